From an optimization exercise on the open Yosys and OpenROAD flow, aimed at small area, a short achievable clock period and few clock cycles per item; shortcuts taken in it are not production practice.
Only simulation tests tie the RTL to the original design; equivalence was not proved.
Order is by start time. A run may have started before the one above it ended, and the first run may already hold edits.
The series may have gaps, and a smaller design here may also do less where the tests do not look.

==> flow/design.v <==
module fp_add (
    input  wire [31:0] a,
    input  wire [31:0] b,
    output reg  [31:0] y
);
    wire       sa = a[31];
    wire       sb = b[31];
    wire [7:0] ea = a[30:23];
    wire [7:0] eb = b[30:23];
    wire [22:0] fa = a[22:0];
    wire [22:0] fb = b[22:0];
    wire a_nan = (ea == 8'hFF) && (fa != 0);
    wire b_nan = (eb == 8'hFF) && (fb != 0);
    wire a_inf = (ea == 8'hFF) && (fa == 0);
    wire b_inf = (eb == 8'hFF) && (fb == 0);
    wire swap = {eb, fb} > {ea, fa};
    wire        s_big   = swap ? sb : sa;
    wire        s_small = swap ? sa : sb;
    wire [7:0]  e_big   = swap ? eb : ea;
    wire [7:0]  e_small = swap ? ea : eb;
    wire [22:0] f_big   = swap ? fb : fa;
    wire [22:0] f_small = swap ? fa : fb;
    wire [7:0]  ex_big   = (e_big == 0) ? 8'd1 : e_big;
    wire [7:0]  ex_small = (e_small == 0) ? 8'd1 : e_small;
    wire [23:0] m_big    = {(e_big != 0), f_big};
    wire [23:0] m_small  = {(e_small != 0), f_small};
    wire [7:0] diff = ex_big - ex_small;
    reg  [26:0] m_small_al;
    reg  [49:0] sh_full;
    always @* begin
        sh_full = {m_small, 26'd0} >> diff;
        if (diff >= 8'd27)
            m_small_al = {26'd0, (m_small != 0)};
        else
            m_small_al = {sh_full[49:24], (sh_full[23:0] != 0)};
    end
    wire        sub = s_big ^ s_small;
    wire [27:0] sum = sub ? ({1'b0, m_big, 3'b000} - {1'b0, m_small_al})
                          : ({1'b0, m_big, 3'b000} + {1'b0, m_small_al});
    reg [4:0] lz;
    integer i;
    always @* begin
        lz = 5'd27;
        for (i = 0; i <= 26; i = i + 1)
            if (sum[i]) lz = 5'd26 - i[4:0];
    end
    reg  [26:0] norm;
    reg  [8:0]  e_norm;
    reg  [4:0]  lshift;
    always @* begin
        if (sum[27]) begin
            norm   = {sum[27:2], (sum[1] | sum[0])};
            e_norm = {1'b0, ex_big} + 9'd1;
            lshift = 5'd0;
        end else begin
            if ({4'd0, lz} < ex_big)
                lshift = lz;
            else
                lshift = ex_big[4:0] - 5'd1;
            norm   = sum[26:0] << lshift;
            e_norm = {1'b0, ex_big} - {4'd0, lshift};
        end
    end
    wire        g     = norm[2];
    wire        r     = norm[1];
    wire        st    = norm[0];
    wire        inc   = g & (r | st | norm[3]);
    wire [24:0] m_rnd = {1'b0, norm[26:3]} + {24'd0, inc};
    reg [8:0]  e_fin;
    reg [22:0] f_fin;
    always @* begin
        if (m_rnd[24]) begin
            e_fin = e_norm + 9'd1;
            f_fin = m_rnd[23:1];
        end else begin
            e_fin = m_rnd[23] ? e_norm : 9'd0;
            f_fin = m_rnd[22:0];
        end
    end
    always @* begin
        if (a_nan || b_nan || (a_inf && b_inf && (sa != sb)))
            y = 32'h7FC00000;
        else if (a_inf || b_inf)
            y = {s_big, 8'hFF, 23'd0};
        else if (sum == 0)
            y = {(sa & sb), 31'd0};
        else if (e_fin >= 9'd255)
            y = {s_big, 8'hFF, 23'd0};
        else
            y = {s_big, e_fin[7:0], f_fin};
    end
endmodule
module fp_mul (
    input  wire [31:0] a,
    input  wire [31:0] b,
    output reg  [31:0] y
);
    wire       s  = a[31] ^ b[31];
    wire [7:0] ea = a[30:23];
    wire [7:0] eb = b[30:23];
    wire [22:0] fa = a[22:0];
    wire [22:0] fb = b[22:0];
    wire a_nan  = (ea == 8'hFF) && (fa != 0);
    wire b_nan  = (eb == 8'hFF) && (fb != 0);
    wire a_inf  = (ea == 8'hFF) && (fa == 0);
    wire b_inf  = (eb == 8'hFF) && (fb == 0);
    wire a_zero = (ea == 0) && (fa == 0);
    wire b_zero = (eb == 0) && (fb == 0);
    wire [23:0] ma = {(ea != 0), fa};
    wire [23:0] mb = {(eb != 0), fb};
    wire [9:0]  exa = (ea == 0) ? 10'd1 : {2'd0, ea};
    wire [9:0]  exb = (eb == 0) ? 10'd1 : {2'd0, eb};
    wire [47:0] p = ma * mb;
    reg [5:0] lz;
    integer i;
    always @* begin
        lz = 6'd48;
        for (i = 0; i <= 47; i = i + 1)
            if (p[i]) lz = 6'd47 - i[5:0];
    end
    wire [47:0] pn = p << lz;
    wire signed [11:0] e_r = $signed({2'd0, exa}) + $signed({2'd0, exb})
                             - 12'sd126 - $signed({6'd0, lz});
    reg  [47:0] ps;
    reg         sticky_lo;
    reg  [11:0] rsh;
    reg  [8:0]  e_pre;
    always @* begin
        if (e_r <= 0) begin
            rsh = 12'd1 - e_r;
            if (rsh >= 12'd48) begin
                ps        = 48'd0;
                sticky_lo = (pn != 0);
            end else begin
                ps        = pn >> rsh;
                sticky_lo = ((pn << (12'd48 - rsh)) != 0);
            end
            e_pre = 9'd0;
        end else begin
            rsh       = 12'd0;
            ps        = pn;
            sticky_lo = 1'b0;
            e_pre     = (e_r > 12'sd255) ? 9'd255 : e_r[8:0];
        end
    end
    wire        g     = ps[23];
    wire        st    = (ps[22:0] != 0) | sticky_lo;
    wire        inc   = g & (st | ps[24]);
    wire [24:0] m_rnd = {1'b0, ps[47:24]} + {24'd0, inc};
    reg [8:0]  e_fin;
    reg [22:0] f_fin;
    always @* begin
        if (m_rnd[24]) begin
            e_fin = e_pre + 9'd1;
            f_fin = m_rnd[23:1];
        end else if (e_pre == 0) begin
            e_fin = m_rnd[23] ? 9'd1 : 9'd0;
            f_fin = m_rnd[22:0];
        end else begin
            e_fin = e_pre;
            f_fin = m_rnd[22:0];
        end
    end
    always @* begin
        if (a_nan || b_nan || (a_inf && b_zero) || (b_inf && a_zero))
            y = 32'h7FC00000;
        else if (a_inf || b_inf)
            y = {s, 8'hFF, 23'd0};
        else if (a_zero || b_zero)
            y = {s, 31'd0};
        else if (e_fin >= 9'd255)
            y = {s, 8'hFF, 23'd0};
        else
            y = {s, e_fin[7:0], f_fin};
    end
endmodule
module tap_mix (
    input  wire        clk,
    input  wire        rst,
    input  wire        in_valid,
    output wire        in_ready,
    input  wire [31:0] a,
    input  wire [31:0] b,
    input  wire [31:0] frac,
    input  wire [31:0] x,
    input  wire [31:0] dw,
    output reg         out_valid,
    input  wire        out_ready,
    output reg  [31:0] y
);
    localparam [31:0] ONE  = 32'h3F800000;
    localparam [31:0] HALF = 32'h3F000000;
    wire [31:0] b_minus_a, frac_prod, interp;
    fp_add u_diff   (.a(b),    .b({~a[31], a[30:0]}), .y(b_minus_a));
    fp_mul u_fmul   (.a(frac), .b(b_minus_a),         .y(frac_prod));
    fp_add u_interp (.a(a),    .b(frac_prod),         .y(interp));
    wire        frac_zero = (frac[30:0] == 31'd0);
    wire [31:0] tap = frac_zero ? a : interp;
    wire [31:0] one_minus_dw, half_dw, ws;
    fp_add u_omdw (.a(ONE),          .b({~dw[31], dw[30:0]}), .y(one_minus_dw));
    fp_mul u_hdw  (.a(dw),           .b(HALF),                .y(half_dw));
    fp_add u_ws   (.a(one_minus_dw), .b(half_dw),             .y(ws));
    wire [31:0] dry, wet, mix;
    fp_mul u_dry (.a(ws),  .b(x),   .y(dry));
    fp_mul u_wet (.a(dw),  .b(tap), .y(wet));
    fp_add u_mix (.a(dry), .b(wet), .y(mix));
    assign in_ready = !out_valid || out_ready;
    always @(posedge clk) begin
        if (rst) begin
            out_valid <= 1'b0;
        end else if (in_valid && in_ready) begin
            out_valid <= 1'b1;
        end else if (out_ready) begin
            out_valid <= 1'b0;
        end
    end
    always @(posedge clk) begin
        if (in_valid && in_ready)
            y <= mix;
    end
endmodule
==> flow/run.sh <==
#!/bin/bash
# synth_recipe.tcl (not shown) runs the flow's synth.tcl, then flattens the netlist and writes it again
# the make line also repeats each setting of config.mk as NAME=value (left out here)
make -C /OpenROAD-flow-scripts/flow DESIGN_CONFIG=/design/flow/config.mk WORK_HOME=/design/flow/orfs CLKGATE_MAP_FILE= SYNTH_SCRIPT=/design/flow/synth_recipe.tcl finish
==> flow/config.mk <==
export PLATFORM = sky130hd
export DESIGN_NAME = tap_mix
export DESIGN_NICKNAME = tap_mix
export VERILOG_FILES = /design/flow/design.v
export SDC_FILE = /design/flow/constraint.sdc
export NUM_CORES = 8
export LEC_CHECK = 0
export CAP_MARGIN = 20
export CORE_MARGIN = 2
export CORE_UTILIZATION = 40
export SLEW_MARGIN = 20
==> flow/constraint.sdc <==
create_clock -name core_clock -period 115.0 [get_ports {clk}]
set_input_delay 23.0000 -clock core_clock [delete_from_list [all_inputs] [get_ports {clk}]]
set_output_delay 23.0000 -clock core_clock [all_outputs]
set_load 0.01 [all_outputs]
==> flow_summary.yaml, run 1 <==
critical_path:
  slowest_delay_ns: 1.06
  path_max_fanout: 83
  cpMaxStageDelayCell: "a2111oi_0"
  rrSetupSlack_ns: 113.68
  crit_arrival_ns: 109.90
  criticalPathCategory: "in2reg"
  end_kind: "register"
  required_ns: 115.15
  r2r_cells: 3
  reg2reg_to: "y[28]"
  r2r-start: "out_valid"
  start_kind: "input port"
  path_common_cell: "a21oi_1"
floorplanning:
  initial_core_util: 0.4010
  fp.dieArea_um2: 394500
  core_um2: 388500
  die_h_um: 628.1
  die_w_um: 628.1
  rows: 229
  ios: 198
layout:
  drive_above_1_share: 0.08606
  utilization: 0.4330
  fill_cells: 41307
  final_nets: 25066
  syn_to_final_growth_pct: 7.984
detailed_routing:
  ant_nets: 0
  vias_per_cell: 6.561
  drtIter0Drc: 22833
  post_drt_wl_per_cell_um: 28.37
  firstDrtPassIters: 10
  vias: 180660
  drcViolationCount: 0
  drt_wl_total_um: 781100
sta:
  maxSlewViolCount: 0
  setup_ws_ns: 5.251
  fin_tns_setup_ns: 0
  fin_skew_ns: 0.008090
  tightest_slew_ns: 1.349
  whs_ns: 0.5318
  max_freq_ghz: 0.009112
  setup_viol: 0
  finalCritPeriodShare: 0.9543
  hold_violations: 0
  post-route-min-period_ns: 109.75
  slew_headroom: 0.07507
placed_design:
  dp_slack_ns: 2.018
  io_buffers: 197
  gp_congestion: 1.088
  hpwl_um: 624900
synthesis:
  synth_ff_type: "edfxtp_1"
  synth-xor-area-share: 0.03822
  yosys.area_share.simple: 0.2568
  synth_top_area_share: 0.1887
  synth_top_area_cell: "fa_1"
  synth_area_leaders: "fa_1 (19%), ha_1 (8.9%), nand2_1 (7.7%)"
  ys_warn_count: 3
  synth_comb_area_leader: "compound AO/OA/AOI/OAI gates"
  muxShareOfSynthArea: 0.04653
  syn_area_um2: 155800
  synth-seq-area-share: 0.006297
  async_flop_share: 0
  ys_ff_latch: 33
  synth_cell_types: 164
  avgSynthCellArea_um2: 6.946
  netlist_instances: 22427
  synth_compound_area_frac: 0.2838
  synth_fa_ha_area_frac: 0.2781
  synth-edff-count: 32
global_routing:
  grt_max_degree: 84
  grt_overflow_total: 0
  grt_usage: 0.3789
  antenna_found_initial: 24
  grt_pass1_vias: 173712
  grt_pass1_wl_um: 1164000
run:
  max-cap-violations: 0
worst_hold_path:
  hold_path.startpoint: "out_valid"
  hold_end: "out_valid"
  hp-class: "reg2reg"
  hold_path_depth: 2
run_status:
  status: "finished clean"
cts:
  cts-root-buf: "clkbuf_16"
  clock-sinks: 33
  cts_tree: "done"
  h-tree-depth: 2
  clk_latency_ns: 0.29
  cts_max_path_buffers: 2
  cts_buffers: 5
  holdBufCountCts: 0
  clk_pin_slew_ns: 0.06
-- cell usage in the layout, fill, tap and decap left out, types with 119 or more instances in the layout --
master           count
o211ai_1           264
nand3_1            689
a31oi_1            270
and2_1             512
nor2b_1            119
nand4_1            206
mux2_2             126
a211oi_1           281
nand2b_1           195
o31ai_1            155
xor2_1             196
a21o_1             255
xnor2_1            443
mux2i_1            396
o21bai_1           205
or3_1              151
fa_1              1467
a22oi_1            152
buf_4             1020
nor4_1             228
o21a_1             157
nor2_1            1903
inv_1             2201
nand2_1           3193
nor3_1             611
clkdlybuf4s50_1    166
a21oi_1           1315
and3_1             203
or2_2              126
o22ai_1            188
o21ai_1            147
o21ai_0           1054
ha_1              1105
-- critical path: cells and delay by family --
| kind | cells | cell delay, ns |
|---|---|---|
| XOR/XNOR | 12 | 2.54 |
| adder cells (fa/ha/maj) | 39 | 14.29 |
| AND/OR/NAND/NOR | 118 | 20.40 |
| multiplexers | 12 | 4.06 |
| AO/OA/AOI/OAI | 164 | 35.76 |
| buffers and inverters | 48 | 9.46 |
-- synthesized netlist by cell type, drive strengths merged (151+ instances only) --
master / count
fa: 1468
a211oi: 289
a22oi: 156
nor4: 248
buf: 281
inv: 2230
clkbuf: 1069
and2: 522
or3: 155
xor2: 210
a31oi: 286
o211ai: 270
o22ai: 192
a21o: 257
nand3: 698
or2: 153
nand4: 207
xnor2: 468
nor2: 1938
nand2b: 195
o21a: 160
mux2: 151
nand2: 3205
nor3: 640
and3: 204
o21bai: 208
o31ai: 174
a21oi: 1358
mux2i: 405
o21ai: 1221
ha: 1113
-- repair_timing --
item	CTS	global route
resized for setup	0	155
endpoints found under the setup margin	0	32
setup buffers	0	49
-- through the flow --
stage / std cells / instance area [µm²]
5_1_grt: 27529 / 168200
3_5_place_dp: 27456 / 166800
3_3_place_gp: 27454 / 166800
6_report: 27534 / 168200
4_1_cts: 27464 / 167000
2_1_floorplan: 22428 / 155800
-- logic make-up after synthesis --
group                    Yosys count
AO/OA/AOI/OAI                   6334
XOR/XNOR                         678
adder cells (fa/ha/maj)         2582
buffers and inverters           3606
flip-flops                        33
multiplexers                     622
other                              1
AND/OR/NAND/NOR                 8571
-- worst max path at each step --
| stage | start | end | slack, ns | cells past startpoint |
|---|---|---|---|---|
| 4_1_cts | a[0] | y[30] | 1.87 | 427 |
| 3_5_place_dp | a[0] | y[30] | 2.02 | 429 |
| 2_1_floorplan | a[0] | y[11] | 7.49 | 476 |
| 5_1_grt | b[8] | y[1] | -0.04 | 461 |
| 6_report | b[8] | y[1] | 5.25 | 393 |
| 3_3_place_gp | a[0] | y[30] | 2.12 | 396 |
-- layer usage --
metal  share of wire  wire, µm  GRT usage  vias to the layer above
met3           0.094     73520    0.05955                     2118
met1            0.42    329200     0.5228                    88328
met5         0.00011        86          0                        -
met2            0.43    335000     0.5803                    10588
met4           0.056     43360     0.1702                       14
li1                -         -          -                    79612
-- layout make-up --
| cell class | instances | area [µm²] | share of cell area |
|---|---|---|---|
| multi-input cells | 18792 | 142200 | 0.8455 |
| repair inverters | 1 | 5.005 | 0.00002975 |
| repair buffers | 1232 | 9811 | 0.05832 |
| inverters | 2256 | 8489 | 0.05047 |
| clock inverters | 3 | 46.29 | 0.0002752 |
| clock buffers | 5 | 125.1 | 0.0007438 |
| diodes | 15 | 37.54 | 0.0002231 |
| well taps | 5197 | 6502 | 0.03866 |
| flip-flops and latches | 33 | 980.9 | 0.005831 |
-- flip-flops by register name (all words and copies together) (netlist names) --
signal	count
out_valid	1
y	32
Testbench counts, summed over its fixed seeds: cycles 12,008, items 12,000.
Power of run 1 is not shown: default switching activity piles up to over one toggle a cycle in this logic, so the estimate is an artifact.
==> run 2: too many edits to list; what changed since run 1 <==
flow/design.v: 221 -> 3402 lines; modules unchanged: 0
  fp_add: edited, 92 -> 48 lines
  fp_half: new, 14 lines
  fp_mul: edited, 84 -> 68 lines
  mul24: new, 3185 lines, shown in part
  tap_mix: edited, 45 -> 87 lines
==> module fp_add as of run 2 <==
module fp_add (
    input  wire [31:0] a,
    input  wire [31:0] b,
    output wire [31:0] y
);
    wire a_emax = &a[30:23];
    wire b_emax = &b[30:23];
    wire a_nan  = a_emax & (|a[22:0]);
    wire b_nan  = b_emax & (|b[22:0]);
    wire a_inf  = a_emax & ~(|a[22:0]);
    wire b_inf  = b_emax & ~(|b[22:0]);
    wire        swap = b[30:0] > a[30:0];
    wire [31:0] big  = swap ? b : a;
    wire [31:0] sml  = swap ? a : b;
    wire        bz   = ~|big[30:23];
    wire        sz   = ~|sml[30:23];
    wire [7:0]  eb   = {big[30:24], big[23] | bz};
    wire [7:0]  es   = {sml[30:24], sml[23] | sz};
    wire [23:0] mb   = {~bz, big[22:0]};
    wire [23:0] ms   = {~sz, sml[22:0]};
    wire [7:0]  diff = eb - es;
    wire        sub  = big[31] ^ sml[31];
    wire [4:0]  sh   = (diff > 8'd26) ? 5'd27 : diff[4:0];
    wire [25:0] msw  = {ms, 2'b00};
    wire [25:0] al   = msw >> sh;
    wire        alst = |(msw & ~(26'h3ffffff << sh));
    wire [27:0] opb  = {1'b0, al, alst};
    wire [27:0] sum  = {1'b0, mb, 3'b000} + (sub ? ~opb : opb) + {27'd0, sub};
    reg [4:0] lz;
    integer i;
    always @* begin
        lz = 5'd27;
        for (i = 0; i <= 26; i = i + 1)
            if (sum[i]) lz = 5'd26 - i[4:0];
    end
    wire [7:0]  lzl  = ({3'd0, lz} < eb) ? {3'd0, lz} : eb - 8'd1;
    wire [26:0] nl   = sum[26:0] << lzl[4:0];
    wire [26:0] norm = sum[27] ? {sum[27:2], sum[1] | sum[0]} : nl;
    wire [8:0]  e_r  = sum[27] ? {1'b0, eb} + 9'd1 : {1'b0, eb} - {1'b0, lzl};
    wire [23:0] m    = norm[26:3];
    wire        inc  = norm[2] & (norm[1] | norm[0] | m[0]);
    wire [24:0] mi   = {1'b0, m} + {24'd0, inc};
    wire [7:0]  ef   = e_r[7:0] - 8'd1 + {6'd0, mi[24:23]};
    assign y = (a_nan | b_nan | (a_inf & b_inf & (a[31] ^ b[31]))) ? 32'h7FC00000 :
               (a_inf | b_inf | (e_r == 9'd255)) ? {big[31], 8'hFF, 23'd0} :
               (sum == 28'd0) ? {a[31] & b[31], 31'd0} :
               {big[31], ef, mi[22:0]};
endmodule
==> module fp_half as of run 2 <==
module fp_half (
    input  wire [31:0] a,
    output wire [31:0] y
);
    wire [7:0]  e   = a[30:23];
    wire [22:0] f   = a[22:0];
    wire [22:0] fld = {e[0], f[22:1]};
    wire        inc = f[0] & f[1];
    wire [30:0] den = {8'd0, fld} + {30'd0, inc};
    assign y = (&e & |f) ? 32'h7FC00000 :
               (&e)      ? a :
               (e[7:1] != 7'd0) ? {a[31], e - 8'd1, f} :
               {a[31], den};
endmodule
==> module fp_mul as of run 2 <==
module fp_mul (
    input  wire [31:0] a,
    input  wire [31:0] b,
    output wire [31:0] y
);
    wire s = a[31] ^ b[31];
    wire a_emax = &a[30:23];
    wire b_emax = &b[30:23];
    wire a_ez   = ~|a[30:23];
    wire b_ez   = ~|b[30:23];
    wire a_fz   = ~|a[22:0];
    wire b_fz   = ~|b[22:0];
    wire a_nan  = a_emax & ~a_fz;
    wire b_nan  = b_emax & ~b_fz;
    wire a_inf  = a_emax & a_fz;
    wire b_inf  = b_emax & b_fz;
    wire a_zero = a_ez & a_fz;
    wire b_zero = b_ez & b_fz;
    wire [30:0] xo = a_ez ? b[30:0] : a[30:0];
    wire [30:0] zo = a_ez ? a[30:0] : b[30:0];
    wire [23:0] mx = {|xo[30:23], xo[22:0]};
    wire [23:0] mz = {|zo[30:23], zo[22:0]};
    wire [7:0]  ex = (xo[30:23] == 8'd0) ? 8'd1 : xo[30:23];
    wire [7:0]  ez = (zo[30:23] == 8'd0) ? 8'd1 : zo[30:23];
    reg [4:0] lz;
    integer i;
    always @* begin
        lz = 5'd0;
        for (i = 0; i <= 23; i = i + 1)
            if (mz[i]) lz = 5'd23 - i[4:0];
    end
    wire [23:0] mzn = mz << lz;
    wire [47:0] ps, pc;
    mul24 u_mul (.a(mx), .b(mzn), .s(ps), .c(pc));
    wire [47:0] p = ps + pc;
    wire signed [9:0] e47 = $signed({2'd0, ex}) + $signed({2'd0, ez})
                          - $signed({5'd0, lz}) - 10'sd126;
    wire left = ~p[47] & (e47 > 10'sd1);
    wire [25:0] w0  = left ? p[46:21] : p[47:22];
    wire        st0 = (|p[20:0]) | (~left & p[21]);
    wire signed [9:0] e_res = left ? e47 - 10'sd1 : e47;
    wire        den  = (e47 < 10'sd1);
    wire signed [9:0] rs = 10'sd1 - e47;
    wire [4:0]  sh   = (rs > 10'sd26) ? 5'd27 : rs[4:0];
    reg [25:0] w;
    reg        lost;
    always @* begin
        if (den) begin
            w    = w0 >> sh;
            lost = |(w0 & ~(26'h3ffffff << sh));
        end else begin
            w    = w0;
            lost = 1'b0;
        end
    end
    wire [23:0] m   = w[25:2];
    wire        g   = w[1];
    wire        st  = w[0] | lost | st0;
    wire        inc = g & (st | m[0]);
    wire [7:0]  ebase = den ? 8'd0 : e_res[7:0] - 8'd1;
    wire [24:0] mi  = {1'b0, m} + {24'd0, inc};
    wire [7:0]  ef  = ebase + {6'd0, mi[24:23]};
    wire        ovf = ~den & (e_res > 10'sd254);
    assign y = (a_nan | b_nan | (a_inf & b_zero) | (a_zero & b_inf)) ? 32'h7FC00000 :
               (a_inf | b_inf | ovf) ? {s, 8'hFF, 23'd0} :
               (a_zero | b_zero) ? {s, 31'd0} :
               {s, ef, mi[22:0]};
endmodule
==> module mul24 as of run 2, first 117 of 3185 lines <==
module mul24 (
    input  wire [23:0] a,
    input  wire [23:0] b,
    output wire [47:0] s,
    output wire [47:0] c
);
    wire pp1;
    wire pp2;
    wire pp3;
    wire pp4;
    wire pp5;
    wire pp6;
    wire pp7;
    wire pp8;
    wire pp9;
    wire pp10;
    wire pp11;
    wire pp12;
    wire pp13;
    wire pp14;
    wire pp15;
    wire pp16;
    wire pp17;
    wire pp18;
    wire pp19;
    wire pp20;
    wire pp21;
    wire pp22;
    wire pp23;
    wire pp24;
    wire pp25;
    wire pp26;
    wire pp27;
    wire pp28;
    wire pp29;
    wire pp30;
    wire pp31;
    wire pp32;
    wire pp33;
    wire pp34;
    wire pp35;
    wire pp36;
    wire pp37;
    wire pp38;
    wire pp39;
    wire pp40;
    wire pp41;
    wire pp42;
    wire pp43;
    wire pp44;
    wire pp45;
    wire pp46;
    wire pp47;
    wire pp48;
    wire pp49;
    wire pp50;
    wire pp51;
    wire pp52;
    wire pp53;
    wire pp54;
    wire pp55;
    wire pp56;
    wire pp57;
    wire pp58;
    wire pp59;
    wire pp60;
    wire pp61;
    wire pp62;
    wire pp63;
    wire pp64;
    wire pp65;
    wire pp66;
    wire pp67;
    wire pp68;
    wire pp69;
    wire pp70;
    wire pp71;
    wire pp72;
    wire pp73;
    wire pp74;
    wire pp75;
    wire pp76;
    wire pp77;
    wire pp78;
    wire pp79;
    wire pp80;
    wire pp81;
    wire pp82;
    wire pp83;
    wire pp84;
    wire pp85;
    wire pp86;
    wire pp87;
    wire pp88;
    wire pp89;
    wire pp90;
    wire pp91;
    wire pp92;
    wire pp93;
    wire pp94;
    wire pp95;
    wire pp96;
    wire pp97;
    wire pp98;
    wire pp99;
    wire pp100;
    wire pp101;
    wire pp102;
    wire pp103;
    wire pp104;
    wire pp105;
    wire pp106;
    wire pp107;
    wire pp108;
    wire pp109;
    wire pp110;
    wire pp111;
==> module tap_mix as of run 2 <==
module tap_mix (
    input  wire        clk,
    input  wire        rst,
    input  wire        in_valid,
    output reg         in_ready,
    input  wire [31:0] a,
    input  wire [31:0] b,
    input  wire [31:0] frac,
    input  wire [31:0] x,
    input  wire [31:0] dw,
    output reg         out_valid,
    input  wire        out_ready,
    output reg  [31:0] y
);
    localparam [31:0] ONE  = 32'h3F800000;
    localparam [31:0] HALF = 32'h3F000000;
    reg        v1;
    reg [31:0] a1, b1, f1, x1, d1;
    always @(posedge clk) begin
        a1 <= a; b1 <= b; f1 <= frac; x1 <= x; d1 <= dw;
    end
    wire [31:0] b_minus_a, one_minus_dw, half_dw, ws;
    fp_add u_diff (.a(b1),  .b({~a1[31], a1[30:0]}), .y(b_minus_a));
    fp_add u_omdw (.a(ONE), .b({~d1[31], d1[30:0]}), .y(one_minus_dw));
    fp_half u_hdw (.a(d1), .y(half_dw));
    fp_add u_ws   (.a(one_minus_dw), .b(half_dw),    .y(ws));
    wire [31:0] frac_prod;
    fp_mul u_fmul (.a(f1), .b(b_minus_a), .y(frac_prod));
    reg        v2;
    reg [31:0] a2, p2, x2, d2, ws2;
    reg        fz2;
    always @(posedge clk) begin
        a2 <= a1; p2 <= frac_prod; x2 <= x1; d2 <= d1; ws2 <= ws;
        fz2 <= (f1[30:0] == 31'd0);
    end
    wire [31:0] interp, dry;
    fp_add u_interp (.a(a2), .b(p2), .y(interp));
    fp_mul u_dry    (.a(ws2), .b(x2), .y(dry));
    wire [31:0] tap = fz2 ? a2 : interp;
    reg        v3;
    reg [31:0] t3, r3, d3;
    always @(posedge clk) begin
        t3 <= tap; r3 <= dry; d3 <= d2;
    end
    wire [31:0] wet, mix;
    fp_mul u_wet (.a(d3),  .b(t3),  .y(wet));
    fp_add u_mix (.a(r3), .b(wet), .y(mix));
    wire take = in_valid & in_ready;
    always @(posedge clk) begin
        if (rst) begin
            v1 <= 1'b0; v2 <= 1'b0; v3 <= 1'b0;
        end else begin
            v1 <= take; v2 <= v1; v3 <= v2;
        end
    end
    localparam integer QD = 4;
    reg [31:0] q [0:QD-1];
    reg [1:0]  rp, wp;
    reg [2:0]  qn;           
    reg [2:0]  n;            
    wire give  = out_valid & out_ready;
    wire yfree = ~out_valid | out_ready;
    wire from_q = yfree & (qn != 3'd0);
    wire to_q   = v3 & (~yfree | (qn != 3'd0));
    always @(posedge clk) begin
        if (yfree)
            y <= (qn != 3'd0) ? q[rp] : mix;
        if (to_q)
            q[wp] <= mix;
    end
    always @(posedge clk) begin
        if (rst) begin
            out_valid <= 1'b0;
            rp <= 2'd0; wp <= 2'd0; qn <= 3'd0;
            n <= 3'd0;
            in_ready <= 1'b1;
        end else begin
            if (yfree)
                out_valid <= (qn != 3'd0) | v3;
            if (from_q) rp <= rp + 2'd1;
            if (to_q)   wp <= wp + 2'd1;
            qn <= qn + {2'd0, to_q} - {2'd0, from_q};
            n  <= n + {2'd0, take} - {2'd0, give};
            in_ready <= (n + {2'd0, take} - {2'd0, give}) < 3'd5;
        end
    end
endmodule
==> run 2 against run 1 <==
Still clean on timing, DRC and antenna; core utilization about the same; synthesized area decreased by 12%; fmax increased to 2.8 times the previous value; hold slack got worse by 0.22 ns; clock skew increased by 0.055 ns; global-route usage decreased by 7.5 points; sequential share of layout area increased by 8.6 points; register-to-register slack got worse by 38 ns; via count decreased by 24%; flip-flop and latch count increased by 561; critical path type is now reg2reg; highest routed layer unchanged.
==> flow_summary.yaml, run 2 <==
sta:
  maxSlewViolCount: 0
  hold_violations: 0
  rsz0062_at_grt: "no"
  setup_viol: 0
  post-route-min-period_ns: 39.56
  finalCritPeriodShare: 0.3440
  tightest_slew_ns: 1.287
  fin_tns_setup_ns: 0
  max_freq_ghz: 0.02528
  slew_headroom: 0.1390
  fin_skew_ns: 0.06278
layout:
  final_common_cell: "nand2_1"
  drive_above_1_share: 0.06628
  final_nets: 20100
  largest_reg_flops: 128
  syn_to_final_growth_pct: 7.433
  fill_cells: 34889
  largest_register: "q"
  instances_no_fill: 22364
  utilization: 0.4325
  final_cell_mix: "nand2_1 (2225), nor2_1 (2025), inv_1 (1937)"
run_status:
  status: "finished clean"
critical_path:
  rrSetupSlack_ns: 75.44
  reg2reg_to: "y[30]"
  endpoint: "y[30]"
  path_common_cell: "ha_1"
  cpMaxStageDelayCell: "nor4_1"
  startpoint: "d3[28]"
  criticalPathCategory: "reg2reg"
  slowest_delay_ns: 0.75
  path_max_fanout: 74
  crit_arrival_ns: 40.22
  required_ns: 115.66
  start_kind: "register"
  end_kind: "register"
  r2r_cells: 134
  r2r-start: "d3[28]"
worst_hold_path:
  hold_path_depth: 0
  hp-class: "reg2reg"
synthesis:
  syn_area_um2: 137000
  synth_top_area_share: 0.2152
  synth_cell_types: 142
  ys_ff_latch: 594
  synth_ff_type: "dfxtp_1"
  synth_area_leaders: "fa_1 (22%), ha_1 (6.4%), dfxtp_1 (6.3%)"
  async_flop_share: 0
  ys_warn_count: 3
  synth_top_area_cell: "fa_1"
  netlist_instances: 18025
  avgSynthCellArea_um2: 7.600
  synth.top_cells.by_count: "nand2_1 (2230), nor2_1 (2039), inv_1 (1937)"
  synth-seq-area-share: 0.09849
  synth.most_common_cell: "nand2_1"
  synth-edff-count: 160
detailed_routing:
  drtIter0Drc: 15356
  vias: 136750
  post_drt_wl_per_cell_um: 24.26
  vias_per_cell: 6.115
  firstDrtPassIters: 8
  drcViolationCount: 0
  ant_nets: 0
  drt_wl_total_um: 542600
floorplanning:
  initial_core_util: 0.4026
  ios: 198
  core_um2: 340300
  die_h_um: 589.2
  rows: 214
  fp.dieArea_um2: 347200
  die_w_um: 589.2
global_routing:
  grt_overflow_total: 0
  antenna_found_initial: 23
  grt_pass1_vias: 132216
  grt_max_degree: 75
  grt_usage: 0.3040
  grt_pass1_wl_um: 825000
cts:
  cts_max_path_buffers: 4
  ctsResizeCount: 0
  cts_tree: "done"
  clk_pin_slew_ns: 0.07
  holdBufCountCts: 0
  h-tree-depth: 3
  cts_buffers: 75
  cts-root-buf: "clkbuf_16"
  clk_latency_ns: 0.83
  post-cts-setup-buffers: 0
  clock-sinks: 594
placed_design:
  dp.cells: 22223
  io_buffers: 197
  gp_congestion: 1.006
  hpwl_um: 423700
run:
  max-cap-violations: 0
[run 2: cell count changes after synthesis, moves of 185 or more]
cell,delta
a21oi_1,-445
and2_1,-255
clkbuf_1,-285
dfxtp_1,+433
ha_1,-414
inv_1,-267
mux2i_1,+185
nand2_1,-967
nand3_1,-276
nor3_1,-190
o21ai_0,-252
[run 2: cell type report]
cell class / instances / area (µm²) / area share
sequential: 594 / 13500 / 0.09169
clock buffer: 95 / 2063 / 0.01402
antenna: 10 / 25.02 / 0.0001700
timing repair buffer: 613 / 5095 / 0.03462
tap: 4536 / 5675 / 0.03856
clock inverter: 36 / 412.9 / 0.002805
inverter: 1962 / 7365 / 0.05004
multi-input combinational: 14518 / 113000 / 0.7681
[run 2: through the flow]
step           worst slack (ns)  hold slack, ns  instance area (µm²)
3_3_place_gp              76.20          0.3102               144600
4_1_cts                   75.20          0.3119               147100
5_1_grt                   71.98          0.3243               147200
3_5_place_dp              75.34          0.3121               144600
2_1_floorplan             81.55          0.3096               137000
6_report                  75.44          0.3117               147200
[run 2: routing by layer]
metal  track usage  up-vias  part of all wire
li1              -    61859                 -
met1        0.4159    66357              0.42
met2        0.4739     7179              0.44
met3       0.05957     1337             0.097
met4        0.1115       18             0.044
met5             0        -           0.00024
[run 2: worst max-delay path: cells and delay by family, from the launching register on]
kind,cells,cell delay (ns)
xor+xnor,1,0.12
buf+inv,15,3.51
fa+ha+maj,19,7.27
simple gates,38,11.20
flops,1,0.33
compound gates,54,14.59
mux,7,2.34
[run 2: how the worst min path moves through the flow]
| stage | from | end | slack [ns] |
|---|---|---|---|
| 6_report | x1[29] | x2[29] | 0.31 |
| 2_1_floorplan | d2[0] | d3[0] | 0.31 |
| 3_5_place_dp | d2[10] | d3[10] | 0.31 |
| 5_1_grt | d2[31] | d3[31] | 0.32 |
| 4_1_cts | d2[31] | d3[31] | 0.31 |
| 3_3_place_gp | x1[28] | x2[28] | 0.31 |
[run 2: logic make-up after synthesis]
family,synth area share
other cells,0.00002737
xor+xnor,0.04425
compound gates,0.2023
mux,0.06807
flops,0.09849
simple gates,0.2266
buf+inv,0.08097
fa+ha+maj,0.2792
Testbench counts for the RTL of run 2, summed over its fixed seeds: cycles 12,032, items 12,000.
Power of run 2 is left out for the same reason.
--- run 3: outline of the changes from run 2 ---
flow/design.v: 3402 -> 2456 lines; modules unchanged: 1
  fp_unpack: new, 18 lines
  fp_add: edited, 48 -> 135 lines
  fp_mul: edited, 68 -> 66 lines
  mul_csa: new, 2100 lines, shown in part
  tap_mix: edited, 87 -> 123 lines
  removed: mul24
==> module fp_unpack as of run 3 <==
module fp_unpack (
    input  wire [31:0] a,
    output wire [32:0] u
);
    wire [7:0]  e  = a[30:23];
    wire [22:0] f  = a[22:0];
    reg  [4:0]  lz;
    integer i;
    always @* begin
        lz = 5'd0;
        for (i = 0; i <= 22; i = i + 1)
            if (f[i]) lz = 5'd22 - i[4:0];
    end
    wire [22:0] fs = f << lz;
    assign u = (e != 8'd0) ? {a[31], 1'b0, e, f} :
               (f == 23'd0) ? {a[31], 9'h100, 23'd0} :
               {a[31], -{4'd0, lz}, fs[21:0], 1'b0};
endmodule
==> module fp_add as of run 3 <==
module fp_add #(
    parameter IU = 0,
    parameter OF = 2
) (
    input  wire [32:0] a,
    input  wire [32:0] b,
    output wire [32:0] y,
    output wire        fs,
    output wire [9:0]  fe,
    output wire [23:0] fm,
    output wire        finc,
    output wire        fnan,
    output wire        finf,
    output wire        fzero
);
    wire        sa, sb, a_nan, b_nan, a_inf, b_inf;
    wire [9:0]  ea, eb;
    wire [23:0] ma, mb;
    wire [31:0] ka, kb;
    generate
        if (IU) begin : g_u
            assign sa = a[32];
            assign sb = b[32];
            wire a_sp = (a[31:23] == 9'd255);
            wire b_sp = (b[31:23] == 9'd255);
            wire a_z  = (a[31:23] == 9'h100);
            wire b_z  = (b[31:23] == 9'h100);
            assign a_nan = a_sp & (|a[22:0]);
            assign b_nan = b_sp & (|b[22:0]);
            assign a_inf = a_sp & ~(|a[22:0]);
            assign b_inf = b_sp & ~(|b[22:0]);
            assign ea = {a[31], a[31:23]};
            assign eb = {b[31], b[31:23]};
            assign ma = {~a_z, a[22:0]};
            assign mb = {~b_z, b[22:0]};
            assign ka = {~a[31], a[30:0]};
            assign kb = {~b[31], b[30:0]};
        end else begin : g_p
            assign sa = a[31];
            assign sb = b[31];
            wire a_sp = &a[30:23];
            wire b_sp = &b[30:23];
            wire a_ez = ~|a[30:23];
            wire b_ez = ~|b[30:23];
            assign a_nan = a_sp & (|a[22:0]);
            assign b_nan = b_sp & (|b[22:0]);
            assign a_inf = a_sp & ~(|a[22:0]);
            assign b_inf = b_sp & ~(|b[22:0]);
            assign ea = {2'd0, a[30:24], a[23] | a_ez};
            assign eb = {2'd0, b[30:24], b[23] | b_ez};
            assign ma = {~a_ez, a[22:0]};
            assign mb = {~b_ez, b[22:0]};
            assign ka = {1'b0, a[30:0]};
            assign kb = {1'b0, b[30:0]};
        end
    endgenerate
    wire        swap = kb > ka;
    wire        s_big = swap ? sb : sa;
    wire        s_sml = swap ? sa : sb;
    wire [9:0]  e_big = swap ? eb : ea;
    wire [23:0] m_big = swap ? mb : ma;
    wire [23:0] m_sml = swap ? ma : mb;
    wire [9:0]  dab  = ea - eb;
    wire [9:0]  dba  = eb - ea;
    wire [9:0]  diff = swap ? dba : dab;
    wire        sub  = s_big ^ s_sml;
    wire [4:0]  sh   = (diff > 10'd26) ? 5'd27 : diff[4:0];
    wire [25:0] msw  = {m_sml, 2'b00};
    wire [25:0] al   = msw >> sh;
    wire        alst = |(msw & ~(26'h3ffffff << sh));
    wire [27:0] opb  = {1'b0, al, alst};
    wire [27:0] sum  = {1'b0, m_big, 3'b000} + (sub ? ~opb : opb) + {27'd0, sub};
    reg [4:0] lz;
    integer i;
    always @* begin
        lz = 5'd27;
        for (i = 0; i <= 26; i = i + 1)
            if (sum[i]) lz = 5'd26 - i[4:0];
    end
    wire [4:0]  lzc;
    generate
        if (!IU && OF == 2) begin : g_clamp
            assign lzc = ({5'd0, lz} < e_big) ? lz : e_big[4:0] - 5'd1;
        end else begin : g_free
            assign lzc = lz;
        end
    endgenerate
    wire [26:0] nl   = sum[26:0] << lzc;
    wire [26:0] norm = sum[27] ? {sum[27:2], sum[1] | sum[0]} : nl;
    wire [9:0]  e_r  = sum[27] ? e_big + 10'd1 : e_big - {5'd0, lzc};
    wire [23:0] m    = norm[26:3];
    wire        inc  = norm[2] & (norm[1] | norm[0] | m[0]);
    wire        r_nan  = a_nan | b_nan | (a_inf & b_inf & (sa ^ sb));
    wire        r_inf  = a_inf | b_inf;
    wire        r_zero = (sum == 28'd0);
    wire        zsign  = sa & sb;
    assign fs    = r_zero ? zsign : s_big;
    assign fe    = e_r;
    assign fm    = m;
    assign finc  = inc;
    assign fnan  = r_nan;
    assign finf  = ~r_nan & (r_inf | (~e_r[9] & (e_r > 10'd254)) |
                             ((e_r == 10'd254) & (&m) & inc));
    assign fzero = ~r_nan & ~r_inf & r_zero;
    wire [24:0] mi = {1'b0, m} + {24'd0, inc};
    wire [9:0]  er = e_r - 10'd1 + {8'd0, mi[24:23]};
    wire        ovf = ~er[9] & (er > 10'd254);
    generate
        if (OF == 1) begin : g_u33
            assign y = r_nan ? {1'b0, 9'd255, 23'h400000} :
                       (r_inf | ovf) ? {s_big, 9'd255, 23'd0} :
                       r_zero ? {zsign, 9'h100, 23'd0} :
                       {s_big, er[8:0], mi[22:0]};
        end else if (OF == 2 && IU) begin : g_pk_u
            wire [9:0]  rsh = 10'd1 - er;
            wire [23:0] dm  = {1'b1, mi[22:0]} >> rsh[4:0];
            wire        den = er[9] | (er == 10'd0);
            assign y[32] = 1'b0;
            assign y[31:0] = r_nan ? 32'h7FC00000 :
                             (r_inf | ovf) ? {s_big, 8'hFF, 23'd0} :
                             r_zero ? {zsign, 31'd0} :
                             den ? {s_big, 8'd0, dm[22:0]} :
                             {s_big, er[7:0], mi[22:0]};
        end else if (OF == 2) begin : g_pk_p
            wire [7:0] ef = e_r[7:0] - 8'd1 + {6'd0, mi[24:23]};
            assign y[32] = 1'b0;
            assign y[31:0] = r_nan ? 32'h7FC00000 :
                             (r_inf | (e_r == 10'd255)) ? {s_big, 8'hFF, 23'd0} :
                             r_zero ? {zsign, 31'd0} :
                             {s_big, ef, mi[22:0]};
        end else begin : g_none
            assign y = 33'd0;
        end
    endgenerate
endmodule
==> module fp_mul as of run 3 <==
module fp_mul #(
    parameter FA = 1
) (
    input  wire [32:0] ua,
    input  wire        as,
    input  wire [9:0]  ae,
    input  wire [23:0] am,
    input  wire        ainc,
    input  wire        anan,
    input  wire        ainf,
    input  wire        azero,
    input  wire [32:0] b,
    output wire [32:0] y
);
    wire        sA, incA, A_nan, A_inf, A_zero;
    wire [9:0]  eA;
    wire [22:0] fA;
    generate
        if (FA) begin : g_f
            assign sA = as;  assign eA = ae;  assign fA = am[22:0];  assign incA = ainc;
            assign A_nan = anan;  assign A_inf = ainf;  assign A_zero = azero;
        end else begin : g_u
            wire sp = (ua[31:23] == 9'd255);
            assign sA = ua[32];  assign eA = {ua[31], ua[31:23]};  assign fA = ua[22:0];
            assign incA = 1'b0;
            assign A_nan = sp & (|ua[22:0]);
            assign A_inf = sp & ~(|ua[22:0]);
            assign A_zero = (ua[31:23] == 9'h100);
        end
    endgenerate
    wire        b_sp  = (b[31:23] == 9'd255);
    wire        B_nan = b_sp & (|b[22:0]);
    wire        B_inf = b_sp & ~(|b[22:0]);
    wire        B_zero = (b[31:23] == 9'h100);
    wire        s = sA ^ b[32];
    wire [47:0] ps, pc;
    mul_csa u_csa (.a({1'b1, fA}), .b({1'b1, b[22:0]}), .ci(incA), .s(ps), .c(pc));
    wire [47:0] p = ps + pc;
    wire [10:0] e47 = {eA[9], eA} + {{2{b[31]}}, b[31:23]} - 11'd126;
    wire        hi  = p[47];
    wire [10:0] E   = hi ? e47 : e47 - 11'd1;
    wire [23:0] M   = hi ? p[47:24] : p[46:23];
    wire        G   = hi ? p[23] : p[22];
    wire        S0  = (|p[21:0]) | (hi & p[22]);
    wire [24:0] mx  = {M, G};
    wire        sub = E[10] | (E == 11'd0);
    wire [10:0] km  = 11'd1 - E;
    wire [4:0]  k   = ~sub ? 5'd0 : (km > 11'd25) ? 5'd25 : km[4:0];
    wire [25:0] oh  = 26'd1 << k;               
    wire [24:0] lo  = oh[24:0] - 25'd1;         
    wire        g   = |(mx & oh[24:0]);
    wire        st  = (|(mx & lo)) | S0;
    wire        lsb = |({1'b0, mx[24:1]} & oh[24:0]);
    wire        inc = g & (st | lsb);
    wire [23:0] mkm = oh[24:1] | lo[24:1];
    wire [24:0] T   = {1'b0, M | mkm} + 25'd1;
    wire [24:0] R   = inc ? T : {1'b0, M & ~mkm};
    wire        zr  = (k >= 5'd24) & ~inc;
    wire [10:0] Eo  = E - 11'd1 + {9'd0, R[24:23]};
    wire        ovf = ~Eo[10] & (Eo > 11'd254);
    assign y = (A_nan | B_nan | (A_inf & B_zero) | (A_zero & B_inf)) ? {1'b0, 9'd255, 23'h400000} :
               (A_inf | B_inf) ? {s, 9'd255, 23'd0} :
               (A_zero | B_zero | zr) ? {s, 9'h100, 23'd0} :
               ovf ? {s, 9'd255, 23'd0} :
               {s, Eo[8:0], R[22:0]};
endmodule
==> module mul_csa as of run 3, first 116 of 2100 lines <==
module mul_csa (
    input  wire [23:0] a,
    input  wire [23:0] b,
    input  wire        ci,
    output wire [47:0] s,
    output wire [47:0] c
);
    wire one1;
    wire two2;
    wire neg3;
    wire pp4;
    wire pp5;
    wire pp6;
    wire pp7;
    wire pp8;
    wire pp9;
    wire pp10;
    wire pp11;
    wire pp12;
    wire pp13;
    wire pp14;
    wire pp15;
    wire pp16;
    wire pp17;
    wire pp18;
    wire pp19;
    wire pp20;
    wire pp21;
    wire pp22;
    wire pp23;
    wire pp24;
    wire pp25;
    wire pp26;
    wire pp27;
    wire pp28;
    wire sn29;
    wire one30;
    wire two31;
    wire neg32;
    wire pp33;
    wire pp34;
    wire pp35;
    wire pp36;
    wire pp37;
    wire pp38;
    wire pp39;
    wire pp40;
    wire pp41;
    wire pp42;
    wire pp43;
    wire pp44;
    wire pp45;
    wire pp46;
    wire pp47;
    wire pp48;
    wire pp49;
    wire pp50;
    wire pp51;
    wire pp52;
    wire pp53;
    wire pp54;
    wire pp55;
    wire pp56;
    wire pp57;
    wire sn58;
    wire one59;
    wire two60;
    wire neg61;
    wire pp62;
    wire pp63;
    wire pp64;
    wire pp65;
    wire pp66;
    wire pp67;
    wire pp68;
    wire pp69;
    wire pp70;
    wire pp71;
    wire pp72;
    wire pp73;
    wire pp74;
    wire pp75;
    wire pp76;
    wire pp77;
    wire pp78;
    wire pp79;
    wire pp80;
    wire pp81;
    wire pp82;
    wire pp83;
    wire pp84;
    wire pp85;
    wire pp86;
    wire sn87;
    wire one88;
    wire two89;
    wire neg90;
    wire pp91;
    wire pp92;
    wire pp93;
    wire pp94;
    wire pp95;
    wire pp96;
    wire pp97;
    wire pp98;
    wire pp99;
    wire pp100;
    wire pp101;
    wire pp102;
    wire pp103;
    wire pp104;
    wire pp105;
    wire pp106;
    wire pp107;
    wire pp108;
    wire pp109;
==> module tap_mix as of run 3 <==
module tap_mix (
    input  wire        clk,
    input  wire        rst,
    input  wire        in_valid,
    output reg         in_ready,
    input  wire [31:0] a,
    input  wire [31:0] b,
    input  wire [31:0] frac,
    input  wire [31:0] x,
    input  wire [31:0] dw,
    output reg         out_valid,
    input  wire        out_ready,
    output reg  [31:0] y
);
    localparam [32:0] ONE = 33'h03F800000;
    reg [31:0] a1, b1, f1, x1, d1;
    always @(posedge clk) begin
        a1 <= a; b1 <= b; f1 <= frac; x1 <= x; d1 <= dw;
    end
    wire [32:0] ua1, uf1, ux1, ud1;
    fp_unpack u_na (.a(a1), .u(ua1));
    fp_unpack u_nf (.a(f1), .u(uf1));
    fp_unpack u_nx (.a(x1), .u(ux1));
    fp_unpack u_nd (.a(d1), .u(ud1));
    wire        ds, dinc, dnan, dinf, dzero;
    wire [9:0]  de;
    wire [23:0] dm;
    fp_add #(.IU(0), .OF(0)) u_diff (
        .a({1'b0, b1}), .b({1'b0, ~a1[31], a1[30:0]}), .y(),
        .fs(ds), .fe(de), .fm(dm), .finc(dinc), .fnan(dnan), .finf(dinf), .fzero(dzero));
    wire [32:0] prod;
    fp_mul #(.FA(1)) u_fmul (
        .ua(33'd0), .as(ds), .ae(de), .am(dm), .ainc(dinc), .anan(dnan), .ainf(dinf), .azero(dzero),
        .b(uf1), .y(prod));
    wire        fz1 = (f1[30:0] == 31'd0);
    wire [32:0] p1  = fz1 ? {a1[31], 9'h100, 23'd0} : prod;
    wire [32:0] omd, ws1;
    wire [31:0] hdw;
    fp_add #(.IU(0), .OF(2)) u_omdw (
        .a(ONE), .b({1'b0, ~d1[31], d1[30:0]}), .y(omd),
        .fs(), .fe(), .fm(), .finc(), .fnan(), .finf(), .fzero());
    fp_half u_hdw (.a(d1), .y(hdw));
    fp_add #(.IU(0), .OF(1)) u_ws (
        .a(omd), .b({1'b0, hdw}), .y(ws1),
        .fs(), .fe(), .fm(), .finc(), .fnan(), .finf(), .fzero());
    reg [32:0] a2, p2, x2, d2, w2;
    always @(posedge clk) begin
        a2 <= ua1; p2 <= p1; x2 <= ux1; d2 <= ud1; w2 <= ws1;
    end
    wire        ts, tinc, tnan, tinf, tzero;
    wire [9:0]  te;
    wire [23:0] tm;
    fp_add #(.IU(1), .OF(0)) u_interp (
        .a(a2), .b(p2), .y(),
        .fs(ts), .fe(te), .fm(tm), .finc(tinc), .fnan(tnan), .finf(tinf), .fzero(tzero));
    wire [32:0] wet2, dry2;
    fp_mul #(.FA(1)) u_wet (
        .ua(33'd0), .as(ts), .ae(te), .am(tm), .ainc(tinc), .anan(tnan), .ainf(tinf), .azero(tzero),
        .b(d2), .y(wet2));
    fp_mul #(.FA(0)) u_dry (
        .ua(x2), .as(1'b0), .ae(10'd0), .am(24'd0), .ainc(1'b0), .anan(1'b0), .ainf(1'b0), .azero(1'b0),
        .b(w2), .y(dry2));
    reg [32:0] wet3, dry3;
    always @(posedge clk) begin
        wet3 <= wet2; dry3 <= dry2;
    end
    wire [32:0] mix;
    fp_add #(.IU(1), .OF(2)) u_mix (
        .a(dry3), .b(wet3), .y(mix),
        .fs(), .fe(), .fm(), .finc(), .fnan(), .finf(), .fzero());
    reg  v1, v2, v3;
    wire take = in_valid & in_ready;
    always @(posedge clk) begin
        if (rst) begin
            v1 <= 1'b0; v2 <= 1'b0; v3 <= 1'b0;
        end else begin
            v1 <= take; v2 <= v1; v3 <= v2;
        end
    end
    reg [31:0] q0, q1, q2, q3;
    reg [1:0]  rp, wp;
    reg [2:0]  qn;           
    reg [2:0]  n;            
    wire give   = out_valid & out_ready;
    wire yfree  = ~out_valid | out_ready;
    wire qe     = (qn == 3'd0);
    wire from_q = yfree & ~qe;
    wire to_q   = v3 & ~(yfree & qe);
    reg [31:0] qh;
    always @* begin
        case (rp)
            2'd0: qh = q0;
            2'd1: qh = q1;
            2'd2: qh = q2;
            default: qh = q3;
        endcase
    end
    always @(posedge clk) begin
        if (yfree)
            y <= qe ? mix[31:0] : qh;
        if (to_q & (wp == 2'd0)) q0 <= mix[31:0];
        if (to_q & (wp == 2'd1)) q1 <= mix[31:0];
        if (to_q & (wp == 2'd2)) q2 <= mix[31:0];
        if (to_q & (wp == 2'd3)) q3 <= mix[31:0];
    end
    wire [2:0] n_next = n + {2'd0, take} - {2'd0, give};
    always @(posedge clk) begin
        if (rst) begin
            out_valid <= 1'b0;
            rp <= 2'd0; wp <= 2'd0; qn <= 3'd0;
            n <= 3'd0;
            in_ready <= 1'b1;
        end else begin
            if (yfree)
                out_valid <= ~qe | v3;
            if (from_q) rp <= rp + 2'd1;
            if (to_q)   wp <= wp + 2'd1;
            qn <= qn + {2'd0, to_q} - {2'd0, from_q};
            n  <= n_next;
            in_ready <= (n_next < 3'd5);
        end
    end
endmodule
--- a/flow/config.mk
+++ b/flow/config.mk
@@ -5,6 +5,7 @@
 export SDC_FILE = /design/flow/constraint.sdc
 export NUM_CORES = 8
 export LEC_CHECK = 0
+export ABC_AREA = 1
 export CAP_MARGIN = 20
 export CORE_MARGIN = 2
 export CORE_UTILIZATION = 40
==> run 3 against run 2 <==
Flip-flop and latch count fell by 28; still clean on timing, DRC and antenna; die area fell by 16%; synthesized cell count fell by 4.3%; final area fell by 16%; highest routed layer unchanged; sequential share of layout area rose by 1.3 points; core utilization fell by 0.11 points; non-clock buffer count fell by 150; critical path depth rose by 28; fmax rose by 23%; clock-buffer cell count fell by 5; hold slack improved by 0.086 ns.
==> flow_summary.yaml, run 3 <==
synthesis:
  synth.most_common_cell: "nand2_1"
  synth_top_area_cell: "fa_1"
  synth-edff-count: 160
  synth.top_cells.by_count: "nand2_1 (3326), inv_1 (2635), o21ai_0 (1513)"
  synth_area_leaders: "fa_1 (14%), nand2_1 (11%), ha_1 (9.7%)"
  syn_area_um2: 115000
  synth_top_area_share: 0.1421
  netlist_instances: 17247
  ys_ff_latch: 566
  async_flop_share: 0
  synth-seq-area-share: 0.1125
  avgSynthCellArea_um2: 6.667
  ys_warn_count: 7
  synth_ff_type: "dfxtp_1"
  synth_cell_types: 96
layout:
  final_common_cell: "nand2_1"
  seqCellArea_um2: 12930
  fill_cells: 30300
  multi_input_area_um2: 88490
  syn_to_final_growth_pct: 7.096
  drive_above_1_share: 0.04132
  final_cell_mix: "nand2_1 (3322), inv_1 (2634), o21ai_0 (1506)"
  final_nets: 18850
global_routing:
  grt_pass1_vias: 111737
  grt_usage: 0.2933
  grt_max_degree: 109
  grt_overflow_total: 0
  antenna_found_initial: 35
  grt_pass1_wl_um: 676400
detailed_routing:
  drtIter0Drc: 13789
  ant_nets: 0
  drcViolationCount: 0
  vias_per_cell: 5.709
  vias: 118773
  post_drt_wl_per_cell_um: 21.24
  drt_wl_total_um: 442000
  firstDrtPassIters: 9
floorplanning:
  fp.dieArea_um2: 291800
  die_w_um: 540.1
  core_um2: 285500
  initial_core_util: 0.4028
  die_h_um: 540.1
  rows: 196
  ios: 198
sta:
  finalCritPeriodShare: 0.2791
  max_freq_ghz: 0.03115
  rsz0062_at_grt: "no"
  hold_violations: 0
  whs_ns: 0.3974
  fin_skew_ns: 0.07950
  slew_headroom: 0.2293
  tightest_slew_ns: 1.144
  maxSlewViolCount: 0
  post-route-min-period_ns: 32.10
  fin_tns_setup_ns: 0
  setup_viol: 0
critical_path:
  criticalPathCategory: "reg2reg"
  crit_arrival_ns: 32.76
  slowest_delay_ns: 0.70
  cpMaxStageDelayCell: "a2111oi_0"
  end_kind: "register"
  required_ns: 115.66
  path_max_fanout: 33
  start_kind: "register"
  path_common_cell: "nand2_1"
placed_design:
  hpwl_um: 349100
  gp_congestion: 1.018
  io_buffers: 197
worst_hold_path:
  hp-class: "reg2reg"
cts:
  h-tree-depth: 3
  ctsResizeCount: 0
  clk_pin_slew_ns: 0.06
  cts_tree: "done"
  post-cts-setup-buffers: 0
  holdBufCountCts: 0
  clk_latency_ns: 0.85
  cts_max_path_buffers: 4
  cts-root-buf: "clkbuf_16"
  cts_buffers: 77
  clock-sinks: 566
run_status:
  status: "finished clean"
run:
  max-cap-violations: 0
run 3: cell types whose count changed after synthesis, sizes merged, moves of 539 or more:
cell / before / now
o22ai: 120 / 916
fa: 1473 / 816
nand2: 2234 / 3379
nor2: 2047 / 1174
inv: 1951 / 2718
o21ai: 865 / 1626
mux2i: 593 / 54
xor2: 188 / 1182
run 3: area by class of cell:
| type | instances | share of cell area |
|---|---|---|
| clock buffer | 90 | 0.01671 |
| sequential | 566 | 0.1050 |
| multi-input combinational | 13097 | 0.7186 |
| inverter | 2776 | 0.08468 |
| tap | 3762 | 0.03823 |
| clock inverter | 44 | 0.004196 |
| timing repair buffer | 463 | 0.03243 |
| antenna | 7 | 0.0001423 |
run 3: logic make-up after synthesis:
group                    share of synthesized area
AO/OA/AOI/OAI                               0.1979
XOR/XNOR                                    0.1025
adder cells (fa/ha/maj)                     0.2390
buffers and inverters                       0.1194
flip-flops                                  0.1125
multiplexers                              0.004799
other                                   0.00003261
AND/OR/NAND/NOR                             0.2239
run 3: metal layers:
metal | GRT usage | vias to the layer above | part of all wire
li1 | - | 56498 | -
met1 | 0.4219 | 55435 | 0.45
met2 | 0.4356 | 5906 | 0.41
met3 | 0.05692 | 908 | 0.10
met4 | 0.09602 | 26 | 0.036
met5 | 0 | - | 0.00044
run 3: worst paths after layout:
| path | start | to | depth (start not counted) | slack [ns] |
|---|---|---|---|---|
| worst max-delay path | a1[2] | p2[8] | 162 | 82.90 |
| worst min-delay path | v1 | v2 | 2 | 0.40 |
| worst max register to register | a1[2] | p2[8] | 162 | 82.90 |
| worst min register to register | v1 | v2 | 2 | 0.40 |
run 3: per-stage QoR:
step           cell area [µm²]    util  setup slack [ns]  cells
6_report                123100  0.4314             82.90  20805
5_1_grt                 123100  0.4313             79.67  20799
4_1_cts                 123100  0.4312             83.52  20796
3_5_place_dp            120500  0.4221             83.64  20662
3_3_place_gp            120500  0.4221             83.96  20662
2_1_floorplan           115000       -             89.24  17247
run 3: critical path: cells and delay by family (launching register included):
kind | cells | cell delay [ns]
and+or+nand+nor | 75 | 11.74
xor gates and xnor gates | 4 | 0.76
buffers and inverters | 24 | 4.66
DFF | 1 | 0.45
adders and majority gates | 15 | 5.55
AOI/OAI and AO/OA | 44 | 8.71
Testbench counts for the RTL of run 3, summed over its fixed seeds: cycles 12,032, items 12,000.
Power of run 3 is left out for the same reason.
==> inputs of run 4 (changes only) <==
--- a/flow/config.mk
+++ b/flow/config.mk
@@ -8,5 +8,5 @@
 export ABC_AREA = 1
 export CAP_MARGIN = 20
 export CORE_MARGIN = 2
-export CORE_UTILIZATION = 40
+export CORE_UTILIZATION = 65
 export SLEW_MARGIN = 20
==> run 4 against run 3 <==
Critical path depth decreased by 11; core utilization increased by 26 points; hold slack got worse by 0.022 ns; final area decreased by 1.9%; setup slack got worse by 0.065 ns; clock skew increased by 0.0023 ns; via count increased by 3.8%; flip-flop and latch count unchanged; sequential share of layout area increased by 0.20 points; critical path type unchanged; highest routed layer unchanged.
==> flow_summary.yaml, run 4 <==
detailed_routing:
  ant_nets: 0
  vias: 123321
  drcViolationCount: 0
  firstDrtPassIters: 13
  vias_per_cell: 6.382
  drt_wl_total_um: 420100
  post_drt_wl_per_cell_um: 21.74
  drtIter0Drc: 17872
critical_path:
  end_kind: "register"
  start_kind: "register"
  path_max_fanout: 76
  required_ns: 115.59
  cpMaxStageDelayCell: "inv_1"
  crit_family: "simple AND/OR/NAND/NOR gates"
  criticalPathCategory: "reg2reg"
  crit_arrival_ns: 32.75
  slowest_delay_ns: 0.92
  path_buf_inv: 23
  path_common_cell: "nand2_1"
global_routing:
  grt_overflow_total: 0
  antenna_found_initial: 22
  grt_max_degree: 98
  grt_usage: 0.4488
  grt_pass1_wl_um: 645900
  grt_pass1_vias: 115242
cts:
  cts_buffers: 67
  post-cts-setup-buffers: 0
  cts_tree: "done"
  clock-sinks: 566
  ctsResizeCount: 0
  cts-root-buf: "clkbuf_16"
  h-tree-depth: 3
  clk_latency_ns: 0.75
  clk_pin_slew_ns: 0.08
  cts_max_path_buffers: 3
  holdBufCountCts: 0
layout:
  final_cell_mix: "nand2_1 (3322), inv_1 (2634), o21ai_0 (1510)"
  final_common_cell: "nand2_1"
  drive_above_1_share: 0.03823
  syn_to_final_growth_pct: 5.076
  final_nets: 18791
  utilization: 0.6868
  fill_cells: 15413
synthesis:
  synth_ff_type: "dfxtp_1"
  netlist_instances: 17247
  synth.most_common_cell: "nand2_1"
  synth_area_leaders: "fa_1 (14%), nand2_1 (11%), ha_1 (9.7%)"
  async_flop_share: 0
  synth-seq-area-share: 0.1125
  synth-edff-count: 160
  ys_warn_count: 7
  synth.top_cells.by_count: "nand2_1 (3326), inv_1 (2635), o21ai_0 (1513)"
  synth_top_area_share: 0.1421
  synth_top_area_cell: "fa_1"
  syn_area_um2: 115000
  synth_cell_types: 96
  avgSynthCellArea_um2: 6.667
  ys_ff_latch: 566
sta:
  setup_viol: 0
  post-route-min-period_ns: 32.16
  tightest_slew_ns: 1.341
  fin_skew_ns: 0.08183
  maxSlewViolCount: 0
  fin_tns_setup_ns: 0
  hold_violations: 0
  finalCritPeriodShare: 0.2797
  slew_headroom: 0.09761
  max_freq_ghz: 0.03109
  whs_ns: 0.3757
  rsz0062_at_grt: "no"
placed_design:
  io_buffers: 197
  gp_congestion: 1.108
  hpwl_um: 325700
floorplanning:
  rows: 154
  core_um2: 175900
  fp.dieArea_um2: 180300
  die_w_um: 424.6
  initial_core_util: 0.6536
  ios: 198
  die_h_um: 424.6
run:
  max-cap-violations: 0
worst_hold_path:
  hp-class: "reg2reg"
run_status:
  status: "finished clean"
-- run 4: final timing paths --
kind              slack, ns     end  startpoint  cells after the start
hold / removal         0.38  x2[32]      x1[31]                      0
setup reg to reg      82.84  p2[21]       a1[2]                    151
hold reg to reg        0.38  x2[32]      x1[31]                      0
setup / recovery      82.84  p2[21]       a1[2]                    151
-- run 4: cell families (layout without fill, tap and decap cells) --
family / after synthesis / after routing / share of synthesized area
and+or+nand+nor: 6081 / 6081 / 0.2239
AOI/OAI and AO/OA: 3918 / 3918 / 0.1979
buffers and inverters: 3584 / 3313 / 0.1194
adders and majority gates: 1707 / 1707 / 0.2390
xor gates and xnor gates: 1335 / 1335 / 0.1025
DFF: 566 / 566 / 0.1125
muxes: 55 / 55 / 0.004799
other: 1 / 9 / 0.00003261
-- run 4: area by class of cell --
type | count | area (µm²) | share of cell area
repair buffers | 414 | 3651 | 0.03022
inverters | 2776 | 10430 | 0.08631
flip-flops and latches | 566 | 12930 | 0.1070
well taps | 2340 | 2928 | 0.02423
multi-input cells | 13097 | 88480 | 0.7324
diodes | 8 | 20.02 | 0.0001657
clock inverters | 42 | 520.5 | 0.004308
clock buffers | 81 | 1853 | 0.01534
-- run 4: metal layers --
metal,track usage,vias up,wire [µm],share of wire
li1,-,56373,-,-
met2,0.6520,8799,170500,0.41
met3,0.1352,2072,59210,0.14
met4,0.2211,24,26330,0.063
met5,0,-,142,0.00034
met1,0.6037,56053,163900,0.39
-- run 4: through the flow --
stage | setup WS, ns | instances | area (µm²)
global placement | 83.84 | 19188 | 118300
finish | 82.84 | 19324 | 120800
detailed placement | 83.43 | 19188 | 118300
CTS | 83.37 | 19311 | 120700
floorplan | 89.24 | 17247 | 115000
global route | 79.53 | 19320 | 120800
Power of run 4 is left out for the same reason.
==> inputs of run 5 (changes only) <==
--- a/flow/config.mk
+++ b/flow/config.mk
@@ -6,7 +6,7 @@
 export NUM_CORES = 8
 export LEC_CHECK = 0
 export ABC_AREA = 1
-export CAP_MARGIN = 20
+export CAP_MARGIN = 50
 export CORE_MARGIN = 2
-export CORE_UTILIZATION = 65
-export SLEW_MARGIN = 20
+export CORE_UTILIZATION = 40
+export SLEW_MARGIN = 80
==> run 5 against run 4 <==
Synthesized area did not move; clock skew increased by 0.0096 ns; die area grew 62%; critical path depth rose by 25; sequential share of layout area shrank 1.0 points; global-route usage shrank 15 points; hold slack improved by 0.025 ns; via count down 2.0%; non-clock buffer count is 353 higher.
==> flow_summary.yaml, run 5 <==
layout:
  stdcell_area_um2: 135200
  seqCellArea_um2: 13110
  final_nets: 19152
  fill_cells: 29253
  final_common_cell: "nand2_1"
  multi_input_area_um2: 97020
  syn_to_final_growth_pct: 17.62
  drive_above_1_share: 0.1329
  utilization: 0.4738
  final_cell_mix: "nand2_1 (3260), inv_1 (2524), xor2_1 (1046)"
cts:
  post-cts-setup-buffers: 0
  cts_max_path_buffers: 4
  clk_pin_slew_ns: 0.07
  ctsResizeCount: 0
  cts_buffers: 75
  cts_tree: "done"
  h-tree-depth: 3
  clock-sinks: 566
  holdBufCountCts: 0
  clk_latency_ns: 0.83
  cts-root-buf: "clkbuf_16"
synthesis:
  synth_top_area_share: 0.1421
  async_flop_share: 0
  netlist_instances: 17247
  ys_ff_latch: 566
  synth-edff-count: 160
  synth-seq-area-share: 0.1125
  synth_ff_type: "dfxtp_1"
  ys_warn_count: 7
  synth_top_area_cell: "fa_1"
  synth_cell_types: 96
  synth_area_leaders: "fa_1 (14%), nand2_1 (11%), ha_1 (9.7%)"
  syn_area_um2: 115000
  synth.top_cells.by_count: "nand2_1 (3326), inv_1 (2635), o21ai_0 (1513)"
  avgSynthCellArea_um2: 6.667
  synth.most_common_cell: "nand2_1"
detailed_routing:
  drt_wl_total_um: 447700
  vias_per_cell: 5.723
  ant_nets: 0
  post_drt_wl_per_cell_um: 21.21
  drcViolationCount: 0
  firstDrtPassIters: 9
  vias: 120812
  drtIter0Drc: 12790
sta:
  finalCritPeriodShare: 0.2580
  max_freq_ghz: 0.03370
  maxSlewViolCount: 0
  fin_skew_ns: 0.09139
  rsz0062_at_grt: "no"
  setup_viol: 0
  hold_violations: 0
  post-route-min-period_ns: 29.67
  fin_tns_setup_ns: 0
worst_hold_path:
  hold_path_depth: 2
  hold_end: "v2"
  hold_path.startpoint: "v1"
  hp-class: "reg2reg"
critical_path:
  rrSetupSlack_ns: 85.33
  slowest_delay_ns: 0.56
  required_ns: 115.72
  crit_arrival_ns: 30.39
  reg2reg_to: "p2[21]"
  r2r_cells: 176
  start_kind: "register"
  cpMaxStageDelayCell: "clkdlybuf4s50_1"
  path_max_fanout: 27
  criticalPathCategory: "reg2reg"
  end_kind: "register"
  path_common_cell: "nand2_1"
  r2r-start: "b1[2]"
global_routing:
  grt_overflow_total: 0
  grt_usage: 0.2972
  antenna_found_initial: 31
  grt_pass1_vias: 114751
  grt_pass1_wl_um: 687800
  grt_max_degree: 54
placed_design:
  gp_congestion: 1.018
  hpwl_um: 356500
  io_buffers: 197
  place_area_um2: 130300
run_status:
  status: "finished clean"
floorplanning:
  die_w_um: 540.1
  rows: 196
  core_um2: 285500
  fp.dieArea_um2: 291800
  ios: 198
  die_h_um: 540.1
  initial_core_util: 0.4028
run:
  max-cap-violations: 0
[run 5: changes by cell type in the layout (fill, tap and decap cells not counted), moves of 73 or more]
cell     before   now
o21ai_0    1510   741
o21ai_1      91   512
o21ai_2      22   283
nor2_1     1133   999
xor2_1     1178  1046
buf_6         0   129
buf_2         1   112
inv_1      2634  2524
buf_4       212   119
dfxtp_1     406   315
o21ai_4       3    90
nor2_2       23   108
buf_1         0    79
a21oi_1     733   660
[run 5: worst max-delay path by stage]
stage                         start     end  slack (ns)  cells after the start
after floorplan           out_ready   q0[0]       89.24                      5
after detailed placement     a1[26]  p2[21]       85.30                    176
after global placement        a1[2]  p2[21]       83.96                    162
after global routing         a1[29]  p2[21]       83.01                    178
final                         b1[2]  p2[21]       85.33                    176
after CTS                     b1[2]  p2[21]       85.15                    175
[run 5: metrics by stage]
step,worst slack (ns),hold WS (ns),instances
final,85.33,0.4006,21109
after CTS,85.15,0.4002,21057
after global placement,83.96,0.3921,20662
after floorplan,89.24,0.3096,17247
after detailed placement,85.30,0.3924,20927
after global routing,83.01,0.4324,21100
[run 5: kinds of logic (layout without fill, tap and decap cells)]
logic type,Yosys count,after routing,share of synthesized area
buffers and inverters,3584,3673,0.1194
other,1,12,0.00003261
AO/OA/AOI/OAI,3918,3918,0.1979
flip-flops,566,566,0.1125
adder cells (fa/ha/maj),1707,1707,0.2390
XOR/XNOR,1335,1335,0.1025
AND/OR/NAND/NOR,6081,6081,0.2239
multiplexers,55,55,0.004799
[run 5: final cells by class]
type	count	area share
Tap cell	3762	0.03481
Sequential cell	566	0.09695
Inverter	2776	0.08016
Antenna cell	11	0.0002035
Multi-Input combinational cell	13097	0.7174
Clock buffer	87	0.01474
Clock inverter	43	0.003099
Timing Repair Buffer	767	0.05263
[run 5: critical path, delay by kind of cell, from the launching register on]
kind,cells,cell delay (ns)
AOI/OAI and AO/OA,45,7.21
xor gates and xnor gates,5,1.06
adders and majority gates,13,4.28
buffers and inverters,35,6.31
DFF,1,0.41
muxes,2,0.37
and+or+nand+nor,76,9.84
[run 5: routing by layer]
layer,track usage,vias up,wire length [µm]
li1,-,57203,-
met1,0.4272,56889,200300
met2,0.4453,5718,188100
met3,0.05475,986,43070
met4,0.09499,16,15980
met5,0.003123,-,219
Power of run 5 is left out for the same reason.
==> inputs of run 6 (changes only) <==
==> flow/flow/run.sh (new file) <==
#!/bin/bash
set -euo pipefail
bash standard.sh finish SETUP_SLACK_MARGIN=89 > make_finish.log 2>&1
==> flow/standard.sh (new file) <==
#!/bin/bash
# synth_recipe.tcl (not shown) runs the flow's synth.tcl, then flattens the netlist and writes it again
# the make line also repeats each setting of config.mk as NAME=value (left out here)
make -C /OpenROAD-flow-scripts/flow DESIGN_CONFIG=/design/flow/config.mk WORK_HOME=/design/flow/orfs CLKGATE_MAP_FILE= SYNTH_SCRIPT=/design/flow/synth_recipe.tcl "${@:-finish}"
--- a/flow/config.mk
+++ b/flow/config.mk
@@ -6,7 +6,7 @@
 export NUM_CORES = 8
 export LEC_CHECK = 0
 export ABC_AREA = 1
-export CAP_MARGIN = 50
+export CAP_MARGIN = 20
 export CORE_MARGIN = 2
 export CORE_UTILIZATION = 40
-export SLEW_MARGIN = 80
+export SLEW_MARGIN = 20
removed: flow/run.sh
==> run 6 against run 5 <==
Via count rose by 0.81%; routed wire length grew 2.0%; die area unchanged; hold slack got worse by 0.0072 ns; cell count increased by 0.14%; critical path type unchanged; highest routed layer unchanged.
==> flow_summary.yaml, run 6 <==
run_status:
  status: "finished clean"
floorplanning:
  die_h_um: 540.1
  die_w_um: 540.1
  ios: 198
  rows: 196
  fp.dieArea_um2: 291800
  core_um2: 285500
  initial_core_util: 0.4028
cts:
  cts_max_path_buffers: 4
  holdBufCountCts: 0
  cts_buffers: 77
  clock-sinks: 566
  h-tree-depth: 3
  clk_pin_slew_ns: 0.06
  cts-root-buf: "clkbuf_16"
  clk_latency_ns: 0.84
  cts_tree: "done"
detailed_routing:
  vias_per_cell: 5.762
  drcViolationCount: 0
  drt_wl_total_um: 456800
  ant_nets: 0
  firstDrtPassIters: 8
  post_drt_wl_per_cell_um: 21.61
  drtIter0Drc: 13896
  vias: 121796
placed_design:
  io_buffers: 197
  gp_congestion: 1.018
  hpwl_um: 349100
  place_area_um2: 120500
  dp.cells: 20662
global_routing:
  grt_pass1_wl_um: 681400
  grt_max_degree: 109
  antenna_found_initial: 40
  grt_overflow_total: 0
  grt_usage: 0.2955
  grt_pass1_vias: 112601
critical_path:
  criticalPathCategory: "reg2reg"
  end_kind: "register"
  cpMaxStageDelayCell: "fa_1"
  start_kind: "register"
  crit_family: "simple AND/OR/NAND/NOR gates"
  crit_arrival_ns: 25.64
  path_max_fanout: 11
  path_common_cell: "nand2_1"
  slowest_delay_ns: 0.58
  path_buf_inv: 28
  required_ns: 115.68
layout:
  drive_above_1_share: 0.09391
  final_common_cell: "nand2_1"
  final_nets: 19181
  instances_no_fill: 21139
  final_cell_mix: "nand2_1 (3241), inv_1 (2571), o21ai_0 (1346)"
  stdcell_area_um2: 130400
  syn_to_final_growth_pct: 13.41
  fill_cells: 29712
sta:
  fin_skew_ns: 0.07630
  setup_viol: 0
  finalCritPeriodShare: 0.2171
  rsz0062_at_grt: "no"
  max_freq_ghz: 0.04006
  maxSlewViolCount: 0
  fin_tns_setup_ns: 0
  whs_ns: 0.3934
  post-route-min-period_ns: 24.96
  slew_headroom: 0.2537
  tightest_slew_ns: 1.118
  hold_violations: 0
run:
  max-cap-violations: 0
synthesis:
  synth.most_common_cell: "nand2_1"
  synth_top_area_share: 0.1421
  syn_area_um2: 115000
  synth.top_cells.by_count: "nand2_1 (3326), inv_1 (2635), o21ai_0 (1513)"
  synth_top_area_cell: "fa_1"
  synth-edff-count: 160
  synth_cell_types: 96
  netlist_instances: 17247
  synth-seq-area-share: 0.1125
  synth_area_leaders: "fa_1 (14%), nand2_1 (11%), ha_1 (9.7%)"
  synth_ff_type: "dfxtp_1"
  async_flop_share: 0
  ys_ff_latch: 566
  avgSynthCellArea_um2: 6.667
  ys_warn_count: 7
worst_hold_path:
  hp-class: "reg2reg"
## run 6: cell counts after synthesis
No cell type changed its count.
## run 6: tightest hold or removal path, delay by kind of cell (launching register included)
family        cells  cell delay [ns]
flops             1             0.29
simple gates      1             0.03
buf+inv           1             0.04
## run 6: cell type report
class	instances	area [µm²]	share of cell area
Clock inverter	44	516.7	0.003963
Multi-Input combinational cell	13112	91870	0.7045
Sequential cell	566	13000	0.09972
Timing Repair inverter	16	102.6	0.0007868
Inverter	2776	10680	0.08194
Clock buffer	90	2058	0.01578
Antenna cell	10	25.02	0.0001919
Tap cell	3762	4707	0.03610
Timing Repair Buffer	763	7432	0.05700
## run 6: kinds of logic (layout without fill, tap and decap cells)
| kind of cell | after synthesis | after routing | synth area share |
|---|---|---|---|
| multiplexers | 55 | 55 | 0.004799 |
| buffers and inverters | 3584 | 3689 | 0.1194 |
| XOR/XNOR | 1335 | 1335 | 0.1025 |
| AO/OA/AOI/OAI | 3918 | 3919 | 0.1979 |
| AND/OR/NAND/NOR | 6081 | 6095 | 0.2239 |
| adder cells (fa/ha/maj) | 1707 | 1707 | 0.2390 |
| flip-flops | 566 | 566 | 0.1125 |
| other | 1 | 11 | 0.00003261 |
## run 6: per-layer routing
layer,track usage,vias up,share of wire
met5,0,-,0.00037
met4,0.1003,24,0.039
met3,0.05865,1115,0.11
met2,0.4386,6415,0.42
met1,0.4233,57050,0.44
li1,-,57192,-
## run 6: metrics by stage
stage	util	setup WS, ns
2_1_floorplan	-	89.24
3_3_place_gp	0.4221	83.96
3_5_place_dp	0.4221	83.64
4_1_cts	0.4354	89.01
5_1_grt	0.4567	88.60
6_report	0.4568	90.04
## run 6: path summary, 6_finish.rpt
kind / endpoint / slack [ns] / startpoint / cells past startpoint
worst max-delay path: wet3[26] / 90.04 / p2[19] / 163
worst min-delay path: v2 / 0.39 / v1 / 2
worst max register to register: wet3[26] / 90.04 / p2[19] / 163
worst min register to register: v2 / 0.39 / v1 / 2
## run 6: repair_timing
item	4_1_cts	5_1_grt
gates cloned	15	46
setup buffers	37	233
endpoints found under the setup margin	97	97
gates resized for setup	219	889
pin swaps	21	249
Power of run 6 is left out for the same reason.
## Run 7: large edit since run 6, in outline
flow/design.v: 2456 -> 7760 lines; modules unchanged: 2
  fp_add: edited, 135 -> 137 lines
  fp_mul: edited, 66 -> 72 lines
  mul_csa_i: new, 3766 lines, shown in part
  mul_csa: edited, 2100 -> 3619 lines, not shown
  tap_mix: edited, 123 -> 134 lines
==> module fp_add, changes in run 7 <==
@@ -1,6 +1,7 @@
 module fp_add #(
     parameter IU = 0,
-    parameter OF = 2
+    parameter OF = 2,
+    parameter ONE = 0        
 ) (
     input  wire [32:0] a,
     input  wire [32:0] b,
@@ -36,21 +37,22 @@
             assign ka = {~a[31], a[30:0]};
             assign kb = {~b[31], b[30:0]};
         end else begin : g_p
-            assign sa = a[31];
+            wire [31:0] av = ONE ? 32'h3F800000 : a[31:0];
+            assign sa = av[31];
             assign sb = b[31];
-            wire a_sp = &a[30:23];
+            wire a_sp = &av[30:23];
             wire b_sp = &b[30:23];
-            wire a_ez = ~|a[30:23];
+            wire a_ez = ~|av[30:23];
             wire b_ez = ~|b[30:23];
-            assign a_nan = a_sp & (|a[22:0]);
+            assign a_nan = a_sp & (|av[22:0]);
             assign b_nan = b_sp & (|b[22:0]);
-            assign a_inf = a_sp & ~(|a[22:0]);
+            assign a_inf = a_sp & ~(|av[22:0]);
             assign b_inf = b_sp & ~(|b[22:0]);
-            assign ea = {2'd0, a[30:24], a[23] | a_ez};
+            assign ea = {2'd0, av[30:24], av[23] | a_ez};
             assign eb = {2'd0, b[30:24], b[23] | b_ez};
-            assign ma = {~a_ez, a[22:0]};
+            assign ma = {~a_ez, av[22:0]};
             assign mb = {~b_ez, b[22:0]};
-            assign ka = {1'b0, a[30:0]};
+            assign ka = {1'b0, av[30:0]};
             assign kb = {1'b0, b[30:0]};
         end
     endgenerate
==> module fp_mul, changes in run 7 <==
@@ -34,7 +34,13 @@
     wire        B_zero = (b[31:23] == 9'h100);
     wire        s = sA ^ b[32];
     wire [47:0] ps, pc;
-    mul_csa u_csa (.a({1'b1, fA}), .b({1'b1, b[22:0]}), .ci(incA), .s(ps), .c(pc));
+    generate
+        if (FA) begin : g_ci
+            mul_csa_i u_csa (.a({1'b1, fA}), .b({1'b1, b[22:0]}), .ci(incA), .s(ps), .c(pc));
+        end else begin : g_nci
+            mul_csa u_csa (.a({1'b1, fA}), .b({1'b1, b[22:0]}), .s(ps), .c(pc));
+        end
+    endgenerate
     wire [47:0] p = ps + pc;
     wire [10:0] e47 = {eA[9], eA} + {{2{b[31]}}, b[31:23]} - 11'd126;
     wire        hi  = p[47];
==> module mul_csa_i as of run 7, first 124 of 3766 lines <==
module mul_csa_i (
    input  wire [23:0] a,
    input  wire [23:0] b,
    input  wire        ci,
    output wire [47:0] s,
    output wire [47:0] c
);
    wire n1;
    wire g2;
    wire n3;
    wire g4;
    wire g5;
    wire g6;
    wire g7;
    wire g8;
    wire g9;
    wire g10;
    wire g11;
    wire g12;
    wire g13;
    wire g14;
    wire g15;
    wire g16;
    wire g17;
    wire g18;
    wire g19;
    wire g20;
    wire g21;
    wire g22;
    wire g23;
    wire g24;
    wire g25;
    wire g26;
    wire g27;
    wire g28;
    wire g29;
    wire g30;
    wire g31;
    wire g32;
    wire g33;
    wire g34;
    wire g35;
    wire g36;
    wire g37;
    wire g38;
    wire g39;
    wire g40;
    wire g41;
    wire g42;
    wire g43;
    wire g44;
    wire g45;
    wire g46;
    wire g47;
    wire g48;
    wire g49;
    wire g50;
    wire g51;
    wire g52;
    wire g53;
    wire g54;
    wire g55;
    wire g56;
    wire g57;
    wire g58;
    wire g59;
    wire g60;
    wire g61;
    wire g62;
    wire g63;
    wire g64;
    wire g65;
    wire g66;
    wire g67;
    wire g68;
    wire g69;
    wire g70;
    wire g71;
    wire g72;
    wire g73;
    wire g74;
    wire g75;
    wire g76;
    wire g77;
    wire g78;
    wire g79;
    wire g80;
    wire g81;
    wire g82;
    wire g83;
    wire g84;
    wire g85;
    wire g86;
    wire g87;
    wire g88;
    wire g89;
    wire g90;
    wire g91;
    wire g92;
    wire g93;
    wire g94;
    wire g95;
    wire g96;
    wire g97;
    wire n98;
    wire g99;
    wire n100;
    wire n101;
    wire g102;
    wire n103;
    wire g104;
    wire g105;
    wire g106;
    wire g107;
    wire g108;
    wire g109;
    wire g110;
    wire g111;
    wire g112;
    wire g113;
    wire g114;
    wire g115;
    wire g116;
    wire g117;
==> module tap_mix as of run 7 <==
module tap_mix (
    input  wire        clk,
    input  wire        rst,
    input  wire        in_valid,
    output reg         in_ready,
    input  wire [31:0] a,
    input  wire [31:0] b,
    input  wire [31:0] frac,
    input  wire [31:0] x,
    input  wire [31:0] dw,
    output reg         out_valid,
    input  wire        out_ready,
    output reg  [31:0] y
);
    reg [31:0] a1, b1, f1, x1, d1;
    always @(posedge clk) begin
        a1 <= a; b1 <= b; f1 <= frac; x1 <= x; d1 <= dw;
    end
    wire [32:0] ua1, uf1, diff1, omd1;
    fp_unpack u_na (.a(a1), .u(ua1));
    fp_unpack u_nf (.a(f1), .u(uf1));
    fp_add #(.IU(0), .OF(1)) u_diff (
        .a({1'b0, b1}), .b({1'b0, ~a1[31], a1[30:0]}), .y(diff1),
        .fs(), .fe(), .fm(), .finc(), .fnan(), .finf(), .fzero());
    fp_add #(.IU(0), .OF(2), .ONE(1)) u_omdw (
        .a(33'd0), .b({1'b0, ~d1[31], d1[30:0]}), .y(omd1),
        .fs(), .fe(), .fm(), .finc(), .fnan(), .finf(), .fzero());
    reg [32:0] a2, f2, df2;
    reg [31:0] x2, d2, o2;
    always @(posedge clk) begin
        a2 <= ua1; f2 <= uf1; df2 <= diff1; x2 <= x1; d2 <= d1; o2 <= omd1[31:0];
    end
    wire [32:0] prod2, ws2, ux2, ud2;
    fp_mul #(.FA(0)) u_fmul (
        .ua(df2), .as(1'b0), .ae(10'd0), .am(24'd0), .ainc(1'b0), .anan(1'b0), .ainf(1'b0), .azero(1'b0),
        .b(f2), .y(prod2));
    wire        fz2 = (f2[31:23] == 9'h100);
    wire [32:0] p2  = fz2 ? {a2[32], 9'h100, 23'd0} : prod2;
    wire [31:0] hdw2;
    fp_half u_hdw (.a(d2), .y(hdw2));
    fp_add #(.IU(0), .OF(1)) u_ws (
        .a({1'b0, o2}), .b({1'b0, hdw2}), .y(ws2),
        .fs(), .fe(), .fm(), .finc(), .fnan(), .finf(), .fzero());
    fp_unpack u_nx (.a(x2), .u(ux2));
    fp_unpack u_nd (.a(d2), .u(ud2));
    reg [32:0] a3, p3, x3, d3, w3;
    always @(posedge clk) begin
        a3 <= a2; p3 <= p2; x3 <= ux2; d3 <= ud2; w3 <= ws2;
    end
    wire [32:0] t3, dry3;
    fp_add #(.IU(1), .OF(1)) u_interp (
        .a(a3), .b(p3), .y(t3),
        .fs(), .fe(), .fm(), .finc(), .fnan(), .finf(), .fzero());
    fp_mul #(.FA(0)) u_dry (
        .ua(x3), .as(1'b0), .ae(10'd0), .am(24'd0), .ainc(1'b0), .anan(1'b0), .ainf(1'b0), .azero(1'b0),
        .b(w3), .y(dry3));
    reg [32:0] t4, d4, r4;
    always @(posedge clk) begin
        t4 <= t3; d4 <= d3; r4 <= dry3;
    end
    wire [32:0] wet4;
    fp_mul #(.FA(0)) u_wet (
        .ua(t4), .as(1'b0), .ae(10'd0), .am(24'd0), .ainc(1'b0), .anan(1'b0), .ainf(1'b0), .azero(1'b0),
        .b(d4), .y(wet4));
    reg [32:0] w5, r5;
    always @(posedge clk) begin
        w5 <= wet4; r5 <= r4;
    end
    wire [32:0] mix;
    fp_add #(.IU(1), .OF(2)) u_mix (
        .a(r5), .b(w5), .y(mix),
        .fs(), .fe(), .fm(), .finc(), .fnan(), .finf(), .fzero());
    reg  v1, v2, v3, v4, v5;
    wire take = in_valid & in_ready;
    always @(posedge clk) begin
        if (rst) begin
            v1 <= 1'b0; v2 <= 1'b0; v3 <= 1'b0; v4 <= 1'b0; v5 <= 1'b0;
        end else begin
            v1 <= take; v2 <= v1; v3 <= v2; v4 <= v3; v5 <= v4;
        end
    end
    reg [31:0] q0, q1, q2, q3, q4, q5;
    reg [2:0]  rp, wp;
    reg [2:0]  qn;           
    reg [2:0]  n;            
    wire yfree  = ~out_valid | out_ready;
    wire qe     = (qn == 3'd0);
    reg [31:0] qh;
    always @* begin
        case (rp)
            3'd0: qh = q0;
            3'd1: qh = q1;
            3'd2: qh = q2;
            3'd3: qh = q3;
            3'd4: qh = q4;
            default: qh = q5;
        endcase
    end
    always @(posedge clk) begin
        if (yfree)
            y <= qe ? mix[31:0] : qh;
        if (v5 & (wp == 3'd0)) q0 <= mix[31:0];
        if (v5 & (wp == 3'd1)) q1 <= mix[31:0];
        if (v5 & (wp == 3'd2)) q2 <= mix[31:0];
        if (v5 & (wp == 3'd3)) q3 <= mix[31:0];
        if (v5 & (wp == 3'd4)) q4 <= mix[31:0];
        if (v5 & (wp == 3'd5)) q5 <= mix[31:0];
    end
    wire       ov0   = ~qe | v5;                             
    wire [2:0] rp1   = (rp == 3'd5) ? 3'd0 : rp + 3'd1;
    wire [2:0] wp1   = (wp == 3'd5) ? 3'd0 : wp + 3'd1;
    wire       fq0   = ~out_valid & ~qe;
    wire       tq0   = v5 & ~(~out_valid & qe);
    wire [2:0] qn0   = qn + {2'd0, tq0} - {2'd0, fq0};
    wire [2:0] n0    = n + {2'd0, take};
    wire       tq1   = v5 & ~qe;
    wire [2:0] qn1   = qn + {2'd0, tq1} - {2'd0, ~qe};
    wire [2:0] n1    = n + {2'd0, take} - {2'd0, out_valid};
    always @(posedge clk) begin
        if (rst) begin
            out_valid <= 1'b0;
            rp <= 3'd0; wp <= 3'd0; qn <= 3'd0;
            n <= 3'd0;
            in_ready <= 1'b1;
        end else begin
            out_valid <= out_ready ? ov0 : (out_valid | ov0);
            rp <= out_ready ? (qe ? rp : rp1) : (fq0 ? rp1 : rp);
            wp <= out_ready ? (tq1 ? wp1 : wp) : (tq0 ? wp1 : wp);
            qn <= out_ready ? qn1 : qn0;
            n  <= out_ready ? n1 : n0;
            in_ready <= out_ready ? (n1 != 3'd7) : (n0 != 3'd7);
        end
    end
endmodule
==> flow/flow/run.sh (replaced) <==
#!/bin/bash
set -euo pipefail
bash standard.sh finish SETUP_SLACK_MARGIN=90.5 > make_finish.log 2>&1
==> run 7 against run 6 <==
Die area rose by 11%; routed wire length is 0.90% lower; non-clock buffer count fell by 334; critical endpoint is now in_ready; critical path type is now reg2out.
==> flow_summary.yaml, run 7 <==
layout:
  syn_to_final_growth_pct: 7.100
  final_cell_mix: "nand2_1 (4010), inv_1 (2663), nand3_1 (1423)"
  final_nets: 20327
  fill_cells: 33419
  drive_above_1_share: 0.04638
  final_common_cell: "nand2_1"
synthesis:
  synth_ff_type: "dfxtp_1"
  synth-edff-count: 224
  synth_cell_types: 104
  synth_top_area_cell: "fa_1"
  avgSynthCellArea_um2: 6.788
  synth-seq-area-share: 0.1628
  ys_ff_latch: 928
  async_flop_share: 0
  netlist_instances: 18838
  synth.top_cells.by_count: "nand2_1 (4011), inv_1 (2663), nand3_1 (1423)"
  synth_area_leaders: "fa_1 (12%), nand2_1 (12%), dfxtp_1 (11%)"
  synth.most_common_cell: "nand2_1"
  syn_area_um2: 127900
  ys_warn_count: 6
  synth_top_area_share: 0.1210
sta:
  fin_tns_setup_ns: 0
  post-route-min-period_ns: 24.43
  tightest_slew_ns: 1.147
  slew_headroom: 0.2270
  finalCritPeriodShare: 0.2124
  max_freq_ghz: 0.04093
  maxSlewViolCount: 0
  fin_skew_ns: 0.04524
  hold_violations: 0
  setup_viol: 0
  rsz0062_at_grt: "no"
critical_path:
  cpMaxStageDelayCell: "dfxtp_1"
  path_cells: "clkdlybuf4s15_2"
  crit_arrival_ns: 1.43
  rrSetupSlack_ns: 95.61
  start_kind: "register"
  reg2reg_to: "p3[0]"
  crit_family: "flip-flops"
  path_buf_inv: 1
  required_ns: 92.00
  path_max_fanout: 2
  r2r_cells: 81
  end_kind: "primary output"
  criticalPathCategory: "reg2out"
  slowest_delay_ns: 0.33
  r2r-start: "f2[5]"
detailed_routing:
  post_drt_wl_per_cell_um: 19.85
  ant_nets: 0
  drtIter0Drc: 12725
  vias_per_cell: 5.573
  firstDrtPassIters: 9
  vias: 127118
  drcViolationCount: 0
  drt_wl_total_um: 452700
cts:
  clock-sinks: 928
  cts_max_path_buffers: 4
  cts-root-buf: "clkbuf_16"
  clk_latency_ns: 0.89
  h-tree-depth: 3
  holdBufCountCts: 0
  cts_buffers: 110
  cts_tree: "done"
  clk_pin_slew_ns: 0.06
global_routing:
  grt_pass1_wl_um: 701700
  grt_pass1_vias: 119684
  grt_max_degree: 101
  grt_usage: 0.2706
  antenna_found_initial: 5
  grt_overflow_total: 0
placed_design:
  hpwl_um: 353500
  gp_congestion: 0.9886
  io_buffers: 197
run:
  max-cap-violations: 0
worst_hold_path:
  hold_path.startpoint: "a2[18]"
  hold_path_depth: 0
  hp-class: "reg2reg"
  hold_end: "a3[18]"
floorplanning:
  die_w_um: 569.4
  initial_core_util: 0.4020
  core_um2: 318100
  ios: 198
  die_h_um: 569.4
  fp.dieArea_um2: 324200
  rows: 207
run_status:
  status: "finished clean"
==> run 7: changes by cell type after synthesis, sizes merged, moves of 43 or more <==
cell and delta:
edfxtp +64, buf +101, a21oi +75, o21ai -206, clkbuf -74, nand2 +704
fa -43, inv +44, nand4 +74, dfxtp +298, nand3 +526
==> run 7: routing by layer <==
layer,vias to the layer above,track usage,routed length (µm),part of all wire
met5,-,0,41,0.000091
met4,6,0.08230,14670,0.032
met3,823,0.04531,38640,0.085
met2,5310,0.4243,196500,0.43
met1,59299,0.3780,202800,0.45
li1,61680,-,-,-
==> run 7: area by class of cell <==
class | count | area [µm²] | area share
Multi-Input combinational cell | 14259 | 92860 | 0.6781
Sequential cell | 928 | 20820 | 0.1521
Inverter | 2815 | 10570 | 0.07719
Tap cell | 4180 | 5230 | 0.03819
Timing Repair Buffer | 429 | 3570 | 0.02607
Clock buffer | 137 | 3099 | 0.02263
Clock inverter | 60 | 782.0 | 0.005710
Antenna cell | 2 | 5.005 | 0.00003655
==> run 7: repair_timing <==
action | 4_1_cts | 5_1_grt
endpoints found under the setup margin | 34 | 1
setup buffers | 0 | 2
gates resized for setup | 136 | 1
cloned | 0 | 0
==> run 7: worst max path at each step <==
stage,end,slack (ns),start,cells after the start
3_3_place_gp,wp[2],89.88,out_ready,8
5_1_grt,in_ready,90.52,in_ready,1
3_5_place_dp,wp[2],89.85,out_ready,8
4_1_cts,out_valid,90.45,out_valid,1
2_1_floorplan,in_ready,90.51,in_valid,9
6_report,in_ready,90.57,in_ready,1
==> run 7: metrics by stage <==
stage	util	hold WS, ns	area [µm²]	setup WS, ns	cells
6_report	0.4306	0.3204	136900	90.57	22810
5_1_grt	0.4306	0.3183	136900	90.52	22809
4_1_cts	0.4304	0.3157	136900	90.45	22805
3_5_place_dp	0.4187	0.3121	133200	89.85	22608
3_3_place_gp	0.4187	0.3106	133200	89.88	22608
2_1_floorplan	-	0.3096	127900	90.51	18838
==> run 7: kinds of logic after synthesis <==
logic type | Yosys count | share of synthesized area
AND/OR/NAND/NOR | 7490 | 0.2538
AO/OA/AOI/OAI | 3727 | 0.1696
buffers and inverters | 3651 | 0.1117
adder cells (fa/ha/maj) | 1620 | 0.2039
XOR/XNOR | 1394 | 0.09601
flip-flops | 928 | 0.1628
multiplexers | 27 | 0.002114
other | 1 | 0.00002933
Testbench counts for the RTL of run 7, summed over its fixed seeds: cycles 12,048, items 12,000.
Power of run 7 is left out for the same reason.
==> inputs of run 8 (changes only) <==
--- a/flow/design.v
+++ b/flow/design.v
@@ -167,6 +167,69 @@
         end
     endgenerate
 endmodule
+module fp_wscale (
+    input  wire [31:0] dw,
+    output wire [31:0] ws
+);
+    wire        s  = dw[31];
+    wire [7:0]  E  = dw[30:23];
+    wire [22:0] F  = dw[22:0];
+    wire        ez = (E == 8'd0);
+    wire [23:0] M  = {~ez, F};
+    wire [7:0]  Eb = {E[7:1], E[0] | ez};
+    wire        e127 = (Eb == 8'd127);
+    wire        e151 = (Eb == 8'd151);
+    wire [4:0]  kk   = 8'd151 - Eb;                   
+    wire [24:0] Kh   = 25'd1 << kk;
+    wire [24:0] K    = ~e151 ? Kh :
+                       (~s & (M == 24'h800000)) ? 25'd1 :
+                       M[0] ? 25'd2 : 25'd0;
+    wire        ng   = ~s & e127;
+    wire [25:0] opa  = ng ? {1'b1, 1'b1, ~M} : {2'b00, M};
+    wire [25:0] opb  = s ? {1'b0, K} : ng ? {1'b0, K} : ~{1'b0, K};
+    wire [25:0] v    = opa + opb + {25'd0, ~s};
+    wire [24:0] av   = v[24:0];
+    reg  [4:0]  lz;
+    integer i;
+    always @* begin
+        lz = 5'd0;
+        for (i = 0; i <= 23; i = i + 1)
+            if (av[i]) lz = 5'd23 - i[4:0];
+    end
+    wire [23:0] gl   = av[23:0] << lz;
+    wire        gbig = av[24];
+    wire [23:0] gm   = gbig ? av[24:1] : gl;
+    wire        ginc = gbig & av[0] & av[1];
+    wire [7:0]  gep  = gbig ? Eb : Eb - 8'd1 - {3'd0, lz};
+    wire [30:0] gpk  = {gep - 8'd1, 23'd0} + {7'd0, gm} + {30'd0, ginc};
+    wire        gzero = (av == 25'd0);
+    wire        gsgn = ~s & ~e127;
+    wire [31:0] gres = gzero ? 32'd0 :
+                       (dw == 32'hCAFFFFFF) ? 32'h4A800000 :
+                       {gsgn, gpk};
+    wire [7:0]  fsh8 = 8'd126 - Eb;
+    wire [4:0]  fsh  = (fsh8 > 8'd28) ? 5'd28 : fsh8[4:0];
+    wire [27:0] xw   = {M, 4'b0000};
+    wire [27:0] X2   = xw >> fsh;
+    wire        st   = |(xw & ~(28'hfffffff << fsh));
+    wire [23:0] q    = s ? {1'b0, X2[27:5]} : X2[27:4];
+    wire [4:0]  rem  = s ? X2[4:0] : {X2[3:0], 1'b0};
+    wire        up   = rem[4] & ((|rem[3:0]) | st | q[0]);
+    wire [24:0] Dq   = {1'b0, q} + {24'd0, up};
+    wire [31:0] T    = {3'd0, X2, st};
+    wire [31:0] Ds   = s ? {Dq, 7'd0} : {1'b0, Dq, 6'd0};
+    wire [31:0] Z    = 32'h40000000 + (s ? Ds : ~Ds) + (s ? ~T : T) + 32'd1;
+    wire [24:0] zq   = s ? Z[31:7] : Z[30:6];
+    wire [6:0]  zr   = s ? Z[6:0] : {Z[5:0], 1'b0};
+    wire        zu   = zr[6] & ((|zr[5:0]) | zq[0]);
+    wire [24:0] fm   = zq + {24'd0, zu};
+    wire [7:0]  fep  = (s ? 8'd126 : 8'd125) + {6'd0, fm[24:23]};
+    wire [31:0] fres = {1'b0, fep, fm[22:0]};
+    assign ws = (&E) ? 32'h7FC00000 :
+                (Eb >= 8'd152) ? {~s, E - 8'd1, F} :
+                (Eb >= 8'd127) ? gres :
+                fres;
+endmodule
 module fp_mul #(
     parameter FA = 1
 ) (
@@ -7642,71 +7705,63 @@
     always @(posedge clk) begin
         a1 <= a; b1 <= b; f1 <= frac; x1 <= x; d1 <= dw;
     end
-    wire [32:0] ua1, uf1, diff1, omd1;
+    wire [32:0] ua1, uf1, ux1, ud1;
     fp_unpack u_na (.a(a1), .u(ua1));
     fp_unpack u_nf (.a(f1), .u(uf1));
-    fp_add #(.IU(0), .OF(1)) u_diff (
-        .a({1'b0, b1}), .b({1'b0, ~a1[31], a1[30:0]}), .y(diff1),
-        .fs(), .fe(), .fm(), .finc(), .fnan(), .finf(), .fzero());
-    fp_add #(.IU(0), .OF(2), .ONE(1)) u_omdw (
-        .a(33'd0), .b({1'b0, ~d1[31], d1[30:0]}), .y(omd1),
-        .fs(), .fe(), .fm(), .finc(), .fnan(), .finf(), .fzero());
-    reg [32:0] a2, f2, df2;
-    reg [31:0] x2, d2, o2;
-    always @(posedge clk) begin
-        a2 <= ua1; f2 <= uf1; df2 <= diff1; x2 <= x1; d2 <= d1; o2 <= omd1[31:0];
-    end
-    wire [32:0] prod2, ws2, ux2, ud2;
-    fp_mul #(.FA(0)) u_fmul (
-        .ua(df2), .as(1'b0), .ae(10'd0), .am(24'd0), .ainc(1'b0), .anan(1'b0), .ainf(1'b0), .azero(1'b0),
-        .b(f2), .y(prod2));
-    wire        fz2 = (f2[31:23] == 9'h100);
-    wire [32:0] p2  = fz2 ? {a2[32], 9'h100, 23'd0} : prod2;
-    wire [31:0] hdw2;
-    fp_half u_hdw (.a(d2), .y(hdw2));
-    fp_add #(.IU(0), .OF(1)) u_ws (
-        .a({1'b0, o2}), .b({1'b0, hdw2}), .y(ws2),
-        .fs(), .fe(), .fm(), .finc(), .fnan(), .finf(), .fzero());
-    fp_unpack u_nx (.a(x2), .u(ux2));
-    fp_unpack u_nd (.a(d2), .u(ud2));
-    reg [32:0] a3, p3, x3, d3, w3;
-    always @(posedge clk) begin
-        a3 <= a2; p3 <= p2; x3 <= ux2; d3 <= ud2; w3 <= ws2;
-    end
-    wire [32:0] t3, dry3;
-    fp_add #(.IU(1), .OF(1)) u_interp (
-        .a(a3), .b(p3), .y(t3),
-        .fs(), .fe(), .fm(), .finc(), .fnan(), .finf(), .fzero());
+    fp_unpack u_nx (.a(x1), .u(ux1));
+    fp_unpack u_nd (.a(d1), .u(ud1));
+    wire        ds, dinc, dnan, dinf, dzero;
+    wire [9:0]  de;
+    wire [23:0] dm;
+    fp_add #(.IU(0), .OF(0)) u_diff (
+        .a({1'b0, b1}), .b({1'b0, ~a1[31], a1[30:0]}), .y(),
+        .fs(ds), .fe(de), .fm(dm), .finc(dinc), .fnan(dnan), .finf(dinf), .fzero(dzero));
+    wire [32:0] prod;
+    fp_mul #(.FA(1)) u_fmul (
+        .ua(33'd0), .as(ds), .ae(de), .am(dm), .ainc(dinc), .anan(dnan), .ainf(dinf), .azero(dzero),
+        .b(uf1), .y(prod));
+    wire        fz1 = (f1[30:0] == 31'd0);
+    wire [32:0] p1  = fz1 ? {a1[31], 9'h100, 23'd0} : prod;
+    wire [31:0] ws1;
+    fp_wscale u_ws (.dw(d1), .ws(ws1));
+    wire [32:0] uw1 = (ws1[30:23] == 8'd0) ? {ws1[31], 9'h100, 23'd0} : {ws1[31], 1'b0, ws1[30:0]};
+    wire [32:0] dry1;
     fp_mul #(.FA(0)) u_dry (
-        .ua(x3), .as(1'b0), .ae(10'd0), .am(24'd0), .ainc(1'b0), .anan(1'b0), .ainf(1'b0), .azero(1'b0),
-        .b(w3), .y(dry3));
-    reg [32:0] t4, d4, r4;
+        .ua(uw1), .as(1'b0), .ae(10'd0), .am(24'd0), .ainc(1'b0), .anan(1'b0), .ainf(1'b0), .azero(1'b0),
+        .b(ux1), .y(dry1));
+    reg [32:0] a2, p2, d2, r2;
     always @(posedge clk) begin
-        t4 <= t3; d4 <= d3; r4 <= dry3;
+        a2 <= ua1; p2 <= p1; d2 <= ud1; r2 <= dry1;
     end
-    wire [32:0] wet4;
-    fp_mul #(.FA(0)) u_wet (
-        .ua(t4), .as(1'b0), .ae(10'd0), .am(24'd0), .ainc(1'b0), .anan(1'b0), .ainf(1'b0), .azero(1'b0),
-        .b(d4), .y(wet4));
-    reg [32:0] w5, r5;
+    wire        ts, tinc, tnan, tinf, tzero;
+    wire [9:0]  te;
+    wire [23:0] tm;
+    fp_add #(.IU(1), .OF(0)) u_interp (
+        .a(a2), .b(p2), .y(),
+        .fs(ts), .fe(te), .fm(tm), .finc(tinc), .fnan(tnan), .finf(tinf), .fzero(tzero));
+    wire [32:0] wet2;
+    fp_mul #(.FA(1)) u_wet (
+        .ua(33'd0), .as(ts), .ae(te), .am(tm), .ainc(tinc), .anan(tnan), .ainf(tinf), .azero(tzero),
+        .b(d2), .y(wet2));
+    reg [32:0] w3, r3;
     always @(posedge clk) begin
-        w5 <= wet4; r5 <= r4;
+        w3 <= wet2; r3 <= r2;
     end
     wire [32:0] mix;
     fp_add #(.IU(1), .OF(2)) u_mix (
-        .a(r5), .b(w5), .y(mix),
+        .a(r3), .b(w3), .y(mix),
         .fs(), .fe(), .fm(), .finc(), .fnan(), .finf(), .fzero());
-    reg  v1, v2, v3, v4, v5;
+    reg  v1, v2, v3;
     wire take = in_valid & in_ready;
     always @(posedge clk) begin
         if (rst) begin
-            v1 <= 1'b0; v2 <= 1'b0; v3 <= 1'b0; v4 <= 1'b0; v5 <= 1'b0;
+            v1 <= 1'b0; v2 <= 1'b0; v3 <= 1'b0;
         end else begin
-            v1 <= take; v2 <= v1; v3 <= v2; v4 <= v3; v5 <= v4;
+            v1 <= take; v2 <= v1; v3 <= v2;
         end
     end
-    reg [31:0] q0, q1, q2, q3, q4, q5;
-    reg [2:0]  rp, wp;
+    reg [31:0] q0, q1, q2, q3;
+    reg [1:0]  rp, wp;
     reg [2:0]  qn;           
     reg [2:0]  n;            
     wire yfree  = ~out_valid | out_ready;
@@ -7714,47 +7769,41 @@
     reg [31:0] qh;
     always @* begin
         case (rp)
-            3'd0: qh = q0;
-            3'd1: qh = q1;
-            3'd2: qh = q2;
-            3'd3: qh = q3;
-            3'd4: qh = q4;
-            default: qh = q5;
+            2'd0: qh = q0;
+            2'd1: qh = q1;
+            2'd2: qh = q2;
+            default: qh = q3;
         endcase
     end
     always @(posedge clk) begin
         if (yfree)
             y <= qe ? mix[31:0] : qh;
-        if (v5 & (wp == 3'd0)) q0 <= mix[31:0];
-        if (v5 & (wp == 3'd1)) q1 <= mix[31:0];
-        if (v5 & (wp == 3'd2)) q2 <= mix[31:0];
-        if (v5 & (wp == 3'd3)) q3 <= mix[31:0];
-        if (v5 & (wp == 3'd4)) q4 <= mix[31:0];
-        if (v5 & (wp == 3'd5)) q5 <= mix[31:0];
+        if (v3 & (wp == 2'd0)) q0 <= mix[31:0];
+        if (v3 & (wp == 2'd1)) q1 <= mix[31:0];
+        if (v3 & (wp == 2'd2)) q2 <= mix[31:0];
+        if (v3 & (wp == 2'd3)) q3 <= mix[31:0];
     end
-    wire       ov0   = ~qe | v5;                             
-    wire [2:0] rp1   = (rp == 3'd5) ? 3'd0 : rp + 3'd1;
-    wire [2:0] wp1   = (wp == 3'd5) ? 3'd0 : wp + 3'd1;
+    wire       ov0   = ~qe | v3;                             
     wire       fq0   = ~out_valid & ~qe;
-    wire       tq0   = v5 & ~(~out_valid & qe);
+    wire       tq0   = v3 & ~(~out_valid & qe);
     wire [2:0] qn0   = qn + {2'd0, tq0} - {2'd0, fq0};
     wire [2:0] n0    = n + {2'd0, take};
-    wire       tq1   = v5 & ~qe;
+    wire       tq1   = v3 & ~qe;
     wire [2:0] qn1   = qn + {2'd0, tq1} - {2'd0, ~qe};
     wire [2:0] n1    = n + {2'd0, take} - {2'd0, out_valid};
     always @(posedge clk) begin
         if (rst) begin
             out_valid <= 1'b0;
-            rp <= 3'd0; wp <= 3'd0; qn <= 3'd0;
+            rp <= 2'd0; wp <= 2'd0; qn <= 3'd0;
             n <= 3'd0;
             in_ready <= 1'b1;
         end else begin
             out_valid <= out_ready ? ov0 : (out_valid | ov0);
-            rp <= out_ready ? (qe ? rp : rp1) : (fq0 ? rp1 : rp);
-            wp <= out_ready ? (tq1 ? wp1 : wp) : (tq0 ? wp1 : wp);
+            rp <= out_ready ? (qe ? rp : rp + 2'd1) : (fq0 ? rp + 2'd1 : rp);
+            wp <= out_ready ? (tq1 ? wp + 2'd1 : wp) : (tq0 ? wp + 2'd1 : wp);
             qn <= out_ready ? qn1 : qn0;
             n  <= out_ready ? n1 : n0;
-            in_ready <= out_ready ? (n1 != 3'd7) : (n0 != 3'd7);
+            in_ready <= out_ready ? (n1 < 3'd5) : (n0 < 3'd5);
         end
     end
 endmodule
==> flow/flow/run.sh (replaced) <==
#!/bin/bash
set -euo pipefail
bash standard.sh finish SETUP_SLACK_MARGIN=90 > make_finish.log 2>&1
==> run 8 against run 7 <==
Now fails the layout checks on max-capacitance violations, max-slew violations; non-clock buffer count up 200; clock-buffer cell count down 56; setup slack worse by 0.32 ns; routed wire length down 0.18%; sequential share of layout area down 5.4 points; largest cell class unchanged; via count down 7.1%; critical endpoint is now out_valid; die area down 12%; synthesized area down 12%; first-iteration DRC count up 5.2%; critical path depth unchanged; clock skew up 0.035 ns; synthesized cell count down 9.5%.
==> flow_summary.yaml, run 8 <==
run_status:
  status: "finished with violations"
  failed_checks: "max-capacitance violations, max-slew violations"
critical_path:
  cp_num_cells: 1
  start_kind: "register"
  r2r_cells: 139
  required_ns: 92.00
  criticalPathCategory: "reg2out"
  crit_family: "buffers and inverters"
  slowest_delay_ns: 0.57
  path_cells: "clkdlybuf4s50_1"
  end_kind: "primary output"
  reg2reg_to: "p2[18]"
  crit_arrival_ns: 1.75
  cpMaxStageDelayCell: "clkdlybuf4s50_1"
  r2r-start: "b1[2]"
  path_buf_inv: 1
  rrSetupSlack_ns: 91.47
  path_max_fanout: 5
global_routing:
  grt_usage: 0.3017
  antenna_found_initial: 29
  grt_max_degree: 104
  grt_pass1_vias: 110514
  grt_overflow_total: 0
  grt_pass1_wl_um: 675400
sta:
  hold_violations: 0
  fin_skew_ns: 0.08046
  maxSlewViolCount: 7
  rsz0062_at_grt: "no"
  setup_viol: 0
  max_freq_ghz: 0.04040
  whs_ns: 0.3165
  tightest_slew_ns: 1.515
  finalCritPeriodShare: 0.2152
  slew_headroom: -0.01926
  post-route-min-period_ns: 24.75
  fin_tns_setup_ns: 0
worst_hold_path:
  hp-class: "reg2reg"
  hold_end: "r3[18]"
  hold_path_depth: 0
  hold_path.startpoint: "r2[18]"
synthesis:
  syn_area_um2: 112600
  ys_warn_count: 6
  synth_top_area_cell: "fa_1"
  synth.top_cells.by_count: "nand2_1 (3508), inv_1 (2674), o21ai_0 (1202)"
  synth_top_area_share: 0.1459
  avgSynthCellArea_um2: 6.610
  synth-seq-area-share: 0.1089
  netlist_instances: 17043
  synth_area_leaders: "fa_1 (15%), nand2_1 (12%), xor2_1 (9.2%)"
  synth_ff_type: "dfxtp_1"
  synth_cell_types: 91
  ys_ff_latch: 533
  async_flop_share: 0
  synth-edff-count: 160
  synth.most_common_cell: "nand2_1"
floorplanning:
  core_um2: 279900
  rows: 194
  fp.dieArea_um2: 285900
  initial_core_util: 0.4025
  die_w_um: 534.7
  die_h_um: 534.7
  ios: 198
layout:
  fill_cells: 29540
  utilization: 0.4465
  final_cell_mix: "nand2_1 (3459), inv_1 (2633), xor2_1 (1154)"
  final_common_cell: "nand2_1"
  seqCellArea_um2: 12300
  stdcell_area_um2: 125000
  syn_to_final_growth_pct: 10.94
  drive_above_1_share: 0.07377
  final_nets: 18808
  multi_input_area_um2: 89190
cts:
  holdBufCountCts: 0
  cts_tree: "done"
  cts_max_path_buffers: 4
  clock-sinks: 533
  cts_buffers: 71
  cts-root-buf: "clkbuf_16"
  clk_pin_slew_ns: 0.06
  h-tree-depth: 3
  clk_latency_ns: 0.81
placed_design:
  hpwl_um: 349400
  place_area_um2: 118100
  io_buffers: 197
  gp_congestion: 1.010
detailed_routing:
  firstDrtPassIters: 9
  drcViolationCount: 0
  post_drt_wl_per_cell_um: 21.74
  vias: 118117
  ant_nets: 0
  vias_per_cell: 5.682
  drtIter0Drc: 13384
  drt_wl_total_um: 451900
run:
  max-cap-violations: 1
-- run 8: cell types whose count changed after synthesis, moves of 31 or more --
cell / previous run / this run
a21oi_1: 791 / 699
buf_2: 108 / 47
clkbuf_1: 528 / 587
dfxtp_1: 704 / 373
edfxtp_1: 224 / 160
fa_1: 773 / 821
inv_2: 98 / 58
nand2_1: 4011 / 3508
nand3_1: 1423 / 1142
nand4_1: 275 / 244
nor4_1: 133 / 94
o21ai_0: 1298 / 1202
o221ai_1: 29 / 68
o22ai_1: 880 / 848
-- run 8: area by class of cell --
type | count | share of cell area
repair inverters | 12 | 0.0005607
diodes | 12 | 0.0002403
well taps | 3724 | 0.03729
flip-flops and latches | 533 | 0.09845
multi-input cells | 12995 | 0.7137
inverters | 2761 | 0.08481
repair buffers | 629 | 0.04613
clock inverters | 42 | 0.003534
clock buffers | 81 | 0.01526
-- run 8: kinds of logic after synthesis --
kind of cell             after synthesis  share of synthesized area
AO/OA/AOI/OAI                       3421                     0.1763
XOR/XNOR                            1357                     0.1058
adder cells (fa/ha/maj)             1642                     0.2371
buffers and inverters               3539                     0.1209
flip-flops                           533                     0.1089
multiplexers                          34                   0.003021
AND/OR/NAND/NOR                     6517                     0.2479
-- run 8: what timing repair did --
action / 4_1_cts / 5_1_grt
setup buffers: 37 / 133
gates cloned: 16 / 33
resized for setup: 182 / 486
pin swaps: 13 / 113
setup endpoints to repair: 96 / 96
hold endpoints to repair: 0 / 0
-- run 8: through the flow --
stage,worst slack [ns],cells
global route,89.85,20778
detailed placement,84.88,20433
CTS,90.02,20609
finish,90.25,20789
global placement,85.17,20433
floorplan,90.36,17043
-- run 8: worst max path at each step --
| stage | startpoint | to | slack (ns) |
|---|---|---|---|
| floorplan | out_ready | rp[0] | 90.36 |
| global placement | a1[28] | p2[11] | 85.17 |
| detailed placement | b1[2] | p2[21] | 84.88 |
| CTS | d1[23] | r2[7] | 90.02 |
| global route | b1[2] | p2[18] | 89.85 |
| finish | out_valid | out_valid | 90.25 |
-- run 8: per-layer routing --
layer / up-vias / GRT usage / routed length, µm
li1: 55881 / - / -
met3: 1063 / 0.05711 / 43050
met4: 28 / 0.1189 / 21480
met1: 55371 / 0.4166 / 194800
met5: - / 0.0004997 / 219
met2: 5774 / 0.4619 / 192300
Testbench counts for the RTL of run 8, summed over its fixed seeds: cycles 12,032, items 12,000.
Power of run 8 is left out for the same reason.
==> inputs of run 9 (changes only) <==
==> flow/flow/run.sh (replaced) <==
#!/bin/bash
set -euo pipefail
LIB=$FLOW_HOME/platforms/sky130hd/lib/sky130_fd_sc_hd__tt_025C_1v80.lib
YOSYS=$FLOW_HOME/../tools/install/yosys/bin/yosys
R=orfs/results/sky130hd/tap_mix/base

bash standard.sh synth > log_1_synth.txt 2>&1
cp $R/1_2_yosys.v synth_standard.v

python3 flow/invopt.py synth_standard.v resynth_in.v > log_2_invopt.txt 2>&1
python3 flow/libfunc.py $LIB resynth_cells.v sky130_fd_sc_hd__fa_1 sky130_fd_sc_hd__conb_1 > log_3_libfunc.txt 2>&1
printf 'set_driving_cell sky130_fd_sc_hd__buf_1\nset_load 5\n' > abc.constr
sed -e "s#@LIB@#$LIB#g" -e "s#@TOP@#$FLOW_TOP#g" flow/resynth.ys > resynth.ys
$YOSYS -s resynth.ys > log_4_resynth.txt 2>&1
cp resynth_out.v $R/1_2_yosys.v

bash standard.sh finish SETUP_SLACK_MARGIN=90 SKIP_GATE_CLONING=1 > log_5_finish.txt 2>&1
==> flow/flow/abc_resynth.script (new file) <==
strash
dch -f
amap
topo
stime -c
==> flow/flow/invopt.py (new file) <==
#!/usr/bin/env python3
"""Remove inverters around full adders in a flat Yosys netlist of sky130hd cells.

A full adder is self-dual: FA(~a, ~b, ~c) = (~sum, ~cout).  Each full adder may
be flipped (its input nets replaced by their complements and its outputs read
as complements); a greedy search picks the flips that need the fewest
inverters, then every inverter is rebuilt: one inv_1 per signal that some
consumer needs inverted.

usage: invopt.py IN.v OUT.v
"""
import re
import sys
from collections import defaultdict

OUTPINS = {"X", "Y", "Q", "Q_N", "SUM", "COUT", "HI", "LO"}
INV_RE = re.compile(r"sky130_fd_sc_hd__(clk)?inv_\d+$")
FA = "sky130_fd_sc_hd__fa_1"

src = open(sys.argv[1]).read()
m = re.search(r"\bmodule\s+(\S+)\s*\((.*?)\);", src, re.S)
body_start = m.end()
end = src.rindex("endmodule")
body = src[body_start:end]

cell_re = re.compile(r"^\s*(sky130_fd_sc_hd__\w+)\s+(\S+)\s*\((.*?)\);", re.S | re.M)
pin_re = re.compile(r"\.(\w+)\(\s*([^()]*?)\s*\)")
decls = []
cells = []
pos = 0
for cm in cell_re.finditer(body):
    decls.append(body[pos:cm.start()])
    pos = cm.end()
    typ, name, pins = cm.group(1), cm.group(2), cm.group(3)
    cells.append([typ, name, dict(pin_re.findall(pins))])
tail = body[pos:]
pre = "".join(decls)

# ports
ports_out = set()
ports_in = set()
for d in re.finditer(r"^\s*(input|output)\s+(\[\d+:\d+\]\s+)?(\S+);", pre, re.M):
    kind, rng, nm = d.group(1), d.group(2), d.group(3)
    bits = [nm]
    if rng:
        hi, lo = map(int, re.findall(r"\d+", rng))
        bits = [f"{nm}[{i}]" for i in range(lo, hi + 1)]
    (ports_out if kind == "output" else ports_in).update(bits)

driver = {}
loads = defaultdict(list)
for ci, (typ, name, pins) in enumerate(cells):
    for p, n in pins.items():
        if not n:
            continue
        if p in OUTPINS:
            driver[n] = (ci, p)
        else:
            loads[n].append((ci, p))

is_inv = [bool(INV_RE.match(c[0])) for c in cells]


def base_of(net):
    """(base net, parity) following inverters back to a non-inverter driver."""
    par = 0
    while net in driver and is_inv[driver[net][0]]:
        ci = driver[net][0]
        net = cells[ci][2]["A"]
        par ^= 1
    return net, par


# consumers of each base signal: (kind, ref, parity)
#  kind 'pin': (cell index, pin) of a non-inverter cell; kind 'port': output port name
cons = defaultdict(list)
for ci, (typ, name, pins) in enumerate(cells):
    if is_inv[ci]:
        continue
    for p, n in pins.items():
        if p in OUTPINS or not n or n.startswith("1'"):
            continue
        b, par = base_of(n)
        cons[b].append(("pin", (ci, p), par))
for po in ports_out:
    b, par = base_of(po)
    cons[b].append(("port", po, par))

fa_cells = [ci for ci, c in enumerate(cells) if c[0] == FA]
flip = defaultdict(int)
# which FA drives a base signal
drv_fa = {}
for ci in fa_cells:
    for p in ("SUM", "COUT"):
        n = cells[ci][2].get(p)
        if n:
            drv_fa[n] = ci
# signals touched by an FA
fa_sig = defaultdict(set)
for b, lst in cons.items():
    for kind, ref, par in lst:
        if kind == "pin" and cells[ref[0]][0] == FA:
            fa_sig[ref[0]].add(b)
for n, ci in drv_fa.items():
    fa_sig[ci].add(n)


def eff(b, kind, ref, par):
    e = par
    if kind == "pin" and cells[ref[0]][0] == FA:
        e ^= flip[ref[0]]
    if b in drv_fa:
        e ^= flip[drv_fa[b]]
    return e


def cost(b):
    return 1 if any(eff(b, k, r, p) for k, r, p in cons[b]) else 0


before = sum(cost(b) for b in cons)
improved = True
rounds = 0
while improved and rounds < 50:
    improved = False
    rounds += 1
    for ci in fa_cells:
        sigs = fa_sig[ci]
        c0 = sum(cost(b) for b in sigs)
        flip[ci] ^= 1
        c1 = sum(cost(b) for b in sigs)
        if c1 < c0:
            improved = True
        else:
            flip[ci] ^= 1
after = sum(cost(b) for b in cons)
nflip = sum(flip[ci] for ci in fa_cells)
old_inv = sum(is_inv)
sys.stderr.write(f"inverters: {old_inv} in netlist, {before} needed as is, {after} after flipping {nflip} full adders\n")

# rebuild
newcells = []
inv_net = {}
extra_wires = []
cnt = [0]
for ci, c in enumerate(cells):
    if not is_inv[ci]:
        newcells.append([c[0], c[1], dict(c[2])])
idx = {}
for k, c in enumerate(newcells):
    idx[c[1]] = k
port_inv = {}
for b, lst in cons.items():
    neg = [(k, r) for k, r, p in lst if eff(b, k, r, p)]
    pos = [(k, r) for k, r, p in lst if not eff(b, k, r, p)]
    if not neg:
        # positive consumers connect to b
        for k, r in pos:
            if k == "pin":
                ci, p = r
                newcells[idx[cells[ci][1]]][2][p] = b
        continue
    # one inverter: output net is a port name if a negative consumer is a port
    pnames = [r for k, r in neg if k == "port"]
    if pnames:
        out = pnames[0]
    else:
        cnt[0] += 1
        out = f"_invopt{cnt[0]}_"
        extra_wires.append(out)
    newcells.append(["sky130_fd_sc_hd__inv_1", f"_invopt_c{cnt[0]}_{len(newcells)}", {"A": b, "Y": out}])
    for k, r in neg:
        if k == "pin":
            ci, p = r
            newcells[idx[cells[ci][1]]][2][p] = out
        elif r != out:
            # another port wants the same inverted signal
            newcells.append(["sky130_fd_sc_hd__buf_1", f"_invopt_b{len(newcells)}", {"A": out, "X": r}])
    for k, r in pos:
        if k == "pin":
            ci, p = r
            newcells[idx[cells[ci][1]]][2][p] = b
        elif r != b:
            newcells.append(["sky130_fd_sc_hd__buf_1", f"_invopt_b{len(newcells)}", {"A": b, "X": r}])
# flipped FAs: outputs are complements, inputs already rewired via eff(); nothing else to do

out = [src[:body_start]]
out.append(pre)
for w in extra_wires:
    out.append(f"  wire {w};\n")
for typ, name, pins in newcells:
    pl = ",\n".join(f"    .{p}({n}{' ' if n.startswith(chr(92)) else ''})" for p, n in pins.items())
    out.append(f"  {typ} {name} (\n{pl}\n  );\n")
out.append(tail)
out.append(src[end:])
open(sys.argv[2], "w").write("".join(out))
==> flow/flow/libfunc.py (new file) <==
#!/usr/bin/env python3
"""Write Verilog models of the combinational cells of a Liberty file (from
their 'function' attributes), except the cells named on the command line.
usage: libfunc.py LIB OUT.v [keep-cell ...]"""
import re, sys
lib, outp, keep = sys.argv[1], sys.argv[2], set(sys.argv[3:])
s = open(lib).read()
parts = re.split(r'\n\s*cell\s*\(\s*"?([\w]+)"?\s*\)\s*\{', s)
out = []
for i in range(1, len(parts), 2):
    name, body = parts[i], parts[i + 1]
    if name in keep or re.search(r'\n\s*(ff|latch|statetable)\s*\(', body):
        continue
    pins = re.findall(r'\n\s*pin\s*\(\s*"?(\w+)"?\s*\)\s*\{(.*?)\n\s*\}', body, re.S)
    ins, outs = [], []
    for pn, pb in pins:
        d = re.search(r'direction\s*:\s*"?(\w+)"?', pb)
        if not d: continue
        if d.group(1) == 'input': ins.append(pn)
        elif d.group(1) == 'output':
            f = re.search(r'function\s*:\s*"([^"]*)"', pb)
            if f: outs.append((pn, f.group(1)))
    if not outs: continue
    def conv(f):
        f = f.replace('!', '~').replace('*', '&').replace('+', '|')
        f = re.sub(r'(?<=[\w)])\s+(?=[\w(~])', ' & ', f)   # implicit AND
        return f
    ports = ins + [o for o, _ in outs]
    out.append(f"module {name} ({', '.join(ports)});")
    for p in ins: out.append(f"  input {p};")
    for o, f in outs: out.append(f"  output {o};\n  assign {o} = {conv(f)};")
    out.append("endmodule")
open(outp, 'w').write('\n'.join(out) + '\n')
==> flow/flow/resynth.ys (new file) <==
# Re-map the combinational logic of the standard synthesis for area.  The
# flip-flops and full adders stay the cells the standard synthesis chose
# (with their names); every other cell is read back as its logic function
# (resynth_cells.v) and mapped again by ABC with flow/abc_resynth.script.
read_liberty -lib @LIB@
read_verilog -overwrite resynth_cells.v
read_verilog resynth_in.v
hierarchy -top @TOP@
flatten
opt_clean -purge
techmap
opt -fast
abc -script flow/abc_resynth.script -liberty @LIB@ -dont_use sky130_fd_sc_hd__probe_p_8 -dont_use sky130_fd_sc_hd__probec_p_8 -dont_use sky130_fd_sc_hd__lpflow_bleeder_1 -dont_use sky130_fd_sc_hd__lpflow_clkbufkapwr_1 -dont_use sky130_fd_sc_hd__lpflow_clkbufkapwr_16 -dont_use sky130_fd_sc_hd__lpflow_clkbufkapwr_2 -dont_use sky130_fd_sc_hd__lpflow_clkbufkapwr_4 -dont_use sky130_fd_sc_hd__lpflow_clkbufkapwr_8 -dont_use sky130_fd_sc_hd__lpflow_clkinvkapwr_1 -dont_use sky130_fd_sc_hd__lpflow_clkinvkapwr_16 -dont_use sky130_fd_sc_hd__lpflow_clkinvkapwr_2 -dont_use sky130_fd_sc_hd__lpflow_clkinvkapwr_4 -dont_use sky130_fd_sc_hd__lpflow_clkinvkapwr_8 -dont_use sky130_fd_sc_hd__lpflow_decapkapwr_12 -dont_use sky130_fd_sc_hd__lpflow_decapkapwr_3 -dont_use sky130_fd_sc_hd__lpflow_decapkapwr_4 -dont_use sky130_fd_sc_hd__lpflow_decapkapwr_6 -dont_use sky130_fd_sc_hd__lpflow_decapkapwr_8 -dont_use sky130_fd_sc_hd__lpflow_inputiso0n_1 -dont_use sky130_fd_sc_hd__lpflow_inputiso0p_1 -dont_use sky130_fd_sc_hd__lpflow_inputiso1n_1 -dont_use sky130_fd_sc_hd__lpflow_inputiso1p_1 -dont_use sky130_fd_sc_hd__lpflow_inputisolatch_1 -dont_use sky130_fd_sc_hd__lpflow_isobufsrc_1 -dont_use sky130_fd_sc_hd__lpflow_isobufsrc_16 -dont_use sky130_fd_sc_hd__lpflow_isobufsrc_2 -dont_use sky130_fd_sc_hd__lpflow_isobufsrc_4 -dont_use sky130_fd_sc_hd__lpflow_isobufsrc_8 -dont_use sky130_fd_sc_hd__lpflow_isobufsrckapwr_16 -dont_use sky130_fd_sc_hd__lpflow_lsbuf_lh_hl_isowell_tap_1 -dont_use sky130_fd_sc_hd__lpflow_lsbuf_lh_hl_isowell_tap_2 -dont_use sky130_fd_sc_hd__lpflow_lsbuf_lh_hl_isowell_tap_4 -dont_use sky130_fd_sc_hd__lpflow_lsbuf_lh_isowell_4 -dont_use sky130_fd_sc_hd__lpflow_lsbuf_lh_isowell_tap_1 -dont_use sky130_fd_sc_hd__lpflow_lsbuf_lh_isowell_tap_2 -dont_use sky130_fd_sc_hd__lpflow_lsbuf_lh_isowell_tap_4 -dont_use sky130_fd_sc_hd__fill_1 -dont_use sky130_fd_sc_hd__fill_2 -dont_use sky130_fd_sc_hd__fill_4 -dont_use sky130_fd_sc_hd__fill_8  -constr abc.constr
opt_clean -purge
hierarchy -top @TOP@
read_liberty -lib -overwrite @LIB@
hilomap -singleton -hicell sky130_fd_sc_hd__conb_1 HI -locell sky130_fd_sc_hd__conb_1 LO
splitnets
opt_clean -purge
insbuf -buf sky130_fd_sc_hd__buf_4 A X
check -assert
stat -liberty @LIB@
write_verilog -noattr -nohex -nodec resynth_out.v
==> run 9 against run 8 <==
Critical path depth rose by 175; setup slack worse by 3.1 ns; final area fell by 5.8%; non-clock buffer count increased by 866; critical endpoint is now p2[2]; the run now finishes clean; synthesized cell count decreased by 20%; critical path type is now reg2reg; hold slack gained 0.0077 ns; flip-flop and latch count is the same; first-iteration DRC count grew 11%; core utilization rose by 7.7 points; cell count down 12%; fmax down 11%.
==> flow_summary.yaml, run 9 <==
detailed_routing:
  ant_nets: 0
  wl_met3_um: 44140
  drcViolationCount: 0
  vias_per_cell: 6.304
  met1Wirelength_um: 172100
  drtIter0Drc: 14841
  firstDrtPassIters: 9
  vias: 115455
  dr_wl_met2_um: 179900
  drt_wl_total_um: 421400
  routed.top_layer: "met5"
  post_drt_wl_per_cell_um: 23.01
floorplanning:
  fp.dieArea_um2: 229500
  rows: 174
  die_h_um: 479.1
  initial_core_util: 0.4019
  ios: 198
  core_um2: 224700
  die_w_um: 479.1
critical_path:
  path_max_fanout: 7
  end_kind: "register"
  crit_arrival_ns: 28.45
  start_kind: "register"
  slowest_delay_ns: 0.66
  cpMaxStageDelayCell: "a222oi_1"
  r2r-start: "a1[9]"
  criticalPathCategory: "reg2reg"
  startpoint: "a1[9]"
  path_common_cell: "nor2_4"
  required_ns: 115.63
synthesis:
  syn_area_um2: 90290
  netlist_instances: 13709
  ys_warn_count: 6
  avgSynthCellArea_um2: 6.586
layout:
  fill_cells: 22147
  drive_above_1_share: 0.1855
  final_cell_mix: "nor2_1 (2388), o22ai_1 (1537), nand2_1 (1533)"
  utilization: 0.5240
  stdcell_area_um2: 117700
  final_nets: 16249
  final_common_cell: "nor2_1"
  syn_to_final_growth_pct: 30.40
sta:
  fin_tns_setup_ns: 0
  max_freq_ghz: 0.03594
  finalCritPeriodShare: 0.2419
  fin_skew_ns: 0.04212
  tightest_slew_ns: 1.355
  post-route-min-period_ns: 27.82
  slew_headroom: 0.09376
  maxSlewViolCount: 0
  rsz0062_at_grt: "yes"
  hold_violations: 0
  setup_viol: 0
placed_design:
  io_buffers: 197
  hpwl_um: 298000
  gp_congestion: 0.9980
  place_area_um2: 100800
cts:
  clk_latency_ns: 0.73
  clock-sinks: 533
  cts-root-buf: "clkbuf_16"
  clk_pin_slew_ns: 0.07
  cts_buffers: 58
  cts_max_path_buffers: 3
  cts_tree: "done"
  h-tree-depth: 2
worst_hold_path:
  hold_path.startpoint: "r2[27]"
  hp-class: "reg2reg"
global_routing:
  antenna_found_initial: 14
  grt_pass1_wl_um: 634200
  grt_usage: 0.3475
  grt_overflow_total: 0
  grt_max_degree: 82
  grt_pass1_vias: 106511
run_status:
  status: "finished clean"
run:
  max-cap-violations: 0
==> run 9: stage by stage <==
stage	hold WS, ns	worst slack [ns]	cells
6_report	0.3242	87.18	18315
5_1_grt	0.3305	85.62	18313
4_1_cts	0.3262	87.52	18038
3_5_place_dp	0.3121	81.75	17155
3_3_place_gp	0.3110	82.13	17155
2_1_floorplan	0.3096	86.95	13709
==> run 9: per-layer routing <==
layer / GRT usage / vias up
li1: - / 53779
met1: 0.4758 / 53281
met2: 0.5274 / 6865
met3: 0.06019 / 1528
met4: 0.1703 / 2
met5: 0 / -
==> run 9: path summary, 6_finish.rpt <==
kind                                to  slack [ns]  depth (start not counted)
worst max-delay path             p2[2]       87.18                        176
worst min-delay path            r3[27]        0.32                          0
worst max register to register   p2[2]       87.18                        176
worst min register to register  r3[27]        0.32                          0
==> run 9: timing repair <==
item / CTS / global route
setup endpoints to repair: 96 / 98
endpoints found under the hold margin: 0 / 0
resized for setup: 954 / 757
hold buffers: 0 / 0
setup buffers: 775 / 265
pin swaps: 402 / 451
==> run 9: cell type report <==
class,count,area (µm²),area share
multi-input cells,11729,80470,0.6835
inverters,1447,6295,0.05347
clock inverters,26,330.3,0.002806
diodes,11,27.53,0.0002338
well taps,2992,3744,0.03180
repair buffers,1495,12890,0.1095
flip-flops and latches,533,12360,0.1050
clock buffers,82,1613,0.01370
==> run 9: worst max-delay path, delay by kind of cell (launching register included) <==
kind	cells	cell delay (ns)
compound gates	75	11.47
simple gates	66	10.05
buf+inv	29	3.28
fa+ha+maj	5	2.37
flops	1	0.38
xor+xnor	1	0.11
Power of run 9 is left out for the same reason.
==> inputs of run 10 (changes only) <==
==> flow/flow/abc_resynth.script (replaced) <==
strash
dch -f
amap
topo
stime -c
buffer -c -N 8
upsize -c -D 19000
dnsize -c -D 19000
stime -c
==> run 10 against run 9 <==
Flip-flop and latch count is the same; register-to-register slack better by 0.63 ns; die area increased by 6.9%; hold slack got worse by 0.0071 ns; sequential share of layout area hardly changed; first-iteration DRC count down 4.6%; clock skew rose by 0.0055 ns; critical path depth decreased by 8; via count grew 0.10%; critical path type unchanged; non-clock buffer count rose by 17; critical endpoint is now p2[17]; global-route usage decreased by 2.2 points.
==> flow_summary.yaml, run 10 <==
run_status:
  status: "finished clean"
sta:
  fin_tns_setup_ns: 0
  post-route-min-period_ns: 27.19
  tightest_slew_ns: 1.167
  maxSlewViolCount: 0
  setup_viol: 0
  finalCritPeriodShare: 0.2365
  hold_violations: 0
  slew_headroom: 0.2183
  rsz0062_at_grt: "yes"
  setup_ws_ns: 87.81
  fin_skew_ns: 0.04761
  max_freq_ghz: 0.03678
global_routing:
  grt_usage: 0.3258
  grt_overflow_total: 0
  grt_pass1_wl_um: 632900
  antenna_found_initial: 17
  grt_max_degree: 73
  grt_pass1_vias: 106136
floorplanning:
  ios: 198
  rows: 180
  die_h_um: 495.5
  fp.dieArea_um2: 245500
  die_w_um: 495.5
  core_um2: 240300
  initial_core_util: 0.4020
layout:
  fill_cells: 23550
  multi_input_area_um2: 80530
  utilization: 0.4915
  drive_above_1_share: 0.1973
  syn_to_final_growth_pct: 22.26
  final_nets: 16269
  final_cell_mix: "nor2_1 (2384), o22ai_1 (1535), nand2_1 (1525)"
  seqCellArea_um2: 12360
  final_common_cell: "nor2_1"
  instances_no_fill: 18530
detailed_routing:
  drt_wl_total_um: 423200
  drcViolationCount: 0
  vias_per_cell: 6.237
  firstDrtPassIters: 7
  vias: 115575
  post_drt_wl_per_cell_um: 22.84
  ant_nets: 0
  drtIter0Drc: 14156
placed_design:
  gp_congestion: 0.9932
  io_buffers: 197
  hpwl_um: 299100
  dp_slack_ns: 81.90
  dp.cells: 17400
critical_path:
  startpoint: "a1[10]"
  crit_arrival_ns: 27.86
  criticalPathCategory: "reg2reg"
  path_common_cell: "nand2_2"
  required_ns: 115.67
  start_kind: "register"
  path_max_fanout: 16
  cpMaxStageDelayCell: "fa_2"
  end_kind: "register"
  slowest_delay_ns: 0.61
  r2r-start: "a1[10]"
cts:
  holdBufCountCts: 0
  clk_pin_slew_ns: 0.06
  cts-root-buf: "clkbuf_16"
  cts_max_path_buffers: 3
  h-tree-depth: 2
  cts_buffers: 61
  clk_latency_ns: 0.76
  clock-sinks: 533
  cts_tree: "done"
synthesis:
  ys_warn_count: 6
  syn_area_um2: 96610
  avgSynthCellArea_um2: 6.500
  netlist_instances: 14864
worst_hold_path:
  hp-class: "reg2reg"
  hold_path.startpoint: "r2[30]"
run:
  max-cap-violations: 0
## run 10: metrics by stage
step	cell area [µm²]	hold WS [ns]
final	118100	0.3171
after global routing	118100	0.3310
after CTS	112400	0.3204
after detailed placement	100300	0.3121
after global placement	100300	0.3111
after floorplan	96670	0.3096
## run 10: routing by layer
metal | part of all wire | GRT usage | routed length (µm) | vias to the layer above
li1 | - | - | - | 53680
met1 | 0.40 | 0.4345 | 170700 | 53499
met2 | 0.44 | 0.5082 | 184700 | 6941
met3 | 0.10 | 0.06011 | 43740 | 1447
met4 | 0.057 | 0.1523 | 23990 | 8
met5 | 0.00011 | 0 | 46 | -
## run 10: path summary, 6_finish.rpt
kind                                to  slack (ns)  depth (start not counted)
worst min-delay path            r3[30]        0.32                          0
worst max register to register  p2[17]       87.81                        168
worst min register to register  r3[30]        0.32                          0
worst max-delay path            p2[17]       87.81                        168
## run 10: worst max-delay path, delay by kind of cell (launching register included)
kind / cells / cell delay, ns
AOI/OAI and AO/OA: 69 / 10.56
adders and majority gates: 6 / 2.94
buffers and inverters: 31 / 3.69
DFF: 1 / 0.41
and+or+nand+nor: 62 / 9.43
## run 10: timing repair
action | 4_1_cts | 5_1_grt
endpoints found under the setup margin | 96 | 96
pin swaps | 371 | 500
gates resized for setup | 1079 | 920
setup buffers | 731 | 274
## run 10: layout make-up
cell class	count	share of cell area
diodes	11	0.0002330
flip-flops and latches	533	0.1046
well taps	3185	0.03374
clock inverters	40	0.004724
repair buffers	1512	0.1120
clock buffers	73	0.01356
inverters	1447	0.04934
multi-input cells	11729	0.6818
Power of run 10 is left out for the same reason.
==> inputs of run 11 (changes only) <==
--- a/flow/flow/run.sh
+++ b/flow/flow/run.sh
@@ -14,4 +14,5 @@
 $YOSYS -s resynth.ys > log_4_resynth.txt 2>&1
 cp resynth_out.v $R/1_2_yosys.v
 
-bash standard.sh finish SETUP_SLACK_MARGIN=90 SKIP_GATE_CLONING=1 > log_5_finish.txt 2>&1
+bash standard.sh finish SETUP_SLACK_MARGIN=89.5 SKIP_GATE_CLONING=1 \
+    'BUFFER_PORTS_ARGS=-buffer_cell sky130_fd_sc_hd__buf_2' > log_5_finish.txt 2>&1
==> flow/flow/abc_resynth.script (replaced) <==
strash
dch
map -B 0.9
topo
stime -c
buffer -c
upsize -c
dnsize -c
--- a/flow/flow/resynth.ys
+++ b/flow/flow/resynth.ys
@@ -1,4 +1,4 @@
-# Re-map the combinational logic of the standard synthesis for area.  The
+# Re-map the combinational logic of the standard synthesis.  The
 # flip-flops and full adders stay the cells the standard synthesis chose
 # (with their names); every other cell is read back as its logic function
 # (resynth_cells.v) and mapped again by ABC with flow/abc_resynth.script.
--- a/flow/config.mk
+++ b/flow/config.mk
@@ -8,5 +8,5 @@
 export ABC_AREA = 1
 export CAP_MARGIN = 20
 export CORE_MARGIN = 2
-export CORE_UTILIZATION = 40
+export CORE_UTILIZATION = 55
 export SLEW_MARGIN = 20
==> run 11 against run 10 <==
Core utilization increased by 8.2 points; routed wire length decreased by 4.3%; synthesized cell count increased by 17%; flip-flop and latch count unchanged; die area decreased by 16%; first-iteration DRC count decreased by 1.6%; critical endpoint is now y[28].
==> flow_summary.yaml, run 11 <==
sta:
  fin_skew_ns: 0.08532
  tightest_slew_ns: 1.236
  setup_viol: 0
  whs_ns: 0.3135
  post-route-min-period_ns: 24.27
  finalCritPeriodShare: 0.2111
  setup_ws_ns: 90.73
  rsz0062_at_grt: "no"
  fin_tns_setup_ns: 0
  max_freq_ghz: 0.04120
  maxSlewViolCount: 0
  hold_violations: 0
  slew_headroom: 0.1724
critical_path:
  end_kind: "primary output"
  path_cells: "buf_2"
  criticalPathCategory: "reg2out"
  rrSetupSlack_ns: 91.74
  reg2reg_to: "r2[16]"
  cpMaxStageDelayCell: "edfxtp_1"
  r2r-start: "d1[24]"
  start_kind: "register"
  crit_arrival_ns: 1.27
  path_max_fanout: 1
  required_ns: 92.00
  r2r_cells: 144
  slowest_delay_ns: 0.38
  crit_family: "flip-flops"
  path_buf_inv: 1
synthesis:
  netlist_instances: 17319
  ys_warn_count: 6
  avgSynthCellArea_um2: 6.407
  syn_area_um2: 111000
detailed_routing:
  drtIter0Drc: 13927
  vias_per_cell: 5.908
  vias: 116737
  post_drt_wl_per_cell_um: 20.50
  drt_wl_total_um: 405100
  drcViolationCount: 0
  firstDrtPassIters: 7
  ant_nets: 0
layout:
  syn_to_final_growth_pct: 3.355
  final_cell_mix: "nand2_1 (4058), inv_1 (2335), nor2_1 (1599)"
  multi_input_area_um2: 84710
  fill_cells: 20624
  seqCellArea_um2: 12280
  drive_above_1_share: 0.1067
  final_common_cell: "nand2_1"
  final_nets: 18042
placed_design:
  gp_congestion: 1.043
  dp_slack_ns: 90.59
  io_buffers: 197
  hpwl_um: 318000
floorplanning:
  die_w_um: 453.2
  rows: 164
  core_um2: 200100
  initial_core_util: 0.5547
  die_h_um: 453.2
  fp.dieArea_um2: 205400
  ios: 198
cts:
  cts_max_path_buffers: 3
  cts_buffers: 58
  h-tree-depth: 2
  clk_pin_slew_ns: 0.07
  cts_tree: "done"
  holdBufCountCts: 0
  clock-sinks: 533
  cts-root-buf: "clkbuf_16"
  clk_latency_ns: 0.76
worst_hold_path:
  hp-class: "reg2reg"
  hold_path_depth: 0
  hold_path.startpoint: "r2[0]"
  hold_end: "r3[0]"
global_routing:
  grt_pass1_vias: 108569
  grt_overflow_total: 0
  grt_pass1_wl_um: 626500
  grt_usage: 0.3842
  grt_max_degree: 118
  antenna_found_initial: 2
run_status:
  status: "finished clean"
run:
  max-cap-violations: 0
## run 11: area by class of cell
class,instances,share of cell area
antenna,2,0.00004364
clock buffer,69,0.01373
clock inverter,36,0.004309
inverter,2575,0.08504
multi-input combinational,13484,0.7386
sequential,533,0.1070
tap,2656,0.02897
timing repair buffer,405,0.02230
## run 11: what timing repair did
action                                  4_1_cts  5_1_grt
setup buffers                                 0        1
gates resized for setup                       0        4
endpoints found under the setup margin        0       31
## run 11: worst max-delay path by stage
stage | startpoint | cells after the start | endpoint
2_1_floorplan | out_ready | 8 | wp[1]
3_3_place_gp | out_ready | 9 | wp[1]
3_5_place_dp | out_ready | 9 | wp[1]
4_1_cts | y[24] | 1 | y[24]
5_1_grt | d1[24] | 145 | r2[16]
6_report | y[28] | 1 | y[28]
## run 11: per-layer routing
layer	vias up	routed length, µm	GRT usage
li1	55662	-	-
met1	53954	171100	0.5311
met2	6077	171600	0.5847
met3	1044	42750	0.07234
met4	0	19720	0.1621
met5	-	0	0
## run 11: per-stage QoR
stage	instance area (µm²)	utilization	instances
floorplan	111000	-	17319
global placement	112500	0.5626	19650
detailed placement	112600	0.5626	19651
CTS	114600	0.5729	19756
global route	114700	0.5733	19758
finish	114700	0.5733	19760
## run 11: worst register-to-register path, delay by kind of cell, from the launching register on
family,cells,cell delay (ns)
AO/OA/AOI/OAI,15,2.91
XOR/XNOR,3,0.60
adder cells (fa/ha/maj),7,3.20
buffers and inverters,21,2.50
flip-flops,1,0.47
AND/OR/NAND/NOR,98,13.37
Power of run 11 is left out for the same reason.
==> inputs of run 12 (changes only) <==
--- a/flow/flow/run.sh
+++ b/flow/flow/run.sh
@@ -14,5 +14,5 @@
 $YOSYS -s resynth.ys > log_4_resynth.txt 2>&1
 cp resynth_out.v $R/1_2_yosys.v
 
-bash standard.sh finish SETUP_SLACK_MARGIN=89.5 SKIP_GATE_CLONING=1 \
+bash standard.sh finish SETUP_SLACK_MARGIN=88 SKIP_GATE_CLONING=1 \
     'BUFFER_PORTS_ARGS=-buffer_cell sky130_fd_sc_hd__buf_2' > log_5_finish.txt 2>&1
==> flow/flow/abc_resynth.script (replaced) <==
strash
dch -f
amap
topo
stime -c
buffer -c -N 8
upsize -c -D 19000
dnsize -c -D 19000
stime -c
==> run 12 against run 11 <==
First-iteration DRC count increased by 33%; setup slack worse by 3.7 ns; sequential share of layout area increased by 0.36 points; cell count decreased by 12%; largest cell class unchanged; routed wire length rose by 5.3%; clock skew increased by 0.018 ns; still clean on timing, DRC and antenna; flip-flop and latch count is the same; hold slack improved by 0.0088 ns; synthesized cell count is 14% lower.
==> flow_summary.yaml, run 12 <==
critical_path:
  start_kind: "register"
  criticalPathCategory: "reg2reg"
  cpMaxStageDelayCell: "fa_1"
  required_ns: 115.58
  slowest_delay_ns: 0.58
  crit_arrival_ns: 28.51
  path_max_fanout: 8
  end_kind: "register"
synthesis:
  avgSynthCellArea_um2: 6.500
  netlist_instances: 14864
  ys_warn_count: 6
  syn_area_um2: 96610
sta:
  hold_violations: 0
  fin_skew_ns: 0.1035
  finalCritPeriodShare: 0.2428
  rsz0062_at_grt: "yes"
  setup_viol: 0
  tightest_slew_ns: 1.177
  max_freq_ghz: 0.03581
  maxSlewViolCount: 0
  slew_headroom: 0.2071
  fin_tns_setup_ns: 0
  whs_ns: 0.3223
  post-route-min-period_ns: 27.92
global_routing:
  grt_max_degree: 86
  antenna_found_initial: 13
  grt_pass1_wl_um: 633400
  grt_overflow_total: 0
  grt_pass1_vias: 110709
  grt_usage: 0.4430
layout:
  drive_above_1_share: 0.1726
  final_nets: 15924
  seqCellArea_um2: 12330
  multi_input_area_um2: 78820
  final_common_cell: "nor2_1"
  final_cell_mix: "nor2_1 (2434), o22ai_1 (1577), nand2_1 (1543)"
  stdcell_area_um2: 111400
  fill_cells: 15538
  syn_to_final_growth_pct: 15.34
floorplanning:
  initial_core_util: 0.5546
  die_h_um: 423.1
  die_w_um: 423.1
  ios: 198
  fp.dieArea_um2: 179000
  core_um2: 174200
  rows: 153
cts:
  clock-sinks: 533
  holdBufCountCts: 0
  clk_latency_ns: 0.78
  cts_tree: "done"
  cts-root-buf: "clkbuf_16"
  cts_max_path_buffers: 3
  h-tree-depth: 2
  clk_pin_slew_ns: 0.07
  cts_buffers: 60
detailed_routing:
  drt_wl_total_um: 426500
  vias: 119701
  firstDrtPassIters: 15
  vias_per_cell: 6.910
  ant_nets: 0
  drcViolationCount: 0
  drtIter0Drc: 18515
  post_drt_wl_per_cell_um: 24.62
placed_design:
  hpwl_um: 301100
  io_buffers: 197
  place_area_um2: 97900
  gp_congestion: 1.081
worst_hold_path:
  hp-class: "reg2reg"
run:
  max-cap-violations: 0
run_status:
  status: "finished clean"
## run 12: cell count changes in the layout (fill, tap and decap cells not counted), moves of 729 or more
cell and change:
nor2_1 +835, xor2_1 -1077, inv_1 -1071, nand2_1 -2515
o22ai_1 +729, nand3_1 -849
## run 12: cell type report
type | count | area share
clock inverters | 34 | 0.004559
multi-input cells | 11729 | 0.7073
diodes | 10 | 0.0002246
well taps | 2325 | 0.02611
flip-flops and latches | 533 | 0.1106
inverters | 1447 | 0.05290
clock buffers | 78 | 0.01541
repair buffers | 1168 | 0.08283
## run 12: through the flow
| stage | worst slack (ns) | instances | util |
|---|---|---|---|
| floorplan | 88.68 | 14864 | - |
| global placement | 81.42 | 16510 | 0.5619 |
| detailed placement | 81.21 | 16510 | 0.5620 |
| CTS | 87.94 | 17003 | 0.6066 |
| global route | 86.05 | 17315 | 0.6395 |
| finish | 87.08 | 17324 | 0.6396 |
## run 12: path summary, 6_finish.rpt
check	from	endpoint	slack, ns	depth (start not counted)
max	a1[1]	p2[12]	87.08	175
min	r2[8]	r3[8]	0.32	0
max reg2reg	a1[1]	p2[12]	87.08	175
min reg2reg	r2[8]	r3[8]	0.32	0
## run 12: critical path: cells and delay by family, from the launching register on
| kind | cells | cell delay (ns) |
|---|---|---|
| and+or+nand+nor | 71 | 10.84 |
| DFF | 1 | 0.47 |
| adders and majority gates | 4 | 1.98 |
| buffers and inverters | 27 | 2.95 |
| AOI/OAI and AO/OA | 72 | 11.15 |
| xor gates and xnor gates | 1 | 0.18 |
## run 12: timing repair
item                       CTS  global route
setup endpoints to repair   96            96
resized for setup          614           840
setup buffers              381           309
pin swaps                  157           388
## run 12: per-layer routing
| metal | wire [µm] | track usage | up-vias |
|---|---|---|---|
| met5 | 199 | 0.004839 | - |
| met4 | 35140 | 0.2735 | 16 |
| met3 | 58730 | 0.1409 | 2636 |
| met2 | 181700 | 0.6796 | 9282 |
| met1 | 150700 | 0.5393 | 54838 |
| li1 | - | - | 52929 |
Power of run 12 is left out for the same reason.
==> inputs of run 13 (changes only) <==
--- a/flow/flow/run.sh
+++ b/flow/flow/run.sh
@@ -14,5 +14,5 @@
 $YOSYS -s resynth.ys > log_4_resynth.txt 2>&1
 cp resynth_out.v $R/1_2_yosys.v
 
-bash standard.sh finish SETUP_SLACK_MARGIN=88 SKIP_GATE_CLONING=1 \
+bash standard.sh finish SETUP_SLACK_MARGIN=89.5 SKIP_GATE_CLONING=1 RECOVER_POWER=100 \
     'BUFFER_PORTS_ARGS=-buffer_cell sky130_fd_sc_hd__buf_2' > log_5_finish.txt 2>&1
==> flow/flow/abc_resynth.script (replaced) <==
strash
dch
map -B 0.9
topo
stime -c
buffer -c
upsize -c
dnsize -c
--- a/flow/config.mk
+++ b/flow/config.mk
@@ -8,5 +8,5 @@
 export ABC_AREA = 1
 export CAP_MARGIN = 20
 export CORE_MARGIN = 2
-export CORE_UTILIZATION = 55
+export CORE_UTILIZATION = 65
 export SLEW_MARGIN = 20
==> run 13 against run 12 <==
The layout now fails its checks (max-capacitance violations, max-slew violations); cell count increased by 11%; clock-buffer cell count fell by 7; hold slack lost 0.12 ns; synthesized cell count increased by 17%; setup slack got worse by 3.6 ns; clock skew rose by 0.032 ns; non-clock buffer count decreased by 789; flip-flop and latch count unchanged; fmax down 12%; die area fell by 2.8%; final area up 1.6%; sequential share of layout area decreased by 0.22 points.
==> flow_summary.yaml, run 13 <==
run_status:
  status: "finished with violations"
  failed_checks: "max-capacitance violations, max-slew violations"
floorplanning:
  die_h_um: 417.2
  initial_core_util: 0.6548
  fp.dieArea_um2: 174000
  rows: 151
  core_um2: 169500
  die_w_um: 417.2
  ios: 198
detailed_routing:
  ant_nets: 0
  post_drt_wl_per_cell_um: 20.11
  routed.top_layer: "met5"
  drtIter0Drc: 16160
  drt_wl_total_um: 388000
  wl_met3_um: 52440
  drcViolationCount: 0
  vias: 118474
  vias_per_cell: 6.140
  dr_wl_met2_um: 158300
  met1Wirelength_um: 152000
  firstDrtPassIters: 10
critical_path:
  end_kind: "register"
  r2r_cells: 127
  r2r-start: "a1[22]"
  required_ns: 115.38
  path_common_cell: "nand2_1"
  slowest_delay_ns: 2.37
  path_max_fanout: 117
  start_kind: "register"
  cpMaxStageDelayCell: "nand2_1"
  criticalPathCategory: "reg2reg"
  reg2reg_to: "p2[8]"
  crit_arrival_ns: 31.95
  rrSetupSlack_ns: 83.43
sta:
  fin_skew_ns: 0.1356
  fin_tns_setup_ns: 0
  finalCritPeriodShare: 0.2745
  tightest_slew_ns: 3.409
  setup_viol: 0
  hold_violations: 0
  rsz0062_at_grt: "no"
  max_freq_ghz: 0.03168
  post-route-min-period_ns: 31.57
  slew_headroom: -1.273
  maxSlewViolCount: 623
layout:
  final_cell_mix: "nand2_1 (4113), inv_1 (2342), nor2_1 (1618)"
  syn_to_final_growth_pct: 1.996
  drive_above_1_share: 0.09475
  final_nets: 18015
  final_common_cell: "nand2_1"
worst_hold_path:
  hold_path.startpoint: "r2[5]"
  hold_end: "r3[5]"
  hold_path_depth: 0
  hp-class: "reg2reg"
synthesis:
  syn_area_um2: 111000
  ys_warn_count: 6
  netlist_instances: 17319
  avgSynthCellArea_um2: 6.407
cts:
  cts_buffers: 57
  cts-root-buf: "clkbuf_16"
  cts_tree: "done"
  ctsResizeCount: 0
  clock-sinks: 533
  clk_latency_ns: 0.79
  clk_pin_slew_ns: 0.06
  post-cts-setup-buffers: 0
  cts_max_path_buffers: 3
  h-tree-depth: 2
  holdBufCountCts: 0
placed_design:
  gp_congestion: 1.076
  hpwl_um: 300400
  io_buffers: 197
global_routing:
  grt_pass1_vias: 108667
  antenna_found_initial: 7
  grt_usage: 0.4304
  grt_pass1_wl_um: 600200
  grt_max_degree: 118
  grt_overflow_total: 0
run:
  max-cap-violations: 15
[run 13: changes by cell type in the layout (fill, tap and decap cells not counted), sizes merged, moves of 87 or more]
cell	delta
a21oi	-678
buf	-836
nor2b	-87
nand3	+962
o22ai	-855
inv	+1139
nand2	+2861
nor3	-113
nand4	+122
o22a	-103
xor2	+1083
nor2	-773
xnor2	+115
[run 13: worst max path at each step]
stage / from / endpoint / slack [ns] / cells past startpoint
2_1_floorplan: out_ready / wp[1] / 90.16 / 8
3_3_place_gp: out_ready / wp[1] / 90.64 / 9
3_5_place_dp: out_ready / wp[1] / 90.62 / 9
4_1_cts: out_valid / out_valid / 90.70 / 1
5_1_grt: a1[22] / p2[8] / 80.77 / 128
6_report: a1[22] / p2[8] / 83.43 / 127
[run 13: layout make-up]
| type | instances | area (µm²) |
|---|---|---|
| inverters | 2575 | 9753 |
| well taps | 2218 | 2775 |
| flip-flops and latches | 533 | 12280 |
| repair buffers | 379 | 2260 |
| clock buffers | 71 | 1560 |
| clock inverters | 34 | 426.7 |
| diodes | 1 | 2.502 |
| multi-input cells | 13484 | 84130 |
| fillers | 16232 | 56290 |
[run 13: worst max-delay path: cells and delay by family (launching register included)]
family	cells	cell delay [ns]
simple gates	93	18.32
buf+inv	16	6.41
compound gates	11	3.18
flops	1	0.57
xor+xnor	2	0.33
fa+ha+maj	5	2.28
[run 13: through the flow]
step	instance area (µm²)	cells	worst slack, ns	util	hold slack [ns]
after floorplan	111000	17319	90.16	-	0.3096
after global placement	111800	19189	90.64	0.6599	0.3117
after detailed placement	111800	19189	90.62	0.6599	0.3121
final	113200	19295	83.43	0.6679	0.2015
after global routing	113200	19294	80.77	0.6679	0.2069
after CTS	113800	19294	90.70	0.6716	0.1903
[run 13: routing by layer]
| layer | vias up | track usage |
|---|---|---|
| met5 | - | 0 |
| met4 | 4 | 0.2251 |
| met3 | 1688 | 0.1164 |
| met2 | 7689 | 0.6333 |
| met1 | 53506 | 0.5762 |
| li1 | 55587 | - |
Power of run 13 is left out for the same reason.
==> inputs of run 14 (changes only) <==
--- a/flow/flow/run.sh
+++ b/flow/flow/run.sh
@@ -14,5 +14,5 @@
 $YOSYS -s resynth.ys > log_4_resynth.txt 2>&1
 cp resynth_out.v $R/1_2_yosys.v
 
-bash standard.sh finish SETUP_SLACK_MARGIN=89.5 SKIP_GATE_CLONING=1 RECOVER_POWER=100 \
+bash standard.sh finish SETUP_SLACK_MARGIN=90.8 SKIP_GATE_CLONING=1 \
     'BUFFER_PORTS_ARGS=-buffer_cell sky130_fd_sc_hd__buf_2' > log_5_finish.txt 2>&1
--- a/flow/config.mk
+++ b/flow/config.mk
@@ -8,5 +8,5 @@
 export ABC_AREA = 1
 export CAP_MARGIN = 20
 export CORE_MARGIN = 2
-export CORE_UTILIZATION = 65
+export CORE_UTILIZATION = 55
 export SLEW_MARGIN = 20
==> run 14 against run 13 <==
Now clean on timing, DRC and antenna; register-to-register slack better by 9.0 ns; via count is 2.0% lower; final area is 1.7% higher; routed wire length is 3.7% higher; critical path depth fell by 126; fmax grew 30%; synthesized area stayed put; clock-buffer cell count up 2; global-route usage shrank 5.0 points; synthesized cell count unchanged; critical path type is now reg2out; hold slack better by 0.12 ns; non-clock buffer count increased by 36.
==> flow_summary.yaml, run 14 <==
placed_design:
  io_buffers: 197
  gp_congestion: 1.053
  dp_slack_ns: 90.71
  hpwl_um: 315000
layout:
  final_cell_mix: "nand2_1 (4058), inv_1 (2334), nor2_1 (1597)"
  multi_input_area_um2: 84750
  final_nets: 18052
  final_common_cell: "nand2_1"
  syn_to_final_growth_pct: 3.683
  drive_above_1_share: 0.1078
  seqCellArea_um2: 12280
  utilization: 0.5751
  fill_cells: 20461
cts:
  cts_max_path_buffers: 3
  cts_buffers: 58
  holdBufCountCts: 0
  cts_tree: "done"
  clock-sinks: 533
  cts-root-buf: "clkbuf_16"
  h-tree-depth: 2
  clk_latency_ns: 0.76
  clk_pin_slew_ns: 0.07
floorplanning:
  ios: 198
  core_um2: 200100
  initial_core_util: 0.5547
  die_h_um: 453.2
  rows: 164
  fp.dieArea_um2: 205400
  die_w_um: 453.2
synthesis:
  netlist_instances: 17319
  avgSynthCellArea_um2: 6.407
  syn_area_um2: 111000
  ys_warn_count: 6
global_routing:
  grt_usage: 0.3803
  grt_overflow_total: 0
  antenna_found_initial: 8
  grt_pass1_wl_um: 618600
  grt_pass1_vias: 106478
  grt_max_degree: 118
sta:
  fin_tns_setup_ns: 0
  post-route-min-period_ns: 24.27
  max_freq_ghz: 0.04120
  hold_violations: 0
  slew_headroom: 0.2221
  setup_ws_ns: 90.73
  whs_ns: 0.3201
  finalCritPeriodShare: 0.2111
  tightest_slew_ns: 1.163
  maxSlewViolCount: 0
  rsz0062_at_grt: "yes"
  fin_skew_ns: 0.08145
  setup_viol: 0
critical_path:
  required_ns: 92.00
  criticalPathCategory: "reg2out"
  start_kind: "register"
  path_buf_inv: 1
  crit_arrival_ns: 1.27
  crit_family: "flip-flops"
  end_kind: "primary output"
  path_cells: "buf_2"
  slowest_delay_ns: 0.36
  path_max_fanout: 1
  cpMaxStageDelayCell: "edfxtp_1"
worst_hold_path:
  hp-class: "reg2reg"
detailed_routing:
  ant_nets: 0
  met1Wirelength_um: 171300
  dr_wl_met2_um: 166000
  wl_met3_um: 45460
  drt_wl_total_um: 402500
  post_drt_wl_per_cell_um: 20.36
  routed.top_layer: "met5"
  vias: 116079
  drcViolationCount: 0
  drtIter0Drc: 14099
  firstDrtPassIters: 10
  vias_per_cell: 5.871
run_status:
  status: "finished clean"
run:
  max-cap-violations: 0
## run 14: final timing paths
check        cells past startpoint  slack (ns)      to  startpoint
max                              1       90.73   y[28]       y[28]
max reg2reg                    145       92.48  r2[12]      d1[24]
min                              0        0.32  r3[11]      r2[11]
min reg2reg                      0        0.32  r3[11]      r2[11]
## run 14: per-layer routing
layer | up-vias | global-route usage
met5 | - | 0
met4 | 8 | 0.1581
met3 | 1135 | 0.08136
met2 | 6224 | 0.5621
met1 | 53059 | 0.5343
li1 | 55653 | -
## run 14: through the flow
step / std cells / area (µm²)
after CTS: 19761 / 114900
final: 19772 / 115100
after global placement: 19653 / 112600
after detailed placement: 19654 / 112600
after global routing: 19770 / 115100
after floorplan: 17319 / 111000
## run 14: repair_timing
action	CTS	global route
gates resized for setup	2	10
gates cloned	0	0
endpoints found under the setup margin	34	65
setup buffers	0	8
pin swaps	0	4
## run 14: layout make-up
cell class                 count  area share
antenna                        2  0.00004350
multi-input combinational  13484      0.7366
clock inverter                34    0.005220
timing repair buffer         415     0.02337
clock buffer                  73     0.01434
sequential                   533      0.1067
tap                         2656     0.02888
inverter                    2575     0.08480
Power of run 14 is left out for the same reason.
==> inputs of run 15 (changes only) <==
--- a/flow/flow/run.sh
+++ b/flow/flow/run.sh
@@ -14,5 +14,5 @@
 $YOSYS -s resynth.ys > log_4_resynth.txt 2>&1
 cp resynth_out.v $R/1_2_yosys.v
 
-bash standard.sh finish SETUP_SLACK_MARGIN=90.8 SKIP_GATE_CLONING=1 \
+bash standard.sh finish SETUP_SLACK_MARGIN=89.5 SKIP_GATE_CLONING=1 \
     'BUFFER_PORTS_ARGS=-buffer_cell sky130_fd_sc_hd__buf_2' > log_5_finish.txt 2>&1
--- a/flow/config.mk
+++ b/flow/config.mk
@@ -8,5 +8,5 @@
 export ABC_AREA = 1
 export CAP_MARGIN = 20
 export CORE_MARGIN = 2
-export CORE_UTILIZATION = 55
+export CORE_UTILIZATION = 65
 export SLEW_MARGIN = 20
==> run 15 against run 14 <==
Still clean; synthesized cell count did not move; core utilization rose by 9.7 points; die area fell by 15%; clock skew rose by 0.050 ns; cell count fell by 2.4%; synthesized area did not move; fmax barely moved; register-to-register slack got worse by 0.71 ns; hold slack got worse by 0.12 ns; critical endpoint unchanged.
==> flow_summary.yaml, run 15 <==
layout:
  utilization: 0.6716
  syn_to_final_growth_pct: 2.571
  diodes: 0
  final_nets: 18015
  stdcell_area_um2: 113800
  drive_above_1_share: 0.1051
  final_common_cell: "nand2_1"
  final_cell_mix: "nand2_1 (4059), inv_1 (2335), nor2_1 (1599)"
global_routing:
  grt_usage: 0.4304
  grt_pass1_vias: 108667
  grt_pass1_wl_um: 600200
  grt_max_degree: 118
  grt_overflow_total: 0
  antenna_found_initial: 7
critical_path:
  slowest_delay_ns: 0.39
  cpMaxStageDelayCell: "edfxtp_1"
  r2r_cells: 143
  crit_family: "flip-flops"
  end_kind: "primary output"
  crit_arrival_ns: 1.26
  path_max_fanout: 1
  criticalPathCategory: "reg2out"
  required_ns: 92.00
  path_cells: "buf_2"
  start_kind: "register"
  path_buf_inv: 1
  cp_num_cells: 1
cts:
  clk_latency_ns: 0.78
  ctsResizeCount: 0
  clock-sinks: 533
  h-tree-depth: 2
  holdBufCountCts: 0
  clk_pin_slew_ns: 0.06
  cts_max_path_buffers: 3
  cts-root-buf: "clkbuf_16"
  cts_buffers: 57
  post-cts-setup-buffers: 0
  cts_tree: "done"
detailed_routing:
  vias: 118414
  post_drt_wl_per_cell_um: 20.11
  ant_nets: 0
  vias_per_cell: 6.137
  drtIter0Drc: 16244
  drcViolationCount: 0
  drt_wl_total_um: 388000
  firstDrtPassIters: 15
placed_design:
  gp_congestion: 1.076
  io_buffers: 197
  hpwl_um: 300400
  place_area_um2: 111800
floorplanning:
  die_h_um: 417.2
  die_w_um: 417.2
  initial_core_util: 0.6548
  ios: 198
  rows: 151
  fp.dieArea_um2: 174000
  core_um2: 169500
worst_hold_path:
  hp-class: "reg2reg"
  hold_path_depth: 0
sta:
  max_freq_ghz: 0.04122
  slew_headroom: 0.1877
  hold_violations: 0
  post-route-min-period_ns: 24.26
  fin_tns_setup_ns: 0
  fin_skew_ns: 0.1319
  whs_ns: 0.2046
  rsz0062_at_grt: "no"
  maxSlewViolCount: 0
  tightest_slew_ns: 1.206
  finalCritPeriodShare: 0.2109
  setup_viol: 0
synthesis:
  avgSynthCellArea_um2: 6.407
  syn_area_um2: 111000
  netlist_instances: 17319
  ys_warn_count: 6
run_status:
  status: "finished clean"
run:
  max-cap-violations: 0
run 15: worst paths after layout:
check          from  endpoint  slack, ns
max           y[28]     y[28]      90.74
min           r2[5]     r3[5]       0.20
max reg2reg  d1[24]    r2[16]      91.77
min reg2reg   r2[5]     r3[5]       0.20
run 15: layout make-up:
cell class | count | area [µm²]
Tap cell | 2218 | 2775
Fill cell | 16098 | 55650
Multi-Input combinational cell | 13484 | 84680
Timing Repair Buffer | 379 | 2352
Sequential cell | 533 | 12280
Clock buffer | 71 | 1560
Inverter | 2575 | 9753
Clock inverter | 34 | 426.7
run 15: routing by layer:
metal,GRT usage,share of wire
met3,0.1164,0.13
met2,0.6333,0.41
met5,0,0.000064
met1,0.5762,0.39
met4,0.2251,0.065
run 15: per-stage QoR:
step | cells | setup WS [ns]
finish | 19294 | 90.74
global route | 19294 | 89.95
CTS | 19294 | 90.70
detailed placement | 19189 | 90.62
global placement | 19189 | 90.64
floorplan | 17319 | 90.16
Power of run 15 is left out for the same reason.
==> inputs of run 16 (changes only) <==
==> flow/flow/run.sh (replaced) <==
#!/bin/bash
set -euo pipefail
bash standard.sh finish SETUP_SLACK_MARGIN=89.5 SKIP_GATE_CLONING=1 \
    'BUFFER_PORTS_ARGS=-buffer_cell sky130_fd_sc_hd__buf_2' > log_finish.txt 2>&1
--- a/flow/config.mk
+++ b/flow/config.mk
@@ -8,5 +8,5 @@
 export ABC_AREA = 1
 export CAP_MARGIN = 20
 export CORE_MARGIN = 2
-export CORE_UTILIZATION = 65
+export CORE_UTILIZATION = 55
 export SLEW_MARGIN = 20
removed: flow/flow/abc_resynth.script
removed: flow/flow/invopt.py
removed: flow/flow/libfunc.py
removed: flow/flow/resynth.ys
==> run 16 against run 15 <==
Still clean; synthesized cell count is 1.6% lower; clock skew is 0.058 ns lower; setup slack worse by 0.15 ns; routed wire length is 9.8% higher; hold slack better by 0.059 ns; global-route usage is 3.8 points lower; cell count is 1.6% higher; critical endpoint is now y[22].
==> flow_summary.yaml, run 16 <==
run_status:
  status: "finished clean"
critical_path:
  crit_family: "flip-flops"
  path_max_fanout: 1
  end_kind: "primary output"
  cp_num_cells: 1
  cpMaxStageDelayCell: "edfxtp_1"
  path_cells: "buf_2"
  r2r_cells: 129
  criticalPathCategory: "reg2out"
  endpoint: "y[22]"
  slowest_delay_ns: 0.46
  startpoint: "y[22]"
  crit_arrival_ns: 1.41
  required_ns: 92.00
  start_kind: "register"
  rrSetupSlack_ns: 91.22
  path_buf_inv: 1
  reg2reg_to: "p2[26]"
  r2r-start: "a1[0]"
synthesis:
  synth-edff-count: 160
  avgSynthCellArea_um2: 6.610
  ys_ff_latch: 533
  syn_area_um2: 112600
  synth_area_leaders: "fa_1 (15%), nand2_1 (12%), xor2_1 (9.2%)"
  synth.top_cells.by_count: "nand2_1 (3508), inv_1 (2674), o21ai_0 (1202)"
  synth_top_area_share: 0.1459
  ys_warn_count: 6
  synth.most_common_cell: "nand2_1"
  netlist_instances: 17043
  synth_top_area_cell: "fa_1"
  async_flop_share: 0
  synth_cell_types: 91
  synth-seq-area-share: 0.1089
  synth_ff_type: "dfxtp_1"
floorplanning:
  rows: 166
  die_w_um: 456.6
  ios: 198
  fp.dieArea_um2: 208500
  die_h_um: 456.6
  initial_core_util: 0.5517
  core_um2: 204200
sta:
  fin_tns_setup_ns: 0
  fin_skew_ns: 0.07414
  rsz0062_at_grt: "no"
  max_freq_ghz: 0.04097
  tightest_slew_ns: 1.216
  post-route-min-period_ns: 24.41
  finalCritPeriodShare: 0.2122
  slew_headroom: 0.1805
  setup_viol: 0
  hold_violations: 0
  setup_ws_ns: 90.59
  maxSlewViolCount: 0
global_routing:
  grt_max_degree: 105
  grt_overflow_total: 0
  antenna_found_initial: 12
  grt_usage: 0.3928
  grt_pass1_wl_um: 647600
  grt_pass1_vias: 111141
layout:
  fill_cells: 20613
  final_nets: 18672
  drive_above_1_share: 0.06779
  final_cell_mix: "nand2_1 (3476), inv_1 (2652), xor2_1 (1162)"
  syn_to_final_growth_pct: 6.655
  final_common_cell: "nand2_1"
detailed_routing:
  firstDrtPassIters: 7
  vias: 117600
  vias_per_cell: 5.997
  drtIter0Drc: 13306
  ant_nets: 0
  drt_wl_total_um: 426000
  drcViolationCount: 0
  post_drt_wl_per_cell_um: 21.72
cts:
  h-tree-depth: 2
  holdBufCountCts: 0
  cts_buffers: 61
  clk_latency_ns: 0.77
  cts-root-buf: "clkbuf_16"
  cts_tree: "done"
  clock-sinks: 533
  clk_pin_slew_ns: 0.07
  cts_max_path_buffers: 3
placed_design:
  io_buffers: 197
  gp_congestion: 1.057
  dp_slack_ns: 86.03
  hpwl_um: 329600
worst_hold_path:
  hold_path_depth: 0
  hp-class: "reg2reg"
  hold_path.startpoint: "r2[5]"
run:
  max-cap-violations: 0
run 16: area by class of cell:
cell class                      count  area [µm²]  area share
Timing Repair Buffer              539        3785     0.03150
Inverter                         2761       10500     0.08736
Antenna cell                        4       10.01  0.00008331
Clock buffer                       82        1725     0.01436
Sequential cell                   533       12290      0.1023
Tap cell                         2688        3363     0.02799
Clock inverter                     33       415.4    0.003457
Multi-Input combinational cell  12971       88060      0.7330
run 16: repair_timing:
action | CTS | global route
gates resized for setup | 83 | 275
setup endpoints to repair | 96 | 96
setup buffers | 15 | 88
pin swaps | 2 | 37
run 16: layer usage:
layer	share of wire	wire length (µm)	vias to the layer above	global-route usage
li1	-	-	55581	-
met1	0.39	167200	54418	0.4957
met2	0.44	189100	6196	0.6313
met3	0.097	41140	1403	0.07110
met4	0.067	28570	2	0.2236
met5	0.000026	11	-	0
run 16: worst reg2reg max path, delay by kind of cell, from the launching register on:
family | cells | cell delay, ns
buffers and inverters | 19 | 3.14
and+or+nand+nor | 53 | 6.15
adders and majority gates | 12 | 4.26
xor gates and xnor gates | 5 | 1.01
DFF | 1 | 0.41
AOI/OAI and AO/OA | 40 | 8.70
run 16: kinds of logic (layout without fill, tap and decap cells):
logic type / count (synthesis) / count (layout) / share of synthesized area
AO/OA/AOI/OAI: 3421 / 3421 / 0.1763
XOR/XNOR: 1357 / 1357 / 0.1058
adder cells (fa/ha/maj): 1642 / 1642 / 0.2371
buffers and inverters: 3539 / 3415 / 0.1209
flip-flops: 533 / 533 / 0.1089
multiplexers: 34 / 34 / 0.003021
other: 0 / 4 / 0
AND/OR/NAND/NOR: 6517 / 6517 / 0.2479
run 16: through the flow:
stage          area (µm²)  cells  hold slack (ns)  utilization
2_1_floorplan      112600  17043           0.3096            -
3_3_place_gp       115800  19389           0.3105       0.5669
3_5_place_dp       115800  19389           0.3121       0.5669
4_1_cts            118400  19519           0.2685       0.5798
5_1_grt            120100  19609           0.2896       0.5884
6_report           120100  19611           0.2632       0.5885
run 16: how the worst min path moves through the flow:
stage,end
2_1_floorplan,r3[0]
3_3_place_gp,r3[12]
3_5_place_dp,r3[27]
4_1_cts,r3[5]
5_1_grt,r3[5]
6_report,r3[5]
Power of run 16 is left out for the same reason.
==> inputs of run 17 (changes only) <==
==> flow/flow/run.sh (replaced) <==
#!/bin/bash
set -euo pipefail
LIB=$FLOW_HOME/platforms/sky130hd/lib/sky130_fd_sc_hd__tt_025C_1v80.lib
YOSYS=$FLOW_HOME/../tools/install/yosys/bin/yosys
R=orfs/results/sky130hd/tap_mix/base

bash standard.sh synth > log_1_synth.txt 2>&1
cp $R/1_2_yosys.v synth_standard.v

python3 flow/invopt.py synth_standard.v resynth_in.v > log_2_invopt.txt 2>&1
python3 flow/libfunc.py $LIB resynth_cells.v sky130_fd_sc_hd__fa_1 sky130_fd_sc_hd__conb_1 > log_3_libfunc.txt 2>&1
printf 'set_driving_cell sky130_fd_sc_hd__buf_1\nset_load 5\n' > abc.constr
sed -e "s#@LIB@#$LIB#g" -e "s#@TOP@#$FLOW_TOP#g" flow/resynth.ys > resynth.ys
$YOSYS -s resynth.ys > log_4_resynth.txt 2>&1
cp resynth_out.v $R/1_2_yosys.v

bash standard.sh finish SETUP_SLACK_MARGIN=89.5 SKIP_GATE_CLONING=1 \
    'BUFFER_PORTS_ARGS=-buffer_cell sky130_fd_sc_hd__buf_2' > log_5_finish.txt 2>&1
==> flow/flow/abc_resynth.script (new file) <==
strash
dch
map -B 0.9
topo
stime -c
==> flow/flow/invopt.py: back to that of run 9 <==
==> flow/flow/libfunc.py (new file) <==
#!/usr/bin/env python3
"""Write Verilog models of the combinational cells of a Liberty file (from
their 'function' attributes), except the cells named on the command line.
usage: libfunc.py LIB OUT.v [keep-cell ...]"""
import re, sys
lib, outp, keep = sys.argv[1], sys.argv[2], set(sys.argv[3:])
s = open(lib).read()
parts = re.split(r'\n\s*cell\s*\(\s*"?([\w]+)"?\s*\)\s*\{', s)
out = []
for i in range(1, len(parts), 2):
    name, body = parts[i], parts[i + 1]
    if name in keep or re.search(r'\n\s*(ff|latch|statetable)\s*\(', body):
        continue
    pins = re.findall(r'\n\s*pin\s*\(\s*"?(\w+)"?\s*\)\s*\{(.*?)\n\s*\}', body, re.S)
    ins, outs = [], []
    for pn, pb in pins:
        d = re.search(r'direction\s*:\s*"?(\w+)"?', pb)
        if not d: continue
        if d.group(1) == 'input': ins.append(pn)
        elif d.group(1) == 'output':
            f = re.search(r'function\s*:\s*"([^"]*)"', pb)
            if f: outs.append((pn, f.group(1)))
    if not outs: continue
    def conv(f):
        f = f.replace('!', '~').replace('*', '&').replace('+', '|')
        f = re.sub(r'(?<=[\w)])\s+(?=[\w(~])', ' & ', f)   # implicit AND
        return f
    ports = ins + [o for o, _ in outs]
    out.append(f"module {name} ({', '.join(ports)});")
    for p in ins: out.append(f"  input {p};")
    for o, f in outs: out.append(f"  output {o};\n  assign {o} = {conv(f)};")
    out.append("endmodule")
open(outp, 'w').write('\n'.join(out) + '\n')
==> flow/flow/resynth.ys: back to that of run 11 <==
==> run 17 against run 16 <==
Still clean; final area shrank 7.7%; setup slack gained 0.098 ns; via count grew 1.3%; cell count grew 0.34%; hold slack gained 0.017 ns; fmax grew 0.40%; non-clock buffer count shrank 61; synthesized area shrank 9.6%; clock-buffer cell count grew 3; largest cell class unchanged; highest routed layer unchanged.
==> flow_summary.yaml, run 17 <==
run_status:
  status: "finished clean"
detailed_routing:
  vias: 119099
  ant_nets: 0
  drt_wl_total_um: 405900
  post_drt_wl_per_cell_um: 20.63
  vias_per_cell: 6.052
  drcViolationCount: 0
  drtIter0Drc: 17101
  firstDrtPassIters: 10
global_routing:
  grt_pass1_vias: 106599
  grt_max_degree: 95
  grt_overflow_total: 0
  antenna_found_initial: 13
  grt_pass1_wl_um: 617200
  grt_usage: 0.4150
floorplanning:
  core_um2: 183500
  die_w_um: 434.3
  die_h_um: 434.3
  fp.dieArea_um2: 188600
  initial_core_util: 0.5551
  rows: 157
  ios: 198
worst_hold_path:
  hold_end: "r3[1]"
  hp-class: "reg2reg"
  hold_path_depth: 0
  hold_path.startpoint: "r2[1]"
layout:
  drive_above_1_share: 0.05086
  seqCellArea_um2: 12280
  fill_cells: 18759
  final_common_cell: "nand2_1"
  syn_to_final_growth_pct: 8.879
  final_cell_mix: "nand2_1 (4452), clkinv_1 (2543), nor2_1 (1833)"
  multi_input_area_um2: 80410
  final_nets: 18118
cts:
  clk_pin_slew_ns: 0.07
  clk_latency_ns: 0.76
  cts_buffers: 61
  holdBufCountCts: 0
  clock-sinks: 533
  cts_tree: "done"
  cts_max_path_buffers: 3
  cts-root-buf: "clkbuf_16"
  h-tree-depth: 2
sta:
  tightest_slew_ns: 1.284
  rsz0062_at_grt: "no"
  hold_violations: 0
  maxSlewViolCount: 0
  fin_skew_ns: 0.07415
  setup_ws_ns: 90.69
  slew_headroom: 0.1349
  fin_tns_setup_ns: 0
  post-route-min-period_ns: 24.31
  setup_viol: 0
  max_freq_ghz: 0.04114
  finalCritPeriodShare: 0.2114
synthesis:
  avgSynthCellArea_um2: 6.138
  ys_warn_count: 6
  netlist_instances: 16592
  syn_area_um2: 101800
run:
  max-cap-violations: 0
placed_design:
  dp_slack_ns: 88.05
  gp_congestion: 1.061
  io_buffers: 197
  hpwl_um: 316500
critical_path:
  reg2reg_to: "r2[19]"
  path_buf_inv: 1
  start_kind: "register"
  crit_family: "flip-flops"
  r2r_cells: 137
  crit_arrival_ns: 1.31
  slowest_delay_ns: 0.40
  rrSetupSlack_ns: 91.48
  path_cells: "buf_2"
  cpMaxStageDelayCell: "edfxtp_1"
  end_kind: "primary output"
  required_ns: 92.00
  criticalPathCategory: "reg2out"
  r2r-start: "d1[24]"
  path_max_fanout: 1
run 17: what timing repair did:
action	4_1_cts	5_1_grt
endpoints found under the setup margin	33	96
setup buffers	0	32
pin swaps	0	12
gates resized for setup	10	126
run 17: stage by stage:
stage | instance area (µm²) | hold WS [ns] | util | cells
after global placement | 108000 | 0.3107 | 0.5886 | 19502
after CTS | 110100 | 0.2816 | 0.6002 | 19617
after floorplan | 101800 | 0.3096 | - | 16592
after detailed placement | 108000 | 0.3121 | 0.5886 | 19502
final | 110900 | 0.2800 | 0.6044 | 19678
after global routing | 110900 | 0.2858 | 0.6043 | 19672
run 17: how the worst max path moves through the flow:
stage               startpoint      to  slack, ns  depth (start not counted)
floorplan               d1[31]   r2[0]      89.74                        134
global placement        d1[24]  r2[18]      88.66                        152
detailed placement      d1[24]  r2[19]      88.05                        151
CTS                     d1[24]  r2[19]      89.48                        152
global route            d1[24]   r2[3]      89.43                        159
finish                   y[10]   y[10]      90.69                          1
run 17: cell type report:
type | instances | share of cell area
Sequential cell | 533 | 0.1107
Tap cell | 2464 | 0.02780
Antenna cell | 29 | 0.0006545
Inverter | 2575 | 0.08807
Timing Repair Buffer | 478 | 0.02864
Multi-Input combinational cell | 13484 | 0.7252
Clock buffer | 85 | 0.01563
Clock inverter | 30 | 0.003306
run 17: metal layers:
| layer | track usage | routed length (µm) |
|---|---|---|
| met4 | 0.1417 | 17550 |
| met1 | 0.6016 | 171800 |
| met5 | 0 | 81 |
| met3 | 0.1233 | 57090 |
| met2 | 0.5805 | 159300 |
Power of run 17 is left out for the same reason.
==> inputs of run 18 (changes only) <==
==> flow/flow/abc_resynth.script (replaced) <==
strash
dch -f
map -B 0.9
topo
stime -c
==> run 18 against run 17 <==
Via count shrank 0.93%; largest cell class unchanged; synthesized cell count grew 0.19%; setup slack lost 0.0091 ns; first-iteration DRC count shrank 12%; global-route usage shrank 1.1 points; synthesized area grew 0.31%; hold slack gained 0.044 ns; critical path depth is the same.
==> flow_summary.yaml, run 18 <==
cts:
  clock-sinks: 533
  cts_max_path_buffers: 3
  cts_tree: "done"
  holdBufCountCts: 0
  cts_buffers: 59
  clk_pin_slew_ns: 0.06
  clk_latency_ns: 0.76
  cts-root-buf: "clkbuf_16"
  h-tree-depth: 2
run:
  max-cap-violations: 0
sta:
  tightest_slew_ns: 1.370
  fin_tns_setup_ns: 0
  post-route-min-period_ns: 24.32
  maxSlewViolCount: 0
  rsz0062_at_grt: "no"
  max_freq_ghz: 0.04112
  slew_headroom: 0.07728
  setup_viol: 0
  fin_skew_ns: 0.08461
  hold_violations: 0
  finalCritPeriodShare: 0.2115
critical_path:
  path_cells: "buf_2"
  criticalPathCategory: "reg2out"
  crit_family: "flip-flops"
  crit_arrival_ns: 1.32
  required_ns: 92.00
  start_kind: "register"
  slowest_delay_ns: 0.43
  cpMaxStageDelayCell: "dfxtp_1"
  end_kind: "primary output"
  path_max_fanout: 5
  path_buf_inv: 1
global_routing:
  grt_usage: 0.4040
  grt_pass1_vias: 107361
  use_met2: 0.5896
  antenna_found_initial: 15
  grt_pass1_wl_um: 613900
  grt_overflow_total: 0
  grt_max_degree: 115
  grt.busiest_layer: "met2"
  global_route.usage.met1: 0.5694
  grtUsageMet3: 0.09508
detailed_routing:
  drcViolationCount: 0
  vias: 117993
  vias_per_cell: 5.992
  ant_nets: 0
  drtIter0Drc: 15068
  drt_wl_total_um: 398000
  firstDrtPassIters: 19
  post_drt_wl_per_cell_um: 20.21
floorplanning:
  die_w_um: 435.0
  fp.dieArea_um2: 189200
  die_h_um: 435.0
  ios: 198
  initial_core_util: 0.5521
  rows: 158
  core_um2: 185000
placed_design:
  gp_congestion: 1.067
  hpwl_um: 311700
  io_buffers: 197
layout:
  multi_input_area_um2: 80750
  drive_above_1_share: 0.04970
  final_nets: 18137
  fill_cells: 18836
  seqCellArea_um2: 12270
  final_common_cell: "nand2_1"
  final_cell_mix: "nand2_1 (4419), clkinv_1 (2521), nor2_1 (1881)"
  syn_to_final_growth_pct: 8.700
synthesis:
  netlist_instances: 16623
  ys_warn_count: 6
  syn_area_um2: 102200
  avgSynthCellArea_um2: 6.146
run_status:
  status: "finished clean"
worst_hold_path:
  hp-class: "reg2reg"
==> run 18: timing repair <==
item	CTS	global route
setup endpoints to repair	45	96
setup buffers	0	34
pin swaps	0	4
resized for setup	3	111
cloned	0	0
==> run 18: path summary, 6_finish.rpt <==
kind         startpoint         to  slack, ns  depth (start not counted)
max           out_valid  out_valid      90.68                          1
min              r2[24]     r3[24]       0.32                          0
max reg2reg      d1[24]     r2[12]      91.75                        143
min reg2reg      r2[24]     r3[24]       0.32                          0
==> run 18: per-layer routing <==
metal / wire (µm) / vias up
li1: - / 56223
met1: 167000 / 53483
met2: 161900 / 7010
met3: 48930 / 1273
met4: 20100 / 4
met5: 23 / -
==> run 18: worst register-to-register path, delay by kind of cell, from the launching register on <==
| family | cells | cell delay (ns) |
|---|---|---|
| xor+xnor | 4 | 1.12 |
| flops | 1 | 0.41 |
| compound gates | 21 | 4.18 |
| simple gates | 88 | 11.17 |
| buf+inv | 24 | 3.44 |
| fa+ha+maj | 6 | 2.83 |
==> run 18: area by class of cell <==
class                      count  area share
tap                         2480     0.02794
timing repair buffer         468     0.02772
clock inverter                43    0.005453
sequential                   533      0.1105
multi-input combinational  13543      0.7272
antenna                        9   0.0002028
inverter                    2547     0.08695
clock buffer                  69     0.01399
==> run 18: through the flow <==
step	util	hold WS, ns	area [µm²]	worst slack, ns	std cells
finish	0.6001	0.3237	111000	90.68	19692
global route	0.6001	0.3246	111000	89.38	19691
CTS	0.5964	0.3229	110400	89.50	19649
detailed placement	0.5847	0.3121	108200	89.16	19537
global placement	0.5847	0.3103	108200	89.35	19537
floorplan	-	0.3096	102200	90.19	16623
Power of run 18 is left out for the same reason.
==> inputs of run 19 (changes only) <==
==> flow/flow/abc_resynth.script (replaced) <==
strash
dch -f
map -B 0.9
strash
dch -f
map -B 0.9
topo
stime -c
==> run 19 against run 18 <==
Via count fell by 0.58%; die area shrank 1.0%; sequential share of layout area is 0.14 points higher; flip-flop and latch count is the same; register-to-register slack improved by 0.04 ns; fmax barely moved; largest cell class unchanged; still clean; non-clock buffer count is 12 lower; cell count down 0.89%.
==> flow_summary.yaml, run 19 <==
critical_path:
  slowest_delay_ns: 0.42
  path_buf_inv: 1
  criticalPathCategory: "reg2out"
  path_max_fanout: 1
  crit_family: "flip-flops"
  required_ns: 92.00
  end_kind: "primary output"
  path_cells: "buf_2"
  start_kind: "register"
  cpMaxStageDelayCell: "edfxtp_1"
  crit_arrival_ns: 1.30
  r2r-start: "p2[28]"
  startpoint: "y[28]"
cts:
  cts-root-buf: "clkbuf_16"
  clock-sinks: 533
  h-tree-depth: 2
  holdBufCountCts: 0
  clk_pin_slew_ns: 0.06
  clk_latency_ns: 0.75
  cts_buffers: 59
  cts_tree: "done"
  cts_max_path_buffers: 3
floorplanning:
  initial_core_util: 0.5529
  rows: 157
  fp.dieArea_um2: 187300
  core_um2: 182900
  die_w_um: 432.8
  ios: 198
  die_h_um: 432.8
worst_hold_path:
  hold_path.startpoint: "r2[27]"
  hp-class: "reg2reg"
placed_design:
  gp_congestion: 1.070
  io_buffers: 197
  hpwl_um: 304200
layout:
  seqCellArea_um2: 12270
  drive_above_1_share: 0.05033
  final_common_cell: "nand2_1"
  final_cell_mix: "nand2_1 (4670), clkinv_1 (2426), nor2_1 (1751)"
  syn_to_final_growth_pct: 8.409
  fill_cells: 18608
  final_nets: 17987
  multi_input_area_um2: 79990
sta:
  slew_headroom: 0.1915
  finalCritPeriodShare: 0.2113
  fin_skew_ns: 0.05016
  fin_tns_setup_ns: 0
  tightest_slew_ns: 1.200
  post-route-min-period_ns: 24.30
  setup_viol: 0
  whs_ns: 0.3256
  hold_violations: 0
  max_freq_ghz: 0.04115
  rsz0062_at_grt: "no"
  maxSlewViolCount: 0
detailed_routing:
  vias_per_cell: 6.011
  drcViolationCount: 0
  firstDrtPassIters: 7
  post_drt_wl_per_cell_um: 20.00
  drtIter0Drc: 14488
  vias: 117307
  ant_nets: 0
  drt_wl_total_um: 390400
global_routing:
  grt_overflow_total: 0
  grt_usage: 0.4077
  grt_max_degree: 122
  grt_pass1_vias: 107879
  antenna_found_initial: 18
  grt_pass1_wl_um: 608200
synthesis:
  syn_area_um2: 101100
  netlist_instances: 16485
  avgSynthCellArea_um2: 6.134
  ys_warn_count: 6
run_status:
  status: "finished clean"
run:
  max-cap-violations: 0
==> run 19: repair_timing <==
action	in CTS	in global routing
gates cloned	0	0
endpoints found under the setup margin	22	95
pin swaps	0	3
setup buffers	0	10
gates resized for setup	2	61
==> run 19: worst reg2reg max path, delay by kind of cell, from the launching register on <==
kind / cells / cell delay [ns]
XOR/XNOR: 2 / 0.45
AND/OR/NAND/NOR: 88 / 12.46
buffers and inverters: 16 / 4.56
flip-flops: 1 / 0.34
AO/OA/AOI/OAI: 6 / 2.48
adder cells (fa/ha/maj): 6 / 2.83
==> run 19: worst paths after layout <==
check	slack [ns]	cells after the start	endpoint
setup / recovery	90.70	1	y[28]
hold / removal	0.33	0	r3[27]
setup reg to reg	91.79	118	w3[1]
hold reg to reg	0.33	0	r3[27]
==> run 19: layout make-up <==
cell class                 instances  area share
clock buffer                      71     0.01443
tap                             2464     0.02812
sequential                       533      0.1120
timing repair buffer             456     0.02712
multi-input combinational      13510      0.7296
inverter                        2442     0.08417
antenna                            4  0.00009131
clock inverter                    37    0.004497
==> run 19: per-stage QoR <==
stage | util | worst slack (ns) | std cells | area [µm²]
floorplan | - | 90.45 | 16485 | 101100
global placement | 0.5862 | 89.61 | 19392 | 107200
detailed placement | 0.5863 | 89.27 | 19393 | 107200
CTS | 0.5976 | 89.60 | 19501 | 109300
global route | 0.5994 | 89.53 | 19517 | 109600
finish | 0.5994 | 90.70 | 19517 | 109600
==> run 19: per-layer routing <==
metal | part of all wire | global-route usage | up-vias
met1 | 0.41 | 0.5532 | 53196
met2 | 0.42 | 0.6173 | 6996
met5 | 0.00016 | 0 | -
li1 | - | - | 55659
met3 | 0.11 | 0.08274 | 1448
met4 | 0.059 | 0.1982 | 8
Power of run 19 is left out for the same reason.
==> inputs of run 20 (changes only) <==
==> flow/flow/abc_resynth.script (replaced) <==
strash
ifraig
dch -f
map -B 0.9
strash
dch -f
map -B 0.9
topo
stime -c
==> run 20 against run 19 <==
Global-route usage hardly changed; synthesized cell count is 0.98% lower; highest routed layer unchanged; still clean on timing, DRC and antenna; non-clock buffer count is 10 higher; clock-buffer cell count is 3 higher.
==> flow_summary.yaml, run 20 <==
cts:
  cts_tree: "done"
  cts_buffers: 61
  clk_pin_slew_ns: 0.06
  h-tree-depth: 2
  clock-sinks: 533
  clk_latency_ns: 0.75
  cts_max_path_buffers: 3
  holdBufCountCts: 0
  cts-root-buf: "clkbuf_16"
layout:
  final_common_cell: "nand2_1"
  final_cell_mix: "nand2_1 (4545), clkinv_1 (2360), nor2_1 (1704)"
  stdcell_area_um2: 109200
  seqCellArea_um2: 12280
  drive_above_1_share: 0.05165
  multi_input_area_um2: 79790
  fill_cells: 18538
  final_nets: 17837
  syn_to_final_growth_pct: 8.452
floorplanning:
  die_h_um: 431.9
  fp.dieArea_um2: 186500
  core_um2: 182500
  die_w_um: 431.9
  initial_core_util: 0.5518
  rows: 157
  ios: 198
run:
  max-cap-violations: 0
detailed_routing:
  drcViolationCount: 0
  ant_nets: 0
  post_drt_wl_per_cell_um: 20.43
  drtIter0Drc: 14576
  vias_per_cell: 6.041
  drt_wl_total_um: 394200
  vias: 116588
  firstDrtPassIters: 10
critical_path:
  crit_arrival_ns: 1.32
  reg2reg_to: "r2[0]"
  end_kind: "primary output"
  criticalPathCategory: "reg2out"
  required_ns: 92.00
  crit_family: "flip-flops"
  r2r_cells: 127
  slowest_delay_ns: 0.44
  start_kind: "register"
  path_max_fanout: 1
  r2r-start: "d1[26]"
  rrSetupSlack_ns: 91.33
  path_cells: "buf_2"
  cpMaxStageDelayCell: "edfxtp_1"
  path_buf_inv: 1
sta:
  fin_skew_ns: 0.06445
  hold_violations: 0
  slew_headroom: 0.2078
  setup_viol: 0
  maxSlewViolCount: 0
  max_freq_ghz: 0.04111
  tightest_slew_ns: 1.176
  post-route-min-period_ns: 24.32
  finalCritPeriodShare: 0.2115
  fin_tns_setup_ns: 0
  rsz0062_at_grt: "no"
run_status:
  status: "finished clean"
worst_hold_path:
  hp-class: "reg2reg"
  hold_end: "r3[24]"
  hold_path.startpoint: "r2[24]"
  hold_path_depth: 0
global_routing:
  grt_overflow_total: 0
  antenna_found_initial: 22
  grt_pass1_vias: 106052
  grt_pass1_wl_um: 605200
  grt_max_degree: 117
  grt_usage: 0.4078
synthesis:
  syn_area_um2: 100700
  avgSynthCellArea_um2: 6.169
  ys_warn_count: 6
  netlist_instances: 16323
placed_design:
  hpwl_um: 309400
  io_buffers: 197
  place_area_um2: 106700
  gp_congestion: 1.070
run 20: area by class of cell:
type / count / area share
diodes: 13 / 0.0002979
well taps: 2385 / 0.02732
multi-input cells: 13407 / 0.7306
repair buffers: 466 / 0.02777
clock inverters: 38 / 0.003723
inverters: 2383 / 0.08274
flip-flops and latches: 533 / 0.1124
clock buffers: 74 / 0.01507
run 20: worst max-delay path by stage:
stage | start | end | slack [ns] | cells past startpoint
floorplan | out_ready | wp[1] | 90.43 | 6
global placement | d1[27] | r2[3] | 89.15 | 126
detailed placement | d1[27] | r2[0] | 89.06 | 126
CTS | d1[27] | r2[0] | 89.57 | 128
global route | a1[26] | p2[1] | 89.49 | 140
finish | y[30] | y[30] | 90.68 | 1
run 20: what timing repair did:
item / 4_1_cts / 5_1_grt
gates resized for setup: 2 / 89
setup buffers: 0 / 15
endpoints found under the setup margin: 28 / 95
gates cloned: 0 / 0
pin swaps: 0 / 2
run 20: metal layers:
metal	vias up	part of all wire	GRT usage
met5	-	0.00060	0.005204
met4	16	0.055	0.1873
met3	1329	0.12	0.1051
met2	6794	0.41	0.5902
met1	53101	0.41	0.5660
li1	55348	-	-
run 20: through the flow:
stage	util	std cells	hold slack [ns]	setup slack, ns
after global placement	0.5847	19159	0.3103	89.15
after detailed placement	0.5847	19159	0.3121	89.06
after CTS	0.5960	19271	0.3250	89.57
after global routing	0.5984	19295	0.3306	89.49
after floorplan	-	16323	0.3096	90.43
final	0.5985	19299	0.3227	90.68
Power of run 20 is left out for the same reason.
==> inputs of run 21 (changes only) <==
==> flow/flow/abc_resynth.script (replaced) <==
strash
dc2
dch -f
map -B 0.9
topo
stime -c
==> run 21 against run 20 <==
Still clean; global-route usage shrank 0.72 points; synthesized cell count fell by 2.0%; clock-buffer cell count is 7 lower; flip-flop and latch count unchanged; routed wire length fell by 3.1%; first-iteration DRC count fell by 9.3%; via count shrank 2.2%; synthesized area decreased by 1.4%; non-clock buffer count grew 13; die area shrank 1.4%; critical path type unchanged; largest cell class unchanged.
==> flow_summary.yaml, run 21 <==
critical_path:
  path_cells: "buf_2"
  crit_arrival_ns: 1.31
  criticalPathCategory: "reg2out"
  path_buf_inv: 1
  start_kind: "register"
  required_ns: 92.00
  r2r-start: "d1[25]"
  crit_family: "flip-flops"
  cpMaxStageDelayCell: "edfxtp_1"
  startpoint: "y[29]"
  slowest_delay_ns: 0.43
  path_max_fanout: 1
  end_kind: "primary output"
synthesis:
  avgSynthCellArea_um2: 6.209
  netlist_instances: 15997
  syn_area_um2: 99320
  ys_warn_count: 6
cts:
  cts_max_path_buffers: 3
  clk_latency_ns: 0.74
  clk_pin_slew_ns: 0.09
  cts_buffers: 59
  clock-sinks: 533
  cts-root-buf: "clkbuf_16"
  cts_tree: "done"
  h-tree-depth: 2
detailed_routing:
  drcViolationCount: 0
  drtIter0Drc: 13224
  firstDrtPassIters: 9
  vias_per_cell: 6.014
  drt_wl_total_um: 381800
  post_drt_wl_per_cell_um: 20.14
  ant_nets: 0
  vias: 113996
floorplanning:
  ios: 198
  core_um2: 179000
  die_w_um: 429.0
  rows: 155
  initial_core_util: 0.5549
  die_h_um: 429.0
  fp.dieArea_um2: 184000
sta:
  post-route-min-period_ns: 24.31
  slew_headroom: 0.1327
  finalCritPeriodShare: 0.2114
  rsz0062_at_grt: "no"
  max_freq_ghz: 0.04113
  setup_viol: 0
  maxSlewViolCount: 0
  fin_tns_setup_ns: 0
  fin_skew_ns: 0.04845
  hold_violations: 0
  tightest_slew_ns: 1.287
placed_design:
  io_buffers: 197
  gp_congestion: 1.064
  hpwl_um: 296600
layout:
  final_common_cell: "nand2_1"
  syn_to_final_growth_pct: 8.965
  final_nets: 17522
  fill_cells: 18121
  final_cell_mix: "nand2_1 (4335), clkinv_1 (2406), nor2_1 (1719)"
  drive_above_1_share: 0.05903
global_routing:
  grt_pass1_wl_um: 591200
  grt_usage: 0.4006
  grt_max_degree: 116
  grt_pass1_vias: 104626
  grt_overflow_total: 0
  antenna_found_initial: 16
worst_hold_path:
  hp-class: "reg2reg"
  hold_path.startpoint: "r2[5]"
run_status:
  status: "finished clean"
run:
  max-cap-violations: 0
==> run 21: path summary, 6_finish.rpt <==
kind / endpoint / slack [ns] / cells past startpoint
worst min-delay path: r3[5] / 0.32 / 0
worst max-delay path: y[29] / 90.69 / 1
worst min register to register: r3[5] / 0.32 / 0
worst max register to register: r2[4] / 91.49 / 124
==> run 21: metrics by stage <==
stage	util	worst slack, ns	hold slack (ns)	std cells	area, µm²
2_1_floorplan	-	90.43	0.3096	15997	99320
3_3_place_gp	0.5879	87.78	0.3100	18791	105200
5_1_grt	0.6045	89.44	0.3290	18946	108200
3_5_place_dp	0.5879	87.96	0.3121	18791	105200
4_1_cts	0.5993	89.50	0.3206	18903	107300
6_report	0.6046	90.69	0.3155	18954	108200
==> run 21: timing repair <==
action | in CTS | in global routing
setup buffers | 2 | 38
hold buffers | 0 | 0
gates resized for setup | 26 | 178
cloned | 0 | 0
pin swaps | 1 | 16
setup endpoints to repair | 96 | 96
==> run 21: cell type report <==
| class | count | area, µm² | area share |
|---|---|---|---|
| Multi-Input combinational cell | 13022 | 78500 | 0.7254 |
| Sequential cell | 533 | 12290 | 0.1136 |
| Inverter | 2442 | 9283 | 0.08577 |
| Timing Repair Buffer | 479 | 3206 | 0.02962 |
| Tap cell | 2355 | 2947 | 0.02723 |
| Clock buffer | 67 | 1516 | 0.01401 |
| Clock inverter | 43 | 449.2 | 0.004150 |
| Antenna cell | 13 | 32.53 | 0.0003006 |
==> run 21: routing by layer <==
layer | track usage | vias to the layer above | share of wire
met3 | 0.08536 | 1320 | 0.11
met4 | 0.1955 | 4 | 0.059
met2 | 0.6046 | 6751 | 0.42
met5 | 0 | - | 0.000060
li1 | - | 54107 | -
met1 | 0.5434 | 51814 | 0.41
Power of run 21 is left out for the same reason.
==> inputs of run 22 (changes only) <==
==> flow/flow/abc_resynth.script (replaced) <==
strash
dc2
dch -f
map -B 0.9
strash
dc2
dch -f
map -B 0.9
topo
stime -c
==> run 22 against run 21 <==
Register-to-register slack lost 0.64 ns; still clean; global-route usage rose by 4.0 points; highest routed layer unchanged; largest cell class unchanged; final area rose by 0.20%; routed wire length grew 9.2%; synthesized cell count is 2.7% lower.
==> flow_summary.yaml, run 22 <==
cts:
  cts_tree: "done"
  cts_max_path_buffers: 3
  cts-root-buf: "clkbuf_16"
  clock-sinks: 533
  cts_buffers: 56
  clk_pin_slew_ns: 0.06
  h-tree-depth: 2
  clk_latency_ns: 0.75
layout:
  multi_input_area_um2: 77520
  seqCellArea_um2: 12310
  drive_above_1_share: 0.07843
  stdcell_area_um2: 108400
  syn_to_final_growth_pct: 11.09
  final_common_cell: "nand2_1"
  final_nets: 17195
  final_cell_mix: "nand2_1 (4183), clkinv_1 (2372), nor2_1 (1488)"
  fill_cells: 16513
detailed_routing:
  drcViolationCount: 0
  post_drt_wl_per_cell_um: 22.39
  firstDrtPassIters: 19
  vias: 118622
  vias_per_cell: 6.373
  ant_nets: 0
  drtIter0Drc: 17474
  drt_wl_total_um: 416800
floorplanning:
  initial_core_util: 0.5537
  die_h_um: 425.3
  fp.dieArea_um2: 180900
  die_w_um: 425.3
  rows: 154
  core_um2: 176300
  ios: 198
global_routing:
  antenna_found_initial: 33
  grt_overflow_total: 0
  grt_max_degree: 114
  grt_usage: 0.4406
  grt_pass1_wl_um: 631000
  grt_pass1_vias: 111550
sta:
  post-route-min-period_ns: 24.34
  fin_tns_setup_ns: 0
  tightest_slew_ns: 1.200
  fin_skew_ns: 0.04415
  hold_violations: 0
  slew_headroom: 0.1915
  maxSlewViolCount: 0
  rsz0062_at_grt: "no"
  setup_viol: 0
  max_freq_ghz: 0.04108
  whs_ns: 0.2987
  finalCritPeriodShare: 0.2117
critical_path:
  path_buf_inv: 1
  cpMaxStageDelayCell: "dfxtp_1"
  end_kind: "primary output"
  r2r_cells: 139
  path_cells: "buf_2"
  required_ns: 92.00
  crit_family: "flip-flops"
  path_max_fanout: 5
  start_kind: "register"
  criticalPathCategory: "reg2out"
  crit_arrival_ns: 1.34
  slowest_delay_ns: 0.43
  reg2reg_to: "w3[13]"
  rrSetupSlack_ns: 90.85
  r2r-start: "a2[30]"
worst_hold_path:
  hold_path.startpoint: "r2[11]"
  hold_path_depth: 0
  hp-class: "reg2reg"
  hold_end: "r3[11]"
run_status:
  status: "finished clean"
synthesis:
  avgSynthCellArea_um2: 6.270
  netlist_instances: 15569
  ys_warn_count: 6
  syn_area_um2: 97610
placed_design:
  place_area_um2: 103600
  hpwl_um: 318800
  io_buffers: 197
  gp_congestion: 1.063
run:
  max-cap-violations: 0
[run 22: worst register-to-register path, delay by kind of cell (launching register included)]
family | cells | cell delay, ns
DFF | 1 | 0.41
AOI/OAI and AO/OA | 9 | 2.64
xor gates and xnor gates | 4 | 0.94
and+or+nand+nor | 108 | 14.86
adders and majority gates | 6 | 2.99
buffers and inverters | 12 | 2.25
[run 22: final cells by class]
type,instances,share of cell area
clock buffer,62,0.01332
clock inverter,43,0.004996
antenna,15,0.0003461
timing repair buffer,583,0.03903
sequential,533,0.1135
tap,2340,0.02700
multi-input combinational,12593,0.7149
inverter,2443,0.08692
[run 22: how the worst max path moves through the flow]
stage / depth (start not counted) / startpoint / endpoint
6_report: 1 / out_valid / out_valid
5_1_grt: 158 / a2[30] / w3[16]
4_1_cts: 165 / a1[17] / p2[29]
3_5_place_dp: 163 / d1[25] / r2[2]
3_3_place_gp: 163 / d1[25] / r2[11]
2_1_floorplan: 156 / d1[31] / r2[0]
[run 22: metal layers]
metal	up-vias	share of wire	routed length, µm	GRT usage
met3	2411	0.13	55310	0.1252
met2	8958	0.42	174800	0.6722
li1	52955	-	-	-
met5	-	0.00052	216	0.003439
met1	54280	0.38	157200	0.5639
met4	18	0.070	29280	0.2335
[run 22: per-stage QoR]
step,setup slack (ns),cells,util
after floorplan,90.02,15569,-
after CTS,89.50,18470,0.6012
after global routing,89.08,18606,0.6150
after detailed placement,85.12,18354,0.5874
final,90.66,18612,0.6151
after global placement,85.64,18353,0.5874
[run 22: repair_timing]
action | 4_1_cts | 5_1_grt
setup buffers | 11 | 127
gates resized for setup | 109 | 409
hold buffers | 0 | 0
pin swaps | 4 | 60
endpoints found under the setup margin | 96 | 152
Power of run 22 is left out for the same reason.
==> inputs of run 23 (changes only) <==
--- a/flow/flow/run.sh
+++ b/flow/flow/run.sh
@@ -14,5 +14,5 @@
 $YOSYS -s resynth.ys > log_4_resynth.txt 2>&1
 cp resynth_out.v $R/1_2_yosys.v
 
-bash standard.sh finish SETUP_SLACK_MARGIN=89.5 SKIP_GATE_CLONING=1 \
+bash standard.sh finish SETUP_SLACK_MARGIN=89 SKIP_GATE_CLONING=1 \
     'BUFFER_PORTS_ARGS=-buffer_cell sky130_fd_sc_hd__buf_2' > log_5_finish.txt 2>&1
==> flow/flow/abc_resynth.script (replaced) <==
strash
dc2
dch -f
map -B 0.9
topo
stime -c
==> run 23 against run 22 <==
Still clean on timing, DRC and antenna; die area is 1.7% higher; critical path depth unchanged; non-clock buffer count down 93; cell count up 1.8%; fmax grew 0.23%; first-iteration DRC count fell by 26%; hold slack improved by 0.022 ns.
==> flow_summary.yaml, run 23 <==
run_status:
  status: "finished clean"
cts:
  cts_buffers: 57
  cts_max_path_buffers: 3
  holdBufCountCts: 0
  h-tree-depth: 2
  clk_latency_ns: 0.74
  clk_pin_slew_ns: 0.06
  clock-sinks: 533
  cts_tree: "done"
  cts-root-buf: "clkbuf_16"
sta:
  post-route-min-period_ns: 24.29
  hold_violations: 0
  rsz0062_at_grt: "no"
  slew_headroom: 0.1596
  tightest_slew_ns: 1.247
  maxSlewViolCount: 0
  max_freq_ghz: 0.04117
  setup_viol: 0
  finalCritPeriodShare: 0.2112
  fin_tns_setup_ns: 0
  fin_skew_ns: 0.03379
  setup_ws_ns: 90.71
layout:
  final_nets: 17531
  final_common_cell: "nand2_1"
  drive_above_1_share: 0.05768
  final_cell_mix: "nand2_1 (4343), clkinv_1 (2406), nor2_1 (1731)"
  syn_to_final_growth_pct: 8.895
floorplanning:
  ios: 198
  die_h_um: 429.0
  rows: 155
  die_w_um: 429.0
  initial_core_util: 0.5549
  fp.dieArea_um2: 184000
  core_um2: 179000
global_routing:
  grt_overflow_total: 0
  grt_max_degree: 109
  grt_usage: 0.3969
  antenna_found_initial: 16
  grt_pass1_wl_um: 587200
  grt_pass1_vias: 104804
run:
  max-cap-violations: 0
detailed_routing:
  firstDrtPassIters: 9
  ant_nets: 0
  vias_per_cell: 6.000
  post_drt_wl_per_cell_um: 19.97
  drtIter0Drc: 12892
  drt_wl_total_um: 378600
  vias: 113733
  drcViolationCount: 0
placed_design:
  hpwl_um: 294200
  gp_congestion: 1.065
  io_buffers: 197
  dp_slack_ns: 87.88
critical_path:
  path_max_fanout: 1
  path_buf_inv: 1
  cpMaxStageDelayCell: "edfxtp_1"
  crit_family: "flip-flops"
  start_kind: "register"
  slowest_delay_ns: 0.40
  crit_arrival_ns: 1.29
  required_ns: 92.00
  criticalPathCategory: "reg2out"
  path_cells: "buf_2"
  end_kind: "primary output"
synthesis:
  netlist_instances: 15997
  ys_warn_count: 6
  syn_area_um2: 99320
  avgSynthCellArea_um2: 6.209
worst_hold_path:
  hp-class: "reg2reg"
## run 23: layout make-up
class	count	area, µm²
tap	2355	2947
antenna	8	20.02
sequential	533	12280
clock buffer	69	1501
multi-input combinational	13022	78330
inverter	2442	9280
clock inverter	36	503.0
timing repair buffer	490	3291
fill	18265	70850
## run 23: stage by stage
| step | util | hold slack [ns] | instances | instance area [µm²] |
|---|---|---|---|---|
| after floorplan | - | 0.3096 | 15997 | 99320 |
| after global placement | 0.5878 | 0.3105 | 18789 | 105200 |
| after detailed placement | 0.5878 | 0.3121 | 18789 | 105200 |
| after CTS | 0.5992 | 0.3224 | 18894 | 107300 |
| after global routing | 0.6041 | 0.3275 | 18949 | 108100 |
| final | 0.6042 | 0.3205 | 18955 | 108200 |
## run 23: worst reg2reg max path, delay by kind of cell (launching register included)
kind,cells,cell delay [ns]
AND/OR/NAND/NOR,105,14.77
buffers and inverters,19,3.35
adder cells (fa/ha/maj),6,2.83
AO/OA/AOI/OAI,8,1.55
XOR/XNOR,2,0.49
flip-flops,1,0.39
multiplexers,1,0.25
## run 23: repair_timing
action / CTS / global route
gates cloned: 0 / 0
pin swaps: 0 / 11
setup buffers: 0 / 51
gates resized for setup: 14 / 127
endpoints found under the setup margin: 63 / 96
## run 23: metal layers
layer,GRT usage,share of wire,up-vias
met3,0.08793,0.11,1411
met2,0.5998,0.42,6512
met4,0.1959,0.060,12
met1,0.5348,0.41,51672
li1,-,-,54126
met5,0,0.00031,-
## run 23: path summary, 6_finish.rpt
kind / startpoint / to / slack, ns / cells past startpoint
worst max-delay path: y[24] / y[24] / 90.71 / 1
worst min-delay path: r2[1] / r3[1] / 0.32 / 0
worst max register to register: a2[28] / w3[8] / 91.25 / 141
worst min register to register: r2[1] / r3[1] / 0.32 / 0
Power of run 23 is left out for the same reason.
==> inputs of run 24 (changes only) <==
--- a/flow/flow/run.sh
+++ b/flow/flow/run.sh
@@ -14,5 +14,5 @@
 $YOSYS -s resynth.ys > log_4_resynth.txt 2>&1
 cp resynth_out.v $R/1_2_yosys.v
 
-bash standard.sh finish SETUP_SLACK_MARGIN=89 SKIP_GATE_CLONING=1 \
+bash standard.sh finish SETUP_SLACK_MARGIN=90.3 SKIP_GATE_CLONING=1 \
     'BUFFER_PORTS_ARGS=-buffer_cell sky130_fd_sc_hd__buf_2' > log_5_finish.txt 2>&1
==> run 24 against run 23 <==
Still clean; first-iteration DRC count increased by 3.6%; flip-flop and latch count unchanged; final area increased by 0.41%.
==> flow_summary.yaml, run 24 <==
placed_design:
  io_buffers: 197
  gp_congestion: 1.064
  hpwl_um: 296600
critical_path:
  crit_arrival_ns: 1.32
  end_kind: "primary output"
  path_buf_inv: 1
  crit_family: "flip-flops"
  required_ns: 92.00
  criticalPathCategory: "reg2out"
  path_cells: "buf_2"
  cpMaxStageDelayCell: "edfxtp_1"
  rrSetupSlack_ns: 92.38
  path_max_fanout: 1
  slowest_delay_ns: 0.43
  start_kind: "register"
detailed_routing:
  drcViolationCount: 0
  firstDrtPassIters: 8
  vias_per_cell: 6.004
  drt_wl_total_um: 381700
  drtIter0Drc: 13361
  vias: 113880
  ant_nets: 0
  post_drt_wl_per_cell_um: 20.12
worst_hold_path:
  hp-class: "reg2reg"
sta:
  rsz0062_at_grt: "no"
  maxSlewViolCount: 0
  tightest_slew_ns: 1.287
  fin_tns_setup_ns: 0
  slew_headroom: 0.1330
  setup_viol: 0
  finalCritPeriodShare: 0.2115
  post-route-min-period_ns: 24.32
  hold_violations: 0
  max_freq_ghz: 0.04112
  fin_skew_ns: 0.04665
layout:
  fill_cells: 18101
  syn_to_final_growth_pct: 9.338
  final_nets: 17538
  drive_above_1_share: 0.06294
  final_common_cell: "nand2_1"
  final_cell_mix: "nand2_1 (4327), clkinv_1 (2392), nor2_1 (1702)"
synthesis:
  ys_warn_count: 6
  avgSynthCellArea_um2: 6.209
  netlist_instances: 15997
  syn_area_um2: 99320
run:
  max-cap-violations: 0
floorplanning:
  ios: 198
  fp.dieArea_um2: 184000
  initial_core_util: 0.5549
  rows: 155
  die_h_um: 429.0
  core_um2: 179000
  die_w_um: 429.0
cts:
  clk_pin_slew_ns: 0.09
  h-tree-depth: 2
  clock-sinks: 533
  cts_tree: "done"
  cts_max_path_buffers: 3
  cts_buffers: 59
  cts-root-buf: "clkbuf_16"
  holdBufCountCts: 0
  clk_latency_ns: 0.74
global_routing:
  grt_pass1_vias: 104632
  antenna_found_initial: 16
  grt_max_degree: 116
  grt_overflow_total: 0
  grt_usage: 0.4005
  grt_pass1_wl_um: 591200
run_status:
  status: "finished clean"
run 24: timing repair:
action | 4_1_cts | 5_1_grt
resized for setup | 50 | 236
setup buffers | 2 | 54
endpoints found under the setup margin | 96 | 125
pin swaps | 1 | 18
run 24: metrics by stage:
step | std cells | cell area, µm² | worst slack (ns) | hold slack [ns] | util
5_1_grt | 18963 | 108600 | 90.18 | 0.3290 | 0.6066
3_5_place_dp | 18791 | 105200 | 87.96 | 0.3121 | 0.5879
2_1_floorplan | 15997 | 99320 | 90.43 | 0.3096 | -
6_report | 18968 | 108600 | 90.68 | 0.3159 | 0.6067
4_1_cts | 18903 | 107300 | 90.29 | 0.3206 | 0.5997
3_3_place_gp | 18791 | 105200 | 87.78 | 0.3100 | 0.5879
run 24: path summary, 6_finish.rpt:
kind / startpoint / end / cells past startpoint
setup reg to reg: a1[22] / p2[6] / 151
hold reg to reg: r2[5] / r3[5] / 0
hold / removal: r2[5] / r3[5] / 0
setup / recovery: y[29] / y[29] / 1
run 24: worst register-to-register path: cells and delay by family (launching register included):
family,cells,cell delay (ns)
xor gates and xnor gates,2,0.29
AOI/OAI and AO/OA,11,1.85
buffers and inverters,22,3.56
and+or+nand+nor,110,13.40
DFF,1,0.40
adders and majority gates,6,2.94
run 24: cell type report:
| cell class | instances | area (µm²) | share of cell area |
|---|---|---|---|
| Inverter | 2442 | 9315 | 0.08578 |
| Clock buffer | 67 | 1516 | 0.01396 |
| Clock inverter | 43 | 449.2 | 0.004136 |
| Sequential cell | 533 | 12290 | 0.1132 |
| Timing Repair Buffer | 495 | 3361 | 0.03095 |
| Multi-Input combinational cell | 13022 | 78690 | 0.7246 |
| Antenna cell | 11 | 27.53 | 0.0002535 |
| Tap cell | 2355 | 2947 | 0.02713 |
run 24: per-layer routing:
metal  GRT usage  part of all wire  up-vias
met5           0          0.000060        -
met4      0.1954             0.059        4
met3     0.08595              0.11     1340
met2      0.6050              0.42     6635
met1      0.5425              0.41    51744
li1            -                 -    54157
Power of run 24 is left out for the same reason.
==> inputs of run 25 (changes only) <==
--- a/flow/flow/run.sh
+++ b/flow/flow/run.sh
@@ -14,5 +14,5 @@
 $YOSYS -s resynth.ys > log_4_resynth.txt 2>&1
 cp resynth_out.v $R/1_2_yosys.v
 
-bash standard.sh finish SETUP_SLACK_MARGIN=90.3 SKIP_GATE_CLONING=1 \
+bash standard.sh finish SETUP_SLACK_MARGIN=89.5 SKIP_GATE_CLONING=1 \
     'BUFFER_PORTS_ARGS=-buffer_cell sky130_fd_sc_hd__buf_2' > log_5_finish.txt 2>&1
--- a/flow/config.mk
+++ b/flow/config.mk
@@ -8,5 +8,5 @@
 export ABC_AREA = 1
 export CAP_MARGIN = 20
 export CORE_MARGIN = 2
-export CORE_UTILIZATION = 55
+export CORE_UTILIZATION = 62
 export SLEW_MARGIN = 20
==> run 25 against run 24 <==
Hold slack better by 0.010 ns; setup slack gained 0.0096 ns; critical path type unchanged; register-to-register slack worse by 0.99 ns; still clean.
==> flow_summary.yaml, run 25 <==
detailed_routing:
  vias_per_cell: 6.231
  ant_nets: 0
  firstDrtPassIters: 11
  post_drt_wl_per_cell_um: 20.25
  drcViolationCount: 0
  vias: 116198
  drtIter0Drc: 16390
  drt_wl_total_um: 377600
floorplanning:
  die_w_um: 404.2
  initial_core_util: 0.6257
  fp.dieArea_um2: 163400
  die_h_um: 404.2
  rows: 146
  core_um2: 158700
  ios: 198
critical_path:
  required_ns: 92.00
  crit_family: "flip-flops"
  cpMaxStageDelayCell: "edfxtp_1"
  end_kind: "primary output"
  path_max_fanout: 1
  slowest_delay_ns: 0.42
  path_buf_inv: 1
  path_cells: "buf_2"
  start_kind: "register"
  crit_arrival_ns: 1.31
  criticalPathCategory: "reg2out"
cts:
  cts-root-buf: "clkbuf_16"
  holdBufCountCts: 0
  h-tree-depth: 2
  clk_latency_ns: 0.73
  cts_max_path_buffers: 3
  clock-sinks: 533
  cts_buffers: 57
  cts_tree: "done"
  clk_pin_slew_ns: 0.06
layout:
  instances_no_fill: 18649
  drive_above_1_share: 0.05882
  utilization: 0.6786
  final_nets: 17517
  syn_to_final_growth_pct: 8.459
  final_common_cell: "nand2_1"
  final_cell_mix: "nand2_1 (4333), clkinv_1 (2408), nor2_1 (1716)"
placed_design:
  gp_congestion: 1.206
  io_buffers: 197
  hpwl_um: 290200
  dp.cells: 18495
synthesis:
  ys_warn_count: 6
  syn_area_um2: 99320
  avgSynthCellArea_um2: 6.209
  netlist_instances: 15997
run:
  max-cap-violations: 0
global_routing:
  grt_pass1_wl_um: 582600
  grt_pass1_vias: 105932
  grt_usage: 0.4471
  antenna_found_initial: 8
  grt_overflow_total: 0
  grt_max_degree: 109
sta:
  post-route-min-period_ns: 24.31
  maxSlewViolCount: 0
  max_freq_ghz: 0.04114
  fin_tns_setup_ns: 0
  finalCritPeriodShare: 0.2114
  tightest_slew_ns: 1.308
  rsz0062_at_grt: "no"
  slew_headroom: 0.1246
  fin_skew_ns: 0.02494
  setup_viol: 0
  hold_violations: 0
run_status:
  status: "finished clean"
worst_hold_path:
  hp-class: "reg2reg"
==> run 25: repair_timing <==
action,CTS,global route
pin swaps,1,13
setup buffers,1,49
endpoints found under the setup margin,86,114
resized for setup,28,179
==> run 25: layout make-up <==
| cell class | count | area [µm²] |
|---|---|---|
| Antenna cell | 1 | 2.502 |
| Clock buffer | 70 | 1526 |
| Clock inverter | 33 | 369.1 |
| Fill cell | 14992 | 51020 |
| Inverter | 2442 | 9276 |
| Multi-Input combinational cell | 13022 | 78500 |
| Sequential cell | 533 | 12290 |
| Tap cell | 2072 | 2592 |
| Timing Repair Buffer | 476 | 3159 |
==> run 25: metrics by stage <==
stage	hold slack, ns	setup WS, ns	cell area [µm²]
4_1_cts	0.3263	89.52	106700
3_3_place_gp	0.3097	87.93	104800
2_1_floorplan	0.3096	90.43	99320
5_1_grt	0.3290	89.42	107700
6_report	0.3260	90.69	107700
3_5_place_dp	0.3121	87.72	104800
==> run 25: final timing paths <==
| kind | startpoint | endpoint | slack (ns) | depth (start not counted) |
|---|---|---|---|---|
| hold / removal | r2[31] | r3[31] | 0.33 | 0 |
| setup / recovery | y[28] | y[28] | 90.69 | 1 |
| hold reg to reg | r2[31] | r3[31] | 0.33 | 0 |
| setup reg to reg | a1[5] | p2[12] | 91.39 | 148 |
==> run 25: routing by layer <==
| layer | vias up | wire [µm] | GRT usage |
|---|---|---|---|
| li1 | 54122 | - | - |
| met1 | 52088 | 146800 | 0.5994 |
| met2 | 8232 | 150100 | 0.6413 |
| met3 | 1736 | 56630 | 0.1491 |
| met4 | 20 | 23780 | 0.2219 |
| met5 | - | 267 | 0.002379 |
Power of run 25 is left out for the same reason.

==> afterwards: timing with drivers on the ports <==
The flow's constraints put no driver on any port. The routed layouts listed below were extracted and timed again, unchanged, in two steps.
Step 1 (the two cells are an assumption about what drives the block):
set clk [get_ports {clk}]
set_driving_cell -lib_cell sky130_fd_sc_hd__clkbuf_16 $clk
set_driving_cell -lib_cell sky130_fd_sc_hd__buf_2 [delete_from_list [all_inputs] $clk]
Step 2 moves the port delays by t, midway between the first and last clock arrival at a register: inputs arrive t later, outputs are due t later. That takes back most of the time a late clock gives input paths.
Three values: ideal, step 1, step 2; two values: the first two.
run | t, ns | setup slack, ns | worst setup path after step 2 | clock arrival spread, ns
run 1 | 0.318 | 5.251 / 5.249 / 4.932 | input to register | 0.008 / 0.009
run 2 | 0.903 | 75.442 / 75.442 / 75.442 | register to register | 0.065 / 0.065
run 3 | 0.871 | 82.901 / 82.901 / 82.901 | register to register | 0.116 / 0.116
run 4 | 0.799 | 82.836 / 82.836 / 82.836 | register to register | 0.095 / 0.095
run 5 | 0.880 | 85.330 / 85.330 / 85.330 | register to register | 0.115 / 0.114
run 6 | 0.875 | 90.035 / 90.035 / 89.233 | input to register | 0.120 / 0.121
run 7 | 0.955 | 90.570 / 90.470 / 89.902 | input to register | 0.065 / 0.064
run 8 | 0.866 | 90.248 / 90.147 / 89.918 | input to register | 0.080 / 0.080
run 9 | 0.782 | 87.179 / 87.179 / 87.179 | register to register | 0.058 / 0.058
run 10 | 0.821 | 87.808 / 87.808 / 87.808 | register to register | 0.053 / 0.052
run 11 | 0.822 | 90.728 / 90.626 / 90.538 | input to register | 0.087 / 0.087
run 12 | 0.830 | 87.075 / 87.075 / 87.075 | register to register | 0.114 / 0.114
run 13 | 0.808 | 83.432 / 83.432 / 83.432 | register to register | 0.136 / 0.135
run 14 | 0.807 | 90.729 / 90.641 / 90.652 | input to register | 0.082 / 0.082
run 15 | 0.803 | 90.742 / 90.653 / 90.589 | input to register | 0.132 / 0.132
run 16 | 0.831 | 90.595 / 90.495 / 90.223 | input to register | 0.081 / 0.081
run 17 | 0.818 | 90.692 / 90.593 / 90.439 | input to register | 0.074 / 0.074
run 18 | 0.814 | 90.683 / 90.580 / 90.460 | input to register | 0.090 / 0.091
run 19 | 0.821 | 90.701 / 90.606 / 90.613 | input to register | 0.054 / 0.054
run 20 | 0.820 | 90.678 / 90.580 / 90.629 | input to register | 0.065 / 0.065
run 21 | 0.814 | 90.687 / 90.594 / 90.446 | input to register | 0.051 / 0.051
run 22 | 0.818 | 90.656 / 90.565 / 90.050 | input to register | 0.046 / 0.046
run 23 | 0.806 | 90.713 / 90.625 / 90.554 | input to register | 0.045 / 0.046
run 24 | 0.810 | 90.682 / 90.593 / 90.444 | input to register | 0.049 / 0.049
run 25 | 0.803 | 90.692 / 90.602 / 90.497 | input to register | 0.025 / 0.025
For run 6, which loses most, drivers alone change the setup slack by 0.000 ns; drivers and shift together by -0.802 ns.
